This design comes from an exercise in tuning for small area, a short achievable clock period and few clock cycles on the open sky130 flow, not from production work.
At most, simulation tests tie the RTL to the original design; equivalence was not proved.
Order is by start time. A run may have started before the one above it ended, and the first run may already hold edits.
Not every run is shown, and edits may drop behaviour that the tests do not exercise.
No functional check of the RTL was part of runs 3 to 5.
No activity file was given, so power comes from the tool's default toggle rates.

[constraint.sdc]
create_clock -name core_clock -period 10.0 [get_ports {clk}]
set_input_delay 2.0000 -clock core_clock [delete_from_list [all_inputs] [get_ports {clk}]]
set_output_delay 2.0000 -clock core_clock [all_outputs]
set_load 0.01 [all_outputs]
[run.sh]
#!/bin/bash
# synth_recipe.tcl (not shown) runs the flow's synth.tcl, then flattens the netlist and writes it again
# the make line also repeats each setting of config.mk as NAME=value (left out here)
make -C /OpenROAD-flow-scripts/flow DESIGN_CONFIG=/design/flow/config.mk WORK_HOME=/design/flow/orfs CLKGATE_MAP_FILE= SYNTH_SCRIPT=/design/flow/synth_recipe.tcl finish
[design.v]
module simproc_core (
    input  wire        clk,
    input  wire        rst,           
    input  wire        has_words,     
    output reg         mem_en,
    output reg         mem_we,
    output reg  [14:0] mem_addr,
    output wire [15:0] mem_wdata,
    input  wire [15:0] mem_rdata,
    output reg         halted,
    output reg         faulted,
    output reg  [2:0]  fault_cause,
    output reg  [15:0] fault_value,
    output reg  [15:0] pc,
    output reg  [11:0] cycle_count,
    output reg         warn_valid,
    output reg  [1:0]  warn_kind,
    output reg  [15:0] warn_value,
    input  wire [2:0]  dbg_sel,
    output wire [15:0] dbg_data
);
    localparam [11:0] CYCLE_LIMIT = 12'd3000;
    localparam [2:0] F_PC    = 3'd1;
    localparam [2:0] F_LOAD  = 3'd2;
    localparam [2:0] F_STORE = 3'd3;
    localparam [2:0] F_LIMIT = 3'd5;
    localparam [1:0] W_OPC_R   = 2'd1;
    localparam [1:0] W_OPC_I   = 2'd2;
    localparam [1:0] W_SERVICE = 2'd3;
    localparam [2:0] S_FETCH  = 3'd0;
    localparam [2:0] S_DECODE = 3'd1;
    localparam [2:0] S_EXEC   = 3'd2;
    localparam [2:0] S_LOAD   = 3'd3;
    localparam [2:0] S_DIV    = 3'd4;
    localparam [2:0] S_STOP   = 3'd5;
    reg [2:0]  state;
    reg [15:0] regs [0:7];
    reg [15:0] ir;
    reg [15:0] opa, opb;
    reg [15:0] div_q;
    reg [15:0] div_r;
    reg [4:0]  div_cnt;
    assign dbg_data = regs[dbg_sel];
    wire        f_fmt_i = mem_rdata[15];
    wire [5:0]  f_opr   = mem_rdata[14:9];
    wire [2:0]  f_sel_a = f_fmt_i ? mem_rdata[12:10] :
                          (f_opr == 6'd63) ? 3'd0 : mem_rdata[5:3];
    wire        fmt_i  = ir[15];
    wire [5:0]  opr    = ir[14:9];
    wire [1:0]  opi    = ir[14:13];
    wire [2:0]  rd     = ir[8:6];
    wire [2:0]  ireg   = ir[12:10];
    wire [15:0] imm16  = {6'd0, ir[9:0]};
    wire is_add   = !fmt_i && opr == 6'd0;
    wire is_sub   = !fmt_i && opr == 6'd1;
    wire is_mul   = !fmt_i && opr == 6'd2;
    wire is_div   = !fmt_i && opr == 6'd3;
    wire is_ceq   = !fmt_i && opr == 6'd4;
    wire is_cne   = !fmt_i && opr == 6'd5;
    wire is_load  = !fmt_i && opr == 6'd15;
    wire is_store = !fmt_i && opr == 6'd16;
    wire is_sys   = !fmt_i && opr == 6'd63;
    wire is_jmp   =  fmt_i && opi == 2'd0;
    wire is_jcond =  fmt_i && opi == 2'd1;
    wire is_badi  =  fmt_i && opi == 2'd2;
    wire is_mov   =  fmt_i && opi == 2'd3;
    wire is_badr  = !fmt_i && !(is_add || is_sub || is_mul || is_div || is_ceq ||
                                is_cne || is_load || is_store || is_sys);
    wire running = !halted && !faulted;
    assign mem_wdata = opb;
    always @(*) begin
        mem_en   = 1'b0;
        mem_we   = 1'b0;
        mem_addr = pc[14:0];
        if (running && state == S_FETCH && !pc[15]) begin
            mem_en = 1'b1;
        end else if (running && state == S_EXEC && (is_load || is_store) && !opa[15]) begin
            mem_en   = 1'b1;
            mem_we   = is_store;
            mem_addr = opa[14:0];
        end
    end
    reg [15:0] alu_res;
    always @(*) begin
        alu_res = 16'd0;
        if (is_add)      alu_res = opa + opb;
        else if (is_sub) alu_res = opa - opb;
        else if (is_mul) alu_res = opa * opb;
        else if (is_ceq) alu_res = {15'd0, opa == opb};
        else if (is_cne) alu_res = {15'd0, opa != opb};
    end
    wire [16:0] div_shift = {div_r, div_q[15]};
    wire [16:0] div_diff  = div_shift - {1'b0, opb};
    wire        div_ge    = !div_diff[16];
    wire [11:0] cycles_next = cycle_count + 12'd1;
    wire        over_limit  = cycles_next > CYCLE_LIMIT;
    integer i;
    always @(posedge clk) begin
        warn_valid <= 1'b0;
        if (rst) begin
            state       <= S_FETCH;
            pc          <= 16'd1;
            cycle_count <= 12'd0;
            halted      <= !has_words;
            faulted     <= 1'b0;
            fault_cause <= 3'd0;
            fault_value <= 16'd0;
            warn_kind   <= 2'd0;
            warn_value  <= 16'd0;
            for (i = 0; i < 8; i = i + 1)
                regs[i] <= 16'd0;
        end else if (!halted && !faulted) begin
            case (state)
                S_FETCH: begin
                    if (pc[15]) begin
                        faulted     <= 1'b1;
                        fault_cause <= F_PC;
                        fault_value <= pc;
                        state       <= S_STOP;
                    end else begin
                        pc       <= pc + 16'd1;
                        state    <= S_DECODE;
                    end
                end
                S_DECODE: begin
                    ir    <= mem_rdata;
                    opa   <= regs[f_sel_a];
                    opb   <= regs[mem_rdata[2:0]];
                    state <= S_EXEC;
                end
                S_EXEC: begin
                    state <= S_FETCH;
                    if (is_div) begin
                        div_q   <= opa;
                        div_r   <= 16'd0;
                        div_cnt <= 5'd16;
                        state   <= S_DIV;
                    end else if (is_load && !opa[15]) begin
                        state    <= S_LOAD;
                    end else begin
                        if (is_add || is_sub || is_mul || is_ceq || is_cne)
                            regs[rd] <= alu_res;
                        if (is_mov)
                            regs[ireg] <= imm16;
                        if (is_jmp || (is_jcond && opa != 16'd0))
                            pc <= imm16;    
                        if (is_badr) begin
                            warn_valid <= 1'b1;
                            warn_kind  <= W_OPC_R;
                            warn_value <= {10'd0, opr};
                        end
                        if (is_badi) begin
                            warn_valid <= 1'b1;
                            warn_kind  <= W_OPC_I;
                            warn_value <= 16'd2;
                        end
                        if (is_sys && opa != 16'd0) begin
                            warn_valid <= 1'b1;
                            warn_kind  <= W_SERVICE;
                            warn_value <= opa;
                        end
                        cycle_count <= cycles_next;
                        if ((is_load || is_store) && opa[15]) begin
                            faulted     <= 1'b1;
                            fault_cause <= is_load ? F_LOAD : F_STORE;
                            fault_value <= opa;
                            state       <= S_STOP;
                        end else if (is_sys && opa == 16'd0) begin
                            halted <= 1'b1;
                            state  <= S_STOP;
                        end else if (over_limit) begin
                            faulted     <= 1'b1;
                            fault_cause <= F_LIMIT;
                            fault_value <= {4'd0, CYCLE_LIMIT};
                            state       <= S_STOP;
                        end
                    end
                end
                S_LOAD: begin
                    regs[rd]    <= mem_rdata;
                    cycle_count <= cycles_next;
                    state       <= S_FETCH;
                    if (over_limit) begin
                        faulted     <= 1'b1;
                        fault_cause <= F_LIMIT;
                        fault_value <= {4'd0, CYCLE_LIMIT};
                        state       <= S_STOP;
                    end
                end
                S_DIV: begin
                    div_r   <= div_ge ? div_diff[15:0] : div_shift[15:0];
                    div_q   <= {div_q[14:0], div_ge};
                    div_cnt <= div_cnt - 5'd1;
                    if (div_cnt == 5'd1) begin
                        regs[rd]    <= (opb == 16'd0) ? 16'd0 : {div_q[14:0], div_ge};
                        cycle_count <= cycles_next;
                        state       <= S_FETCH;
                        if (over_limit) begin
                            faulted     <= 1'b1;
                            fault_cause <= F_LIMIT;
                            fault_value <= {4'd0, CYCLE_LIMIT};
                            state       <= S_STOP;
                        end
                    end
                end
                default: state <= S_STOP;
            endcase
        end
    end
endmodule
[config.mk]
export PLATFORM = sky130hd
export DESIGN_NAME = simproc_core
export DESIGN_NICKNAME = simproc_core
export VERILOG_FILES = /design/flow/design.v
export SDC_FILE = /design/flow/constraint.sdc
export NUM_CORES = 4
export LEC_CHECK = 0
export CAP_MARGIN = 20
export CORE_MARGIN = 2
export CORE_UTILIZATION = 40
export PLACE_DENSITY = 0.6
export SLEW_MARGIN = 20
==> metrics.yaml, run 1 <==
dieHeight_um: 236
regToRegSetupSlack_ps: 2640
synth_edf_count: 214
clkPwrFrac_pct: 38.9
p_switching_uw: 908
ys_async_sr_fraction_pct: 0
ant_nets: 0
synth_nets: 2484
start_util_pct: 40.7
slew_violations: 0
fin_crit_ps: 7360
intPower_uw: 2230
cts_resized: 0
fin_cells: 3057
clockBufferDepth: 3
tightest_slew_ps: 1140
cts_root_buf: "clkbuf_16"
rsz0062_at_grt: "no"
clkLatencyLatePin_ps: 560
syn_area_mm2: 0.0215
drc: 0
swShare_pct: 29.0
fin_area_mm2: 0.0245
max_stage_delay_ps: 880
min_to: "warn_value[1]"
syn_to_final_growth_pct: 14.3
viasPerCell: 5.94
grt_pass1_wl_um: 110000
ys.flop_type: "edfxtp_1"
peakVddDrop_uv: 110
htree_levels: 2
place_ws_ps: 2720
worstRegToRegCells: 21
cts_setup_buffers: 0
seqPwrFrac_pct: 42.5
clkSinkCount: 284
slew_headroom_pct: 23.9
cp_cell_sequence: "clkinv_1, nor2_1, fa_1, ha_1, inv_1, fa_1, fa_1, inv_1, fa_1, inv_1, fa_1, inv_1, ha_1, and2_1, a311o_1, a21oi_1, a21oi_1, xnor2_1, o22ai_1, a222oi_1, nor2_1"
nets: 2549
dr.pass1.iters: 6
synth_top_cell_area_share_pct: 29.9
synth.ff_latch_count: 284
drive_gt1_share_pct: 9.88
path_common_cell: "fa_1"
die_w_um: 236
synth_top_area_cell: "edfxtp_1"
worst-path-buf-inv: 5
grtUsageTotal_pct: 25.7
io_buffers: 138
netlist_instances: 2278
cts_hold_buffers: 0
ios: 139
cp_top_family: "adder cells"
power_density_mw_per_mm2: 128
startpoint_type: "flip-flop"
required_ps: 10270
worstReg2RegStart: "opa[1]"
cp-end-kind: "flip-flop"
cts_tree: "done"
placed_cells: 2992
numCtsBuffers: 34
slowest_stage: "a222oi_1"
hold_path_startpoint: "warn_value[1]"
vias: 18100
grt_start_max_net_pins: 73
antenna_found_initial: 0
dp_hpwl_um: 50400
ys_seq_area_share_pct: 36.5
critPathKind: "flip-flop to flip-flop"
path_clk_slew_ps: 60
fin_ws_ps: 2640
place_congestion: 0.924
core_area_mm2: 0.0528
drt_wl_total_um: 72500
avgSynthCellArea_um2: 9.42
setup_viol: 0
r2r_end: "regs[5][14]"
finalCritPeriodShare_pct: 73.6
ys_types: 82
drv_cap: 0
num_antenna_cells: 0
max_freq_mhz: 136
synth_area_leaders: "edfxtp_1 30%, fa_1 7.6%, mux4_2 6.7%, dfxtp_1 6.5%, nand2_1 6.1%"
dpl_cell_area_mm2: 0.0234
finClkSkew_ps: 21.7
drt-initial-drc-count: 2145
min_path_type: "flip-flop to flip-flop"
tns_ps: 0
synth_warnings: 1
status: "no timing/DRC/antenna violations"
hold_viol: 0
power_leakage_uw: 0.00926
grt_overflow: 0
wl_per_cell_um: 23.7
cp.arrival_ps: 7630
crit_fanout: 13
hold-path-cell-count: 2
grt_pass1_vias: 18000
die_area_mm2: 0.0555
p_comb_share_pct: 18.6
row_count: 84
-- sequential cells by signal, indices dropped and copies added, names as in the netlist, 16 cells and up --
| name | cells |
|---|---|
| opa | 16 |
| pc | 16 |
| opb | 16 |
| ir | 16 |
| warn_value | 16 |
| fault_value | 16 |
| div_r | 16 |
| regs | 128 |
| div_q | 16 |
-- synth_stat cells, drive strengths merged (47+ instances only) --
library cell,instances
nor3,47
xnor2,56
inv,158
clkbuf,117
nand2,349
nor2,236
nand3,119
ha,102
edfxtp,214
mux4,64
a21oi,105
and2,55
fa,82
dfxtp,70
o21ai,75
-- kinds of logic after synthesis --
| group | Yosys count | synth area share, % |
|---|---|---|
| adders and majority gates | 184 | 13.6 |
| buffers and inverters | 304 | 5.47 |
| xor gates and xnor gates | 83 | 3.45 |
| DFF | 284 | 36.5 |
| AOI/OAI and AO/OA | 347 | 10.6 |
| and+or+nand+nor | 942 | 20.2 |
| muxes | 134 | 10.2 |
-- cells in the final DEF (no fill, tap or decap), types with 14 or more instances in the layout --
cell type,synthesis,final
nor2_1,227,227
mux2_2,45,45
xnor2_1,56,55
o211ai_1,17,17
edfxtp_1,214,214
mux4_2,64,64
dfxtp_1,70,70
a21oi_1,104,103
buf_4,0,31
nor2b_1,14,14
and2_1,54,54
nand3_1,119,119
clkbuf_16,0,34
xor2_1,26,26
mux2i_1,25,25
nand2b_1,30,29
nand2_1,349,349
clkdlybuf4s50_1,0,133
inv_1,158,158
ha_1,102,102
fa_1,82,82
nor3_1,46,45
or3_1,17,17
o21ai_0,69,68
-- worst register-to-register path, stage by stage, from the launching register on --
cell	delay, ps
edfxtp_1	750
clkinv_1	670
nor2_1	300
fa_1	460
ha_1	210
inv_1	70
fa_1	440
fa_1	560
inv_1	50
fa_1	470
inv_1	50
fa_1	480
inv_1	60
ha_1	340
and2_1	170
a311o_1	310
a21oi_1	210
a21oi_1	120
xnor2_1	250
o22ai_1	120
a222oi_1	880
nor2_1	110
-- how the worst max path moves through the flow --
| stage | start | to | slack (ps) | depth (start not counted) |
|---|---|---|---|---|
| after floorplan | rst | ir[0] | 1890 | 3 |
| after global placement | opa[1] | regs[4][14] | 2900 | 21 |
| after detailed placement | opa[1] | regs[5][14] | 2720 | 21 |
| after CTS | opa[1] | regs[5][14] | 2680 | 21 |
| after global routing | opa[1] | regs[5][14] | 2270 | 21 |
| final | opa[1] | regs[5][14] | 2640 | 21 |
-- power groups by stage --
| stage | clock [uW] | sequential [uW] | combinational (uW) |
|---|---|---|---|
| floorplan | 0 | 1340 | 386 |
| global placement | 0 | 1350 | 567 |
| detailed placement | 0 | 1350 | 573 |
| CTS | 1240 | 1330 | 578 |
| global route | 1280 | 1330 | 634 |
| finish | 1220 | 1330 | 583 |
-- layer usage --
layer,up-vias,GRT usage (%),routed length [um]
met1,8934,34.2,29500
li1,8129,-,-
met4,0,9.32,2450
met3,163,5.03,6400
met2,919,41.9,34200
met5,-,0,0
-- through the flow --
step / hold WS, ps / util (%) / power, uW
after floorplan: 476 / - / 1730
after global placement: 448 / 44.4 / 1920
after detailed placement: 450 / 44.4 / 1930
after CTS: 459 / 46.4 / 3140
after global routing: 483 / 46.5 / 3250
final: 455 / 46.5 / 3130
-- cell type report --
type / instances / area (um2)
Tap cell: 688 / 861
Fill cell: 5003 / 28200
Clock inverter: 23 / 199
Sequential cell: 284 / 7830
Clock buffer: 39 / 870
Timing Repair Buffer: 173 / 1640
Multi-Input combinational cell: 1690 / 12500
Inverter: 160 / 601
Testbench counts, summed over its fixed seeds: cycles 650,921.
==> run 2, diff against run 1 <==
==> design.v (replaced) <==
module simproc_core (
    input  wire        clk,
    input  wire        rst,           
    input  wire        has_words,     
    output wire        mem_en,
    output wire        mem_we,
    output wire [14:0] mem_addr,
    output wire [15:0] mem_wdata,
    input  wire [15:0] mem_rdata,
    output reg         halted,
    output reg         faulted,
    output reg  [2:0]  fault_cause,
    output wire [15:0] fault_value,
    output reg  [15:0] pc,
    output reg  [11:0] cycle_count,
    output wire        warn_valid,
    output wire [1:0]  warn_kind,
    output wire [15:0] warn_value,
    input  wire [2:0]  dbg_sel,
    output wire [15:0] dbg_data
);
    localparam [11:0] CYCLE_LIMIT = 12'd3000;
    localparam [2:0] F_PC    = 3'd1;
    localparam [2:0] F_LOAD  = 3'd2;
    localparam [2:0] F_STORE = 3'd3;
    localparam [2:0] F_LIMIT = 3'd5;
    localparam [2:0] S_FETCH = 3'd0;    
    localparam [2:0] S_EXEC  = 3'd1;    
    localparam [2:0] S_LOAD  = 3'd2;    
    localparam [2:0] S_MUL   = 3'd3;
    localparam [2:0] S_DIV   = 3'd4;
    reg [2:0]  state;
    reg [15:0] regs [0:7];
    reg [15:0] opx, opy, opb;    
    reg [2:0]  wrd;              
    reg [2:0]  dcnt;
    wire running = !halted && !faulted;
    wire ex      = running && state == S_EXEC;
    assign dbg_data = regs[dbg_sel];
    wire [15:0] w     = mem_rdata;
    wire        fmt_i = w[15];
    wire [5:0]  opr   = w[14:9];
    wire [1:0]  opi   = w[14:13];
    wire [15:0] imm16 = {6'd0, w[9:0]};
    wire is_add   = !fmt_i && opr == 6'd0;
    wire is_sub   = !fmt_i && opr == 6'd1;
    wire is_mul   = !fmt_i && opr == 6'd2;
    wire is_div   = !fmt_i && opr == 6'd3;
    wire is_ceq   = !fmt_i && opr == 6'd4;
    wire is_cne   = !fmt_i && opr == 6'd5;
    wire is_load  = !fmt_i && opr == 6'd15;
    wire is_store = !fmt_i && opr == 6'd16;
    wire is_sys   = !fmt_i && opr == 6'd63;
    wire is_jmp   =  fmt_i && opi == 2'd0;
    wire is_jcond =  fmt_i && opi == 2'd1;
    wire is_badi  =  fmt_i && opi == 2'd2;
    wire is_mov   =  fmt_i && opi == 2'd3;
    wire is_badr  = !fmt_i && !(is_add || is_sub || is_mul || is_div || is_ceq ||
                                is_cne || is_load || is_store || is_sys);
    wire [15:0] a = regs[w[5:3]];
    wire [15:0] b = regs[w[2:0]];
    wire [7:0] nz;
    genvar gi;
    generate
        for (gi = 0; gi < 8; gi = gi + 1) begin : g_nz
            assign nz[gi] = |regs[gi];
        end
    endgenerate
    wire taken  = is_jmp || (is_jcond && nz[w[12:10]]);
    wire ldst   = is_load || is_store;
    wire halt_i = is_sys && !nz[0];
    assign mem_en    = running;
    assign mem_we    = ex && is_store && !a[15];
    wire   sel_a     = ex && ldst;
    wire   sel_imm   = ex && taken;
    assign mem_addr  = ({15{sel_a}} & a[14:0]) | ({15{sel_imm}} & {5'd0, w[9:0]}) |
                       ({15{!sel_a && !sel_imm}} & pc[14:0]);
    assign mem_wdata = b;
    assign warn_valid = ex && (is_badr || is_badi || (is_sys && nz[0]));
    assign warn_kind  = is_sys ? 2'd3 : fmt_i ? 2'd2 : 2'd1;
    assign warn_value = is_sys ? regs[0] : fmt_i ? 16'd2 : {10'd0, opr};
    assign fault_value = (fault_cause == F_LIMIT) ? {4'd0, CYCLE_LIMIT} :
                         (fault_cause == F_PC)    ? pc : opx;
    wire        subm   = w[9];                   
    wire [16:0] addsub = {1'b0, a} + {1'b0, subm ? ~b : b} + {16'd0, subm};
    wire        a_lt_b = a < b;
    wire        eq     = a == b;
    wire        b_zero = !(|b);
    wire [15:0] ex_res = fmt_i  ? imm16 :
                         opr[2] ? {15'd0, eq ^ opr[0]} :
                         opr[1] ? 16'd0 : addsub[15:0];
    wire ex_wr  = is_add || is_sub || is_ceq || is_cne || is_mov || is_div;
    wire [2:0] ex_wa = fmt_i ? w[12:10] : w[8:6];
    wire div_quick = b_zero || a_lt_b;
    wire swap = is_mul && a_lt_b;
    wire [15:0] pp0 = opb[0] ? opx : 16'd0;
    wire [15:0] pp1 = opb[1] ? {opx[14:0], 1'b0} : 16'd0;
    wire [15:0] pp2 = opb[2] ? {opx[13:0], 2'd0} : 16'd0;
    wire [15:0] pp3 = opb[3] ? {opx[12:0], 3'd0} : 16'd0;
    wire [15:0] prod = opy + pp0 + pp1 + pp2 + pp3;
    wire        mul_last = !(|opb[15:4]);
    wire [17:0] r4 = {opy, opx[15:14]};
    wire [18:0] t1 = {1'b0, r4} - {3'd0, opb};
    wire [18:0] t2 = {1'b0, r4} - {2'd0, opb, 1'b0};
    wire [18:0] t3 = {1'b0, r4} - {3'd0, opb} - {2'd0, opb, 1'b0};
    reg  [15:0] r2;
    reg  [1:0]  qd;
    always @(*) begin
        if (!t3[18])      begin r2 = t3[15:0]; qd = 2'd3; end
        else if (!t2[18]) begin r2 = t2[15:0]; qd = 2'd2; end
        else if (!t1[18]) begin r2 = t1[15:0]; qd = 2'd1; end
        else              begin r2 = r4[15:0]; qd = 2'd0; end
    end
    wire [15:0] q2 = {opx[13:0], qd};
    wire [15:0] pc_next = taken ? imm16 : pc;
    wire [15:0] pc_inc  = pc + 16'd1;
    wire [15:0] pc_cont = taken ? {5'd0, {1'b0, w[9:0]} + 11'd1} : pc_inc;
    wire        at_limit = cycle_count == CYCLE_LIMIT;
    always @(posedge clk) begin
        if (rst) begin
            state       <= S_FETCH;
            pc          <= 16'd1;
            cycle_count <= 12'd0;
            halted      <= !has_words;
            faulted     <= 1'b0;
            fault_cause <= 3'd0;
            regs[0] <= 16'd0; regs[1] <= 16'd0; regs[2] <= 16'd0; regs[3] <= 16'd0;
            regs[4] <= 16'd0; regs[5] <= 16'd0; regs[6] <= 16'd0; regs[7] <= 16'd0;
        end else if (running) begin
            case (state)
                S_FETCH: begin
                    if (pc[15]) begin
                        faulted     <= 1'b1;
                        fault_cause <= F_PC;
                    end else begin
                        pc    <= pc + 16'd1;
                        state <= S_EXEC;
                    end
                end
                S_EXEC: begin
                    opx <= swap ? b : a;
                    opb <= swap ? a : b;
                    opy <= 16'd0;
                    wrd <= w[8:6];
                    dcnt <= 3'd7;
                    if (ex_wr)
                        regs[ex_wa] <= ex_res;
                    if (is_load && !a[15]) begin
                        state <= S_LOAD;
                    end else if (is_mul) begin
                        state <= S_MUL;
                    end else if (is_div && !div_quick) begin
                        state <= S_DIV;
                    end else begin
                        cycle_count <= cycle_count + 12'd1;
                        if (ldst && a[15]) begin
                            faulted     <= 1'b1;
                            fault_cause <= is_load ? F_LOAD : F_STORE;
                        end else if (halt_i) begin
                            halted <= 1'b1;
                        end else if (at_limit) begin
                            faulted     <= 1'b1;
                            fault_cause <= F_LIMIT;
                            pc          <= pc_next;
                        end else if (is_store) begin
                            state <= S_FETCH;
                        end else if (!taken && pc[15]) begin
                            faulted     <= 1'b1;
                            fault_cause <= F_PC;
                            pc          <= pc_next;
                        end else begin
                            pc <= pc_cont;
                        end
                    end
                end
                default: begin    
                    if (state == S_DIV) begin
                        opy  <= r2;
                        opx  <= q2;
                        dcnt <= dcnt - 3'd1;
                    end
                    if (state == S_MUL) begin
                        opy <= prod;
                        opx <= {opx[11:0], 4'd0};
                        opb <= {4'd0, opb[15:4]};
                    end
                    if (state == S_LOAD || (state == S_MUL && mul_last) ||
                        (state == S_DIV && dcnt == 3'd0)) begin
                        regs[wrd] <= (state == S_LOAD) ? mem_rdata :
                                     (state == S_MUL)  ? prod : q2;
                        cycle_count <= cycle_count + 12'd1;
                        if (at_limit) begin
                            faulted     <= 1'b1;
                            fault_cause <= F_LIMIT;
                        end else if (pc[15]) begin
                            faulted     <= 1'b1;
                            fault_cause <= F_PC;
                        end else begin
                            pc    <= pc + 16'd1;
                            state <= S_EXEC;
                        end
                    end
                end
            endcase
        end
    end
endmodule
==> run 2 against run 1 <==
Compared with the run above: still clean on timing, DRC and antenna; non-clock buffer count fell by 4; synthesized cell count fell by 3.5%; clock skew rose by 22 ps; combinational power rose by 46%; cell count fell by 2.8%; critical path depth fell by 10; maximum frequency fell by 14%; global-route usage rose by 2.5 points; critical path type is now input port to output pin.
==> metrics.yaml, run 2 <==
synth_area_leaders: "edfxtp_1 27%, mux4_2 10%, ha_1 6.2%, nor2_1 5.0%, fa_1 4.3%"
vias: 18700  # +2.9%
drt_wl_total_um: 76000  # +4.9%
grt_pass1_vias: 18100  # +0.74%
cts_root_buf: "clkbuf_16"
finClkSkew_ps: 43.4  # +21.6 ps
hold_path_startpoint: "faulted"
drt-initial-drc-count: 2142  # -0.14%
dp_hpwl_um: 58200  # +15%
dieHeight_um: 230  # -2.2%
numCtsBuffers: 26  # -24%
die_w_um: 230  # -2.2%
clkSinkCount: 218  # -23%
cts_hold_buffers: 0  # unchanged
tightest_slew_ps: 1130  # -15.4 ps
cts_tree: "done"
min_path_type: "flip-flop to flip-flop"
viasPerCell: 6.29  # +5.9%
drive_gt1_share_pct: 11.0  # +1.1 points
antenna_found_initial: 1  # +1
nets: 2438  # -4.4%
r2r_end: "regs[6][1]"
finalCritPeriodShare_pct: 85.3  # +12 points
fin_cells: 2970  # -2.8%
hold-path-cell-count: 2  # unchanged
htree_levels: 1  # -1
clkLatencyLatePin_ps: 590  # +30 ps
grt_pass1_wl_um: 114000  # +4.2%
worstRegToRegCells: 17  # -19%
syn_to_final_growth_pct: 13.6
synth_top_area_cell: "edfxtp_1"
start_util_pct: 40.2  # -0.44 points
startpoint_type: "input port"
core_area_mm2: 0.0510  # -3.4%
power_leakage_uw: 0.00890  # -3.9%
row_count: 83  # -1.2%
critPathKind: "input port to output pin"
regMostFlops: "regs"
required_ps: 8000  # -2270 ps
cts_resized: 0  # unchanged
drv_cap: 0  # unchanged
wl_per_cell_um: 25.6  # +8.0%
drc: 0  # unchanged
syn_area_mm2: 0.0205  # -4.4%
rsz0062_at_grt: "no"
ant_nets: 0  # unchanged
synth_warnings: 1  # unchanged
regToRegSetupSlack_ps: 3880  # +1240 ps
synth_common_cells: "274 x nor2_1, 191 x nand2_1, 183 x edfxtp_1"
slew_violations: 0  # unchanged
cp-end-kind: "output pin"
crit_fanout: 21  # +8
fill_cells: 4869  # -2.7%
power_density_mw_per_mm2: 123  # -3.7%
grt_overflow: 0  # unchanged
largest_register_ffs: 128  # unchanged
hold_viol: 0  # unchanged
grtUsageTotal_pct: 28.3  # +2.5 points
slew_headroom_pct: 24.3  # +0.33 points
synth_most_common_cell: "nor2_1"
ys_seq_area_share_pct: 30.2  # -6.3 points
multiInputGateArea_mm2: 0.0133  # +5.8%
io_buffers: 138  # unchanged
placed_cells: 2922  # -2.3%
ys.flop_type: "edfxtp_1"
ios: 139  # unchanged
ys_types: 105  # +28%
mostFrequentLayoutCells: "273 x nor2_1, 191 x nand2_1, 183 x edfxtp_1"
clockBufferDepth: 3  # unchanged
layout_commonest_cell: "nor2_1"
cp.arrival_ps: 6530  # -1100 ps
status: "no timing/DRC/antenna violations"
avgSynthCellArea_um2: 9.33  # -0.91%
grt_start_max_net_pins: 63  # -14%
max_freq_mhz: 117  # -14%
netlist_instances: 2198  # -3.5%
dr.pass1.iters: 5  # -1
die_area_mm2: 0.0531  # -4.3%
worstReg2RegStart: "opb[1]"
ys_async_sr_fraction_pct: 0  # unchanged
path_clk_slew_ps: 60  # about the same
setup_viol: 0  # unchanged
synth.ff_latch_count: 218  # -23%
synth_top_cell_area_share_pct: 26.8  # -3.2 points
seq_area_mm2: 0.00620  # -21%
peakVddDrop_uv: 140  # +27%
fin_crit_ps: 8530  # +1170 ps
place_congestion: 0.944  # +2.2%
synth_edf_count: 183  # -14%
synth_nets: 2366  # -4.8%
min_to: "faulted"
cts_setup_buffers: 0  # unchanged
tns_ps: 0  # unchanged
[run 2: cell types whose count changed in the layout (fill, tap and decap cells not counted), moves of 33 or more]
cell     previous run  this run
nand2_1           349       191
nand3_1           119        43
nor2_1            227       273
fa_1               82        44
dfxtp_1            70        35
mux2i_1            25        58
[run 2: worst max-delay path by stage]
stage                              from           to  slack, ps  cells past startpoint
final                     mem_rdata[10]  mem_addr[1]       1470                     11
after global routing      mem_rdata[10]  mem_addr[1]       1350                     11
after CTS                 mem_rdata[10]  mem_addr[1]       1560                     11
after detailed placement  mem_rdata[10]  mem_addr[1]       1580                     11
after global placement    mem_rdata[10]  mem_addr[0]       1670                     11
after floorplan            mem_rdata[2]  regs[0][14]       3830                     17
[run 2: worst max-delay path, stage by stage]
cell             delay, ps
clkdlybuf4s50_1        990
or4b_1                 490
or4_1                  400
o2111a_1               300
nor4_4                 470
or2_2                  380
nor2_1                 250
buf_4                  260
nor2_1                 250
a221o_1                210
clkdlybuf4s50_1        530
[run 2: kinds of logic after synthesis]
kind of cell / count (synthesis) / synth area share, %
XOR/XNOR: 103 / 4.40
AND/OR/NAND/NOR: 746 / 17.2
AO/OA/AOI/OAI: 513 / 17.0
adder cells (fa/ha/maj): 146 / 10.5
buffers and inverters: 280 / 5.32
flip-flops: 218 / 30.2
multiplexers: 192 / 15.4
[run 2: layout make-up]
class	count	area share (%)
tap	680	3.65
multi-input combinational	1700	56.9
clock buffer	28	2.82
antenna	1	0.0107
clock inverter	19	0.757
inverter	155	2.50
timing repair buffer	169	6.82
sequential	218	26.6
[run 2: power breakdown]
part	switching [uW]	internal [uW]	leakage, uW
registers	49.1	1020	0.00210
clock network	420	530	0.000399
logic	507	343	0.00640
total	976	1890	0.00890
[run 2: routing by layer]
metal | track usage (%) | share of wire [%]
met2 | 44.7 | 45
met3 | 4.43 | 8.4
met4 | 12.7 | 5.1
met5 | 0 | 0.016
met1 | 38.3 | 41
[run 2: metrics by stage]
stage	power [uW]	cell area, um2	utilization, %	setup WS (ps)	hold WS (ps)
after global routing	2980	23300	45.7	1350	562
after floorplan	1630	20500	-	3830	503
after global placement	1910	22500	44.1	1670	498
after detailed placement	1920	22500	44.1	1580	511
final	2870	23300	45.7	1470	534
after CTS	2870	23300	45.7	1560	520
Testbench counts for the RTL of run 2, summed over its fixed seeds: cycles 251,335.
==> run 3, diff against run 2 <==
--- a/design.v
+++ b/design.v
@@ -117,4 +117,21 @@
     wire [15:0] pc_cont = taken ? {5'd0, {1'b0, w[9:0]} + 11'd1} : pc_inc;
     wire        at_limit = cycle_count == CYCLE_LIMIT;
+    wire fin_ld  = state == S_LOAD;
+    wire fin_mul = state == S_MUL && mul_last;
+    wire fin_div = state == S_DIV && dcnt == 3'd0;
+    wire        rf_we = running && ((state == S_EXEC && ex_wr) || fin_ld || fin_mul || fin_div);
+    wire [2:0]  rf_wa = (state == S_EXEC) ? ex_wa : wrd;
+    wire [15:0] rf_wd = (state == S_EXEC) ? ex_res :
+                        (state == S_LOAD) ? mem_rdata :
+                        (state == S_MUL)  ? prod : q2;
+    wire [15:0] rf_d  = rf_wd & {16{!rst}};
+    genvar gr;
+    generate
+        for (gr = 0; gr < 8; gr = gr + 1) begin : g_rf
+            always @(posedge clk)
+                if (rst || (rf_we && rf_wa == gr))
+                    regs[gr] <= rf_d;
+        end
+    endgenerate
     always @(posedge clk) begin
         if (rst) begin
@@ -125,6 +142,4 @@
             faulted     <= 1'b0;
             fault_cause <= 3'd0;
-            regs[0] <= 16'd0; regs[1] <= 16'd0; regs[2] <= 16'd0; regs[3] <= 16'd0;
-            regs[4] <= 16'd0; regs[5] <= 16'd0; regs[6] <= 16'd0; regs[7] <= 16'd0;
         end else if (running) begin
             case (state)
@@ -144,6 +159,4 @@
                     wrd <= w[8:6];
                     dcnt <= 3'd7;
-                    if (ex_wr)
-                        regs[ex_wa] <= ex_res;
                     if (is_load && !a[15]) begin
                         state <= S_LOAD;
@@ -185,8 +198,5 @@
                         opb <= {4'd0, opb[15:4]};
                     end
-                    if (state == S_LOAD || (state == S_MUL && mul_last) ||
-                        (state == S_DIV && dcnt == 3'd0)) begin
-                        regs[wrd] <= (state == S_LOAD) ? mem_rdata :
-                                     (state == S_MUL)  ? prod : q2;
+                    if (fin_ld || fin_mul || fin_div) begin
                         cycle_count <= cycle_count + 12'd1;
                         if (at_limit) begin
--- a/config.mk
+++ b/config.mk
@@ -10,3 +10,4 @@
 export CORE_UTILIZATION = 40
 export PLACE_DENSITY = 0.6
+export SETUP_SLACK_MARGIN = 4
 export SLEW_MARGIN = 20
==> run 3 against run 2 <==
Compared with the run above: non-clock buffer count increased by 134; synthesized cell count is 5.9% higher; area after synthesis decreased by 3.4%; worst hold slack got worse by 54 ps; setup slack better by 2500 ps; clock skew decreased by 14 ps; critical path type unchanged; highest routed layer is now met4.
==> metrics.yaml, run 3 <==
status: "no timing/DRC/antenna violations"
synth_warnings: 2  # +1
row_count: 81  # -2.4%
synth_area_leaders: "edfxtp_1 28%, ha_1 6.6%, nand2_1 5.1%, fa_1 4.4%, nor2_1 4.4%"
placed_cells: 3043  # +4.1%
htree_levels: 1  # unchanged
worstReg2RegStart: "opx[5]"
slew_violations: 0  # unchanged
synth_top_area_cell: "edfxtp_1"
min_path_type: "flip-flop to flip-flop"
synth_nets: 2499  # +5.6%
ant_nets: 0  # unchanged
dr.pass1.iters: 9  # +4
hold_viol: 0  # unchanged
viasPerCell: 6.45  # +2.6%
power_density_mw_per_mm2: 147  # +20%
start_util_pct: 40.5  # +0.26 points
antenna_found_initial: 1  # unchanged
clkLatencyLatePin_ps: 590  # about the same
largest_register_ffs: 128  # unchanged
ys_types: 83  # -21%
nets: 2700  # +11%
cp.depth: 10  # -1
avgSynthCellArea_um2: 8.52  # -8.8%
dpl_cell_area_mm2: 0.0222  # -1.3%
grtUsageTotal_pct: 35.1  # +6.8 points
place_congestion: 0.994  # +5.3%
synth_comb_area_leader: "compound AO/OA/AOI/OAI gates"
slowest_stage: "or4_4"
fin_area_mm2: 0.0251  # +7.7%
synth_xor_area_share_pct: 4.86  # +0.46 points
clockBufferDepth: 3  # unchanged
vias: 20700  # +11%
startpoint_type: "input port"
max_freq_mhz: 165  # +40%
numCtsBuffers: 27  # +3.8%
synth_most_common_cell: "nand2_1"
synth_mux_area_share_pct: 6.73  # -8.6 points
ys.flop_type: "edfxtp_1"
crit_path_end: "mem_wdata[4]"
regToRegSetupSlack_ps: 4340  # +460 ps
dieHeight_um: 227  # -1.7%
die_area_mm2: 0.0514  # -3.3%
synthSimpleGateAreaFrac_pct: 19.0  # +1.8 points
crit_fanout: 8  # -62%
synth_top_cell_area_share_pct: 27.7  # +0.94 points
ys_seq_area_share_pct: 31.3  # +1.1 points
wl_per_cell_um: 28.5  # +12%
required_ps: 8000  # about the same
multiInputGateArea_mm2: 0.0135  # +1.6%
tns_ps: 0  # unchanged
ios: 139  # unchanged
p_total_uw: 3690  # +29%
fill_cells: 4573  # -6.1%
drt-initial-drc-count: 2741  # +28%
clkSinkCount: 218  # unchanged
startpoint: "mem_rdata[1]"
critPathKind: "input port to output pin"
finalCritPeriodShare_pct: 60.8  # -25 points
core_area_mm2: 0.0490  # -4.0%
syn_to_final_growth_pct: 26.6
path_clk_slew_ps: 50  # about the same
layout_commonest_cell: "nand2_1"
mostFrequentLayoutCells: "264 x nand2_1, 206 x nor2_1, 183 x edfxtp_1"
synth_edf_count: 183  # unchanged
grt_start_max_net_pins: 57  # -9.5%
rsz0062_at_grt: "yes"
peakVddDrop_uv: 124  # -11%
finClkSkew_ps: 29.2  # -14.2 ps
cp_top_family: "simple AND/OR/NAND/NOR gates"
die_w_um: 227  # -1.7%
cts_hold_buffers: 0  # unchanged
max_stage_delay_ps: 540  # -450 ps
tightest_slew_ps: 1170  # +44.9 ps
cp_cell_sequence: "buf_12, ha_4, ha_4, buf_6, or4_4, or2_4, buf_6, a31oi_4, buf_6, buf_6"
ys_async_sr_fraction_pct: 0  # unchanged
dp_hpwl_um: 64700  # +11%
grt_pass1_vias: 20200  # +12%
drt_wl_total_um: 91700  # +21%
slew_headroom_pct: 21.3  # -3.0 points
worstRegToRegCells: 18  # +1
io_buffers: 138  # unchanged
cp.arrival_ps: 4080  # -2450 ps
setup_viol: 0  # unchanged
grt_pass1_wl_um: 133000  # +16%
synth-adder-area-share_pct: 11.2  # +0.71 points
cts_tree: "done"
netlist_instances: 2328  # +5.9%
r2r_end: "regs[4][15]"
worst-path-buf-inv: 5  # +2
syn_area_mm2: 0.0198  # -3.4%
drive_gt1_share_pct: 18.2  # +7.2 points
seq_area_mm2: 0.00620  # unchanged
drc: 0  # unchanged
path_common_cell: "buf_6"
power_leakage_uw: 0.0100  # +13%
grt_overflow: 0  # unchanged
regMostFlops: "regs"
synth_compound_area_share_pct: 20.9  # +3.9 points
num_antenna_cells: 0  # -1
synth_common_cells: "268 x nand2_1, 230 x nor2_1, 183 x edfxtp_1"
cts_root_buf: "clkbuf_16"
drv_cap: 0  # unchanged
fin_cells: 3211  # +8.1%
cp-end-kind: "output pin"
synth.ff_latch_count: 218  # unchanged
fin_crit_ps: 6080  # -2460 ps
==> run 3: report_power, final <==
part           leakage [uW]  internal (uW)  switching (uW)
Sequential          0.00209           1080             110
Clock              0.000444            622             424
Combinational       0.00751            587             875
Total                0.0100           2280            1410
==> run 3: area by class of cell <==
type                       count  share of cell area [%]
clock buffer                  29                    2.72
clock inverter                18                   0.927
inverter                     179                    2.77
multi-input combinational   1800                    53.7
sequential                   218                    24.7
tap                          664                    3.31
timing repair buffer         303                    11.9
==> run 3: cell families after synthesis <==
group	after synthesis
fa+ha+maj	152
compound gates	609
xor+xnor	110
mux	107
flops	218
simple gates	817
buf+inv	315
==> run 3: worst reg2reg max path, stage by stage (launching register included) <==
cell	delay [ps]
edfxtp_1	700
nand2_1	160
fa_1	540
inv_1	60
fa_1	530
inv_1	60
fa_1	540
inv_1	50
ha_1	320
nor2b_1	140
o21ai_0	200
a21boi_0	200
o211a_1	280
o21a_1	180
o21a_1	190
o41ai_1	380
xnor2_1	290
o221ai_2	260
nor2_4	350
==> run 3: how the worst min path moves through the flow <==
stage                        start              to  slack [ps]  depth (start not counted)
global placement    fault_cause[1]  fault_cause[1]         470                          2
finish              fault_cause[1]  fault_cause[1]         480                          2
CTS                 fault_cause[1]  fault_cause[1]         480                          2
floorplan           fault_cause[1]  fault_cause[1]         490                          2
detailed placement  fault_cause[1]  fault_cause[1]         470                          2
global route        fault_cause[1]  fault_cause[1]         500                          2
==> run 3: through the flow <==
stage / util [%] / setup slack (ps) / hold slack [ps]
2_1_floorplan: - / 3590 / 491
3_3_place_gp: 45.3 / 1680 / 469
3_5_place_dp: 45.3 / 1540 / 470
4_1_cts: 50.1 / 4000 / 478
5_1_grt: 51.3 / 3890 / 502
6_report: 51.3 / 3920 / 480
==> run 3: repair_timing <==
action / in CTS / in global routing
setup endpoints to repair: 273 / 129
cloned: 11 / 4
gates resized for setup: 295 / 74
setup buffers: 70 / 35
pin swaps: 37 / 31
==> run 3: routing by layer <==
layer,GRT usage (%),share of wire (%),vias up
li1,-,-,8936
met1,44.3,37,9994
met2,55.0,44,1400
met3,6.53,11,371
met4,23.0,8.1,0
met5,0,0,-
==> run 4, diff against run 3 <==
--- a/design.v
+++ b/design.v
@@ -37,5 +37,4 @@
     wire running = !halted && !faulted;
     wire ex      = running && state == S_EXEC;
-    assign dbg_data = regs[dbg_sel];
     wire [15:0] w     = mem_rdata;
     wire        fmt_i = w[15];
@@ -59,5 +58,7 @@
                                 is_cne || is_load || is_store || is_sys);
     wire [15:0] a = regs[w[5:3]];
-    wire [15:0] b = regs[w[2:0]];
+    wire [2:0]  b_sel = running ? w[2:0] : dbg_sel;
+    wire [15:0] b = regs[b_sel];
+    assign dbg_data = b;
     wire [7:0] nz;
     genvar gi;
--- a/config.mk
+++ b/config.mk
@@ -10,4 +10,4 @@
 export CORE_UTILIZATION = 40
 export PLACE_DENSITY = 0.6
-export SETUP_SLACK_MARGIN = 4
+export SETUP_SLACK_MARGIN = 5
 export SLEW_MARGIN = 20
==> run 4 against run 3 <==
Compared with the run above: clock-buffer cell count did not move; critical path depth increased by 2; sequential share of layout area down 2.5 points; clock skew up 1.7 ps; utilization rose by 7.6 points; area after synthesis decreased by 3.5%; global-route usage increased by 0.24 points; first-iteration DRC count decreased by 1.2%; power up 35%; critical endpoint is now mem_addr[9].
==> metrics.yaml, run 4 <==
status: "no timing/DRC/antenna violations"
seqPwrFrac_pct: 25.0  # -7.1 points
clkSinkCount: 218  # unchanged
min_path_type: "flip-flop to flip-flop"
path_common_cell: "buf_6"
finalCritPeriodShare_pct: 64.4  # +3.6 points
mostFrequentLayoutCells: "206 x nand2_1, 187 x buf_4, 183 x edfxtp_1"
num_antenna_cells: 0  # unchanged
largest_register_ffs: 128  # unchanged
cts_tree: "done"
syn_to_final_growth_pct: 46.0
synth_top_area_cell: "edfxtp_1"
fin_ws_ps: 3560  # -363 ps
drc: 0  # unchanged
synth_nets: 2351  # -5.9%
htree_levels: 1  # unchanged
grtUsageTotal_pct: 35.4  # +0.24 points
die_area_mm2: 0.0496  # -3.5%
power_leakage_uw: 0.0113  # +12%
max_stage_delay_ps: 540  # about the same
slew_headroom_pct: 22.4  # +1.1 points
slowest_stage: "mux4_2"
ys_seq_area_share_pct: 32.4  # +1.1 points
tns_ps: 0  # unchanged
drt_wl_total_um: 91900  # +0.28%
grt_pass1_wl_um: 131000  # -1.0%
netlist_instances: 2183  # -6.2%
clockBufferDepth: 3  # unchanged
cp_top_family: "simple AND/OR/NAND/NOR gates"
dr.pass1.iters: 8  # -1
fin_area_mm2: 0.0279  # +11%
row_count: 80  # -1.2%
max_freq_mhz: 155  # -5.6%
swShare_pct: 40.4  # +2.2 points
synth_most_common_cell: "nand2_1"
place_ws_ps: 1810  # +277 ps
dpl_cell_area_mm2: 0.0216  # -2.8%
grt_pass1_vias: 20300  # +0.32%
vias: 20800  # +0.68%
finClkSkew_ps: 30.9  # +1.72 ps
place_congestion: 1.01  # +1.7%
cp_cell_sequence: "buf_16, nor4_4, nand4_1, nor4_2, a31oi_1, mux4_2, o21ai_4, buf_6, nor2_4, buf_6, a221o_1, buf_2"
ios: 139  # unchanged
grt_start_max_net_pins: 63  # +11%
worst-path-buf-inv: 4  # -1
avgSynthCellArea_um2: 8.76  # +2.9%
grt_overflow: 0  # unchanged
ys_async_sr_fraction_pct: 0  # unchanged
cts_root_buf: "clkbuf_16"
nets: 2755  # +2.0%
p_comb_share_pct: 52.6  # +13 points
ys_types: 105  # +27%
hold_viol: 0  # unchanged
startpoint_type: "input port"
synth.ff_latch_count: 218  # unchanged
setup_viol: 0  # unchanged
io_buffers: 138  # unchanged
cp.arrival_ps: 4440  # +360 ps
ys.flop_type: "edfxtp_1"
viasPerCell: 6.47  # +0.31%
intPower_uw: 2970  # +30%
required_ps: 8000  # about the same
core_area_mm2: 0.0474  # -3.1%
synth_area_leaders: "edfxtp_1 29%, ha_1 6.7%, fa_1 4.6%, nand2_1 4.4%, a21oi_1 4.1%"
cp-end-kind: "output pin"
critPathKind: "input port to output pin"
clkPwrFrac_pct: 22.4  # -5.9 points
die_w_um: 223  # -1.7%
drt-initial-drc-count: 2709  # -1.2%
regMostFlops: "regs"
synth_edf_count: 183  # unchanged
dp_hpwl_um: 60100  # -7.1%
start_util_pct: 40.3  # -0.19 points
numCtsBuffers: 27  # unchanged
cts_hold_buffers: 0  # unchanged
synth_warnings: 2  # unchanged
tightest_slew_ps: 1160  # -10.7 ps
wl_per_cell_um: 28.5  # about the same
rsz0062_at_grt: "yes"
antenna_found_initial: 0  # -1
power_density_mw_per_mm2: 178  # +21%
synth_top_cell_area_share_pct: 28.7  # +1.0 points
crit_fanout: 6  # -2
drv_cap: 0  # unchanged
p_switching_uw: 2010  # +43%
peakVddDrop_uv: 143  # +15%
layout_commonest_cell: "nand2_1"
synth_common_cells: "222 x nand2_1, 184 x nor2_1, 183 x edfxtp_1"
syn_area_mm2: 0.0191  # -3.5%
drive_gt1_share_pct: 33.7  # +15 points
fin_crit_ps: 6440  # +363 ps
slew_violations: 0  # unchanged
clkLatencyLatePin_ps: 590  # about the same
dieHeight_um: 223  # -1.7%
ant_nets: 0  # unchanged
path_clk_slew_ps: 60  # about the same
[run 4: cell types whose count changed after synthesis, moves of 14 or more]
| cell | previous run | this run |
|---|---|---|
| a222oi_1 | 17 | 3 |
| xnor2_1 | 86 | 69 |
| mux4_2 | 18 | 3 |
| xor2_1 | 24 | 38 |
| nor2_1 | 230 | 184 |
| mux2_2 | 30 | 3 |
| inv_1 | 177 | 136 |
| buf_4 | 0 | 18 |
| nor3_1 | 61 | 32 |
| o21ai_0 | 125 | 145 |
| clkbuf_1 | 109 | 78 |
| nand2_1 | 268 | 222 |
[run 4: path summary, 6_finish.rpt]
| check | start | endpoint | slack, ps | cells after the start |
|---|---|---|---|---|
| setup / recovery | mem_rdata[10] | mem_addr[9] | 3560 | 12 |
| hold / removal | fault_cause[1] | fault_cause[1] | 500 | 2 |
| setup reg to reg | faulted | regs[4][4] | 4190 | 25 |
| hold reg to reg | fault_cause[1] | fault_cause[1] | 500 | 2 |
[run 4: routing by layer]
| metal | vias up | global-route usage [%] | share of wire [%] |
|---|---|---|---|
| li1 | 8845 | - | - |
| met1 | 10100 | 41.4 | 36 |
| met2 | 1428 | 57.1 | 46 |
| met3 | 477 | 8.23 | 10 |
| met4 | 0 | 25.5 | 8.7 |
| met5 | - | 0 | 0 |
[run 4: what timing repair did]
action	CTS	global route
setup buffers	227	86
setup endpoints to repair	350	278
gates cloned	17	0
hold endpoints to repair	0	0
pin swaps	152	139
gates resized for setup	710	252
[run 4: kinds of logic (layout without fill, tap and decap cells)]
family,count (synthesis),count (layout),share of synthesized area [%]
AOI/OAI and AO/OA,641,642,22.3
muxes,83,83,4.70
and+or+nand+nor,714,715,18.4
adders and majority gates,146,146,11.3
xor gates and xnor gates,107,107,4.90
buffers and inverters,274,697,6.04
DFF,218,218,32.4
[run 4: worst register-to-register path: cells and delay by family (launching register included)]
family | cells | cell delay [ps]
buf+inv | 13 | 2080
compound gates | 7 | 1720
simple gates | 2 | 620
flops | 1 | 570
xor+xnor | 2 | 330
fa+ha+maj | 1 | 260
[run 4: power groups by stage]
stage                     Combinational, uW  Sequential, uW  Clock (uW)
after floorplan                        1250            1180           0
after global placement                 1760            1250           0
after detailed placement               1780            1250           0
after CTS                              2240            1230        1130
after global routing                   2760            1240        1170
final                                  2620            1240        1120
[run 4: through the flow]
step	utilization, %	power (uW)	hold slack, ps	std cells
final	58.9	4980	503	3223
after global routing	58.9	5170	537	3223
after CTS	55.2	4600	530	3136
after detailed placement	45.4	3030	513	2842
after global placement	45.3	3010	512	2840
after floorplan	-	2430	506	2183
[run 4: layout make-up]
cell class	instances	area (um2)
fillers	3938	19500
multi-input cells	1693	14100
flip-flops and latches	218	6200
repair buffers	505	5290
well taps	615	769
clock buffers	29	683
inverters	142	556
clock inverters	21	312
==> run 5, diff against run 4 <==
--- a/config.mk
+++ b/config.mk
@@ -9,5 +9,6 @@
 export CORE_MARGIN = 2
 export CORE_UTILIZATION = 40
+export CTS_BUF_LIST = sky130_fd_sc_hd__clkbuf_4 sky130_fd_sc_hd__clkbuf_8
 export PLACE_DENSITY = 0.6
-export SETUP_SLACK_MARGIN = 5
+export SETUP_SLACK_MARGIN = 4
 export SLEW_MARGIN = 20
==> run 5 against run 4 <==
Compared with the run above: still clean; maximum frequency grew 1.7%; setup slack gained 110 ps; clock-buffer cell count grew 28; wire length shrank 7.1%; combinational power shrank 22%; global-route usage shrank 1.9 points; worst hold slack gained 13 ps; critical path type unchanged; critical endpoint unchanged.
==> metrics.yaml, run 5 <==
status: "no timing/DRC/antenna violations"
required_ps: 8000  # about the same
setup_viol: 0  # unchanged
grt_pass1_wl_um: 124000  # -5.9%
fin_cells: 3094  # -4.0%
syn_area_mm2: 0.0191  # unchanged
slowest_stage: "or4_4"
critPathKind: "input port to output pin"
row_count: 80  # unchanged
grt_overflow: 0  # unchanged
tns_ps: 0  # unchanged
fin_crit_ps: 6340  # -106 ps
finClkSkew_ps: 44.2  # +13.3 ps
dr.pass1.iters: 6  # -2
synth_area_leaders: "edfxtp_1 29%, ha_1 6.7%, fa_1 4.6%, nand2_1 4.4%, a21oi_1 4.1%"
start_util_pct: 40.3  # unchanged
wl_per_cell_um: 27.6  # -3.2%
synth.ff_latch_count: 218  # unchanged
tightest_slew_ps: 1240  # +84.7 ps
dp_hpwl_um: 60200  # +0.13%
synth_common_cells: "222 x nand2_1, 184 x nor2_1, 183 x edfxtp_1"
htree_levels: 2  # +1
worstReg2RegStart: "halted"
slew_headroom_pct: 15.9  # -6.5 points
rsz0062_at_grt: "yes"
clkLatencyLatePin_ps: 630  # +40 ps
min_path_type: "flip-flop to flip-flop"
cp.arrival_ps: 4340  # -100 ps
die_w_um: 223  # unchanged
core_area_mm2: 0.0474  # unchanged
dieHeight_um: 223  # unchanged
grtUsageTotal_pct: 33.5  # -1.9 points
netlist_instances: 2183  # unchanged
viasPerCell: 6.35  # -1.7%
mostFrequentLayoutCells: "214 x nand2_1, 183 x edfxtp_1, 168 x nor2_1"
place_congestion: 0.989  # -2.2%
synth_comb_area_leader: "compound AO/OA/AOI/OAI gates"
synth_edf_count: 183  # unchanged
drt-initial-drc-count: 2439  # -10%
hold-path-cell-count: 2  # unchanged
hold_viol: 0  # unchanged
largest_register_ffs: 128  # unchanged
p_total_uw: 4270  # -14%
antenna_found_initial: 1  # +1
regMostFlops: "regs"
power_leakage_uw: 0.00996  # -12%
r2r_end: "regs[2][14]"
ys_seq_area_share_pct: 32.4  # unchanged
ant_nets: 0  # unchanged
io_buffers: 138  # unchanged
startpoint_type: "input port"
numCtsBuffers: 42  # +56%
avgSynthCellArea_um2: 8.76  # unchanged
synth_mux_area_share_pct: 4.70  # unchanged
ios: 139  # unchanged
worstRegToRegCells: 24  # -4.0%
path_clk_slew_ps: 60  # about the same
synth_top_cell_area_share_pct: 28.7  # unchanged
slew_violations: 0  # unchanged
syn_to_final_growth_pct: 27.8
max_freq_mhz: 158  # +1.7%
drt_wl_total_um: 85400  # -7.1%
vias: 19700  # -5.7%
grt_start_max_net_pins: 43  # -32%
synthSimpleGateAreaFrac_pct: 18.4  # unchanged
ys_types: 105  # unchanged
peakVddDrop_uv: 116  # -18%
synth_top_area_cell: "edfxtp_1"
layout_commonest_cell: "nand2_1"
clkSinkCount: 218  # unchanged
drv_cap: 0  # unchanged
drive_gt1_share_pct: 20.3  # -13 points
crit_fanout: 8  # +2
placed_cells: 2856  # +0.49%
cts_hold_buffers: 0  # unchanged
synth-adder-area-share_pct: 11.3  # unchanged
power_density_mw_per_mm2: 175  # -2.1%
synth_most_common_cell: "nand2_1"
synth_nets: 2351  # unchanged
max_stage_delay_ps: 650  # +110 ps
cp-end-kind: "output pin"
synth_compound_area_share_pct: 22.3  # unchanged
clockBufferDepth: 3  # unchanged
crit_path_end: "mem_addr[9]"
synth_xor_area_share_pct: 4.90  # unchanged
die_area_mm2: 0.0496  # unchanged
grt_pass1_vias: 18900  # -7.0%
cts_tree: "done"
synth_warnings: 2  # unchanged
num_antenna_cells: 0  # unchanged
cts_root_buf: "clkbuf_8"
cp_cell_sequence: "clkdlybuf4s50_1, or4_4, nand2_1, nand3_4, buf_4, nor2_4, a221o_1, clkbuf_2"
ys.flop_type: "edfxtp_1"
startpoint: "mem_rdata[13]"
regToRegSetupSlack_ps: 4160  # -30 ps
drc: 0  # unchanged
nets: 2619  # -4.9%
ys_async_sr_fraction_pct: 0  # unchanged
finalCritPeriodShare_pct: 63.4  # -1.1 points
[run 5: cell counts after synthesis]
Identical to the previous run, type by type.
[run 5: metal layers]
| metal | vias up | GRT usage [%] | routed length, um | part of all wire [%] |
|---|---|---|---|---|
| li1 | 8553 | - | - | - |
| met1 | 9580 | 42.3 | 32700 | 38 |
| met2 | 1211 | 53.5 | 39100 | 46 |
| met3 | 312 | 6.24 | 8040 | 9.4 |
| met4 | 2 | 19.6 | 5570 | 6.5 |
| met5 | - | 0 | 11 | 0.013 |
[run 5: area by class of cell]
| cell class | instances | area [um2] |
|---|---|---|
| Fill cell | 4506 | 23000 |
| Clock buffer | 57 | 709 |
| Clock inverter | 15 | 178 |
| Inverter | 142 | 557 |
| Tap cell | 615 | 769 |
| Sequential cell | 218 | 6200 |
| Multi-Input combinational cell | 1693 | 12700 |
| Timing Repair Buffer | 354 | 3360 |
[run 5: power breakdown]
part	switching [uW]	leakage, uW	total, uW	internal (uW)
Combinational	1200	0.00741	2040	839
Sequential	127	0.00209	1240	1110
Clock	427	0.000468	990	563
[run 5: how the worst min path moves through the flow]
stage | from | end | slack, ps
2_1_floorplan | fault_cause[1] | fault_cause[1] | 510
3_3_place_gp | fault_cause[1] | fault_cause[1] | 490
3_5_place_dp | fault_cause[1] | fault_cause[1] | 510
4_1_cts | fault_cause[1] | fault_cause[1] | 520
5_1_grt | fault_cause[1] | fault_cause[1] | 540
6_report | fault_cause[1] | fault_cause[1] | 520
[run 5: timing repair]
item                                    CTS  global route
setup buffers                           112            46
pin swaps                                62            55
endpoints found under the setup margin  277           192
cloned                                    7             1
gates resized for setup                 334            88
[run 5: cell families after synthesis]
family	after synthesis
buffers and inverters	274
DFF	218
muxes	83
adders and majority gates	146
and+or+nand+nor	714
AOI/OAI and AO/OA	641
xor gates and xnor gates	107
[run 5: metrics by stage]
stage | util [%] | hold WS, ps | setup slack (ps) | area (um2)
after detailed placement | 44.5 | 508 | 1790 | 21100
after global routing | 51.5 | 543 | 3610 | 24400
after CTS | 49.9 | 520 | 3590 | 23700
after floorplan | - | 506 | 4010 | 19200
final | 51.5 | 516 | 3660 | 24400
after global placement | 44.5 | 490 | 1760 | 21100
[run 5: critical path: cells and delay by family]
kind / cells / cell delay [ps]
buffers and inverters: 3 / 1000
AND/OR/NAND/NOR: 4 / 1160
AO/OA/AOI/OAI: 1 / 170
==> run 6, diff against run 5 <==
--- a/design.v
+++ b/design.v
@@ -74,5 +74,5 @@
     assign mem_we    = ex && is_store && !a[15];
     wire   sel_a     = ex && ldst;
-    wire   sel_imm   = ex && taken;
+    wire   sel_imm   = ex && (is_jmp || is_jcond);
     assign mem_addr  = ({15{sel_a}} & a[14:0]) | ({15{sel_imm}} & {5'd0, w[9:0]}) |
                        ({15{!sel_a && !sel_imm}} & pc[14:0]);
@@ -86,12 +86,14 @@
     wire [16:0] addsub = {1'b0, a} + {1'b0, subm ? ~b : b} + {16'd0, subm};
     wire        a_lt_b = a < b;
+    wire        a_lt_2b = {1'b0, a} < {b, 1'b0};
     wire        eq     = a == b;
     wire        b_zero = !(|b);
     wire [15:0] ex_res = fmt_i  ? imm16 :
                          opr[2] ? {15'd0, eq ^ opr[0]} :
-                         opr[1] ? 16'd0 : addsub[15:0];
+                         opr[1] ? {15'd0, opr[0] && div_one} : addsub[15:0];
     wire ex_wr  = is_add || is_sub || is_ceq || is_cne || is_mov || is_div;
     wire [2:0] ex_wa = fmt_i ? w[12:10] : w[8:6];
-    wire div_quick = b_zero || a_lt_b;
+    wire div_quick = b_zero || a_lt_2b;
+    wire div_one   = !b_zero && !a_lt_b;
     wire swap = is_mul && a_lt_b;
     wire [15:0] pp0 = opb[0] ? opx : 16'd0;
@@ -135,4 +137,6 @@
         end
     endgenerate
+    always @(posedge clk)
+        opy <= (state == S_MUL) ? prod : (state == S_DIV) ? r2 : 16'd0;
     always @(posedge clk) begin
         if (rst) begin
@@ -157,5 +161,4 @@
                     opx <= swap ? b : a;
                     opb <= swap ? a : b;
-                    opy <= 16'd0;
                     wrd <= w[8:6];
                     dcnt <= 3'd7;
@@ -177,5 +180,5 @@
                             fault_cause <= F_LIMIT;
                             pc          <= pc_next;
-                        end else if (is_store) begin
+                        end else if (is_store || (is_jcond && !taken)) begin
                             state <= S_FETCH;
                         end else if (!taken && pc[15]) begin
@@ -190,10 +193,8 @@
                 default: begin    
                     if (state == S_DIV) begin
-                        opy  <= r2;
                         opx  <= q2;
                         dcnt <= dcnt - 3'd1;
                     end
                     if (state == S_MUL) begin
-                        opy <= prod;
                         opx <= {opx[11:0], 4'd0};
                         opb <= {4'd0, opb[15:4]};
--- a/config.mk
+++ b/config.mk
@@ -9,5 +9,4 @@
 export CORE_MARGIN = 2
 export CORE_UTILIZATION = 40
-export CTS_BUF_LIST = sky130_fd_sc_hd__clkbuf_4 sky130_fd_sc_hd__clkbuf_8
 export PLACE_DENSITY = 0.6
 export SETUP_SLACK_MARGIN = 4
==> run 6 against run 5 <==
Compared with the run above: clock skew is 20 ps lower; critical path depth up 2; setup slack gained 310 ps; register-to-register slack better by 140 ps; sequential power down 6%.
==> metrics.yaml, run 6 <==
ys_async_sr_fraction_pct: 0  # unchanged
core_area_mm2: 0.0479  # +1.1%
power_density_mw_per_mm2: 154  # -12%
drc: 0  # unchanged
drt_wl_total_um: 84800  # -0.64%
ios: 139  # unchanged
vias: 19500  # -0.67%
tns_ps: 0  # unchanged
layout_commonest_cell: "nand2_1"
multiInputGateArea_mm2: 0.0129  # +1.9%
largest_register_ffs: 128  # unchanged
synth_top_area_cell: "edfxtp_1"
synth-adder-area-share_pct: 12.0  # +0.69 points
hold_viol: 0  # unchanged
synth_warnings: 2  # unchanged
numCtsBuffers: 27  # -36%
setup_viol: 0  # unchanged
synth_comb_area_leader: "compound AO/OA/AOI/OAI gates"
syn_to_final_growth_pct: 23.0
seq_area_mm2: 0.00604  # -2.6%
cp.arrival_ps: 4030  # -310 ps
peakVddDrop_uv: 129  # +11%
synth_compound_area_share_pct: 22.6  # +0.33 points
place_congestion: 1.03  # +3.9%
grt_pass1_vias: 18600  # -1.7%
clkSinkCount: 218  # unchanged
dp_hpwl_um: 60700  # +0.83%
fill_cells: 4525  # +0.42%
dieHeight_um: 225  # +0.92%
mostFrequentLayoutCells: "224 x nand2_1, 183 x nor2_1, 167 x edfxtp_1"
synthSimpleGateAreaFrac_pct: 18.9  # +0.48 points
grt_overflow: 0  # unchanged
drt-initial-drc-count: 2123  # -13%
clockBufferDepth: 3  # unchanged
fin_area_mm2: 0.0240  # -1.9%
highest_layer: "met4"
start_util_pct: 40.6  # +0.33 points
min_path_type: "flip-flop to flip-flop"
wl_met2_um: 39100  # about the same
grt_start_max_net_pins: 66  # +53%
ys.flop_type: "edfxtp_1"
grt_pass1_wl_um: 122000  # -0.91%
startpoint_type: "input port"
ant_nets: 0  # unchanged
nets: 2612  # -0.27%
cp_cell_sequence: "buf_16, or4_4, o31ai_4, buf_12, buf_4, nor2_1, a31oi_1, o22a_2, buf_4, dlygate4sd2_1"
avgSynthCellArea_um2: 8.64  # -1.4%
synth_area_leaders: "edfxtp_1 26%, ha_1 7.4%, dfxtp_1 5.2%, fa_1 4.5%, nand2_1 4.4%"
cts_hold_buffers: 0  # unchanged
synth_edf_count: 167  # -8.7%
status: "no timing/DRC/antenna violations"
die_w_um: 225  # +0.92%
dr.pass1.iters: 6  # unchanged
ys_seq_area_share_pct: 31.0  # -1.4 points
synth_top_cell_area_share_pct: 25.7  # -3.0 points
viasPerCell: 6.37  # +0.27%
power_leakage_uw: 0.00972  # -2.4%
cts_root_buf: "clkbuf_16"
rsz0062_at_grt: "yes"
slew_headroom_pct: 21.5  # +5.6 points
syn_area_mm2: 0.0195  # +1.9%
met3_length_um: 6700  # -17%
row_count: 80  # unchanged
num_antenna_cells: 0  # unchanged
finClkSkew_ps: 24.5  # -19.6 ps
drive_gt1_share_pct: 16.7  # -3.6 points
cts_tree: "done"
cp-end-kind: "output pin"
slowest_stage: "or4_4"
dpl_cell_area_mm2: 0.0213  # +0.66%
path_clk_slew_ps: 60  # about the same
max_stage_delay_ps: 540  # -110 ps
critPathKind: "input port to output pin"
regMostFlops: "regs"
grtUsageTotal_pct: 32.6  # -0.84 points
wl_per_cell_um: 27.7  # +0.30%
wl_met1_um: 32400  # -0.82%
clkLatencyLatePin_ps: 590  # -40 ps
ys_types: 104  # -0.95%
crit_fanout: 11  # +3
synth_common_cells: "229 x nand2_1, 199 x nor2_1, 167 x edfxtp_1"
io_buffers: 138  # unchanged
synth_most_common_cell: "nand2_1"
netlist_instances: 2256  # +3.3%
synth_nets: 2438  # +3.7%
finalCritPeriodShare_pct: 60.3  # -3.1 points
slew_violations: 0  # unchanged
max_freq_mhz: 166  # +5.1%
synth.ff_latch_count: 218  # unchanged
die_area_mm2: 0.0505  # +1.8%
synth_mux_area_share_pct: 4.83  # +0.13 points
htree_levels: 1  # -1
path_common_cell: "buf_4"
drv_cap: 0  # unchanged
regToRegSetupSlack_ps: 4300  # +140 ps
tightest_slew_ps: 1180  # -66.6 ps
synth_xor_area_share_pct: 4.27  # -0.63 points
antenna_found_initial: 0  # -1
fin_crit_ps: 6030  # -307 ps
required_ps: 8000  # about the same
==> run 6: cell count changes in the layout (fill, tap and decap cells not counted), sizes merged, moves of 12 or more <==
cell / delta
ha: +14
xor2: -17
mux2i: -23
buf: -76
a211oi: +19
nor3: +12
clkbuf: -27
dfxtp: +16
edfxtp: -16
a22oi: -15
nor2: +15
==> run 6: report_power, final <==
group	internal [uW]	switching, uW	leakage, uW	total, uW
Combinational	601	895	0.00719	1500
Sequential	1060	95.3	0.00208	1160
Clock	624	417	0.000455	1040
==> run 6: final cells by class <==
type | instances | share of cell area [%]
inverter | 145 | 2.40
timing repair buffer | 287 | 11.5
timing repair inverter | 1 | 0.0209
clock buffer | 30 | 2.87
sequential | 218 | 25.2
tap | 615 | 3.21
clock inverter | 19 | 0.986
multi-input combinational | 1750 | 53.9
==> run 6: worst max-delay path: cells and delay by family <==
family          cells  cell delay, ps
buf+inv             5             840
compound gates      3             570
simple gates        2             610
==> run 6: worst paths after layout <==
kind                  start        endpoint  cells past startpoint
max            mem_rdata[0]    dbg_data[14]                     10
min          cycle_count[9]  cycle_count[9]                      2
max reg2reg          opb[2]      regs[0][0]                     20
min reg2reg  cycle_count[9]  cycle_count[9]                      2
==> run 6: cells by family (layout without fill, tap and decap cells) <==
| kind of cell | count (synthesis) | in the layout |
|---|---|---|
| buffers and inverters | 291 | 482 |
| muxes | 77 | 77 |
| xor gates and xnor gates | 95 | 95 |
| adders and majority gates | 160 | 160 |
| DFF | 218 | 218 |
| AOI/OAI and AO/OA | 659 | 659 |
| and+or+nand+nor | 756 | 759 |
==> run 6: what timing repair did <==
item	CTS	global route
setup endpoints to repair	261	162
gates resized for setup	275	81
gates cloned	8	1
pin swaps	31	31
setup buffers	67	38
==> run 6: per-stage QoR <==
step / hold WS [ps] / setup WS, ps / power (uW) / std cells / utilization (%)
after floorplan: 502 / 4010 / 1970 / 2256 / -
after global placement: 477 / 1730 / 2430 / 2901 / 44.3
after detailed placement: 491 / 1530 / 2440 / 2902 / 44.4
after CTS: 501 / 3850 / 3600 / 3026 / 48.9
after global routing: 538 / 3940 / 3830 / 3065 / 50.0
final: 500 / 3970 / 3690 / 3065 / 50.0
==> run 6: metal layers <==
metal | vias up | global-route usage (%)
met5 | - | 0
met4 | 0 | 20.7
met3 | 320 | 4.61
met2 | 1096 | 53.3
met1 | 9493 | 40.6
li1 | 8617 | -
Testbench counts for the RTL of run 6, summed over its fixed seeds: cycles 245,060.
==> run 7, diff against run 6 <==
--- a/config.mk
+++ b/config.mk
@@ -8,6 +8,6 @@
 export CAP_MARGIN = 20
 export CORE_MARGIN = 2
-export CORE_UTILIZATION = 40
-export PLACE_DENSITY = 0.6
+export CORE_UTILIZATION = 60
+export PLACE_DENSITY = 0.75
 export SETUP_SLACK_MARGIN = 4
 export SLEW_MARGIN = 20
==> run 7 against run 6 <==
Compared with the run above: clock power decreased by 14%; worst hold slack improved by 27 ps; area after synthesis unchanged; synthesized cell count unchanged; sequential cell count unchanged; register-to-register slack got worse by 210 ps; highest routed layer unchanged; clock skew decreased by 4.3 ps; maximum frequency about the same; sequential power about the same; sequential share of layout area increased by 0.69 points; setup slack about the same.
==> metrics.yaml, run 7 <==
status: "no timing/DRC/antenna violations"
numCtsBuffers: 25  # -7.4%
dieHeight_um: 184  # -18%
startpoint_type: "input port"
grtUsageTotal_pct: 46.7  # +14 points
regToRegSetupSlack_ps: 4090  # -210 ps
met2_usage_pct: 73.0  # +20 points
peakVddDrop_uv: 151  # +17%
worstReg2RegStart: "opb[2]"
drc: 0  # unchanged
htree_levels: 1  # unchanged
synth_area_leaders: "edfxtp_1 26%, ha_1 7.4%, dfxtp_1 5.2%, fa_1 4.5%, nand2_1 4.4%"
critPathKind: "input port to output pin"
grt_overflow: 0  # unchanged
cp.arrival_ps: 4030  # about the same
io_buffers: 138  # unchanged
clkSinkCount: 218  # unchanged
dr.pass1.iters: 9  # +3
slew_violations: 0  # unchanged
tightest_slew_ps: 1170  # -7.51 ps
hold-path-cell-count: 2  # unchanged
tns_ps: 0  # unchanged
max_stage_delay_ps: 550  # about the same
cp_cell_sequence: "buf_6, or4_4, o31ai_4, buf_12, buf_4, a222oi_1, a21oi_1, o22a_2, dlygate4sd2_1"
layout_commonest_cell: "nand2_1"
wl_per_cell_um: 28.4  # +2.8%
grt_pass1_vias: 19100  # +2.8%
use_met3_pct: 11.0  # +6.4 points
synth_most_common_cell: "nand2_1"
viasPerCell: 7.10  # +11%
ys.flop_type: "edfxtp_1"
hold_path_startpoint: "cycle_count[11]"
slew_headroom_pct: 21.9  # +0.39 points
intPower_uw: 2130  # -6.7%
seqPwrFrac_pct: 32.9  # +1.6 points
start_util_pct: 61.3  # +21 points
grt_pass1_wl_um: 117000  # -4.1%
synth_nets: 2438  # unchanged
cts_tree: "done"
p_comb_share_pct: 41.9  # +1.4 points
min_to: "cycle_count[11]"
drive_gt1_share_pct: 14.8  # -1.9 points
synth_warnings: 2  # unchanged
synth_top_area_cell: "edfxtp_1"
die_area_mm2: 0.0339  # -33%
synth_common_cells: "229 x nand2_1, 199 x nor2_1, 167 x edfxtp_1"
clockBufferDepth: 3  # unchanged
power_leakage_uw: 0.00963  # -0.93%
worstRegToRegCells: 17  # -15%
ys_seq_area_share_pct: 31.0  # unchanged
hold_viol: 0  # unchanged
place_congestion: 1.01  # -1.9%
max_freq_mhz: 166  # about the same
ios: 139  # unchanged
avgSynthCellArea_um2: 8.64  # unchanged
regMostFlops: "regs"
clkLatencyLatePin_ps: 560  # -30 ps
dp_hpwl_um: 57100  # -6.0%
drv_cap: 0  # unchanged
path_clk_slew_ps: 60  # about the same
r2r_end: "regs[5][0]"
fin_crit_ps: 6030  # -0.0700 ps
required_ps: 8000  # about the same
grt_util_met1_pct: 55.9  # +15 points
synth_top_cell_area_share_pct: 25.7  # unchanged
vias: 20300  # +4.1%
finalCritPeriodShare_pct: 60.3  # about the same
grt_start_max_net_pins: 66  # unchanged
ys_types: 104  # unchanged
grt_busiest_layer: "met2"
final_core_util_pct: 73.4  # +23 points
power_density_mw_per_mm2: 151  # -2.0%
drt-initial-drc-count: 3175  # +50%
core_area_mm2: 0.0318  # -34%
netlist_instances: 2256  # unchanged
ys_async_sr_fraction_pct: 0  # unchanged
synth.ff_latch_count: 218  # unchanged
syn_area_mm2: 0.0195  # unchanged
mostFrequentLayoutCells: "224 x nand2_1, 181 x nor2_1, 167 x edfxtp_1"
synth_edf_count: 167  # unchanged
setup_viol: 0  # unchanged
min_path_type: "flip-flop to flip-flop"
nets: 2592  # -0.77%
finClkSkew_ps: 20.3  # -4.26 ps
ant_nets: 0  # unchanged
row_count: 65  # -19%
antenna_found_initial: 3  # +3
startpoint: "mem_rdata[2]"
rsz0062_at_grt: "yes"
swShare_pct: 39.5  # +1.4 points
clkPwrFrac_pct: 25.3  # -2.9 points
syn_to_final_growth_pct: 19.8
crit_fanout: 12  # +1
p_switching_uw: 1390  # -1.1%
slowest_stage: "or4_4"
cts_hold_buffers: 0  # unchanged
drt_wl_total_um: 81500  # -4.0%
cts_root_buf: "clkbuf_16"
fill_cells: 2360  # -48%
largest_register_ffs: 128  # unchanged
cp-end-kind: "output pin"
die_w_um: 184  # -18%
run 7: cell counts after synthesis:
No cell type changed its count.
run 7: cell families (layout without fill, tap and decap cells):
| logic type | Yosys count | after routing | share of synthesized area (%) |
|---|---|---|---|
| and+or+nand+nor | 756 | 759 | 18.9 |
| adders and majority gates | 160 | 160 | 12.0 |
| buffers and inverters | 291 | 460 | 6.47 |
| AOI/OAI and AO/OA | 659 | 659 | 22.6 |
| xor gates and xnor gates | 95 | 95 | 4.27 |
| muxes | 77 | 77 | 4.83 |
| DFF | 218 | 218 | 31.0 |
| other | 0 | 1 | 0 |
run 7: layout make-up:
class / instances / area [um2] / area share [%]
tap: 435 / 544 / 2.33
sequential: 218 / 6040 / 25.9
inverter: 145 / 564 / 2.42
timing repair buffer: 269 / 2640 / 11.3
antenna: 1 / 2.50 / 0.0107
timing repair inverter: 1 / 5.00 / 0.0214
clock buffer: 28 / 637 / 2.73
clock inverter: 17 / 141 / 0.606
multi-input combinational: 1750 / 12800 / 54.7
run 7: how the worst max path moves through the flow:
stage / to / slack, ps
after floorplan: opx[1] / 4010
after global placement: regs[4][7] / 1930
after detailed placement: regs[2][7] / 1720
after CTS: dbg_data[3] / 3870
after global routing: regs[5][13] / 3830
final: mem_wdata[2] / 3970
run 7: timing repair:
item                       4_1_cts  5_1_grt
setup buffers                   66       19
gates cloned                     7        1
setup endpoints to repair      244      162
resized for setup              215       62
pin swaps                       24       23
run 7: worst max-delay path: cells and delay by family:
kind | cells | cell delay, ps
buffers and inverters | 4 | 780
AND/OR/NAND/NOR | 1 | 550
AO/OA/AOI/OAI | 4 | 670
run 7: metrics by stage:
| stage | setup WS, ps | power [uW] | cells | instance area (um2) | hold WS, ps |
|---|---|---|---|---|---|
| 3_3_place_gp | 1930 | 2410 | 2725 | 21100 | 488 |
| 5_1_grt | 3830 | 3630 | 2863 | 23300 | 535 |
| 3_5_place_dp | 1720 | 2430 | 2725 | 21100 | 513 |
| 6_report | 3970 | 3520 | 2864 | 23300 | 528 |
| 2_1_floorplan | 4010 | 1970 | 2256 | 19600 | 502 |
| 4_1_cts | 3870 | 3410 | 2843 | 22900 | 523 |
run 7: power groups by stage:
stage          clock network [uW]  logic, uW  registers [uW]
2_1_floorplan                   0        856            1120
3_3_place_gp                    0       1250            1170
3_5_place_dp                    0       1260            1170
4_1_cts                       889       1370            1150
5_1_grt                       919       1550            1160
6_report                      890       1480            1160
run 7: layer usage:
layer | vias to the layer above | routed length (um)
li1 | 8578 | -
met3 | 493 | 9620
met2 | 1744 | 36000
met1 | 9516 | 28100
met5 | - | 0
met4 | 0 | 7730
==> run 8, diff against run 7 <==
--- a/design.v
+++ b/design.v
@@ -33,5 +33,6 @@
     reg [15:0] regs [0:7];
     reg [15:0] opx, opy, opb;    
-    reg [2:0]  wrd;              
+    reg [2:0]  wrd;
+    reg        mlt;              
     reg [2:0]  dcnt;
     wire running = !halted && !faulted;
@@ -73,6 +74,7 @@
     assign mem_en    = running;
     assign mem_we    = ex && is_store && !a[15];
-    wire   sel_a     = ex && ldst;
-    wire   sel_imm   = ex && (is_jmp || is_jcond);
+    wire   near_ldst = !fmt_i && !opr[5] && (opr[4] || opr[3]);
+    wire   sel_a     = ex && near_ldst;
+    wire   sel_imm   = ex && fmt_i && !opi[1];
     assign mem_addr  = ({15{sel_a}} & a[14:0]) | ({15{sel_imm}} & {5'd0, w[9:0]}) |
                        ({15{!sel_a && !sel_imm}} & pc[14:0]);
@@ -96,11 +98,12 @@
     wire div_quick = b_zero || a_lt_2b;
     wire div_one   = !b_zero && !a_lt_b;
-    wire swap = is_mul && a_lt_b;
-    wire [15:0] pp0 = opb[0] ? opx : 16'd0;
-    wire [15:0] pp1 = opb[1] ? {opx[14:0], 1'b0} : 16'd0;
-    wire [15:0] pp2 = opb[2] ? {opx[13:0], 2'd0} : 16'd0;
-    wire [15:0] pp3 = opb[3] ? {opx[12:0], 3'd0} : 16'd0;
+    wire [15:0] mcand = mlt ? opb : opx;
+    wire [15:0] mplr  = mlt ? opx : opb;
+    wire [15:0] pp0 = mplr[0] ? mcand : 16'd0;
+    wire [15:0] pp1 = mplr[1] ? {mcand[14:0], 1'b0} : 16'd0;
+    wire [15:0] pp2 = mplr[2] ? {mcand[13:0], 2'd0} : 16'd0;
+    wire [15:0] pp3 = mplr[3] ? {mcand[12:0], 3'd0} : 16'd0;
     wire [15:0] prod = opy + pp0 + pp1 + pp2 + pp3;
-    wire        mul_last = !(|opb[15:4]);
+    wire        mul_last = !(|mplr[15:4]);
     wire [17:0] r4 = {opy, opx[15:14]};
     wire [18:0] t1 = {1'b0, r4} - {3'd0, opb};
@@ -159,6 +162,7 @@
                 end
                 S_EXEC: begin
-                    opx <= swap ? b : a;
-                    opb <= swap ? a : b;
+                    opx <= a;
+                    opb <= b;
+                    mlt <= a_lt_b;
                     wrd <= w[8:6];
                     dcnt <= 3'd7;
@@ -180,5 +184,5 @@
                             fault_cause <= F_LIMIT;
                             pc          <= pc_next;
-                        end else if (is_store || (is_jcond && !taken)) begin
+                        end else if (near_ldst || (is_jcond && !taken)) begin
                             state <= S_FETCH;
                         end else if (!taken && pc[15]) begin
@@ -197,6 +201,7 @@
                     end
                     if (state == S_MUL) begin
-                        opx <= {opx[11:0], 4'd0};
-                        opb <= {4'd0, opb[15:4]};
+                        opx <= {mcand[11:0], 4'd0};
+                        opb <= {4'd0, mplr[15:4]};
+                        mlt <= 1'b0;
                     end
                     if (fin_ld || fin_mul || fin_div) begin
--- a/config.mk
+++ b/config.mk
@@ -8,6 +8,6 @@
 export CAP_MARGIN = 20
 export CORE_MARGIN = 2
-export CORE_UTILIZATION = 60
-export PLACE_DENSITY = 0.75
+export CORE_UTILIZATION = 40
+export PLACE_DENSITY = 0.6
 export SETUP_SLACK_MARGIN = 4
 export SLEW_MARGIN = 20
==> run 8 against run 7 <==
Compared with the run above: via count fell by 0.27%; clock skew is essentially flat; area after synthesis increased by 1.8%; critical endpoint is now mem_wdata[3].
==> metrics.yaml, run 8 <==
p_comb_share_pct: 42.0  # about the same
final_core_util_pct: 51.2  # -22 points
cts_tree: "done"
synth.ff_latch_count: 219  # +0.46%
peakVddDrop_uv: 116  # -23%
viasPerCell: 6.32  # -11%
netlist_instances: 2321  # +2.9%
path_clk_slew_ps: 60  # about the same
placed_cells: 3021  # +11%
tightest_slew_ps: 991  # -179 ps
slew_headroom_pct: 33.9  # +12 points
power_leakage_uw: 0.0101  # +5.3%
p_switching_uw: 1480  # +6.5%
synth_warnings: 2  # unchanged
critPathKind: "input port to output pin"
ys.flop_type: "edfxtp_1"
ys_async_sr_fraction_pct: 0  # unchanged
dpl_cell_area_mm2: 0.0218  # +3.4%
dieHeight_um: 227  # +23%
synth_most_common_cell: "nand2_1"
clockBufferDepth: 3  # unchanged
multiInputGateArea_mm2: 0.0136  # +6.4%
status: "no timing/DRC/antenna violations"
dr.pass1.iters: 7  # -2
nets: 2701  # +4.2%
slowest_stage: "a222oi_1"
max_stage_delay_ps: 540  # about the same
cp_cell_sequence: "buf_12, or3b_4, and2_4, buf_12, mux2_4, a222oi_1, a21oi_4, buf_6, buf_6"
drt-initial-drc-count: 2376  # -25%
cp-end-kind: "output pin"
grt_pass1_vias: 19700  # +3.0%
grtUsageTotal_pct: 34.3  # -12 points
fin_crit_ps: 6080  # +46.6 ps
fill_cells: 4604  # +95%
die_area_mm2: 0.0514  # +51%
ant_nets: 0  # unchanged
slew_violations: 0  # unchanged
tns_ps: 0  # unchanged
finalCritPeriodShare_pct: 60.8  # +0.47 points
ios: 139  # unchanged
numCtsBuffers: 26  # +4.0%
layout_commonest_cell: "nand2_1"
synth_top_area_cell: "edfxtp_1"
synth_area_leaders: "edfxtp_1 25%, ha_1 7.2%, dfxtp_1 5.1%, nand2_1 4.7%, fa_1 4.4%"
die_w_um: 227  # +23%
rsz0062_at_grt: "yes"
intPower_uw: 2280  # +7.1%
ys_seq_area_share_pct: 30.6  # -0.39 points
grt_pass1_wl_um: 130000  # +10%
grt_start_max_net_pins: 55  # -17%
mostFrequentLayoutCells: "239 x nand2_1, 170 x nor2_1, 168 x edfxtp_1"
swShare_pct: 39.3  # -0.15 points
clkLatencyLatePin_ps: 580  # +20 ps
syn_area_mm2: 0.0198  # +1.8%
core_area_mm2: 0.0490  # +54%
drt_wl_total_um: 90500  # +11%
drive_gt1_share_pct: 19.3  # +4.5 points
start_util_pct: 40.5  # -21 points
drv_cap: 0  # unchanged
cts_root_buf: "clkbuf_16"
dp_hpwl_um: 66000  # +16%
crit_fanout: 7  # -5
fin_area_mm2: 0.0250  # +7.3%
min_path_type: "flip-flop to flip-flop"
io_buffers: 138  # unchanged
required_ps: 8000  # about the same
row_count: 81  # +25%
grt_overflow: 0  # unchanged
seqPwrFrac_pct: 30.7  # -2.2 points
clkSinkCount: 219  # +0.46%
largest_register_ffs: 128  # unchanged
fin_cells: 3207  # +12%
synth_edf_count: 168  # +0.60%
cts_hold_buffers: 0  # unchanged
wl_per_cell_um: 28.2  # -0.82%
clkPwrFrac_pct: 27.3  # +2.0 points
drc: 0  # unchanged
synth_top_cell_area_share_pct: 25.4  # -0.30 points
regMostFlops: "regs"
startpoint_type: "input port"
synth_common_cells: "247 x nand2_1, 193 x nor2_1, 175 x inv_1"
place_congestion: 0.992  # -1.6%
cp.arrival_ps: 4080  # +50 ps
p_total_uw: 3770  # +6.9%
seq_area_mm2: 0.00607  # +0.50%
max_freq_mhz: 165  # -0.77%
avgSynthCellArea_um2: 8.54  # -1.1%
synth_nets: 2501  # +2.6%
power_density_mw_per_mm2: 150  # -0.44%
htree_levels: 1  # unchanged
antenna_found_initial: 6  # +3
syn_to_final_growth_pct: 26.3
setup_viol: 0  # unchanged
hold_viol: 0  # unchanged
finClkSkew_ps: 20.6  # +0.363 ps
ys_types: 108  # +3.8%
vias: 20300  # -0.27%
run 8: changes by cell type after synthesis, moves of 14 or more:
cell	delta
clkbuf_1	+15
and2_1	-20
o21ai_0	-14
a21oi_1	-25
mux2i_1	+38
nand2_1	+18
a211oi_1	-15
inv_1	+34
run 8: area by class of cell:
class	instances	area share [%]
repair buffers	314	11.9
flip-flops and latches	219	24.2
clock inverters	20	0.869
well taps	664	3.32
diodes	2	0.0200
multi-input cells	1781	54.2
clock buffers	28	2.71
inverters	179	2.77
run 8: final timing paths:
kind,start,depth (start not counted),to,slack (ps)
max,mem_rdata[1],9,mem_wdata[3],3920
min,cycle_count[11],2,cycle_count[11],520
max reg2reg,mlt,21,regs[3][14],4120
min reg2reg,cycle_count[11],2,cycle_count[11],520
run 8: power groups by stage:
| stage | clock network (uW) | logic [uW] | registers [uW] |
|---|---|---|---|
| final | 1030 | 1580 | 1160 |
| after global routing | 1060 | 1680 | 1160 |
| after CTS | 1030 | 1450 | 1150 |
| after detailed placement | 0 | 1310 | 1160 |
| after global placement | 0 | 1310 | 1170 |
| after floorplan | 0 | 860 | 1120 |
run 8: worst max-delay path: cells and delay by family:
| kind | cells | cell delay, ps |
|---|---|---|
| AOI/OAI and AO/OA | 2 | 730 |
| muxes | 1 | 310 |
| and+or+nand+nor | 2 | 530 |
| buffers and inverters | 4 | 500 |
run 8: cells by family (layout without fill, tap and decap cells):
| logic type | after synthesis | in the layout | share of synthesized area [%] |
|---|---|---|---|
| AOI/OAI and AO/OA | 635 | 637 | 21.9 |
| other | 0 | 2 | 0 |
| DFF | 219 | 219 | 30.6 |
| adders and majority gates | 158 | 158 | 11.6 |
| buffers and inverters | 324 | 541 | 6.72 |
| xor gates and xnor gates | 89 | 89 | 3.93 |
| and+or+nand+nor | 782 | 783 | 19.1 |
| muxes | 114 | 114 | 6.13 |
run 8: metal layers:
metal | global-route usage [%] | routed length (um) | vias to the layer above
li1 | - | - | 8906
met1 | 42.2 | 34000 | 9862
met2 | 54.5 | 40600 | 1188
met3 | 7.09 | 8930 | 317
met4 | 22.4 | 6930 | 4
met5 | 0 | 28 | -
run 8: stage by stage:
stage / hold WS, ps / setup WS [ps]
finish: 516 / 3920
global route: 553 / 3850
CTS: 518 / 3810
detailed placement: 508 / 1670
global placement: 494 / 1820
floorplan: 499 / 4010
run 8: repair_timing:
action	in CTS	in global routing
gates cloned	5	3
gates resized for setup	327	121
pin swaps	49	39
endpoints found under the setup margin	232	187
setup buffers	78	50
Testbench counts for the RTL of run 8, summed over its fixed seeds: cycles 245,060.
==> run 9, diff against run 8 <==
--- a/config.mk
+++ b/config.mk
@@ -6,4 +6,5 @@
 export NUM_CORES = 4
 export LEC_CHECK = 0
+export ABC_AREA = 1
 export CAP_MARGIN = 20
 export CORE_MARGIN = 2
==> run 9 against run 8 <==
Compared with the run above: still clean; register-to-register slack better by 100 ps; cell count is 14% higher; clock skew hardly changed; area after synthesis is 0.15% lower; clock-buffer cell count stayed put; clock power hardly changed; critical path type unchanged.
==> metrics.yaml, run 9 <==
core_area_mm2: 0.0490  # unchanged
grt_overflow: 0  # unchanged
dpl_cell_area_mm2: 0.0216  # -0.61%
power_density_mw_per_mm2: 213  # +42%
nets: 3147  # +17%
clkSinkCount: 219  # unchanged
numCtsBuffers: 27  # +3.8%
dr.pass1.iters: 5  # -2
ys_async_sr_fraction_pct: 0  # unchanged
cp.arrival_ps: 4010  # -70 ps
grtUsageTotal_pct: 35.6  # +1.3 points
syn_area_mm2: 0.0198  # -0.15%
ys_types: 57  # -47%
synth_edf_count: 168  # unchanged
rsz0062_at_grt: "yes"
grt_start_max_net_pins: 82  # +49%
viasPerCell: 5.86  # -7.3%
placed_cells: 3480  # +15%
clkLatencyLatePin_ps: 580  # about the same
ios: 139  # unchanged
netlist_instances: 2759  # +19%
fin_cells: 3652  # +14%
synth_area_leaders: "edfxtp_1 25%, nand2_1 10%, inv_1 8.9%, ha_1 7.2%, dfxtp_1 5.2%"
avgSynthCellArea_um2: 7.18  # -16%
crit_fanout: 10  # +3
regMostFlops: "regs"
setup_viol: 0  # unchanged
antenna_found_initial: 3  # -3
slew_headroom_pct: 28.1  # -5.8 points
finClkSkew_ps: 20.7  # +0.118 ps
fin_area_mm2: 0.0246  # -1.9%
r2r_end: "regs[6][12]"
io_buffers: 138  # unchanged
fin_crit_ps: 6010  # -67.0 ps
htree_levels: 1  # unchanged
dp_hpwl_um: 70300  # +6.5%
startpoint: "mem_rdata[3]"
cp.depth: 14  # +5
synth_warnings: 2  # unchanged
dieHeight_um: 226  # about the same
die_w_um: 226  # about the same
drc: 0  # unchanged
place_ws_ps: 2020  # +353 ps
cts_tree: "done"
startpoint_type: "input port"
synth_nets: 2939  # +18%
vias: 21400  # +5.5%
die_area_mm2: 0.0513  # -0.15%
cp_cell_sequence: "buf_6, nand2_1, clkinvlp_4, buf_12, buf_12, nand2_4, buf_4, o22ai_2, nor2_1, o2111ai_1, o21ai_1, buf_4, o22ai_1, dlygate4sd2_1"
cts_root_buf: "clkbuf_16"
largest_register_ffs: 128  # unchanged
fin_ws_ps: 3990  # +67.0 ps
start_util_pct: 40.4  # -0.061 points
required_ps: 8000  # about the same
ys.flop_type: "edfxtp_1"
tns_ps: 0  # unchanged
min_path_type: "flip-flop to flip-flop"
slew_violations: 0  # unchanged
grt_pass1_vias: 20500  # +4.4%
drv_cap: 0  # unchanged
row_count: 81  # unchanged
p_total_uw: 5230  # +39%
max_freq_mhz: 166  # +1.1%
max_stage_delay_ps: 300  # -240 ps
clockBufferDepth: 3  # unchanged
mostFrequentLayoutCells: "535 x nand2_1, 448 x inv_1, 258 x nor2_1"
synth_common_cells: "546 x nand2_1, 472 x inv_1, 265 x nor2_1"
ant_nets: 0  # unchanged
critPathKind: "input port to output pin"
synth.ff_latch_count: 219  # unchanged
regToRegSetupSlack_ps: 4220  # +100 ps
synth_top_cell_area_share_pct: 25.5  # +0.039 points
cts_hold_buffers: 0  # unchanged
cp_top_family: "buffers and inverters"
tightest_slew_ps: 1070  # +78.8 ps
ys_seq_area_share_pct: 30.6  # +0.046 points
drt_wl_total_um: 92500  # +2.2%
syn_to_final_growth_pct: 24.1
synth_most_common_cell: "nand2_1"
status: "no timing/DRC/antenna violations"
grt_pass1_wl_um: 133000  # +2.7%
worst-path-buf-inv: 7  # +3
path_clk_slew_ps: 50  # about the same
worstRegToRegCells: 25  # +19%
cp-end-kind: "output pin"
power_leakage_uw: 0.0112  # +11%
hold_viol: 0  # unchanged
drt-initial-drc-count: 2155  # -9.3%
wl_per_cell_um: 25.3  # -10%
worstReg2RegStart: "mlt"
peakVddDrop_uv: 161  # +39%
crit_path_end: "mem_addr[14]"
slowest_stage: "dlygate4sd2_1"
finalCritPeriodShare_pct: 60.1  # -0.67 points
layout_commonest_cell: "nand2_1"
synth_top_area_cell: "edfxtp_1"
drive_gt1_share_pct: 12.5  # -6.8 points
place_congestion: 1.04  # +4.6%
[run 9: worst min path at each step]
stage / from / end / slack, ps / depth (start not counted)
floorplan: state[1] / state[1] / 470 / 2
global placement: cycle_count[11] / cycle_count[11] / 480 / 2
detailed placement: cycle_count[11] / cycle_count[11] / 480 / 2
CTS: cycle_count[11] / cycle_count[11] / 490 / 2
global route: cycle_count[11] / cycle_count[11] / 510 / 2
finish: cycle_count[11] / cycle_count[11] / 490 / 2
[run 9: final cells by class]
type                            count  area (um2)
Antenna cell                        2        5.00
Sequential cell                   219        6070
Timing Repair Buffer              284        2610
Inverter                          487        1920
Clock inverter                     20         241
Tap cell                          664         831
Clock buffer                       28         679
Fill cell                        4892       24400
Multi-Input combinational cell   1948       12200
[run 9: cell families (layout without fill, tap and decap cells)]
group | Yosys count | in the layout | share of synthesized area (%)
AO/OA/AOI/OAI | 576 | 576 | 17.1
other | 0 | 2 | 0
AND/OR/NAND/NOR | 1124 | 1127 | 24.7
flip-flops | 219 | 219 | 30.6
XOR/XNOR | 87 | 87 | 3.85
adder cells (fa/ha/maj) | 158 | 158 | 11.7
buffers and inverters | 595 | 819 | 12.1
[run 9: metrics by stage]
stage / utilization, % / hold slack, ps
final: 50.2 / 488
after global routing: 50.2 / 509
after CTS: 49.2 / 493
after detailed placement: 44.2 / 485
after global placement: 44.2 / 476
after floorplan: - / 474
[run 9: metal layers]
metal  global-route usage (%)  wire length (um)  up-vias
met5                        0                13        -
li1                         -                 -     9664
met2                     58.4             42700     1163
met3                     5.84              7460      302
met1                     43.4             35700    10300
met4                     22.5              6610        2
[run 9: power by group]
part,internal (uW),switching (uW)
Combinational,973,1830
Clock,622,438
Sequential,1200,168
Total,2790,2440
[run 9: tightest hold or removal path, cell delays in order, from the launching register on]
cell	delay, ps
dfxtp_1	320
nand2_1	60
a21oi_1	50
[run 9: timing repair]
action | CTS | global route
setup buffers | 94 | 23
setup endpoints to repair | 230 | 103
pin swaps | 42 | 16
cloned | 3 | 1
resized for setup | 304 | 49
==> run 10, diff against run 9 <==
--- a/design.v
+++ b/design.v
@@ -85,7 +85,7 @@
     assign fault_value = (fault_cause == F_LIMIT) ? {4'd0, CYCLE_LIMIT} :
                          (fault_cause == F_PC)    ? pc : opx;
-    wire        subm   = w[9];                   
+    wire        subm   = w[9] | w[10];
     wire [16:0] addsub = {1'b0, a} + {1'b0, subm ? ~b : b} + {16'd0, subm};
-    wire        a_lt_b = a < b;
+    wire        a_lt_b = !addsub[16];
     wire        a_lt_2b = {1'b0, a} < {b, 1'b0};
     wire        eq     = a == b;
--- a/config.mk
+++ b/config.mk
@@ -6,8 +6,10 @@
 export NUM_CORES = 4
 export LEC_CHECK = 0
-export ABC_AREA = 1
 export CAP_MARGIN = 20
 export CORE_MARGIN = 2
 export CORE_UTILIZATION = 40
+export CTS_BUF_LIST = sky130_fd_sc_hd__clkbuf_16
+export CTS_CLUSTER_DIAMETER = 100
+export CTS_CLUSTER_SIZE = 25
 export PLACE_DENSITY = 0.6
 export SETUP_SLACK_MARGIN = 4
==> run 10 against run 9 <==
Compared with the run above: area after synthesis down 1.5%; still clean; non-clock buffer count rose by 52; clock-buffer cell count is 13 lower; die area down 1.4%.
==> metrics.yaml, run 10 <==
status: "no timing/DRC/antenna violations"
path_clk_slew_ps: 100  # +50 ps
dpl_cell_area_mm2: 0.0216  # -0.33%
ys_types: 100  # +75%
fill_cells: 4569  # -6.6%
rsz0062_at_grt: "yes"
hold_viol: 0  # unchanged
avgSynthCellArea_um2: 8.44  # +18%
synth_area_leaders: "edfxtp_1 26%, ha_1 6.3%, dfxtp_1 5.2%, nand2_1 4.7%, fa_1 4.5%"
slowest_stage: "mux4_2"
layout_commonest_cell: "nand2_1"
dieHeight_um: 225  # -0.72%
clockBufferDepth: 3  # unchanged
wl_per_cell_um: 28.6  # +13%
grt_overflow: 0  # unchanged
dr.pass1.iters: 6  # +1
row_count: 80  # -1.2%
synth_nets: 2477  # -16%
slew_violations: 0  # unchanged
power_density_mw_per_mm2: 149  # -30%
ys_seq_area_share_pct: 31.1  # +0.45 points
antenna_found_initial: 6  # +3
required_ps: 8000  # about the same
drc: 0  # unchanged
cp.arrival_ps: 4120  # +110 ps
io_buffers: 138  # unchanged
tns_ps: 0  # unchanged
min_path_type: "flip-flop to flip-flop"
clkSinkCount: 219  # unchanged
p_total_uw: 3630  # -31%
ant_nets: 0  # unchanged
syn_to_final_growth_pct: 25.3
place_ws_ps: 1970  # -48.7 ps
num_antenna_cells: 0  # -2
synth_common_cells: "244 x nand2_1, 199 x nor2_1, 175 x inv_1"
cts_tree: "done"
ys_async_sr_fraction_pct: 0  # unchanged
start_util_pct: 40.7  # +0.25 points
synth_top_cell_area_share_pct: 25.9  # +0.38 points
grtUsageTotal_pct: 34.8  # -0.74 points
drive_gt1_share_pct: 18.6  # +6.1 points
largest_register_ffs: 128  # unchanged
vias: 20000  # -6.3%
cts_hold_buffers: 0  # unchanged
regMostFlops: "regs"
core_area_mm2: 0.0479  # -2.1%
fin_ws_ps: 3880  # -108 ps
die_area_mm2: 0.0506  # -1.4%
grt_start_max_net_pins: 57  # -30%
slew_headroom_pct: 32.2  # +4.0 points
synth_top_area_cell: "edfxtp_1"
ios: 139  # unchanged
dp_hpwl_um: 65800  # -6.4%
finClkSkew_ps: 43.5  # +22.8 ps
numCtsBuffers: 15  # -44%
synth_edf_count: 168  # unchanged
netlist_instances: 2312  # -16%
die_w_um: 225  # -0.72%
max_stage_delay_ps: 520  # +220 ps
cp-end-kind: "output pin"
synth_most_common_cell: "nand2_1"
syn_area_mm2: 0.0195  # -1.5%
place_congestion: 0.983  # -5.2%
fin_crit_ps: 6120  # +108 ps
synth_warnings: 2  # unchanged
grt_pass1_vias: 19000  # -7.6%
drt-initial-drc-count: 2271  # +5.4%
crit_fanout: 16  # +6
synth.ff_latch_count: 219  # unchanged
viasPerCell: 6.36  # +8.5%
drt_wl_total_um: 90300  # -2.4%
fin_area_mm2: 0.0244  # -0.49%
tightest_slew_ps: 1010  # -61.8 ps
path_common_cell: "buf_12"
mostFrequentLayoutCells: "237 x nand2_1, 182 x nor2_1, 168 x inv_1, 168 x edfxtp_1, 160 x buf_4"
critPathKind: "input port to output pin"
grt_pass1_wl_um: 130000  # -2.5%
startpoint_type: "input port"
cp_cell_sequence: "buf_12, buf_12, mux4_2, mux2i_2, nand2_1, a21oi_4, buf_12, o21ai_1, clkdlybuf4s50_1"
cts_root_buf: "clkbuf_16"
setup_viol: 0  # unchanged
peakVddDrop_uv: 179  # +11%
ys.flop_type: "edfxtp_1"
drv_cap: 0  # unchanged
htree_levels: 1  # unchanged
clkLatencyLatePin_ps: 550  # -30 ps
hold-path-cell-count: 2  # unchanged
finalCritPeriodShare_pct: 61.2  # +1.1 points
max_freq_mhz: 163  # -1.8%
worstRegToRegCells: 20  # -20%
nets: 2695  # -14%
power_leakage_uw: 0.00996  # -11%
==> run 10: timing repair <==
item	in CTS	in global routing
resized for setup	330	103
cloned	8	0
hold endpoints to repair	0	0
pin swaps	39	37
setup buffers	93	45
endpoints found under the setup margin	213	122
==> run 10: metal layers <==
| metal | vias to the layer above | share of wire, % | track usage, % |
|---|---|---|---|
| met5 | - | 0.043 | 0 |
| met4 | 6 | 6.6 | 19.0 |
| met3 | 280 | 8.1 | 5.75 |
| met2 | 1102 | 46 | 56.2 |
| met1 | 9774 | 39 | 44.5 |
| li1 | 8883 | - | - |
==> run 10: path summary, 6_finish.rpt <==
kind	from	endpoint	slack (ps)
max	mem_rdata[3]	mem_addr[10]	3880
min	fault_cause[0]	fault_cause[0]	480
max reg2reg	halted	regs[7][0]	4040
min reg2reg	fault_cause[0]	fault_cause[0]	480
==> run 10: cells by family (layout without fill, tap and decap cells) <==
family	after synthesis	after routing	share of synthesized area (%)
compound gates	668	669	22.7
xor+xnor	110	110	4.94
fa+ha+maj	143	143	10.9
buf+inv	317	540	6.54
flops	219	219	31.1
mux	89	89	5.18
simple gates	766	768	18.7
==> run 10: critical path: cells and delay by family <==
kind / cells / cell delay, ps
compound gates: 2 / 270
mux: 2 / 700
buf+inv: 4 / 990
simple gates: 1 / 120
==> run 10: final cells by class <==
cell class              count  area (um2)  share of cell area (%)
clock buffers              15         375                    1.54
clock inverters            10         105                   0.430
inverters                 179         686                    2.80
multi-input cells        1779       13200                    54.1
flip-flops and latches    219        6070                    24.8
well taps                 615         769                    3.15
repair buffers            336        3230                    13.2
==> run 10: power by group <==
group	switching (uW)	total, uW	internal, uW
registers	114	1190	1080
logic	1040	1760	725
clock network	383	677	295
==> run 10: per-stage QoR <==
step / instances / hold WS (ps) / utilization (%)
after floorplan: 2312 / 478 / -
after global placement: 2981 / 466 / 45.0
after detailed placement: 2982 / 463 / 45.0
after CTS: 3108 / 477 / 49.8
after global routing: 3153 / 514 / 51.0
final: 3153 / 481 / 51.0
Testbench counts for the RTL of run 10, summed over its fixed seeds: cycles 245,060.
==> run 11, diff against run 10 <==
==> flow/run.sh (new file) <==
#!/bin/bash
# The standard layout, with every port buffered by a sky130_fd_sc_hd__buf_1
# (the standard flow lets the resizer pick the port buffer, and it picks a
# delay cell); timing repair then resizes the port buffers that need it.
set -euo pipefail
export BUFFER_PORTS_ARGS="-buffer_cell sky130_fd_sc_hd__buf_1"
bash standard.sh > standard.log 2>&1
==> standard.sh (new file) <==
#!/bin/bash
# synth_recipe.tcl (not shown) runs the flow's synth.tcl, then flattens the netlist and writes it again
# the make line also repeats each setting of config.mk as NAME=value (left out here)
make -C /OpenROAD-flow-scripts/flow DESIGN_CONFIG=/design/flow/config.mk WORK_HOME=/design/flow/orfs CLKGATE_MAP_FILE= SYNTH_SCRIPT=/design/flow/synth_recipe.tcl "${@:-finish}"
--- a/config.mk
+++ b/config.mk
@@ -9,7 +9,4 @@
 export CORE_MARGIN = 2
 export CORE_UTILIZATION = 40
-export CTS_BUF_LIST = sky130_fd_sc_hd__clkbuf_16
-export CTS_CLUSTER_DIAMETER = 100
-export CTS_CLUSTER_SIZE = 25
 export PLACE_DENSITY = 0.6
 export SETUP_SLACK_MARGIN = 4
removed: run.sh
==> run 11 against run 10 <==
Compared with the run above: non-clock buffer count fell by 58; design area fell by 5.1%; wire length is 3.7% lower; die area stayed put; first-iteration DRC count is 6.9% higher; via count is 0.32% lower; sequential share of layout area up 1.3 points; register-to-register slack improved by 170 ps.
==> metrics.yaml, run 11 <==
status: "no timing/DRC/antenna violations"
power_density_mw_per_mm2: 166  # +12%
regMostFlops: "regs"
worst-path-buf-inv: 7  # +3
max_stage_delay_ps: 460  # -60 ps
cts_root_buf: "clkbuf_16"
io_buffers: 138  # unchanged
num_antenna_cells: 0  # unchanged
synth_mux_area_share_pct: 5.18  # unchanged
cp_top_family: "buffers and inverters"
synth.ff_latch_count: 219  # unchanged
drt_wl_total_um: 86900  # -3.7%
drive_gt1_share_pct: 15.5  # -3.1 points
cp_cell_sequence: "buf_6, buf_6, or3b_4, buf_6, a22oi_2, buf_4, buf_12, a221o_1, o22ai_2, a21oi_4, buf_4, buf_4"
clkLatencyLatePin_ps: 600  # +50 ps
wl_per_cell_um: 27.8  # -2.8%
synth_most_common_cell: "nand2_1"
antenna_found_initial: 2  # -4
layout_commonest_cell: "nand2_1"
finClkSkew_ps: 21.8  # -21.8 ps
synth_top_cell_area_share_pct: 25.9  # unchanged
die_area_mm2: 0.0506  # unchanged
dp_hpwl_um: 63800  # -3.0%
grt_pass1_vias: 19000  # +0.095%
syn_to_final_growth_pct: 18.9
viasPerCell: 6.40  # +0.67%
multiInputGateArea_mm2: 0.0130  # -2.0%
critPathKind: "input port to output pin"
core_area_mm2: 0.0479  # unchanged
ys_seq_area_share_pct: 31.1  # unchanged
drv_cap: 0  # unchanged
synthSimpleGateAreaFrac_pct: 18.7  # unchanged
seq_area_mm2: 0.00607  # unchanged
rsz0062_at_grt: "yes"
fill_cells: 4658  # +1.9%
ys_types: 100  # unchanged
slew_headroom_pct: 26.9  # -5.2 points
slew_violations: 0  # unchanged
syn_area_mm2: 0.0195  # unchanged
clkSinkCount: 219  # unchanged
largest_register_ffs: 128  # unchanged
ys.flop_type: "edfxtp_1"
dr.pass1.iters: 8  # +2
mostFrequentLayoutCells: "239 x nand2_1, 189 x nor2_1, 169 x inv_1"
nets: 2651  # -1.6%
drt-initial-drc-count: 2427  # +6.9%
min_path_type: "flip-flop to flip-flop"
place_congestion: 0.996  # +1.3%
peakVddDrop_uv: 132  # -26%
ios: 139  # unchanged
max_freq_mhz: 164  # +0.22%
start_util_pct: 40.7  # unchanged
synth_nets: 2477  # unchanged
grt_start_max_net_pins: 57  # unchanged
hold_viol: 0  # unchanged
power_leakage_uw: 0.00913  # -8.3%
synth-adder-area-share_pct: 10.9  # unchanged
clockBufferDepth: 3  # unchanged
synth_common_cells: "244 x nand2_1, 199 x nor2_1, 175 x inv_1"
grtUsageTotal_pct: 33.2  # -1.6 points
grt_overflow: 0  # unchanged
synth_warnings: 2  # unchanged
slowest_stage: "or3b_4"
numCtsBuffers: 27  # +12
path_clk_slew_ps: 60  # -40 ps
vias: 20000  # -0.32%
synth_compound_area_share_pct: 22.7  # unchanged
die_w_um: 225  # unchanged
crit_fanout: 8  # -8
startpoint_type: "input port"
synth_area_leaders: "edfxtp_1 26%, ha_1 6.3%, dfxtp_1 5.2%, nand2_1 4.7%, fa_1 4.5%"
ys_async_sr_fraction_pct: 0  # unchanged
ant_nets: 0  # unchanged
netlist_instances: 2312  # unchanged
required_ps: 8000  # about the same
fin_crit_ps: 6100  # -13.6 ps
setup_viol: 0  # unchanged
dieHeight_um: 225  # unchanged
drc: 0  # unchanged
finalCritPeriodShare_pct: 61.0  # -0.14 points
holdWs_ps: 495  # +13.9 ps
cts_tree: "done"
grt_pass1_wl_um: 125000  # -3.8%
avgSynthCellArea_um2: 8.44  # unchanged
synth_comb_area_leader: "compound AO/OA/AOI/OAI gates"
tns_ps: 0  # unchanged
cp.arrival_ps: 4100  # -20 ps
synth_xor_area_share_pct: 4.94  # unchanged
tightest_slew_ps: 1100  # +87.6 ps
htree_levels: 1  # unchanged
p_total_uw: 3860  # +6.3%
row_count: 80  # unchanged
synth_top_area_cell: "edfxtp_1"
synth_edf_count: 168  # unchanged
cp-end-kind: "output pin"
[run 11: cells by family (layout without fill, tap and decap cells)]
logic type / count (synthesis) / after routing
multiplexers: 89 / 89
buffers and inverters: 317 / 507
flip-flops: 219 / 219
XOR/XNOR: 110 / 110
AND/OR/NAND/NOR: 766 / 771
AO/OA/AOI/OAI: 668 / 668
adder cells (fa/ha/maj): 143 / 143
[run 11: routing by layer]
| metal | track usage (%) | routed length (um) | vias up |
|---|---|---|---|
| li1 | - | - | 8780 |
| met1 | 42.4 | 34000 | 9703 |
| met2 | 52.7 | 39100 | 1193 |
| met3 | 5.53 | 7370 | 305 |
| met4 | 20.5 | 6470 | 0 |
| met5 | 0 | 0 | - |
[run 11: stage by stage]
stage               instances  cell area [um2]  utilization, %  setup WS [ps]
floorplan                2312            19700               -           3970
global placement         2977            20700            43.1           1850
detailed placement       2978            20700            43.2           1910
CTS                      3061            22300            46.6           3970
global route             3122            23200            48.4           3820
finish                   3122            23200            48.4           3900
[run 11: worst reg2reg max path: stages, from the launching register on]
cell      delay, ps
edfxtp_1        420
buf_12          180
mux2_2          380
nand2_1         110
fa_1            510
inv_1            60
fa_1            520
inv_1            50
fa_1            460
inv_1            70
ha_1            160
inv_1            60
fa_1            390
inv_1            70
a21oi_1          50
o21bai_1        230
a21oi_1         120
o21bai_1        200
a21o_1          220
a31oi_1         130
a211o_1         280
xor2_1          300
a21oi_1         210
a21oi_4         380
[run 11: repair_timing]
action | 4_1_cts | 5_1_grt
pin swaps | 17 | 46
gates resized for setup | 100 | 96
hold buffers | 0 | 0
setup buffers | 29 | 58
setup endpoints to repair | 199 | 120
cloned | 4 | 3
[run 11: final cells by class]
cell class / instances / area share, %
clock buffers: 40 / 3.34
multi-input cells: 1781 / 55.8
flip-flops and latches: 219 / 26.2
well taps: 615 / 3.32
inverters: 179 / 2.97
repair buffers: 278 / 7.86
clock inverters: 10 / 0.518
[run 11: path summary, 6_finish.rpt]
| path | start | end | slack, ps | depth (start not counted) |
|---|---|---|---|---|
| setup / recovery | mem_rdata[0] | dbg_data[4] | 3900 | 12 |
| hold / removal | fault_cause[0] | fault_cause[0] | 500 | 2 |
| setup reg to reg | mlt | regs[6][15] | 4210 | 23 |
| hold reg to reg | fault_cause[0] | fault_cause[0] | 500 | 2 |
[run 11: report_power, final]
part	leakage [uW]	total, uW	switching (uW)	internal, uW
clock	0.000429	1020	427	588
combinational	0.00662	1660	1020	632
sequential	0.00209	1190	110	1080
==> run 12, diff against run 11 <==
--- a/config.mk
+++ b/config.mk
@@ -10,4 +10,4 @@
 export CORE_UTILIZATION = 40
 export PLACE_DENSITY = 0.6
-export SETUP_SLACK_MARGIN = 4
+export SETUP_SLACK_MARGIN = 3.8
 export SLEW_MARGIN = 20
==> run 12 against run 11 <==
Compared with the run above: still clean on timing, DRC and antenna; sequential cell count did not move; via count fell by 2.9%; power decreased by 4.6%; cell count is 2.2% lower; wire length is 1.8% lower; non-clock buffer count fell by 69; area after synthesis stayed put; first-iteration DRC count is 14% lower; utilization down 2.0 points; synthesized cell count unchanged; sequential power barely moved; sequential share of layout area up 1.1 points; critical endpoint is now mem_addr[4]; highest routed layer unchanged.
==> metrics.yaml, run 12 <==
status: "no timing/DRC/antenna violations"
ys_types: 100  # unchanged
tightest_slew_ps: 1070  # -25.8 ps
grt_start_max_net_pins: 57  # unchanged
mostFrequentLayoutCells: "240 x nand2_1, 191 x nor2_1, 172 x inv_1"
grt_overflow: 0  # unchanged
finClkSkew_ps: 30.4  # +8.65 ps
nets: 2581  # -2.6%
required_ps: 8000  # about the same
cts_root_buf: "clkbuf_16"
slowest_stage: "o21ai_0"
cp.arrival_ps: 4130  # +30 ps
ys_async_sr_fraction_pct: 0  # unchanged
final_core_util_pct: 46.4  # -2.0 points
peakVddDrop_uv: 137  # +4.1%
ios: 139  # unchanged
setup_viol: 0  # unchanged
synth_area_leaders: "edfxtp_1 26%, ha_1 6.3%, dfxtp_1 5.2%, nand2_1 4.7%, fa_1 4.5%"
path_clk_slew_ps: 60  # about the same
holdWs_ps: 484  # -11.1 ps
p_switching_uw: 1500  # -4.2%
row_count: 80  # unchanged
dpl_cell_area_mm2: 0.0206  # -0.41%
cp_top_family: "buffers and inverters"
hold_path_startpoint: "fault_cause[0]"
hold-path-cell-count: 2  # unchanged
start_util_pct: 40.7  # unchanged
cts_hold_buffers: 0  # unchanged
syn_area_mm2: 0.0195  # unchanged
regMostFlops: "regs"
numCtsBuffers: 28  # +3.7%
drive_gt1_share_pct: 11.2  # -4.3 points
fin_area_mm2: 0.0222  # -4.2%
worstRegToRegCells: 23  # unchanged
max_stage_delay_ps: 320  # -140 ps
slew_violations: 0  # unchanged
rsz0062_at_grt: "yes"
slew_headroom_pct: 28.7  # +1.7 points
die_area_mm2: 0.0506  # unchanged
power_leakage_uw: 0.00865  # -5.3%
startpoint_type: "input port"
cts_tree: "done"
ant_nets: 0  # unchanged
min_to: "fault_cause[0]"
die_w_um: 225  # unchanged
synth_nets: 2477  # unchanged
vias: 19400  # -2.9%
max_freq_mhz: 163  # -0.41%
io_buffers: 138  # unchanged
dr.pass1.iters: 5  # -3
power_density_mw_per_mm2: 166  # -0.41%
synth.ff_latch_count: 219  # unchanged
grt_pass1_vias: 18700  # -1.5%
crit_fanout: 31  # +23
min_path_type: "flip-flop to flip-flop"
regToRegSetupSlack_ps: 4040  # -170 ps
core_area_mm2: 0.0479  # unchanged
clockBufferDepth: 3  # unchanged
synth_top_cell_area_share_pct: 25.9  # unchanged
p_comb_share_pct: 40.5  # -2.4 points
finalCritPeriodShare_pct: 61.3  # +0.25 points
synth_most_common_cell: "nand2_1"
seqPwrFrac_pct: 32.3  # +1.5 points
dp_hpwl_um: 64200  # +0.66%
antenna_found_initial: 0  # -2
wl_per_cell_um: 28.0  # +0.48%
synth_common_cells: "244 x nand2_1, 199 x nor2_1, 175 x inv_1"
swShare_pct: 40.6  # +0.18 points
netlist_instances: 2312  # unchanged
r2r_end: "regs[4][11]"
viasPerCell: 6.35  # -0.72%
clkSinkCount: 219  # unchanged
drt_wl_total_um: 85400  # -1.8%
hold_viol: 0  # unchanged
dieHeight_um: 225  # unchanged
clkPwrFrac_pct: 27.2  # +0.9 points
htree_levels: 1  # unchanged
fin_crit_ps: 6130  # +25.4 ps
ys_seq_area_share_pct: 31.1  # unchanged
drv_cap: 0  # unchanged
cp_cell_sequence: "clkbuf_8, buf_8, nor2b_4, buf_4, a22o_1, a221oi_1, nor2_2, inv_1, o21ai_0, buf_1"
num_antenna_cells: 0  # unchanged
synth_warnings: 2  # unchanged
grtUsageTotal_pct: 32.9  # -0.31 points
synth_top_area_cell: "edfxtp_1"
synth_edf_count: 168  # unchanged
cp-end-kind: "output pin"
layout_commonest_cell: "nand2_1"
clkLatencyLatePin_ps: 600  # about the same
worst-path-buf-inv: 5  # -2
tns_ps: 0  # unchanged
place_congestion: 1.00  # +0.49%
drc: 0  # unchanged
largest_register_ffs: 128  # unchanged
critPathKind: "input port to output pin"
intPower_uw: 2190  # -4.9%
fill_cells: 4662  # +0.086%
ys.flop_type: "edfxtp_1"
grt_pass1_wl_um: 124000  # -0.75%
avgSynthCellArea_um2: 8.44  # unchanged
worstReg2RegStart: "opb[1]"
drt-initial-drc-count: 2081  # -14%
syn_to_final_growth_pct: 13.9
## run 12: layout make-up
| cell class | instances | area, um2 | share of cell area, % |
|---|---|---|---|
| clock inverter | 12 | 111 | 0.501 |
| timing repair buffer | 209 | 1150 | 5.17 |
| clock buffer | 39 | 783 | 3.52 |
| sequential | 219 | 6070 | 27.3 |
| tap | 615 | 769 | 3.46 |
| multi-input combinational | 1779 | 12700 | 57.0 |
| inverter | 179 | 684 | 3.08 |
## run 12: cell families after synthesis
logic type | share of synthesized area, %
simple gates | 18.7
compound gates | 22.7
buf+inv | 6.54
flops | 31.1
fa+ha+maj | 10.9
xor+xnor | 4.94
mux | 5.18
## run 12: worst max-delay path by stage
| stage | to | start | cells past startpoint |
|---|---|---|---|
| 2_1_floorplan | regs[0][0] | mem_rdata[1] | 21 |
| 4_1_cts | regs[1][0] | mem_rdata[3] | 17 |
| 5_1_grt | regs[1][0] | mem_rdata[0] | 19 |
| 3_5_place_dp | regs[4][14] | mem_rdata[0] | 18 |
| 6_report | mem_addr[4] | mem_rdata[4] | 10 |
| 3_3_place_gp | regs[2][14] | mem_rdata[0] | 18 |
## run 12: through the flow
step / total power, uW / instances / worst slack, ps
after CTS: 3600 / 3039 / 3700
final: 3680 / 3052 / 3870
after floorplan: 2100 / 2312 / 3840
after global placement: 2550 / 2976 / 2070
after detailed placement: 2550 / 2977 / 1960
after global routing: 3850 / 3052 / 3690
## run 12: worst min-delay path: stages, from the launching register on
cell and delay [ps]:
dfxtp_1 330, inv_1 60, a21oi_1 50
## run 12: timing repair
item / CTS / global route
setup buffers: 9 / 12
pin swaps: 7 / 12
setup endpoints to repair: 180 / 122
cloned: 2 / 1
endpoints found under the hold margin: 0 / 0
gates resized for setup: 75 / 52
## run 12: power groups by stage
| stage | logic [uW] | clock network, uW | registers [uW] |
|---|---|---|---|
| after floorplan | 953 | 0 | 1140 |
| after global placement | 1350 | 0 | 1200 |
| after detailed placement | 1360 | 0 | 1200 |
| after CTS | 1410 | 1020 | 1180 |
| after global routing | 1610 | 1050 | 1190 |
| final | 1490 | 1000 | 1190 |
## run 12: layer usage
layer  routed length (um)  GRT usage, %
met1                34500          43.0
met2                38800          52.9
met3                 6670          4.89
met4                 5480          17.2
met5                    0             0
==> run 13, diff against run 12 <==
--- a/config.mk
+++ b/config.mk
@@ -8,6 +8,6 @@
 export CAP_MARGIN = 20
 export CORE_MARGIN = 2
-export CORE_UTILIZATION = 40
-export PLACE_DENSITY = 0.6
-export SETUP_SLACK_MARGIN = 3.8
+export CORE_UTILIZATION = 60
+export PLACE_DENSITY = 0.75
+export SETUP_SLACK_MARGIN = 4
 export SLEW_MARGIN = 20
==> run 13 against run 12 <==
Compared with the run above: combinational power increased by 9%; design area is 2.9% higher; area after synthesis unchanged; register-to-register slack better by 60 ps; sequential share of layout area fell by 0.77 points; power increased by 4.8%; non-clock buffer count increased by 47; critical path depth is 1 lower.
==> metrics.yaml, run 13 <==
crit_fanout: 22  # -29%
cts_root_buf: "clkbuf_16"
antenna_found_initial: 3  # +3
grt_start_max_net_pins: 57  # unchanged
largest_register_ffs: 128  # unchanged
tns_ps: 0  # unchanged
ys.flop_type: "edfxtp_1"
swShare_pct: 40.7  # +0.11 points
synth_common_cells: "244 x nand2_1, 199 x nor2_1, 175 x inv_1"
syn_to_final_growth_pct: 17.2
p_comb_share_pct: 42.4  # +1.9 points
finalCritPeriodShare_pct: 61.6  # +0.30 points
drc: 0  # unchanged
clkLatencyLatePin_ps: 590  # about the same
holdWs_ps: 492  # +8.42 ps
fin_ws_ps: 3840  # -30.4 ps
path_clk_slew_ps: 60  # about the same
drt_wl_total_um: 85400  # about the same
min_path_type: "flip-flop to flip-flop"
io_buffers: 138  # unchanged
vias: 20700  # +6.7%
synth_most_common_cell: "nand2_1"
slew_headroom_pct: 28.7  # +0.063 points
synth_warnings: 2  # unchanged
syn_area_mm2: 0.0195  # unchanged
rsz0062_at_grt: "yes"
drt-initial-drc-count: 2886  # +39%
die_area_mm2: 0.0340  # -33%
p_switching_uw: 1570  # +5.0%
die_w_um: 184  # -18%
synth.ff_latch_count: 219  # unchanged
row_count: 66  # -18%
htree_levels: 1  # unchanged
cp.arrival_ps: 4160  # +30 ps
finClkSkew_ps: 24.3  # -6.08 ps
nets: 2625  # +1.7%
dr.pass1.iters: 7  # +2
fin_crit_ps: 6160  # +30.4 ps
max_stage_delay_ps: 430  # +110 ps
mostFrequentLayoutCells: "240 x nand2_1, 192 x nor2_1, 169 x inv_1"
clockBufferDepth: 3  # unchanged
power_density_mw_per_mm2: 169  # +1.8%
synth_nets: 2477  # unchanged
core_area_mm2: 0.0323  # -33%
final_core_util_pct: 70.8  # +24 points
grt_pass1_vias: 19200  # +2.4%
cp-end-kind: "output pin"
dp_hpwl_um: 60700  # -5.5%
power_leakage_uw: 0.00902  # +4.3%
synth_top_cell_area_share_pct: 25.9  # unchanged
place_congestion: 1.09  # +8.7%
wl_per_cell_um: 29.3  # +4.6%
cp_cell_sequence: "buf_1, buf_4, clkinvlp_4, buf_4, nor2_1, o21ai_2, a22oi_1, o21ai_2, buf_1"
startpoint_type: "input port"
intPower_uw: 2290  # +4.6%
viasPerCell: 7.08  # +11%
grt_pass1_wl_um: 122000  # -1.3%
dieHeight_um: 184  # -18%
ant_nets: 0  # unchanged
start_util_pct: 60.4  # +20 points
critPathKind: "input port to output pin"
grtUsageTotal_pct: 49.3  # +16 points
netlist_instances: 2312  # unchanged
slowest_stage: "a22oi_1"
required_ps: 8000  # about the same
seqPwrFrac_pct: 31.0  # -1.3 points
ios: 139  # unchanged
hold_viol: 0  # unchanged
max_freq_mhz: 162  # -0.49%
cts_tree: "done"
ys_async_sr_fraction_pct: 0  # unchanged
clkPwrFrac_pct: 26.6  # -0.6 points
drive_gt1_share_pct: 15.1  # +3.9 points
grt_overflow: 0  # unchanged
fill_cells: 2503  # -46%
synth_area_leaders: "edfxtp_1 26%, ha_1 6.3%, dfxtp_1 5.2%, nand2_1 4.7%, fa_1 4.5%"
ys_types: 100  # unchanged
slew_violations: 0  # unchanged
peakVddDrop_uv: 196  # +43%
setup_viol: 0  # unchanged
tightest_slew_ps: 1070  # -0.951 ps
status: "no timing/DRC/antenna violations"
synth_edf_count: 168  # unchanged
regMostFlops: "regs"
num_antenna_cells: 0  # unchanged
place_ws_ps: 2460  # +499 ps
drv_cap: 0  # unchanged
synth_top_area_cell: "edfxtp_1"
p_total_uw: 3860  # +4.8%
clkSinkCount: 219  # unchanged
avgSynthCellArea_um2: 8.44  # unchanged
numCtsBuffers: 25  # -11%
layout_commonest_cell: "nand2_1"
ys_seq_area_share_pct: 31.1  # unchanged
[run 13: cell type report]
type                       count  area [um2]  area share (%)
timing repair buffer         256        1680            7.32
tap                          442         553            2.42
sequential                   219        6070            26.5
inverter                     179         687            3.00
clock inverter                18         250            1.09
clock buffer                  27         633            2.77
multi-input combinational   1779       13000            56.9
[run 13: stage by stage]
| stage | std cells | cell area [um2] |
|---|---|---|
| detailed placement | 2804 | 20500 |
| finish | 2920 | 22900 |
| CTS | 2877 | 22100 |
| global placement | 2804 | 20500 |
| floorplan | 2312 | 19700 |
| global route | 2920 | 22900 |
[run 13: worst paths after layout]
| path | start | to | slack [ps] | cells after the start |
|---|---|---|---|---|
| max | mem_rdata[15] | mem_addr[9] | 3840 | 9 |
| min | fault_cause[0] | fault_cause[0] | 490 | 2 |
| max reg2reg | halted | regs[3][0] | 4100 | 19 |
| min reg2reg | fault_cause[0] | fault_cause[0] | 490 | 2 |
[run 13: logic make-up (layout without fill, tap and decap cells)]
logic type | count (synthesis) | in the layout | share of synthesized area, %
AO/OA/AOI/OAI | 668 | 668 | 22.7
multiplexers | 89 | 89 | 5.18
AND/OR/NAND/NOR | 766 | 769 | 18.7
adder cells (fa/ha/maj) | 143 | 143 | 10.9
XOR/XNOR | 110 | 110 | 4.94
buffers and inverters | 317 | 480 | 6.54
flip-flops | 219 | 219 | 31.1
[run 13: routing by layer]
layer	track usage [%]	wire length, um
met1	58.3	29900
met2	73.9	36800
met3	16.9	10800
met4	37.2	7900
met5	0	13
[run 13: what timing repair did]
| item | 4_1_cts | 5_1_grt |
|---|---|---|
| setup buffers | 25 | 41 |
| gates resized for setup | 105 | 94 |
| pin swaps | 16 | 39 |
| hold buffers | 0 | 0 |
| setup endpoints to repair | 188 | 146 |
| cloned | 3 | 1 |
[run 13: critical path: cells and delay by family]
kind	cells	cell delay (ps)
AND/OR/NAND/NOR	1	300
AO/OA/AOI/OAI	3	830
buffers and inverters	5	1020
[run 13: power groups by stage]
stage / clock, uW / sequential [uW] / combinational [uW]
floorplan: 0 / 1140 / 974
global placement: 0 / 1200 / 1330
detailed placement: 0 / 1200 / 1350
CTS: 1020 / 1180 / 1440
global route: 1060 / 1190 / 1720
finish: 1030 / 1200 / 1630
==> run 14, diff against run 13 <==
--- a/config.mk
+++ b/config.mk
@@ -8,6 +8,6 @@
 export CAP_MARGIN = 20
 export CORE_MARGIN = 2
-export CORE_UTILIZATION = 60
-export PLACE_DENSITY = 0.75
-export SETUP_SLACK_MARGIN = 4
+export CORE_UTILIZATION = 40
+export PLACE_DENSITY = 0.6
+export SETUP_SLACK_MARGIN = 3.5
 export SLEW_MARGIN = 20
==> run 14 against run 13 <==
Compared with the run above: still clean; critical path depth decreased by 1; global-route usage fell by 17 points; utilization shrank 25 points; power fell by 5.7%; register-to-register slack got worse by 270 ps; wire length down 0.76%.
==> metrics.yaml, run 14 <==
fill_cells: 4723  # +89%
core_area_mm2: 0.0479  # +48%
holdWs_ps: 463  # -29.6 ps
drt-initial-drc-count: 2362  # -18%
peakVddDrop_uv: 130  # -33%
row_count: 80  # +21%
synth_warnings: 2  # unchanged
max_stage_delay_ps: 710  # +280 ps
finClkSkew_ps: 17.8  # -6.53 ps
hold_viol: 0  # unchanged
tns_ps: 0  # unchanged
intPower_uw: 2170  # -5.0%
clkLatencyLatePin_ps: 570  # -20 ps
ys_types: 100  # unchanged
die_area_mm2: 0.0506  # +49%
ios: 139  # unchanged
regMostFlops: "regs"
clkPwrFrac_pct: 27.6  # +1.0 points
synth_edf_count: 168  # unchanged
ys.flop_type: "edfxtp_1"
rsz0062_at_grt: "no"
synth_most_common_cell: "nand2_1"
synth_area_leaders: "edfxtp_1 26%, ha_1 6.3%, dfxtp_1 5.2%, nand2_1 4.7%, fa_1 4.5%"
clockBufferDepth: 3  # unchanged
grt_pass1_vias: 18500  # -3.6%
viasPerCell: 6.35  # -10%
p_switching_uw: 1470  # -6.6%
netlist_instances: 2312  # unchanged
synth_top_cell_area_share_pct: 25.9  # unchanged
hold-path-cell-count: 2  # unchanged
cts_root_buf: "clkbuf_16"
mostFrequentLayoutCells: "240 x nand2_1, 194 x nor2_1, 174 x inv_1"
synth.ff_latch_count: 219  # unchanged
drive_gt1_share_pct: 10.1  # -5.0 points
max_freq_mhz: 154  # -5.4%
io_buffers: 138  # unchanged
largest_register_ffs: 128  # unchanged
slew_violations: 0  # unchanged
dr.pass1.iters: 7  # unchanged
met2_usage_pct: 53.5  # -20 points
grt_overflow: 0  # unchanged
seqPwrFrac_pct: 32.6  # +1.6 points
ys_async_sr_fraction_pct: 0  # unchanged
power_density_mw_per_mm2: 166  # -1.5%
ys_seq_area_share_pct: 31.1  # unchanged
multiInputGateArea_mm2: 0.0124  # -4.3%
required_ps: 8000  # about the same
avgSynthCellArea_um2: 8.44  # unchanged
finalCritPeriodShare_pct: 65.1  # +3.5 points
synth_common_cells: "244 x nand2_1, 199 x nor2_1, 175 x inv_1"
dieHeight_um: 225  # +22%
drt_wl_total_um: 84800  # -0.76%
r2r_end: "regs[1][0]"
cp_top_family: "compound AO/OA/AOI/OAI gates"
status: "no timing/DRC/antenna violations"
antenna_found_initial: 2  # -1
grtUsageTotal_pct: 32.7  # -17 points
p_comb_share_pct: 39.8  # -2.6 points
cp_cell_sequence: "clkbuf_4, buf_4, nor2_1, a221oi_1, a21oi_1, o22ai_1, o21ai_0, buf_1"
drv_cap: 0  # unchanged
syn_to_final_growth_pct: 12.3
die_w_um: 225  # +22%
cp.arrival_ps: 4510  # +350 ps
swShare_pct: 40.3  # -0.40 points
worstReg2RegStart: "halted"
dp_hpwl_um: 64900  # +6.9%
place_congestion: 1.00  # -7.7%
grt_pass1_wl_um: 122000  # -0.13%
crit_fanout: 25  # +14%
clkSinkCount: 219  # unchanged
grt_start_max_net_pins: 57  # unchanged
startpoint_type: "input port"
wl_per_cell_um: 27.9  # -4.8%
regToRegSetupSlack_ps: 3830  # -270 ps
htree_levels: 1  # unchanged
tightest_slew_ps: 1120  # +54.3 ps
placed_cells: 2987  # +6.5%
slew_headroom_pct: 25.0  # -3.7 points
drc: 0  # unchanged
cp.depth: 8  # -1
setup_viol: 0  # unchanged
fin_crit_ps: 6510  # +353 ps
cp-end-kind: "output pin"
power_leakage_uw: 0.00855  # -5.2%
dpl_cell_area_mm2: 0.0207  # +0.98%
crit_path_end: "mem_addr[12]"
synth_nets: 2477  # unchanged
critPathKind: "input port to output pin"
fin_cells: 3043  # +4.2%
layout_commonest_cell: "nand2_1"
startpoint: "mem_rdata[4]"
grt_util_met1_pct: 42.3  # -16 points
slowest_stage: "o22ai_1"
synth_top_area_cell: "edfxtp_1"
ant_nets: 0  # unchanged
start_util_pct: 40.7  # -20 points
numCtsBuffers: 27  # +8.0%
worstRegToRegCells: 19  # unchanged
use_met3_pct: 4.30  # -13 points
num_antenna_cells: 0  # unchanged
fin_area_mm2: 0.0219  # -4.2%
worst-path-buf-inv: 3  # -2
vias: 19300  # -6.6%
cts_tree: "done"
seq_area_mm2: 0.00607  # unchanged
path_clk_slew_ps: 60  # about the same
grt_busiest_layer: "met2"
syn_area_mm2: 0.0195  # unchanged
min_path_type: "flip-flop to flip-flop"
nets: 2575  # -1.9%
==> run 14: cell types whose count changed in the layout (fill, tap and decap cells not counted), moves of 6 or more <==
| cell | change |
|---|---|
| buf_4 | -39 |
| buf_1 | +11 |
| a21oi_1 | +14 |
| buf_12 | -10 |
| a21oi_2 | -8 |
| a21oi_4 | -6 |
| o21ai_0 | +9 |
==> run 14: power groups by stage <==
stage                     clock (uW)  combinational [uW]  sequential, uW
final                           1000                1450            1190
after CTS                       1020                1390            1180
after global routing            1050                1550            1190
after detailed placement           0                1370            1200
after floorplan                    0                 950            1140
after global placement             0                1360            1200
==> run 14: what timing repair did <==
| action | CTS | global route |
|---|---|---|
| gates resized for setup | 28 | 38 |
| setup buffers | 4 | 5 |
| hold buffers | 0 | 0 |
| endpoints found under the setup margin | 138 | 89 |
| pin swaps | 3 | 7 |
==> run 14: cell type report <==
| type | instances | area share (%) |
|---|---|---|
| Inverter | 179 | 3.10 |
| Sequential cell | 219 | 27.7 |
| Clock inverter | 16 | 0.765 |
| Tap cell | 615 | 3.51 |
| Clock buffer | 31 | 3.24 |
| Multi-Input combinational cell | 1776 | 56.8 |
| Timing Repair Buffer | 207 | 4.91 |
==> run 14: tightest hold or removal path: cells and delay by family (launching register included) <==
| kind | cells | cell delay (ps) |
|---|---|---|
| compound gates | 1 | 50 |
| buf+inv | 1 | 50 |
| flops | 1 | 320 |
==> run 14: worst min-delay path by stage <==
stage | end | slack (ps) | from
finish | fault_cause[0] | 460 | fault_cause[0]
global route | fault_cause[0] | 490 | fault_cause[0]
CTS | fault_cause[0] | 460 | fault_cause[0]
detailed placement | fault_cause[0] | 460 | fault_cause[0]
global placement | fault_cause[0] | 460 | fault_cause[0]
floorplan | fault_cause[0] | 480 | fault_cause[0]
==> run 14: per-layer routing <==
metal | part of all wire [%] | wire (um)
met3 | 7.8 | 6610
met1 | 40 | 34000
met4 | 6.0 | 5050
met2 | 46 | 39100
met5 | 0.013 | 11
==> run 14: cells by family after synthesis <==
group / after synthesis / share of synthesized area, %
xor+xnor: 110 / 4.94
simple gates: 766 / 18.7
flops: 219 / 31.1
mux: 89 / 5.18
fa+ha+maj: 143 / 10.9
buf+inv: 317 / 6.54
compound gates: 668 / 22.7
==> run 14: metrics by stage <==
stage	setup WS, ps	utilization (%)	power, uW
finish	3490	45.7	3640
global route	3470	45.7	3790
CTS	3510	45.3	3590
detailed placement	2110	43.2	2570
global placement	2230	43.1	2560
floorplan	3640	-	2090
==> run 15, diff against run 14 <==
--- a/config.mk
+++ b/config.mk
@@ -10,4 +10,4 @@
 export CORE_UTILIZATION = 40
 export PLACE_DENSITY = 0.6
-export SETUP_SLACK_MARGIN = 3.5
+export SETUP_SLACK_MARGIN = 3.2
 export SLEW_MARGIN = 20
==> run 15 against run 14 <==
Compared with the run above: sequential cell count is the same; clock-buffer cell count shrank 1; highest routed layer unchanged; first-iteration DRC count shrank 6.9%.
==> metrics.yaml, run 15 <==
startpoint_type: "input port"
peakVddDrop_uv: 175  # +34%
cp.arrival_ps: 4770  # +260 ps
finClkSkew_ps: 16.8  # -0.981 ps
syn_area_mm2: 0.0195  # unchanged
ios: 139  # unchanged
setup_viol: 0  # unchanged
max_stage_delay_ps: 770  # +60 ps
drc: 0  # unchanged
fill_cells: 4758  # +0.74%
core_area_mm2: 0.0479  # unchanged
wl_per_cell_um: 28.1  # +0.84%
fin_crit_ps: 6770  # +260 ps
critPathKind: "input port to output pin"
startpoint: "mem_rdata[4]"
ant_nets: 0  # unchanged
num_antenna_cells: 0  # unchanged
cp_cell_sequence: "clkbuf_2, buf_4, mux2i_1, o31ai_1, o32ai_1, o21ai_0, buf_1"
place_congestion: 0.980  # -2.5%
min_path_type: "flip-flop to flip-flop"
dieHeight_um: 225  # unchanged
regToRegSetupSlack_ps: 3460  # -370 ps
finalCritPeriodShare_pct: 67.7  # +2.6 points
synth_nets: 2477  # unchanged
netlist_instances: 2312  # unchanged
power_leakage_uw: 0.00852  # -0.39%
die_area_mm2: 0.0506  # unchanged
numCtsBuffers: 27  # unchanged
grtUsageTotal_pct: 33.4  # +0.73 points
ys_async_sr_fraction_pct: 0  # unchanged
grt_pass1_wl_um: 125000  # +2.3%
start_util_pct: 40.7  # unchanged
nets: 2576  # +0.039%
dp_hpwl_um: 65100  # +0.27%
synth_top_area_cell: "edfxtp_1"
hold_path_startpoint: "fault_cause[0]"
synth_warnings: 2  # unchanged
row_count: 80  # unchanged
htree_levels: 1  # unchanged
synth_common_cells: "244 x nand2_1, 199 x nor2_1, 175 x inv_1"
path_clk_slew_ps: 60  # about the same
viasPerCell: 6.33  # -0.36%
largest_register_ffs: 128  # unchanged
multiInputGateArea_mm2: 0.0123  # -0.79%
syn_to_final_growth_pct: 11.7
synth_edf_count: 168  # unchanged
tightest_slew_ps: 1190  # +63.7 ps
crit_fanout: 29  # +16%
synth_area_leaders: "edfxtp_1 26%, ha_1 6.3%, dfxtp_1 5.2%, nand2_1 4.7%, fa_1 4.5%"
worst-path-buf-inv: 3  # unchanged
grt_start_max_net_pins: 57  # unchanged
p_total_uw: 3660  # +0.46%
layout_commonest_cell: "nand2_1"
drt_wl_total_um: 85600  # +0.94%
slew_violations: 0  # unchanged
cts_tree: "done"
slowest_stage: "o32ai_1"
synth_top_cell_area_share_pct: 25.9  # unchanged
io_buffers: 138  # unchanged
mostFrequentLayoutCells: "241 x nand2_1, 196 x nor2_1, 175 x inv_1"
cp-end-kind: "output pin"
ys.flop_type: "edfxtp_1"
power_density_mw_per_mm2: 168  # +1.0%
clkLatencyLatePin_ps: 580  # about the same
rsz0062_at_grt: "yes"
die_w_um: 225  # unchanged
antenna_found_initial: 2  # unchanged
vias: 19300  # -0.26%
required_ps: 8000  # about the same
dr.pass1.iters: 5  # -2
cp_top_family: "compound AO/OA/AOI/OAI gates"
tns_ps: 0  # unchanged
clkSinkCount: 219  # unchanged
hold_viol: 0  # unchanged
seq_area_mm2: 0.00607  # about the same
synth.ff_latch_count: 219  # unchanged
grt_pass1_vias: 18600  # +0.74%
drt-initial-drc-count: 2198  # -6.9%
cts_root_buf: "clkbuf_16"
drv_cap: 0  # unchanged
place_ws_ps: 2150  # +42.7 ps
ys_types: 100  # unchanged
fin_ws_ps: 3230  # -260 ps
drive_gt1_share_pct: 9.09  # -1.0 points
cts_hold_buffers: 0  # unchanged
max_freq_mhz: 148  # -3.8%
ys_seq_area_share_pct: 31.1  # unchanged
slew_headroom_pct: 20.9  # -4.2 points
status: "no timing/DRC/antenna violations"
avgSynthCellArea_um2: 8.44  # unchanged
worstReg2RegStart: "faulted"
regMostFlops: "regs"
clockBufferDepth: 3  # unchanged
grt_overflow: 0  # unchanged
synth_most_common_cell: "nand2_1"
==> run 15: cell count changes in the layout (fill, tap and decap cells not counted), sizes merged <==
cell | before | now
buf | 201 | 204
clkbuf | 37 | 34
clkinv | 13 | 14
inv | 176 | 178
==> run 15: report_power, final <==
part	internal (uW)	total, uW	switching, uW	leakage (uW)
Combinational	499	1440	941	0.00601
Sequential	1080	1190	115	0.00209
Clock	578	1020	445	0.000428
==> run 15: cells by family (layout without fill, tap and decap cells) <==
family          Yosys count  in the layout  share of synthesized area (%)
compound gates          668            668                           22.7
xor+xnor                110            110                           4.94
fa+ha+maj               143            143                           10.9
buf+inv                 317            436                           6.54
flops                   219            219                           31.1
mux                      89             89                           5.18
simple gates            766            766                           18.7
==> run 15: worst reg2reg max path, stage by stage (launching register included) <==
cell and delay [ps]:
dfxtp_1 760, or2_1 580, clkinv_1 570, o31ai_1 770, a22oi_1 190, a31o_2 340
inv_1 160, xnor2_1 90, ha_1 360, a21oi_1 110, o21ai_0 180, o2111ai_1 190
a2111o_1 440, a21oi_1 160, o21ai_0 130, a21oi_1 240, a31o_2 250, a21oi_1 70
or4_1 420, o21ai_2 310
==> run 15: repair_timing <==
action,4_1_cts,5_1_grt
gates resized for setup,7,18
hold endpoints to repair,0,0
cloned,0,0
setup buffers,4,4
setup endpoints to repair,26,45
pin swaps,1,2
==> run 15: cell type report <==
| type | instances | area share [%] |
|---|---|---|
| clock buffer | 30 | 3.15 |
| clock inverter | 19 | 0.930 |
| inverter | 179 | 3.08 |
| multi-input combinational | 1776 | 56.6 |
| sequential | 219 | 27.8 |
| tap | 615 | 3.53 |
| timing repair buffer | 208 | 4.82 |
==> run 15: path summary, 6_finish.rpt <==
| check | to | depth (start not counted) |
|---|---|---|
| max | mem_addr[5] | 7 |
| min | fault_cause[0] | 2 |
| max reg2reg | regs[0][0] | 19 |
| min reg2reg | fault_cause[0] | 2 |
==> run 15: metrics by stage <==
stage / hold WS (ps) / util [%] / instances / area (um2)
2_1_floorplan: 478 / - / 2312 / 19500
3_3_place_gp: 454 / 43.2 / 2988 / 20700
3_5_place_dp: 458 / 43.2 / 2988 / 20700
4_1_cts: 468 / 45.2 / 3041 / 21700
5_1_grt: 508 / 45.5 / 3046 / 21800
6_report: 473 / 45.5 / 3046 / 21800
==> run 15: metal layers <==
metal | up-vias | global-route usage, % | share of wire (%)
li1 | 8611 | - | -
met1 | 9456 | 43.1 | 40
met2 | 991 | 54.8 | 47
met3 | 205 | 4.99 | 7.8
met4 | 4 | 16.1 | 5.7
met5 | - | 0 | 0.030
==> run 16, diff against run 15 <==
--- a/config.mk
+++ b/config.mk
@@ -10,4 +10,4 @@
 export CORE_UTILIZATION = 40
 export PLACE_DENSITY = 0.6
-export SETUP_SLACK_MARGIN = 3.2
+export SETUP_SLACK_MARGIN = 3.9
 export SLEW_MARGIN = 20
==> run 16 against run 15 <==
Compared with the run above: still clean on timing, DRC and antenna; global-route usage grew 0.14 points; critical path depth grew 1; combinational power grew 11%; cell count grew 2.3%; worst hold slack gained 13 ps; wire length grew 1.6%; area after synthesis is the same; register-to-register slack gained 530 ps; die area is the same; utilization grew 2.5 points; via count grew 2.9%; largest cell class unchanged.
==> metrics.yaml, run 16 <==
status: "no timing/DRC/antenna violations"
regToRegSetupSlack_ps: 3990  # +530 ps
drc: 0  # unchanged
synth_warnings: 2  # unchanged
min_to: "fault_cause[0]"
dieHeight_um: 225  # unchanged
largest_register_ffs: 128  # unchanged
synth_most_common_cell: "nand2_1"
layout_commonest_cell: "nand2_1"
grt_pass1_wl_um: 126000  # +0.62%
met2_usage_pct: 53.9  # -0.90 points
netlist_instances: 2312  # unchanged
use_met3_pct: 4.86  # -0.13 points
wl_per_cell_um: 27.9  # -0.64%
p_switching_uw: 1530  # +2.2%
fin_crit_ps: 6110  # -668 ps
io_buffers: 138  # unchanged
grt_busiest_layer: "met2"
critPathKind: "input port to output pin"
startpoint_type: "input port"
grt_util_met1_pct: 43.3  # +0.20 points
r2r_end: "regs[1][0]"
ys_types: 100  # unchanged
clkSinkCount: 219  # unchanged
tns_ps: 0  # unchanged
final_core_util_pct: 47.9  # +2.5 points
ys_async_sr_fraction_pct: 0  # unchanged
required_ps: 8000  # about the same
antenna_found_initial: 2  # unchanged
dr.pass1.iters: 6  # +1
grt_pass1_vias: 18900  # +1.7%
hold_path_startpoint: "fault_cause[0]"
tightest_slew_ps: 1070  # -115 ps
dp_hpwl_um: 64600  # -0.78%
drv_cap: 0  # unchanged
vias: 19800  # +2.9%
peakVddDrop_uv: 177  # +1.1%
drt_wl_total_um: 87000  # +1.6%
cts_tree: "done"
ios: 139  # unchanged
avgSynthCellArea_um2: 8.44  # unchanged
synth_edf_count: 168  # unchanged
rsz0062_at_grt: "yes"
die_w_um: 225  # unchanged
ys_seq_area_share_pct: 31.1  # unchanged
grtUsageTotal_pct: 33.5  # +0.14 points
power_density_mw_per_mm2: 166  # -1.3%
ys.flop_type: "edfxtp_1"
regMostFlops: "regs"
nets: 2642  # +2.6%
core_area_mm2: 0.0479  # unchanged
drt-initial-drc-count: 2589  # +18%
grt_overflow: 0  # unchanged
ant_nets: 0  # unchanged
synth_top_cell_area_share_pct: 25.9  # unchanged
fin_ws_ps: 3890  # +668 ps
intPower_uw: 2270  # +5.3%
synth_nets: 2477  # unchanged
syn_to_final_growth_pct: 17.8
min_path_type: "flip-flop to flip-flop"
path_clk_slew_ps: 60  # about the same
clkLatencyLatePin_ps: 590  # about the same
synth.ff_latch_count: 219  # unchanged
viasPerCell: 6.36  # +0.55%
slew_headroom_pct: 28.5  # +7.7 points
power_leakage_uw: 0.00900  # +5.7%
clkPwrFrac_pct: 26.6  # -1.4 points
synth_common_cells: "244 x nand2_1, 199 x nor2_1, 175 x inv_1"
cp.arrival_ps: 4110  # -660 ps
drive_gt1_share_pct: 14.3  # +5.2 points
crit_fanout: 15  # -48%
worstReg2RegStart: "faulted"
cts_root_buf: "clkbuf_16"
finalCritPeriodShare_pct: 61.1  # -6.7 points
hold-path-cell-count: 2  # unchanged
swShare_pct: 40.3  # -0.73 points
synth_area_leaders: "edfxtp_1 26%, ha_1 6.3%, dfxtp_1 5.2%, nand2_1 4.7%, fa_1 4.5%"
cp-end-kind: "output pin"
die_area_mm2: 0.0506  # unchanged
syn_area_mm2: 0.0195  # unchanged
htree_levels: 1  # unchanged
clockBufferDepth: 3  # unchanged
slew_violations: 0  # unchanged
row_count: 80  # unchanged
numCtsBuffers: 27  # unchanged
seqPwrFrac_pct: 31.3  # -1.3 points
synth_top_area_cell: "edfxtp_1"
grt_start_max_net_pins: 57  # unchanged
place_ws_ps: 2270  # +125 ps
finClkSkew_ps: 18.1  # +1.26 ps
setup_viol: 0  # unchanged
mostFrequentLayoutCells: "239 x nand2_1, 191 x nor2_1, 170 x inv_1"
p_comb_share_pct: 42.1  # +2.7 points
max_freq_mhz: 164  # +11%
place_congestion: 0.979  # about the same
hold_viol: 0  # unchanged
start_util_pct: 40.7  # unchanged
worstRegToRegCells: 19  # unchanged
==> run 16: changes by cell type in the layout (fill, tap and decap cells not counted), sizes merged <==
cell | previous run | this run
clkinv | 14 | 9
clkinvlp | 3 | 6
diode | 0 | 3
and2 | 28 | 32
clkbuf | 34 | 42
nor2 | 200 | 201
buf | 204 | 263
inv | 178 | 175
==> run 16: worst max-delay path, cell delays in order <==
cell,delay [ps]
clkbuf_2,170
o21ai_2,310
and2_4,410
nand2_8,170
o21a_1,240
a221oi_4,420
inv_2,190
buf_1,170
==> run 16: layout make-up <==
cell class	instances	area, um2
Antenna cell	3	7.51
Clock buffer	36	719
Clock inverter	14	174
Fill cell	4706	25000
Inverter	179	689
Multi-Input combinational cell	1781	12900
Sequential cell	219	6070
Tap cell	615	769
Timing Repair Buffer	269	1690
==> run 16: power by group through the flow <==
| stage | combinational, uW | sequential [uW] | clock, uW |
|---|---|---|---|
| after floorplan | 963 | 1140 | 0 |
| after global placement | 1360 | 1210 | 0 |
| after detailed placement | 1370 | 1200 | 0 |
| after CTS | 1450 | 1180 | 1020 |
| after global routing | 1710 | 1190 | 1050 |
| final | 1600 | 1190 | 1010 |
==> run 16: cell families (layout without fill, tap and decap cells) <==
family	Yosys count	in the layout	share of synthesized area, %
AO/OA/AOI/OAI	668	668	22.7
multiplexers	89	89	5.18
XOR/XNOR	110	110	4.94
buffers and inverters	317	498	6.54
other	0	3	0
AND/OR/NAND/NOR	766	771	18.7
flip-flops	219	219	31.1
adder cells (fa/ha/maj)	143	143	10.9
==> run 16: worst max path at each step <==
stage,end,startpoint
after detailed placement,regs[4][14],mem_rdata[2]
after floorplan,regs[0][0],mem_rdata[2]
after CTS,mem_addr[6],mem_rdata[3]
final,mem_wdata[9],dbg_sel[0]
after global placement,cycle_count[9],mem_rdata[2]
after global routing,regs[4][0],mem_rdata[1]
==> run 16: repair_timing <==
item,4_1_cts,5_1_grt
gates resized for setup,93,65
hold buffers,0,0
setup endpoints to repair,171,112
gates cloned,5,0
pin swaps,10,34
setup buffers,24,50
==> run 16: per-stage QoR <==
step           total power [uW]  instances  area [um2]  hold WS, ps
4_1_cts                    3660       3063       22300          481
5_1_grt                    3960       3113       23000          497
3_5_place_dp               2580       2984       20700          468
2_1_floorplan              2110       2312       19600          478
6_report                   3800       3116       23000          486
3_3_place_gp               2560       2984       20700          472
==> run 16: layer usage <==
metal	part of all wire, %	vias up
met5	0	-
met3	8.2	248
met2	46	1102
met1	39	9697
li1	-	8772
met4	6.4	0
==> run 17, diff against run 16 <==
==> flow/run.sh (replaced) <==
#!/bin/bash
# The standard layout, with two changes:
# - every port is buffered by a sky130_fd_sc_hd__buf_1 (the standard flow lets
#   the resizer pick the port buffer, and it picks a delay cell); timing
#   repair then resizes the port buffers that need it;
# - clock tree synthesis inserts no dummy loads.
set -euo pipefail
export BUFFER_PORTS_ARGS="-buffer_cell sky130_fd_sc_hd__buf_1"
export CTS_ARGS="-sink_clustering_enable -repair_clock_nets -dont_use_dummy_load"
bash standard.sh > standard.log 2>&1
--- a/config.mk
+++ b/config.mk
@@ -10,4 +10,4 @@
 export CORE_UTILIZATION = 40
 export PLACE_DENSITY = 0.6
-export SETUP_SLACK_MARGIN = 3.9
+export SETUP_SLACK_MARGIN = 3.8
 export SLEW_MARGIN = 20
==> run 17 against run 16 <==
Compared with the run above: worst hold slack worse by 2.2 ps; die area stayed put; critical path depth is 2 higher; clock-buffer cell count is 8 lower; utilization is 1.9 points lower; area after synthesis stayed put; first-iteration DRC count is 20% lower; critical endpoint is now mem_addr[4]; wire length is 2.0% lower; non-clock buffer count is 54 lower; sequential power hardly changed; register-to-register slack better by 160 ps; via count is 2.4% lower; largest cell class unchanged.
==> metrics.yaml, run 17 <==
status: "no timing/DRC/antenna violations"
ant_nets: 0  # unchanged
min_path_type: "flip-flop to flip-flop"
clkSinkCount: 219  # unchanged
ys_async_sr_fraction_pct: 0  # unchanged
max_stage_delay_ps: 510  # +90 ps
cts_root_buf: "clkbuf_16"
finClkSkew_ps: 66.4  # +48.3 ps
swShare_pct: 40.8  # +0.46 points
dieHeight_um: 225  # unchanged
slowest_stage: "a221oi_1"
cp_top_family: "buffers and inverters"
grt_overflow: 0  # unchanged
start_util_pct: 40.7  # unchanged
grt_start_max_net_pins: 57  # unchanged
cp.arrival_ps: 4130  # +20 ps
fill_cells: 4659  # -1.0%
mostFrequentLayoutCells: "240 x nand2_1, 192 x nor2_1, 172 x inv_1"
finalCritPeriodShare_pct: 61.3  # +0.21 points
num_antenna_cells: 0  # -3
grt_pass1_wl_um: 124000  # -1.6%
multiInputGateArea_mm2: 0.0127  # -1.5%
regMostFlops: "regs"
drt_wl_total_um: 85200  # -2.0%
drv_cap: 0  # unchanged
seq_area_mm2: 0.00607  # unchanged
io_buffers: 138  # unchanged
peakVddDrop_uv: 144  # -19%
synth_edf_count: 168  # unchanged
clkPwrFrac_pct: 24.4  # -2.2 points
netlist_instances: 2312  # unchanged
place_congestion: 1.00  # +2.3%
cp_cell_sequence: "clkbuf_8, buf_6, nor2b_4, buf_4, a22o_1, a221oi_1, nor2_2, inv_1, o21ai_0, buf_1"
nets: 2586  # -2.1%
numCtsBuffers: 28  # +3.7%
slew_violations: 0  # unchanged
startpoint_type: "input port"
tns_ps: 0  # unchanged
row_count: 80  # unchanged
clockBufferDepth: 3  # unchanged
drive_gt1_share_pct: 11.1  # -3.3 points
core_area_mm2: 0.0479  # unchanged
intPower_uw: 2100  # -7.4%
cts_tree: "done"
worst-path-buf-inv: 5  # +2
p_switching_uw: 1450  # -5.6%
die_w_um: 225  # unchanged
drc: 0  # unchanged
htree_levels: 1  # unchanged
synth_area_leaders: "edfxtp_1 26%, ha_1 6.3%, dfxtp_1 5.2%, nand2_1 4.7%, fa_1 4.5%"
drt-initial-drc-count: 2082  # -20%
ys_seq_area_share_pct: 31.1  # unchanged
synth_warnings: 2  # unchanged
clkLatencyLatePin_ps: 600  # about the same
ys_types: 100  # unchanged
vias: 19300  # -2.4%
viasPerCell: 6.38  # +0.26%
required_ps: 8000  # about the same
cp.depth: 10  # +2
path_clk_slew_ps: 60  # about the same
slew_headroom_pct: 21.5  # -7.0 points
rsz0062_at_grt: "no"
layout_commonest_cell: "nand2_1"
antenna_found_initial: 0  # -2
synth_top_area_cell: "edfxtp_1"
placed_cells: 2977  # -0.23%
grt_pass1_vias: 18600  # -1.5%
worstRegToRegCells: 19  # unchanged
wl_per_cell_um: 28.1  # +0.64%
dp_hpwl_um: 64200  # -0.57%
critPathKind: "input port to output pin"
syn_area_mm2: 0.0195  # unchanged
synth_top_cell_area_share_pct: 25.9  # unchanged
power_leakage_uw: 0.00860  # -4.5%
seqPwrFrac_pct: 33.5  # +2.2 points
fin_cells: 3034  # -2.6%
tightest_slew_ps: 1170  # +96.3 ps
synth_most_common_cell: "nand2_1"
crit_fanout: 18  # +3
power_density_mw_per_mm2: 161  # -2.8%
syn_to_final_growth_pct: 13.1
hold_viol: 0  # unchanged
cts_hold_buffers: 0  # unchanged
max_freq_mhz: 163  # -0.34%
setup_viol: 0  # unchanged
p_comb_share_pct: 42.1  # about the same
die_area_mm2: 0.0506  # unchanged
avgSynthCellArea_um2: 8.44  # unchanged
grtUsageTotal_pct: 32.9  # -0.60 points
cp-end-kind: "output pin"
fin_crit_ps: 6130  # +21.0 ps
synth_common_cells: "244 x nand2_1, 199 x nor2_1, 175 x inv_1"
synth_nets: 2477  # unchanged
synth.ff_latch_count: 219  # unchanged
ios: 139  # unchanged
ys.flop_type: "edfxtp_1"
largest_register_ffs: 128  # unchanged
hold-path-cell-count: 2  # unchanged
dr.pass1.iters: 8  # +2
-- run 17: power groups by stage --
stage               registers (uW)  clock network [uW]  logic [uW]
floorplan                     1140                   0         953
global placement              1200                   0        1350
detailed placement            1200                   0        1360
CTS                           1180                 875        1420
global route                  1190                 904        1610
finish                        1190                 867        1490
-- run 17: path summary, 6_finish.rpt --
path | start | end | slack, ps
hold / removal | fault_cause[0] | fault_cause[0] | 480
setup reg to reg | halted | regs[1][0] | 4150
hold reg to reg | fault_cause[0] | fault_cause[0] | 480
setup / recovery | mem_rdata[5] | mem_addr[4] | 3870
-- run 17: what timing repair did --
item,4_1_cts,5_1_grt
gates resized for setup,75,57
setup buffers,17,10
hold endpoints to repair,0,0
endpoints found under the setup margin,182,137
cloned,2,0
pin swaps,9,18
-- run 17: kinds of logic after synthesis --
family                   synth area share, %
XOR/XNOR                                4.94
multiplexers                            5.18
flip-flops                              31.1
adder cells (fa/ha/maj)                 10.9
buffers and inverters                   6.54
AO/OA/AOI/OAI                           22.7
AND/OR/NAND/NOR                         18.7
-- run 17: layout make-up --
class                           count  share of cell area, %
Clock buffer                       28                   3.17
Inverter                          179                   3.10
Multi-Input combinational cell   1778                   57.4
Sequential cell                   219                   27.5
Tap cell                          615                   3.49
Timing Repair Buffer              215                   5.37
-- run 17: stage by stage --
stage          power [uW]  worst slack (ps)  hold WS, ps  area [um2]  util [%]
6_report             3550              3870          484       22100      46.0
5_1_grt              3710              3790          530       22100      46.0
4_1_cts              3470              3700          482       21800      45.4
3_5_place_dp         2550              1960          473       20600      43.0
3_3_place_gp         2550              2070          458       20600      43.0
2_1_floorplan        2100              3840          478       19500         -
-- run 17: layer usage --
layer / routed length [um] / track usage [%] / share of wire, %
met3: 6400 / 4.74 / 7.5
met4: 5650 / 17.2 / 6.6
met5: 0 / 0 / 0
met1: 34700 / 43.1 / 41
met2: 38500 / 52.8 / 45
-- run 17: worst min-delay path, delay by kind of cell (launching register included) --
kind            cells  cell delay, ps
flops               1             330
buf+inv             1              60
compound gates      1              60
==> run 18, diff against run 17 <==
==> flow/run.sh (replaced) <==
#!/bin/bash
# The standard layout, with every port buffered by a sky130_fd_sc_hd__buf_1
# (the standard flow lets the resizer pick the port buffer, and it picks a
# delay cell); timing repair then resizes the port buffers that need it.
set -euo pipefail
export BUFFER_PORTS_ARGS="-buffer_cell sky130_fd_sc_hd__buf_1"
bash standard.sh > standard.log 2>&1
--- a/config.mk
+++ b/config.mk
@@ -10,4 +10,4 @@
 export CORE_UTILIZATION = 40
 export PLACE_DENSITY = 0.6
-export SETUP_SLACK_MARGIN = 3.8
+export SETUP_SLACK_MARGIN = 3.7
 export SLEW_MARGIN = 20
==> run 18 against run 17 <==
Compared with the run above: die area stayed put; still clean; sequential power about the same; clock-buffer cell count grew 3; largest power group unchanged; global-route usage about the same; sequential share of layout area fell by 0.17 points; non-clock buffer count up 2; via count is 0.93% higher; largest cell class unchanged; wire length rose by 0.93%; critical path type is now input port to flip-flop.
==> metrics.yaml, run 18 <==
ant_nets: 0  # unchanged
startpoint_type: "input port"
fill_cells: 4741  # +1.8%
grt_start_max_net_pins: 57  # unchanged
drc: 0  # unchanged
drt_wl_total_um: 86000  # +0.93%
nets: 2586  # unchanged
max_freq_mhz: 158  # -3.0%
dp_hpwl_um: 65000  # +1.2%
clkLatencyLatePin_ps: 570  # -30 ps
power_density_mw_per_mm2: 167  # +3.6%
die_area_mm2: 0.0506  # unchanged
core_area_mm2: 0.0479  # unchanged
cts_root_buf: "clkbuf_16"
hold_viol: 0  # unchanged
slew_violations: 0  # unchanged
synth_common_cells: "244 x nand2_1, 199 x nor2_1, 175 x inv_1"
cp-end-kind: "flip-flop"
row_count: 80  # unchanged
drive_gt1_share_pct: 11.3  # +0.19 points
viasPerCell: 6.39  # +0.17%
synth_edf_count: 168  # unchanged
required_ps: 10440  # +2440 ps
synth_top_area_cell: "edfxtp_1"
ys_types: 100  # unchanged
status: "no timing/DRC/antenna violations"
cts_tree: "done"
grt_pass1_vias: 18500  # -0.61%
grtUsageTotal_pct: 32.9  # about the same
ys_seq_area_share_pct: 31.1  # unchanged
worst-path-buf-inv: 4  # -1
htree_levels: 1  # unchanged
avgSynthCellArea_um2: 8.44  # unchanged
wl_per_cell_um: 28.1  # +0.17%
cp_top_family: "compound AO/OA/AOI/OAI gates"
synth_nets: 2477  # unchanged
rsz0062_at_grt: "no"
max_stage_delay_ps: 510  # about the same
synth.ff_latch_count: 219  # unchanged
layout_commonest_cell: "nand2_1"
largest_register_ffs: 128  # unchanged
synth_area_leaders: "edfxtp_1 26%, ha_1 6.3%, dfxtp_1 5.2%, nand2_1 4.7%, fa_1 4.5%"
regMostFlops: "regs"
clockBufferDepth: 3  # unchanged
holdWs_ps: 475  # -9.26 ps
slew_headroom_pct: 30.3  # +8.8 points
finalCritPeriodShare_pct: 63.1  # +1.9 points
synth_top_cell_area_share_pct: 25.9  # unchanged
mostFrequentLayoutCells: "241 x nand2_1, 191 x nor2_1, 173 x inv_1"
syn_to_final_growth_pct: 13.8
synth_warnings: 2  # unchanged
multiInputGateArea_mm2: 0.0126  # -0.38%
place_congestion: 1.01  # +0.69%
dieHeight_um: 225  # unchanged
tns_ps: 0  # unchanged
peakVddDrop_uv: 141  # -1.6%
syn_area_mm2: 0.0195  # unchanged
path_clk_slew_ps: 60  # about the same
seq_area_mm2: 0.00607  # unchanged
critPathKind: "input port to flip-flop"
cp.arrival_ps: 6760  # +2630 ps
drt-initial-drc-count: 2023  # -2.8%
ys_async_sr_fraction_pct: 0  # unchanged
die_w_um: 225  # unchanged
synth_most_common_cell: "nand2_1"
tightest_slew_ps: 1030  # -134 ps
grt_pass1_wl_um: 123000  # -0.59%
crit_fanout: 14  # -4
drv_cap: 0  # unchanged
clkSinkCount: 219  # unchanged
grt_overflow: 0  # unchanged
start_util_pct: 40.7  # unchanged
dr.pass1.iters: 6  # -2
numCtsBuffers: 27  # -3.6%
ios: 139  # unchanged
io_buffers: 138  # unchanged
fin_crit_ps: 6310  # +189 ps
cp_cell_sequence: "buf_4, or3b_4, a22oi_2, buf_4, buf_4, a22oi_1, o221ai_1, o22a_1, inv_1, ha_1, a21o_1, a21oi_1, nor2b_1, o21ai_0, a21oi_1, or3_1, a21oi_1, or2_2, o21ai_2, a21boi_0, mux2_2"
power_leakage_uw: 0.00864  # +0.52%
netlist_instances: 2312  # unchanged
finClkSkew_ps: 15.0  # -51.4 ps
min_path_type: "flip-flop to flip-flop"
antenna_found_initial: 0  # unchanged
slowest_stage: "or3b_4"
vias: 19500  # +0.93%
ys.flop_type: "edfxtp_1"
setup_viol: 0  # unchanged
run 18: cell counts after synthesis:
No cell type changed its count.
run 18: area by class of cell:
type,count,share of cell area (%)
Antenna cell,1,0.0113
Clock buffer,31,3.11
Clock inverter,18,0.958
Inverter,179,3.08
Multi-Input combinational cell,1777,56.8
Sequential cell,219,27.3
Tap cell,615,3.46
Timing Repair Buffer,217,5.26
run 18: per-stage QoR:
stage	std cells	power (uW)	utilization (%)	cell area [um2]	worst slack (ps)
final	3057	3700	46.3	22200	3690
after global placement	2984	2560	43.1	20700	2190
after CTS	3039	3630	45.5	21800	3630
after floorplan	2312	2100	-	19500	3710
after detailed placement	2984	2560	43.1	20700	2090
after global routing	3056	3850	46.3	22200	3660
run 18: repair_timing:
item,4_1_cts,5_1_grt
hold buffers,0,0
resized for setup,53,48
endpoints found under the setup margin,160,105
pin swaps,6,8
gates cloned,0,1
setup buffers,6,15
run 18: power breakdown:
part	internal (uW)	switching, uW
registers	1080	113
logic	526	954
clock network	600	431
run 18: worst min-delay path: cells and delay by family (launching register included):
family	cells	cell delay, ps
AOI/OAI and AO/OA	1	50
buffers and inverters	1	60
DFF	1	330
run 18: worst paths after layout:
kind / startpoint / endpoint / slack (ps) / cells past startpoint
worst max-delay path: mem_rdata[2] / cycle_count[3] / 3690 / 21
worst min-delay path: fault_cause[0] / fault_cause[0] / 470 / 2
worst max register to register: opb[1] / regs[2][1] / 4050 / 21
worst min register to register: fault_cause[0] / fault_cause[0] / 470 / 2
run 18: metal layers:
layer	vias to the layer above	global-route usage [%]	share of wire [%]
met5	-	0	0
met2	1081	52.2	46
met3	234	5.34	8.5
li1	8634	-	-
met1	9578	43.0	40
met4	0	17.5	6.1
run 18: cell families (layout without fill, tap and decap cells):
group	Yosys count	after routing	share of synthesized area, %
xor gates and xnor gates	110	110	4.94
and+or+nand+nor	766	767	18.7
adders and majority gates	143	143	10.9
muxes	89	89	5.18
buffers and inverters	317	445	6.54
other	0	1	0
AOI/OAI and AO/OA	668	668	22.7
DFF	219	219	31.1
==> run 19, diff against run 18 <==
--- a/design.v
+++ b/design.v
@@ -107,15 +107,11 @@
     wire        mul_last = !(|mplr[15:4]);
     wire [17:0] r4 = {opy, opx[15:14]};
-    wire [18:0] t1 = {1'b0, r4} - {3'd0, opb};
     wire [18:0] t2 = {1'b0, r4} - {2'd0, opb, 1'b0};
-    wire [18:0] t3 = {1'b0, r4} - {3'd0, opb} - {2'd0, opb, 1'b0};
-    reg  [15:0] r2;
-    reg  [1:0]  qd;
-    always @(*) begin
-        if (!t3[18])      begin r2 = t3[15:0]; qd = 2'd3; end
-        else if (!t2[18]) begin r2 = t2[15:0]; qd = 2'd2; end
-        else if (!t1[18]) begin r2 = t1[15:0]; qd = 2'd1; end
-        else              begin r2 = r4[15:0]; qd = 2'd0; end
-    end
+    wire        q1 = !t2[18];
+    wire [17:0] u  = q1 ? t2[17:0] : r4;
+    wire [18:0] t1 = {1'b0, u} - {3'd0, opb};
+    wire        q0 = !t1[18];
+    wire [15:0] r2 = q0 ? t1[15:0] : u[15:0];
+    wire [1:0]  qd = {q1, q0};
     wire [15:0] q2 = {opx[13:0], qd};
     wire [15:0] pc_next = taken ? imm16 : pc;
==> flow/run.sh (replaced) <==
#!/bin/bash
# The standard layout, with two changes:
# - every port is buffered by a sky130_fd_sc_hd__buf_1 (the standard flow lets
#   the resizer pick the port buffer, and it picks a delay cell); timing
#   repair then resizes the port buffers that need it;
# - clock tree synthesis inserts no dummy loads.
set -euo pipefail
export BUFFER_PORTS_ARGS="-buffer_cell sky130_fd_sc_hd__buf_1"
export CTS_ARGS="-sink_clustering_enable -repair_clock_nets -dont_use_dummy_load"
bash standard.sh > standard.log 2>&1
--- a/config.mk
+++ b/config.mk
@@ -10,4 +10,4 @@
 export CORE_UTILIZATION = 40
 export PLACE_DENSITY = 0.6
-export SETUP_SLACK_MARGIN = 3.7
+export SETUP_SLACK_MARGIN = 3.8
 export SLEW_MARGIN = 20
==> run 19 against run 18 <==
Compared with the run above: critical path depth down 15; utilization up 0.20 points; clock power down 17%; combinational power down 4%; area after synthesis down 3.7%; synthesized cell count down 5.9%; critical endpoint is now mem_addr[3]; setup slack better by 81 ps.
==> metrics.yaml, run 19 <==
drc: 0  # unchanged
synth_common_cells: "227 x nand2_1, 180 x o21ai_0, 179 x nor2_1"
dieHeight_um: 221  # -1.8%
cts_tree: "done"
required_ps: 8000  # -2440 ps
tns_ps: 0  # unchanged
ys_seq_area_share_pct: 32.3  # +1.2 points
wl_per_cell_um: 26.0  # -7.4%
regToRegSetupSlack_ps: 4020  # -30 ps
vias: 18500  # -5.5%
max_stage_delay_ps: 660  # +150 ps
cp.depth: 6  # -71%
cp_top_family: "compound AO/OA/AOI/OAI gates"
synth_top_cell_area_share_pct: 26.8  # +0.99 points
layout_commonest_cell: "nand2_1"
die_area_mm2: 0.0487  # -3.6%
syn_to_final_growth_pct: 15.0
r2r_end: "regs[4][0]"
hold_viol: 0  # unchanged
nets: 2467  # -4.6%
crit_path_end: "mem_addr[3]"
cts_root_buf: "clkbuf_16"
peakVddDrop_uv: 133  # -5.7%
dr.pass1.iters: 6  # unchanged
synth_most_common_cell: "nand2_1"
power_density_mw_per_mm2: 159  # -4.3%
drt_wl_total_um: 76200  # -11%
worstReg2RegStart: "halted"
synth.ff_latch_count: 219  # unchanged
viasPerCell: 6.31  # -1.2%
avgSynthCellArea_um2: 8.64  # +2.3%
syn_area_mm2: 0.0188  # -3.7%
worst-path-buf-inv: 3  # -1
setup_viol: 0  # unchanged
synth_nets: 2324  # -6.2%
min_path_type: "flip-flop to flip-flop"
drv_cap: 0  # unchanged
ys.flop_type: "edfxtp_1"
finalCritPeriodShare_pct: 62.3  # -0.81 points
finClkSkew_ps: 77.1  # +62.1 ps
cp_cell_sequence: "clkbuf_2, or3_1, buf_4, o21ai_0, o21ai_0, buf_1"
regMostFlops: "regs"
antenna_found_initial: 0  # unchanged
path_clk_slew_ps: 50  # about the same
startpoint_type: "input port"
path_common_cell: "o21ai_0"
crit_fanout: 13  # -1
grt_pass1_wl_um: 110000  # -11%
row_count: 79  # -1.3%
drt-initial-drc-count: 2357  # +17%
ant_nets: 0  # unchanged
ys_types: 102  # +2.0%
grt_pass1_vias: 17000  # -8.2%
io_buffers: 138  # unchanged
clockBufferDepth: 3  # unchanged
cp.arrival_ps: 4230  # -2530 ps
place_congestion: 1.01  # -0.20%
slowest_stage: "o21ai_0"
start_util_pct: 40.5  # -0.24 points
placed_cells: 2828  # -5.2%
slew_violations: 0  # unchanged
critPathKind: "input port to output pin"
fin_crit_ps: 6230  # -81.0 ps
drive_gt1_share_pct: 12.4  # +1.2 points
synth_area_leaders: "edfxtp_1 27%, ha_1 5.5%, dfxtp_1 5.4%, o21ai_0 4.8%, fa_1 4.6%"
clkLatencyLatePin_ps: 600  # +30 ps
netlist_instances: 2176  # -5.9%
grtUsageTotal_pct: 30.2  # -2.7 points
numCtsBuffers: 28  # +3.7%
hold_path_startpoint: "fault_cause[1]"
clkSinkCount: 219  # unchanged
synth_top_area_cell: "edfxtp_1"
synth_edf_count: 168  # unchanged
slew_headroom_pct: 19.2  # -11 points
tightest_slew_ps: 1190  # +160 ps
mostFrequentLayoutCells: "224 x nand2_1, 173 x nor2_1, 171 x o21ai_0"
htree_levels: 1  # unchanged
core_area_mm2: 0.0465  # -3.1%
status: "no timing/DRC/antenna violations"
grt_start_max_net_pins: 59  # +3.5%
synth_warnings: 2  # unchanged
startpoint: "mem_rdata[4]"
ys_async_sr_fraction_pct: 0  # unchanged
fin_cells: 2925  # -4.3%
power_leakage_uw: 0.00845  # -2.3%
worstRegToRegCells: 20  # -4.8%
cts_hold_buffers: 0  # unchanged
die_w_um: 221  # -1.8%
largest_register_ffs: 128  # unchanged
rsz0062_at_grt: "yes"
dp_hpwl_um: 57200  # -12%
grt_overflow: 0  # unchanged
cp-end-kind: "output pin"
ios: 139  # unchanged
max_freq_mhz: 160  # +1.3%
-- run 19: cell count changes after synthesis, sizes merged, moves of 14 or more --
cell,previous run,this run
clkbuf,97,83
nor2b,34,19
xnor2,86,64
nand2,245,227
mux2,37,17
ha,99,83
nor2,200,181
a21oi,160,126
-- run 19: timing repair --
| action | 4_1_cts | 5_1_grt |
|---|---|---|
| setup buffers | 21 | 43 |
| pin swaps | 11 | 32 |
| cloned | 3 | 1 |
| resized for setup | 68 | 51 |
| setup endpoints to repair | 195 | 105 |
-- run 19: worst register-to-register path, delay by kind of cell, from the launching register on --
family	cells	cell delay, ps
compound gates	11	2350
xor+xnor	1	170
fa+ha+maj	1	460
buf+inv	2	690
flops	1	690
simple gates	5	1330
-- run 19: area by class of cell --
type	instances	area [um2]
sequential	219	6070
clock buffer	28	701
antenna	1	2.50
inverter	167	627
multi-input combinational	1658	12000
tap	607	759
fill	4500	24800
timing repair buffer	245	1440
-- run 19: per-stage QoR --
stage	power (uW)	area [um2]	utilization, %	setup WS [ps]	hold slack (ps)
2_1_floorplan	2030	18800	-	3800	517
3_3_place_gp	2430	19800	42.6	2250	499
3_5_place_dp	2430	19800	42.6	1870	495
4_1_cts	3360	21000	45.2	3700	505
5_1_grt	3590	21600	46.5	3770	557
6_report	3450	21600	46.5	3770	515
-- run 19: how the worst min path moves through the flow --
stage | endpoint | slack (ps) | cells past startpoint
after floorplan | cycle_count[5] | 520 | 2
after global placement | fault_cause[1] | 500 | 2
after detailed placement | fault_cause[1] | 490 | 2
after CTS | fault_cause[1] | 510 | 2
after global routing | cycle_count[10] | 560 | 2
final | fault_cause[1] | 520 | 2
-- run 19: cells by family (layout without fill, tap and decap cells) --
kind of cell,count (synthesis),count (layout),synth area share (%)
fa+ha+maj,126,126,10.1
simple gates,744,746,19.7
flops,219,219,32.3
other cells,0,1,0
xor+xnor,89,89,4.15
buf+inv,303,440,6.66
mux,87,87,5.48
compound gates,608,610,21.6
-- run 19: routing by layer --
| layer | track usage (%) | wire [um] | up-vias |
|---|---|---|---|
| met5 | 0 | 0 | - |
| met4 | 17.0 | 5340 | 0 |
| met3 | 4.63 | 6120 | 244 |
| met2 | 48.1 | 34600 | 1026 |
| met1 | 39.3 | 30100 | 8948 |
| li1 | - | - | 8237 |
-- run 19: power breakdown --
group,internal (uW),total [uW],switching (uW),leakage [uW]
combinational,522,1420,894,0.00602
sequential,1080,1170,98.8,0.00208
clock,485,856,372,0.000345
Testbench counts for the RTL of run 19, summed over its fixed seeds: cycles 245,060.
==> run 20, diff against run 19 <==
--- a/config.mk
+++ b/config.mk
@@ -6,7 +6,10 @@
 export NUM_CORES = 4
 export LEC_CHECK = 0
+export ABC_AREA = 1
 export CAP_MARGIN = 20
 export CORE_MARGIN = 2
 export CORE_UTILIZATION = 40
+export CTS_CLUSTER_DIAMETER = 100
+export CTS_CLUSTER_SIZE = 20
 export PLACE_DENSITY = 0.6
 export SETUP_SLACK_MARGIN = 3.8
==> run 20 against run 19 <==
Compared with the run above: via count is 5.4% higher; area after synthesis is 0.41% higher; sequential power is 7% higher; sequential cell count stayed put; non-clock buffer count is 62 lower; sequential share of layout area is 0.74 points higher; cell count is 16% higher; global-route usage is 1.7 points higher; synthesized cell count is 23% higher; setup slack better by 28 ps; maximum frequency is 0.45% higher; clock power is 2% higher.
==> metrics.yaml, run 20 <==
netlist_instances: 2671  # +23%
power_leakage_uw: 0.00936  # +11%
hold_path_startpoint: "state[1]"
nets: 2934  # +19%
cp-end-kind: "output pin"
clkLatencyLatePin_ps: 590  # about the same
syn_to_final_growth_pct: 11.6
slew_headroom_pct: 34.3  # +15 points
htree_levels: 1  # unchanged
synth_area_leaders: "edfxtp_1 27%, nand2_1 11%, inv_1 8.5%, nor2_1 6.8%, o21ai_0 6.0%"
slew_violations: 0  # unchanged
die_w_um: 221  # +0.20%
cp.arrival_ps: 4210  # -20 ps
synth-adder-area-share_pct: 10.1  # -0.041 points
synth_common_cells: "563 x nand2_1, 425 x inv_1, 341 x nor2_1"
status: "no timing/DRC/antenna violations"
worstReg2RegStart: "mlt"
ios: 139  # unchanged
layout_commonest_cell: "nand2_1"
dieHeight_um: 221  # +0.20%
hold_viol: 0  # unchanged
die_area_mm2: 0.0489  # +0.40%
synth_top_cell_area_share_pct: 26.7  # -0.11 points
wl_per_cell_um: 23.9  # -8.3%
numCtsBuffers: 28  # unchanged
worstRegToRegCells: 25  # +25%
crit_path_end: "warn_value[5]"
synth_mux_area_share_pct: 0.119  # -5.4 points
fin_area_mm2: 0.0211  # -2.6%
tns_ps: 0  # unchanged
ys_seq_area_share_pct: 32.1  # -0.13 points
synth_nets: 2819  # +21%
viasPerCell: 5.73  # -9.1%
crit_fanout: 6  # -7
ys_types: 55  # -46%
syn_area_mm2: 0.0189  # +0.41%
ys.flop_type: "edfxtp_1"
min_path_type: "flip-flop to flip-flop"
io_buffers: 138  # unchanged
vias: 19400  # +5.4%
path_clk_slew_ps: 50  # about the same
clockBufferDepth: 3  # unchanged
critPathKind: "input port to output pin"
slowest_stage: "o22ai_1"
synth_xor_area_share_pct: 3.25  # -0.90 points
p_total_uw: 3870  # +12%
cp_cell_sequence: "buf_1, nand2_1, nor2_1, nand2_1, nor2_1, clkinvlp_4, o22ai_1, buf_1"
synth_compound_area_share_pct: 16.2  # -5.4 points
drc: 0  # unchanged
regToRegSetupSlack_ps: 4150  # +130 ps
drive_gt1_share_pct: 7.00  # -5.4 points
ant_nets: 0  # unchanged
drt_wl_total_um: 81000  # +6.3%
required_ps: 8000  # about the same
ys_async_sr_fraction_pct: 0  # unchanged
holdWs_ps: 508  # -7.27 ps
power_density_mw_per_mm2: 184  # +15%
synth_edf_count: 168  # unchanged
avgSynthCellArea_um2: 7.06  # -18%
core_area_mm2: 0.0466  # +0.21%
drt-initial-drc-count: 2287  # -3.0%
regMostFlops: "regs"
antenna_found_initial: 1  # +1
startpoint: "mem_rdata[11]"
tightest_slew_ps: 981  # -214 ps
row_count: 79  # unchanged
fin_crit_ps: 6210  # -27.7 ps
grt_overflow: 0  # unchanged
rsz0062_at_grt: "yes"
max_freq_mhz: 161  # +0.45%
grt_start_max_net_pins: 75  # +27%
cts_tree: "done"
synthSimpleGateAreaFrac_pct: 26.7  # +7.0 points
grtUsageTotal_pct: 31.9  # +1.7 points
peakVddDrop_uv: 147  # +11%
synth_top_area_cell: "edfxtp_1"
setup_viol: 0  # unchanged
finClkSkew_ps: 39.4  # -37.7 ps
synth.ff_latch_count: 219  # unchanged
dp_hpwl_um: 63900  # +12%
mostFrequentLayoutCells: "558 x nand2_1, 415 x inv_1, 334 x nor2_1"
start_util_pct: 40.5  # +0.078 points
largest_register_ffs: 128  # unchanged
dr.pass1.iters: 6  # unchanged
grt_pass1_vias: 18300  # +7.8%
cts_root_buf: "clkbuf_16"
cts_hold_buffers: 0  # unchanged
startpoint_type: "input port"
finalCritPeriodShare_pct: 62.1  # -0.28 points
dpl_cell_area_mm2: 0.0199  # +0.47%
place_congestion: 1.02  # +1.6%
drv_cap: 0  # unchanged
num_antenna_cells: 0  # -1
fill_cells: 4819  # +7.1%
r2r_end: "regs[0][9]"
grt_pass1_wl_um: 119000  # +8.0%
max_stage_delay_ps: 410  # -250 ps
synth_warnings: 2  # unchanged
clkSinkCount: 219  # unchanged
synth_comb_area_leader: "simple AND/OR/NAND/NOR gates"
synth_most_common_cell: "nand2_1"
[run 20: changes by cell type in the layout (fill, tap and decap cells not counted), moves of 44 or more]
cell / delta
mux2i_1: -58
buf_4: -50
inv_1: +251
o22ai_1: +47
nand2_1: +334
xnor2_1: -54
o21ai_0: +44
nand3_1: +47
nor2_1: +161
[run 20: worst min path at each step]
stage	slack [ps]	cells after the start	end
5_1_grt	530	2	cycle_count[9]
4_1_cts	500	2	state[1]
6_report	510	2	state[1]
2_1_floorplan	450	2	state[1]
3_5_place_dp	490	2	state[1]
3_3_place_gp	480	2	state[1]
[run 20: kinds of logic (layout without fill, tap and decap cells)]
| group | count (synthesis) | count (layout) |
|---|---|---|
| multiplexers | 2 | 2 |
| XOR/XNOR | 70 | 70 |
| AND/OR/NAND/NOR | 1172 | 1173 |
| AO/OA/AOI/OAI | 541 | 541 |
| flip-flops | 219 | 219 |
| adder cells (fa/ha/maj) | 126 | 126 |
| buffers and inverters | 541 | 653 |
[run 20: per-layer routing]
layer | up-vias | track usage, % | part of all wire (%)
li1 | 9044 | - | -
met4 | 0 | 16.6 | 6.2
met5 | - | 0 | 0
met1 | 9157 | 41.4 | 40
met2 | 1032 | 51.1 | 45
met3 | 210 | 5.34 | 8.7
[run 20: critical path: cells and delay by family]
kind / cells / cell delay [ps]
AND/OR/NAND/NOR: 4 / 980
buffers and inverters: 3 / 790
AO/OA/AOI/OAI: 1 / 410
[run 20: power breakdown]
group | switching, uW | total [uW] | internal (uW)
combinational | 1240 | 1750 | 511
sequential | 123 | 1250 | 1120
clock | 385 | 870 | 485
[run 20: what timing repair did]
action,in CTS,in global routing
endpoints found under the setup margin,101,91
gates cloned,0,1
setup buffers,4,7
resized for setup,44,42
pin swaps,0,6
[run 20: final cells by class]
class | instances | area, um2 | area share, %
multi-input cells | 1912 | 11000 | 52.1
inverters | 442 | 1680 | 8.00
flip-flops and latches | 219 | 6070 | 28.8
well taps | 607 | 759 | 3.61
clock buffers | 28 | 701 | 3.33
repair buffers | 183 | 886 | 4.21
[run 20: stage by stage]
step | util (%) | cells | setup slack, ps
2_1_floorplan | - | 2671 | 4500
3_3_place_gp | 42.7 | 3350 | 2620
3_5_place_dp | 42.8 | 3351 | 2690
4_1_cts | 44.7 | 3383 | 3760
5_1_grt | 45.2 | 3391 | 3720
6_report | 45.2 | 3391 | 3790
==> run 21, diff against run 20 <==
--- a/config.mk
+++ b/config.mk
@@ -10,6 +10,4 @@
 export CORE_MARGIN = 2
 export CORE_UTILIZATION = 40
-export CTS_CLUSTER_DIAMETER = 100
-export CTS_CLUSTER_SIZE = 20
 export PLACE_DENSITY = 0.6
 export SETUP_SLACK_MARGIN = 3.8
==> run 21 against run 20 <==
Compared with the run above: clock power is essentially flat; area after synthesis did not move; via count unchanged; synthesized cell count is the same; clock skew unchanged; register-to-register slack barely moved; utilization did not move; wire length unchanged; global-route usage unchanged; first-iteration DRC count unchanged; critical endpoint unchanged; largest cell class unchanged.
==> metrics.yaml, run 21 <==
largest_register_ffs: 128  # unchanged
vias: 19400  # unchanged
ys_types: 55  # unchanged
final_core_util_pct: 45.2  # unchanged
p_comb_share_pct: 45.3  # about the same
rsz0062_at_grt: "yes"
die_w_um: 221  # unchanged
tns_ps: 0  # unchanged
io_buffers: 138  # unchanged
dr.pass1.iters: 6  # unchanged
clkSinkCount: 219  # unchanged
hold_viol: 0  # unchanged
grt_start_max_net_pins: 75  # unchanged
swShare_pct: 45.2  # unchanged
syn_area_mm2: 0.0189  # unchanged
fill_cells: 4819  # unchanged
drc: 0  # unchanged
ys_seq_area_share_pct: 32.1  # unchanged
status: "no timing/DRC/antenna violations"
wl_per_cell_um: 23.9  # unchanged
drive_gt1_share_pct: 7.00  # unchanged
intPower_uw: 2120  # unchanged
layout_commonest_cell: "nand2_1"
die_area_mm2: 0.0489  # unchanged
min_path_type: "flip-flop to flip-flop"
grt_pass1_vias: 18300  # unchanged
fin_crit_ps: 6210  # unchanged
place_congestion: 1.02  # unchanged
ys_async_sr_fraction_pct: 0  # unchanged
required_ps: 8000  # about the same
synth_common_cells: "563 x nand2_1, 425 x inv_1, 341 x nor2_1"
power_leakage_uw: 0.00936  # unchanged
avgSynthCellArea_um2: 7.06  # unchanged
grt_busiest_layer: "met2"
antenna_found_initial: 1  # unchanged
drt-initial-drc-count: 2287  # unchanged
peakVddDrop_uv: 147  # unchanged
cp.arrival_ps: 4210  # about the same
synth_nets: 2819  # unchanged
synth_area_leaders: "edfxtp_1 27%, nand2_1 11%, inv_1 8.5%, nor2_1 6.8%, o21ai_0 6.0%"
cts_tree: "done"
cts_root_buf: "clkbuf_16"
met2_usage_pct: 51.1  # unchanged
num_antenna_cells: 0  # unchanged
synth_edf_count: 168  # unchanged
drt_wl_total_um: 81000  # unchanged
critPathKind: "input port to output pin"
netlist_instances: 2671  # unchanged
startpoint_type: "input port"
core_area_mm2: 0.0466  # unchanged
ys.flop_type: "edfxtp_1"
use_met3_pct: 5.34  # unchanged
drv_cap: 0  # unchanged
setup_viol: 0  # unchanged
mostFrequentLayoutCells: "558 x nand2_1, 415 x inv_1, 334 x nor2_1"
synth.ff_latch_count: 219  # unchanged
synth_top_area_cell: "edfxtp_1"
finClkSkew_ps: 39.4  # unchanged
fin_cells: 3391  # unchanged
slew_violations: 0  # unchanged
dp_hpwl_um: 63900  # unchanged
nets: 2934  # unchanged
row_count: 79  # unchanged
clockBufferDepth: 3  # unchanged
seqPwrFrac_pct: 32.2  # about the same
viasPerCell: 5.73  # unchanged
max_freq_mhz: 161  # unchanged
htree_levels: 1  # unchanged
tightest_slew_ps: 981  # unchanged
ios: 139  # unchanged
synth_most_common_cell: "nand2_1"
grt_util_met1_pct: 41.4  # unchanged
grt_pass1_wl_um: 119000  # unchanged
cp-end-kind: "output pin"
grt_overflow: 0  # unchanged
synth_warnings: 2  # unchanged
dieHeight_um: 221  # unchanged
regMostFlops: "regs"
placed_cells: 3351  # unchanged
seq_area_mm2: 0.00607  # unchanged
cts_hold_buffers: 0  # unchanged
grtUsageTotal_pct: 31.9  # unchanged
multiInputGateArea_mm2: 0.0110  # unchanged
ant_nets: 0  # unchanged
p_switching_uw: 1750  # unchanged
clkLatencyLatePin_ps: 590  # about the same
syn_to_final_growth_pct: 11.6  # unchanged
slew_headroom_pct: 34.3  # unchanged
numCtsBuffers: 28  # unchanged
synth_top_cell_area_share_pct: 26.7  # unchanged
p_total_uw: 3870  # unchanged
crit_fanout: 6  # unchanged
clkPwrFrac_pct: 22.5  # about the same
finalCritPeriodShare_pct: 62.1  # unchanged
start_util_pct: 40.5  # unchanged
path_clk_slew_ps: 50  # about the same
power_density_mw_per_mm2: 184  # unchanged
## run 21: stage by stage
| step | hold slack (ps) | instance area (um2) | setup slack, ps |
|---|---|---|---|
| final | 508 | 21100 | 3790 |
| after global placement | 482 | 19900 | 2620 |
| after detailed placement | 495 | 19900 | 2690 |
| after global routing | 531 | 21100 | 3720 |
| after CTS | 502 | 20800 | 3760 |
| after floorplan | 452 | 18900 | 4500 |
## run 21: final timing paths
path,start,endpoint,slack (ps),depth (start not counted)
worst max-delay path,mem_rdata[11],warn_value[5],3790,8
worst min-delay path,state[1],state[1],510,2
worst max register to register,mlt,regs[0][9],4150,25
worst min register to register,state[1],state[1],510,2
## run 21: metal layers
| layer | vias up | part of all wire, % |
|---|---|---|
| met5 | - | 0 |
| met4 | 0 | 6.2 |
| met3 | 210 | 8.7 |
| met2 | 1032 | 45 |
| met1 | 9157 | 40 |
| li1 | 9044 | - |
## run 21: logic make-up (layout without fill, tap and decap cells)
| group | after synthesis | count (layout) | share of synthesized area, % |
|---|---|---|---|
| AND/OR/NAND/NOR | 1172 | 1173 | 26.7 |
| AO/OA/AOI/OAI | 541 | 541 | 16.2 |
| buffers and inverters | 541 | 653 | 11.5 |
| flip-flops | 219 | 219 | 32.1 |
| adder cells (fa/ha/maj) | 126 | 126 | 10.1 |
| XOR/XNOR | 70 | 70 | 3.25 |
| multiplexers | 2 | 2 | 0.119 |
## run 21: critical path, cell delays in order
cell	delay [ps]
buf_1	350
nand2_1	270
nor2_1	260
nand2_1	160
nor2_1	290
clkinvlp_4	240
o22ai_1	410
buf_1	200
## run 21: repair_timing
action / CTS / global route
gates cloned: 0 / 1
setup endpoints to repair: 101 / 91
gates resized for setup: 44 / 42
setup buffers: 4 / 7
pin swaps: 0 / 6
## run 21: power by group through the flow
stage	logic, uW	registers [uW]	clock network, uW
4_1_cts	1690	1240	881
6_report	1750	1250	870
2_1_floorplan	1130	1210	0
5_1_grt	1920	1250	915
3_3_place_gp	1660	1260	0
3_5_place_dp	1660	1260	0
## run 21: layout make-up
class,count,area share (%)
timing repair buffer,183,4.21
multi-input combinational,1912,52.1
clock buffer,28,3.33
tap,607,3.61
sequential,219,28.8
inverter,442,8.00
==> run 22, diff against run 21 <==
==> flow/run.sh (replaced) <==
#!/bin/bash
# The standard layout, with two changes:
# - every port is buffered by a sky130_fd_sc_hd__buf_1 (the standard flow lets
#   the resizer pick the port buffer, and it picks a delay cell); timing
#   repair then resizes the port buffers that need it;
# - clock tree synthesis inserts no dummy loads, and clusters up to 20 sinks
#   within 100 um per leaf buffer.
set -euo pipefail
export BUFFER_PORTS_ARGS="-buffer_cell sky130_fd_sc_hd__buf_1"
export CTS_ARGS="-sink_clustering_enable -repair_clock_nets -dont_use_dummy_load -sink_clustering_size 20 -sink_clustering_max_diameter 100"
bash standard.sh > standard.log 2>&1
==> run 22 against run 21 <==
Compared with the run above: wire length decreased by 0.34%; first-iteration DRC count grew 2.9%; maximum frequency fell by 0.36%; power shrank 5.7%; largest cell class unchanged.
==> metrics.yaml, run 22 <==
nets: 2925  # -0.31%
cp.depth: 8  # unchanged
largest_register_ffs: 128  # unchanged
crit_fanout: 11  # +5
grt_pass1_vias: 18300  # -0.33%
required_ps: 8000  # about the same
grtUsageTotal_pct: 31.9  # -0.045 points
drt-initial-drc-count: 2353  # +2.9%
io_buffers: 138  # unchanged
grt_start_max_net_pins: 75  # unchanged
worst-path-buf-inv: 4  # +1
critPathKind: "input port to output pin"
synth_common_cells: "563 x nand2_1, 425 x inv_1, 341 x nor2_1"
dr.pass1.iters: 6  # unchanged
drt_wl_total_um: 80700  # -0.34%
ys_async_sr_fraction_pct: 0  # unchanged
min_to: "state[1]"
drc: 0  # unchanged
die_area_mm2: 0.0489  # unchanged
clkPwrFrac_pct: 17.8  # -4.7 points
row_count: 79  # unchanged
htree_levels: 1  # unchanged
cp_cell_sequence: "buf_1, inv_1, nand2_2, inv_1, nor2_2, nand2_1, o221ai_2, buf_1"
worstReg2RegStart: "opb[3]"
num_antenna_cells: 0  # unchanged
intPower_uw: 1940  # -8.6%
cp.arrival_ps: 4230  # +20 ps
ys_seq_area_share_pct: 32.1  # unchanged
fin_crit_ps: 6230  # +22.5 ps
hold_viol: 0  # unchanged
synth_top_cell_area_share_pct: 26.7  # unchanged
p_switching_uw: 1710  # -2.2%
regMostFlops: "regs"
layout_commonest_cell: "nand2_1"
synth_edf_count: 168  # unchanged
slew_headroom_pct: 38.3  # +4.0 points
slowest_stage: "buf_1"
hold-path-cell-count: 2  # unchanged
cp-end-kind: "output pin"
worstRegToRegCells: 30  # +20%
ios: 139  # unchanged
core_area_mm2: 0.0466  # unchanged
ys.flop_type: "edfxtp_1"
path_clk_slew_ps: 70  # +20 ps
syn_to_final_growth_pct: 10.2
setup_viol: 0  # unchanged
slew_violations: 0  # unchanged
peakVddDrop_uv: 118  # -20%
drive_gt1_share_pct: 6.70  # -0.30 points
grt_pass1_wl_um: 118000  # -0.20%
syn_area_mm2: 0.0189  # unchanged
clkSinkCount: 219  # unchanged
finClkSkew_ps: 63.7  # +24.3 ps
synth_nets: 2819  # unchanged
start_util_pct: 40.5  # unchanged
seqPwrFrac_pct: 34.1  # +1.9 points
max_freq_mhz: 161  # -0.36%
die_w_um: 221  # unchanged
max_stage_delay_ps: 430  # +20 ps
rsz0062_at_grt: "yes"
grt_overflow: 0  # unchanged
p_comb_share_pct: 48.1  # +2.8 points
wl_per_cell_um: 23.9  # about the same
cts_root_buf: "clkbuf_16"
avgSynthCellArea_um2: 7.06  # unchanged
mostFrequentLayoutCells: "558 x nand2_1, 416 x inv_1, 335 x nor2_1"
synth_most_common_cell: "nand2_1"
netlist_instances: 2671  # unchanged
tns_ps: 0  # unchanged
synth_warnings: 2  # unchanged
r2r_end: "regs[0][0]"
cts_tree: "done"
ant_nets: 0  # unchanged
clockBufferDepth: 3  # unchanged
min_path_type: "flip-flop to flip-flop"
cp_top_family: "simple AND/OR/NAND/NOR gates"
tightest_slew_ps: 921  # -59.8 ps
synth.ff_latch_count: 219  # unchanged
status: "no timing/DRC/antenna violations"
viasPerCell: 5.71  # -0.36%
finalCritPeriodShare_pct: 62.3  # +0.22 points
regToRegSetupSlack_ps: 4200  # +50 ps
drv_cap: 0  # unchanged
synth_area_leaders: "edfxtp_1 27%, nand2_1 11%, inv_1 8.5%, nor2_1 6.8%, o21ai_0 6.0%"
clkLatencyLatePin_ps: 550  # -40 ps
p_total_uw: 3650  # -5.7%
vias: 19300  # -0.63%
place_congestion: 1.02  # unchanged
swShare_pct: 46.9  # +1.7 points
hold_path_startpoint: "state[1]"
dieHeight_um: 221  # unchanged
antenna_found_initial: 0  # -1
power_leakage_uw: 0.00924  # -1.3%
synth_top_area_cell: "edfxtp_1"
startpoint_type: "input port"
dp_hpwl_um: 63900  # unchanged
numCtsBuffers: 17  # -39%
ys_types: 55  # unchanged
power_density_mw_per_mm2: 175  # -4.5%
-- run 22: cell count changes in the layout (fill, tap and decap cells not counted), sizes merged --
cell	before	now
clkinvlp	5	4
buf	180	182
clkbuf	31	20
inv	428	429
-- run 22: per-layer routing --
metal | share of wire, % | routed length (um) | track usage [%] | vias to the layer above
li1 | - | - | - | 9035
met5 | 0 | 0 | 0 | -
met2 | 46 | 36800 | 51.9 | 927
met1 | 41 | 32700 | 41.3 | 9167
met4 | 5.7 | 4630 | 15.0 | 0
met3 | 8.2 | 6590 | 5.13 | 192
-- run 22: tightest hold or removal path: stages (launching register included) --
cell     delay, ps
dfxtp_1        340
nand2_1         70
a21oi_1         50
-- run 22: cell type report --
cell class              count  area, um2
well taps                 607        759
flip-flops and latches    219       6070
clock buffers              17        425
multi-input cells        1912      11000
repair buffers            185        901
inverters                 442       1680
fillers                  4829      25800
-- run 22: how the worst max path moves through the flow --
stage                  start     endpoint  slack (ps)
2_1_floorplan            mlt  regs[0][15]        4500
3_3_place_gp    mem_rdata[3]   regs[1][8]        2620
3_5_place_dp    mem_rdata[5]  regs[4][12]        2690
4_1_cts         mem_rdata[3]  mem_addr[4]        3760
5_1_grt         mem_rdata[4]  mem_addr[5]        3730
6_report       mem_rdata[14]  mem_addr[7]        3770
-- run 22: kinds of logic (layout without fill, tap and decap cells) --
family,after synthesis,in the layout,share of synthesized area (%)
multiplexers,2,2,0.119
buffers and inverters,541,644,11.5
adder cells (fa/ha/maj),126,126,10.1
AND/OR/NAND/NOR,1172,1173,26.7
XOR/XNOR,70,70,3.25
flip-flops,219,219,32.1
AO/OA/AOI/OAI,541,541,16.2
-- run 22: stage by stage --
step | hold slack (ps) | cell area, um2 | setup slack, ps | std cells | util [%]
floorplan | 452 | 18900 | 4500 | 2671 | -
global placement | 482 | 19900 | 2620 | 3350 | 42.7
detailed placement | 495 | 19900 | 2690 | 3351 | 42.8
CTS | 505 | 20500 | 3760 | 3372 | 44.1
global route | 537 | 20800 | 3730 | 3382 | 44.6
finish | 501 | 20800 | 3770 | 3382 | 44.6
-- run 22: repair_timing --
action,in CTS,in global routing
gates cloned,0,1
resized for setup,45,38
pin swaps,0,6
setup buffers,4,9
setup endpoints to repair,101,90
hold buffers,0,0
-- run 22: power groups by stage --
| stage | combinational (uW) | clock [uW] | sequential, uW |
|---|---|---|---|
| 2_1_floorplan | 1130 | 0 | 1210 |
| 3_3_place_gp | 1660 | 0 | 1260 |
| 5_1_grt | 1920 | 692 | 1250 |
| 3_5_place_dp | 1660 | 0 | 1260 |
| 4_1_cts | 1690 | 661 | 1240 |
| 6_report | 1750 | 649 | 1240 |
==> run 23, diff against run 22 <==
==> flow/run.sh (replaced) <==
#!/bin/bash
# The standard layout, with two changes:
# - every port is buffered by a sky130_fd_sc_hd__buf_1 (the standard flow lets
#   the resizer pick the port buffer, and it picks a delay cell); timing
#   repair then resizes the port buffers that need it;
# - clock tree synthesis inserts no dummy loads.
set -euo pipefail
export BUFFER_PORTS_ARGS="-buffer_cell sky130_fd_sc_hd__buf_1"
export CTS_ARGS="-sink_clustering_enable -repair_clock_nets -dont_use_dummy_load"
bash standard.sh > standard.log 2>&1
--- a/config.mk
+++ b/config.mk
@@ -11,4 +11,4 @@
 export CORE_UTILIZATION = 40
 export PLACE_DENSITY = 0.6
-export SETUP_SLACK_MARGIN = 3.8
+export SETUP_SLACK_MARGIN = 4.0
 export SLEW_MARGIN = 20
==> run 23 against run 22 <==
Compared with the run above: cell count up 1.1%; register-to-register slack better by 100 ps; synthesized cell count unchanged; maximum frequency up 3.6%; worst hold slack better by 2.7 ps; area after synthesis unchanged; via count up 1.4%; die area unchanged.
==> metrics.yaml, run 23 <==
wl_per_cell_um: 23.8  # -0.28%
numCtsBuffers: 28  # +11
synth_common_cells: "563 x nand2_1, 425 x inv_1, 341 x nor2_1"
dpl_cell_area_mm2: 0.0199  # unchanged
clkSinkCount: 219  # unchanged
vias: 19600  # +1.4%
place_ws_ps: 2690  # unchanged
synth_area_leaders: "edfxtp_1 27%, nand2_1 11%, inv_1 8.5%, nor2_1 6.8%, o21ai_0 6.0%"
final_core_util_pct: 46.0  # +1.4 points
drive_gt1_share_pct: 8.72  # +2.0 points
ys.flop_type: "edfxtp_1"
cp.arrival_ps: 4010  # -220 ps
clkLatencyLatePin_ps: 590  # +40 ps
grt_overflow: 0  # unchanged
cp-end-kind: "output pin"
drt-initial-drc-count: 2224  # -5.5%
path_clk_slew_ps: 50  # -20 ps
dp_hpwl_um: 63900  # unchanged
synth_warnings: 2  # unchanged
fin_area_mm2: 0.0214  # +3.1%
synth_xor_area_share_pct: 3.25  # unchanged
dieHeight_um: 221  # unchanged
synth_comb_area_leader: "simple AND/OR/NAND/NOR gates"
worstReg2RegStart: "mlt"
io_buffers: 138  # unchanged
min_to: "state[1]"
fin_crit_ps: 6010  # -216 ps
row_count: 79  # unchanged
r2r_end: "regs[0][9]"
finClkSkew_ps: 43.8  # -19.9 ps
grtUsageTotal_pct: 32.0  # +0.13 points
synth_top_area_cell: "edfxtp_1"
finalCritPeriodShare_pct: 60.1  # -2.2 points
power_leakage_uw: 0.00953  # +3.2%
holdWs_ps: 503  # +2.67 ps
status: "no timing/DRC/antenna violations"
slew_violations: 0  # unchanged
syn_to_final_growth_pct: 13.5
regMostFlops: "regs"
htree_levels: 1  # unchanged
regToRegSetupSlack_ps: 4300  # +100 ps
setup_viol: 0  # unchanged
cts_tree: "done"
dr.pass1.iters: 6  # unchanged
fin_ws_ps: 3990  # +216 ps
synth_nets: 2819  # unchanged
largest_register_ffs: 128  # unchanged
synthSimpleGateAreaFrac_pct: 26.7  # unchanged
ys_async_sr_fraction_pct: 0  # unchanged
syn_area_mm2: 0.0189  # unchanged
grt_pass1_vias: 18400  # +0.74%
cts_root_buf: "clkbuf_16"
peakVddDrop_uv: 147  # +24%
grt_pass1_wl_um: 119000  # +0.30%
max_freq_mhz: 166  # +3.6%
startpoint_type: "input port"
synth_top_cell_area_share_pct: 26.7  # unchanged
core_area_mm2: 0.0466  # unchanged
synth-adder-area-share_pct: 10.1  # unchanged
avgSynthCellArea_um2: 7.06  # unchanged
mostFrequentLayoutCells: "557 x nand2_1, 408 x inv_1, 333 x nor2_1"
die_w_um: 221  # unchanged
ys_types: 55  # unchanged
drt_wl_total_um: 81300  # +0.78%
layout_commonest_cell: "nand2_1"
nets: 2959  # +1.2%
die_area_mm2: 0.0489  # unchanged
slew_headroom_pct: 38.9  # +0.62 points
critPathKind: "input port to output pin"
antenna_found_initial: 0  # unchanged
ys_seq_area_share_pct: 32.1  # unchanged
required_ps: 8000  # about the same
worstRegToRegCells: 24  # -20%
synth.ff_latch_count: 219  # unchanged
netlist_instances: 2671  # unchanged
power_density_mw_per_mm2: 182  # +3.8%
ant_nets: 0  # unchanged
synth_most_common_cell: "nand2_1"
tightest_slew_ps: 912  # -9.25 ps
place_congestion: 1.02  # unchanged
min_path_type: "flip-flop to flip-flop"
crit_fanout: 13  # +2
synth_mux_area_share_pct: 0.119  # unchanged
grt_start_max_net_pins: 75  # unchanged
start_util_pct: 40.5  # unchanged
drv_cap: 0  # unchanged
ios: 139  # unchanged
synth_edf_count: 168  # unchanged
viasPerCell: 5.73  # +0.35%
rsz0062_at_grt: "yes"
fill_cells: 4800  # -0.60%
hold_path_startpoint: "state[1]"
drc: 0  # unchanged
synth_compound_area_share_pct: 16.2  # unchanged
hold-path-cell-count: 2  # unchanged
clockBufferDepth: 3  # unchanged
tns_ps: 0  # unchanged
hold_viol: 0  # unchanged
[run 23: cell count changes in the layout (fill, tap and decap cells not counted), sizes merged]
cell | previous run | this run
diode | 0 | 2
clkinvlp | 4 | 7
clkbuf | 20 | 34
nand3 | 123 | 124
buf | 182 | 201
inv | 429 | 426
[run 23: cell type report]
cell class              count  area (um2)  share of cell area [%]
multi-input cells        1913       11100                    51.7
flip-flops and latches    219        6070                    28.3
inverters                 442        1690                    7.90
repair buffers            207        1120                    5.24
well taps                 607         759                    3.54
clock buffers              28         701                    3.27
diodes                      2        5.00                  0.0234
[run 23: power breakdown]
group	internal [uW]	switching, uW	total [uW]	leakage (uW)
clock network	485	385	870	0.000345
logic	530	1250	1780	0.00710
registers	1120	123	1250	0.00208
total	2140	1760	3900	0.00953
[run 23: worst max-delay path by stage]
stage,from,end,slack (ps),depth (start not counted)
final,mem_rdata[3],mem_addr[5],3990,12
after global routing,mem_rdata[3],mem_addr[5],3930,12
after detailed placement,mem_rdata[5],regs[4][12],2690,26
after floorplan,mlt,regs[0][15],4500,34
after global placement,mem_rdata[3],regs[1][8],2620,22
after CTS,mem_rdata[3],mem_addr[5],3930,12
[run 23: worst max-delay path, cell delays in order]
cell and delay (ps):
buf_4 170, clkinvlp_4 90, buf_4 210, nand3_4 230
inv_2 160, nand2_1 60, o21ai_0 100, nor2_1 110
a21oi_4 230, inv_1 130, o221ai_1 310, buf_1 200
[run 23: cells by family (layout without fill, tap and decap cells)]
kind of cell	count (synthesis)	after routing
xor+xnor	70	70
compound gates	541	541
other cells	0	2
fa+ha+maj	126	126
buf+inv	541	677
simple gates	1172	1174
mux	2	2
flops	219	219
[run 23: what timing repair did]
item,CTS,global route
resized for setup,75,50
cloned,0,2
endpoints found under the setup margin,126,121
setup buffers,10,25
hold buffers,0,0
pin swaps,6,14
[run 23: per-stage QoR]
step                      cells  power [uW]
after floorplan            2671        2350
after global placement     3350        2920
after detailed placement   3351        2920
after CTS                  3389        3820
after global routing       3416        4120
final                      3418        3900
[run 23: layer usage]
layer,GRT usage (%),share of wire (%)
met1,41.3,40
met2,51.3,45
met3,5.50,8.1
met4,16.9,6.4
met5,0,0
==> run 24, diff against run 23 <==
==> flow/run.sh (replaced) <==
#!/bin/bash
# The standard layout, with two changes:
# - every port is buffered by a sky130_fd_sc_hd__buf_1 (the standard flow lets
#   the resizer pick the port buffer, and it picks a delay cell); timing
#   repair then resizes the port buffers that need it;
# - clock tree synthesis inserts no dummy loads, and clusters up to 20 sinks
#   within 100 um per leaf buffer.
set -euo pipefail
export BUFFER_PORTS_ARGS="-buffer_cell sky130_fd_sc_hd__buf_1"
export CTS_ARGS="-sink_clustering_enable -repair_clock_nets -dont_use_dummy_load -sink_clustering_size 20 -sink_clustering_max_diameter 100"
bash standard.sh > standard.log 2>&1
--- a/config.mk
+++ b/config.mk
@@ -9,6 +9,6 @@
 export CAP_MARGIN = 20
 export CORE_MARGIN = 2
-export CORE_UTILIZATION = 40
-export PLACE_DENSITY = 0.6
-export SETUP_SLACK_MARGIN = 4.0
+export CORE_UTILIZATION = 50
+export PLACE_DENSITY = 0.7
+export SETUP_SLACK_MARGIN = 3.8
 export SLEW_MARGIN = 20
==> run 24 against run 23 <==
Compared with the run above: still clean; first-iteration DRC count down 4.7%; utilization up 8.9 points; sequential power about the same; synthesized cell count unchanged; die area down 20%; clock skew down 0.85 ps; sequential cell count unchanged; clock power down 29%; cell count down 4.0%; global-route usage up 6.2 points; critical path type unchanged; highest routed layer unchanged.
==> metrics.yaml, run 24 <==
status: "no timing/DRC/antenna violations"
ios: 139  # unchanged
synth_nets: 2819  # unchanged
wl_per_cell_um: 23.2  # -2.6%
viasPerCell: 5.96  # +3.9%
peakVddDrop_uv: 165  # +12%
drv_cap: 0  # unchanged
rsz0062_at_grt: "yes"
htree_levels: 1  # unchanged
fin_crit_ps: 6220  # +212 ps
crit_fanout: 16  # +3
intPower_uw: 1910  # -10%
vias: 19500  # -0.31%
die_w_um: 198  # -10%
dp_hpwl_um: 60300  # -5.6%
power_leakage_uw: 0.00919  # -3.6%
cts_root_buf: "clkbuf_16"
core_area_mm2: 0.0374  # -20%
synth_warnings: 2  # unchanged
synth_common_cells: "563 x nand2_1, 425 x inv_1, 341 x nor2_1"
grtUsageTotal_pct: 38.2  # +6.2 points
netlist_instances: 2671  # unchanged
layout_commonest_cell: "nand2_1"
synth_edf_count: 168  # unchanged
tightest_slew_ps: 1010  # +102 ps
max_freq_mhz: 161  # -3.4%
antenna_found_initial: 2  # +2
ant_nets: 0  # unchanged
clkPwrFrac_pct: 17.3  # -5.0 points
grt_start_max_net_pins: 65  # -13%
row_count: 71  # -10%
ys_async_sr_fraction_pct: 0  # unchanged
syn_to_final_growth_pct: 8.89
clkLatencyLatePin_ps: 540  # -50 ps
ys_seq_area_share_pct: 32.1  # unchanged
place_ws_ps: 2760  # +69.9 ps
synth_top_area_cell: "edfxtp_1"
start_util_pct: 50.5  # +9.9 points
synth_area_leaders: "edfxtp_1 27%, nand2_1 11%, inv_1 8.5%, nor2_1 6.8%, o21ai_0 6.0%"
swShare_pct: 46.6  # +1.4 points
p_switching_uw: 1670  # -5.1%
hold_viol: 0  # unchanged
dieHeight_um: 198  # -10%
regMostFlops: "regs"
tns_ps: 0  # unchanged
synth_most_common_cell: "nand2_1"
largest_register_ffs: 128  # unchanged
synth_top_cell_area_share_pct: 26.7  # unchanged
finClkSkew_ps: 43.0  # -0.851 ps
ys.flop_type: "edfxtp_1"
ys_types: 55  # unchanged
nets: 2919  # -1.4%
io_buffers: 138  # unchanged
place_congestion: 1.02  # -0.20%
p_total_uw: 3590  # -8.0%
die_area_mm2: 0.0393  # -20%
syn_area_mm2: 0.0189  # unchanged
drt-initial-drc-count: 2120  # -4.7%
fin_ws_ps: 3780  # -212 ps
grt_pass1_vias: 18100  # -1.8%
synth.ff_latch_count: 219  # unchanged
final_core_util_pct: 54.9  # +8.9 points
dr.pass1.iters: 8  # +2
drc: 0  # unchanged
critPathKind: "input port to output pin"
slew_headroom_pct: 32.2  # -6.8 points
setup_viol: 0  # unchanged
mostFrequentLayoutCells: "561 x nand2_1, 415 x inv_1, 334 x nor2_1"
startpoint_type: "input port"
slew_violations: 0  # unchanged
numCtsBuffers: 16  # -43%
grt_overflow: 0  # unchanged
num_antenna_cells: 0  # -2
clkSinkCount: 219  # unchanged
seqPwrFrac_pct: 34.8  # +2.8 points
avgSynthCellArea_um2: 7.06  # unchanged
power_density_mw_per_mm2: 174  # -4.1%
regToRegSetupSlack_ps: 4210  # -90 ps
drive_gt1_share_pct: 6.32  # -2.4 points
cp.arrival_ps: 4220  # +210 ps
finalCritPeriodShare_pct: 62.2  # +2.1 points
drt_wl_total_um: 76000  # -6.5%
cts_tree: "done"
min_path_type: "flip-flop to flip-flop"
cp-end-kind: "output pin"
path_clk_slew_ps: 80  # +30 ps
required_ps: 8000  # about the same
grt_pass1_wl_um: 111000  # -6.1%
fill_cells: 3710  # -23%
clockBufferDepth: 3  # unchanged
p_comb_share_pct: 47.9  # +2.2 points
==> run 24: changes by cell type in the layout (fill, tap and decap cells not counted), moves of 6 or more <==
cell,previous run,this run
inv_1,408,415
o221ai_2,6,0
clkbuf_16,28,16
buf_4,63,37
o221ai_1,9,15
==> run 24: final cells by class <==
class / count / area (um2) / area share (%)
timing repair buffer: 181 / 886 / 4.31
tap: 511 / 639 / 3.11
multi-input combinational: 1911 / 10900 / 52.9
sequential: 219 / 6070 / 29.5
inverter: 442 / 1680 / 8.17
clock buffer: 16 / 400 / 1.95
==> run 24: through the flow <==
| stage | hold WS (ps) | std cells | instance area, um2 |
|---|---|---|---|
| final | 505 | 3280 | 20500 |
| after global routing | 524 | 3280 | 20500 |
| after CTS | 503 | 3271 | 20300 |
| after detailed placement | 491 | 3249 | 19700 |
| after global placement | 475 | 3249 | 19700 |
| after floorplan | 452 | 2671 | 18900 |
==> run 24: final timing paths <==
| check | cells after the start | endpoint | startpoint |
|---|---|---|---|
| setup / recovery | 8 | warn_value[0] | mem_rdata[11] |
| hold / removal | 2 | cycle_count[4] | cycle_count[4] |
| setup reg to reg | 33 | regs[7][15] | mlt |
| hold reg to reg | 2 | cycle_count[4] | cycle_count[4] |
==> run 24: critical path: stages <==
cell	delay, ps
buf_1	350
nand2_1	290
nor2_1	290
nand2_1	160
nor2_1	190
inv_1	310
o22ai_1	430
buf_1	200
==> run 24: metal layers <==
| layer | vias up | share of wire [%] | global-route usage (%) |
|---|---|---|---|
| li1 | 8995 | - | - |
| met1 | 9160 | 39 | 48.8 |
| met2 | 1115 | 45 | 60.9 |
| met3 | 265 | 9.2 | 6.05 |
| met4 | 0 | 7.1 | 22.7 |
| met5 | - | 0 | 0 |
==> run 24: cell families after synthesis <==
| group | after synthesis | share of synthesized area (%) |
|---|---|---|
| and+or+nand+nor | 1172 | 26.7 |
| DFF | 219 | 32.1 |
| buffers and inverters | 541 | 11.5 |
| adders and majority gates | 126 | 10.1 |
| xor gates and xnor gates | 70 | 3.25 |
| AOI/OAI and AO/OA | 541 | 16.2 |
| muxes | 2 | 0.119 |
==> run 24: what timing repair did <==
item | 4_1_cts | 5_1_grt
hold buffers | 0 | 0
pin swaps | 1 | 7
gates resized for setup | 43 | 32
hold endpoints to repair | 0 | 0
setup endpoints to repair | 87 | 85
setup buffers | 6 | 7
==> run 24: power groups by stage <==
stage	Sequential [uW]	Combinational [uW]	Clock, uW
6_report	1250	1720	621
5_1_grt	1250	1880	653
4_1_cts	1240	1650	629
3_5_place_dp	1260	1630	0
3_3_place_gp	1260	1630	0
2_1_floorplan	1210	1130	0
==> run 25, diff against run 24 <==
--- a/config.mk
+++ b/config.mk
@@ -9,6 +9,6 @@
 export CAP_MARGIN = 20
 export CORE_MARGIN = 2
-export CORE_UTILIZATION = 50
-export PLACE_DENSITY = 0.7
-export SETUP_SLACK_MARGIN = 3.8
+export CORE_UTILIZATION = 40
+export PLACE_DENSITY = 0.6
+export SETUP_SLACK_MARGIN = 4.0
 export SLEW_MARGIN = 20
==> run 25 against run 24 <==
Compared with the run above: sequential power barely moved; worst hold slack worse by 2.2 ps; area after synthesis stayed put; power grew 2.7%.
==> metrics.yaml, run 25 <==
crit_fanout: 16  # unchanged
synth_area_leaders: "edfxtp_1 27%, nand2_1 11%, inv_1 8.5%, nor2_1 6.8%, o21ai_0 6.0%"
status: "no timing/DRC/antenna violations"
synth_top_area_cell: "edfxtp_1"
slowest_stage: "nor2_1"
regMostFlops: "regs"
power_leakage_uw: 0.00942  # +2.5%
wl_per_cell_um: 23.9  # +3.1%
holdWs_ps: 503  # -2.18 ps
fill_cells: 4803  # +29%
cp-end-kind: "output pin"
worst-path-buf-inv: 5  # +2
synth_top_cell_area_share_pct: 26.7  # unchanged
p_total_uw: 3680  # +2.7%
dieHeight_um: 221  # +12%
peakVddDrop_uv: 119  # -28%
synth_common_cells: "563 x nand2_1, 425 x inv_1, 341 x nor2_1"
startpoint: "mem_rdata[12]"
dp_hpwl_um: 63900  # +5.9%
largest_register_ffs: 128  # unchanged
finalCritPeriodShare_pct: 59.5  # -2.8 points
r2r_end: "regs[7][14]"
drt_wl_total_um: 81500  # +7.2%
ys.flop_type: "edfxtp_1"
vias: 19500  # -0.38%
hold_viol: 0  # unchanged
num_antenna_cells: 0  # unchanged
grt_pass1_wl_um: 119000  # +6.5%
worstRegToRegCells: 26  # -21%
drv_cap: 0  # unchanged
die_w_um: 221  # +12%
grt_pass1_vias: 18400  # +1.5%
grtUsageTotal_pct: 31.9  # -6.2 points
path_clk_slew_ps: 70  # about the same
ios: 139  # unchanged
synth.ff_latch_count: 219  # unchanged
synthSimpleGateAreaFrac_pct: 26.7  # unchanged
grt_start_max_net_pins: 75  # +15%
ys_seq_area_share_pct: 32.1  # unchanged
syn_area_mm2: 0.0189  # unchanged
htree_levels: 1  # unchanged
worstReg2RegStart: "mlt"
tightest_slew_ps: 884  # -129 ps
synth_compound_area_share_pct: 16.2  # unchanged
synth_warnings: 2  # unchanged
ys_async_sr_fraction_pct: 0  # unchanged
synth-adder-area-share_pct: 10.1  # unchanged
synth_comb_area_leader: "simple AND/OR/NAND/NOR gates"
core_area_mm2: 0.0466  # +24%
slew_headroom_pct: 40.8  # +8.7 points
dr.pass1.iters: 7  # -1
clkLatencyLatePin_ps: 550  # about the same
hold-path-cell-count: 2  # unchanged
die_area_mm2: 0.0489  # +24%
cp.arrival_ps: 3950  # -270 ps
ant_nets: 0  # unchanged
synth_edf_count: 168  # unchanged
setup_viol: 0  # unchanged
power_density_mw_per_mm2: 174  # -0.54%
finClkSkew_ps: 64.8  # +21.8 ps
max_freq_mhz: 168  # +4.6%
netlist_instances: 2671  # unchanged
tns_ps: 0  # unchanged
ys_types: 55  # unchanged
required_ps: 8000  # about the same
drc: 0  # unchanged
nets: 2952  # +1.1%
min_path_type: "flip-flop to flip-flop"
cts_tree: "done"
start_util_pct: 40.5  # -9.9 points
numCtsBuffers: 17  # +1
mostFrequentLayoutCells: "557 x nand2_1, 407 x inv_1, 331 x nor2_1"
row_count: 79  # +11%
regToRegSetupSlack_ps: 4330  # +120 ps
clkSinkCount: 219  # unchanged
clockBufferDepth: 3  # unchanged
dpl_cell_area_mm2: 0.0199  # +0.84%
synth_xor_area_share_pct: 3.25  # unchanged
cp_top_family: "simple AND/OR/NAND/NOR gates"
place_ws_ps: 2690  # -69.9 ps
layout_commonest_cell: "nand2_1"
critPathKind: "input port to output pin"
avgSynthCellArea_um2: 7.06  # unchanged
viasPerCell: 5.71  # -4.2%
io_buffers: 138  # unchanged
synth_nets: 2819  # unchanged
cp_cell_sequence: "buf_1, buf_4, nand2_1, nor2_1, nand2_1, nor2_1, clkinvlp_4, buf_12, o22ai_2, buf_1"
drive_gt1_share_pct: 8.64  # +2.3 points
slew_violations: 0  # unchanged
cts_root_buf: "clkbuf_16"
synth_most_common_cell: "nand2_1"
rsz0062_at_grt: "yes"
startpoint_type: "input port"
synth_mux_area_share_pct: 0.119  # unchanged
drt-initial-drc-count: 2167  # +2.2%
fin_ws_ps: 4050  # +276 ps
max_stage_delay_ps: 280  # -150 ps
fin_crit_ps: 5950  # -276 ps
antenna_found_initial: 1  # -1
fin_area_mm2: 0.0212  # +3.3%
crit_path_end: "warn_value[4]"
cp.depth: 10  # +2
place_congestion: 1.02  # +0.20%
syn_to_final_growth_pct: 12.5
grt_overflow: 0  # unchanged
-- run 25: final cells by class --
type                       instances  area (um2)  share of cell area (%)
clock buffer                      17         425                    2.00
inverter                         442        1700                    8.00
multi-input combinational       1914       11100                    52.3
sequential                       219        6070                    28.6
tap                              607         759                    3.58
timing repair buffer             210        1170                    5.52
-- run 25: metal layers --
| metal | wire, um | share of wire, % | GRT usage (%) | up-vias |
|---|---|---|---|---|
| li1 | - | - | - | 9080 |
| met1 | 32800 | 40 | 41.2 | 9150 |
| met2 | 36900 | 45 | 51.6 | 1006 |
| met3 | 6720 | 8.2 | 5.24 | 222 |
| met4 | 5100 | 6.3 | 16.4 | 2 |
| met5 | 13 | 0.016 | 0 | - |
-- run 25: how the worst min path moves through the flow --
stage | start | end | slack (ps)
2_1_floorplan | state[1] | state[1] | 450
5_1_grt | cycle_count[9] | cycle_count[9] | 540
3_3_place_gp | state[1] | state[1] | 480
3_5_place_dp | state[1] | state[1] | 490
6_report | state[1] | state[1] | 500
4_1_cts | state[1] | state[1] | 510
-- run 25: where the power goes --
group / internal [uW] / switching [uW] / total [uW]
clock network: 303 / 346 / 649
logic: 535 / 1260 / 1790
registers: 1120 / 123 / 1240
-- run 25: cells by family after synthesis --
logic type / Yosys count
xor gates and xnor gates: 70
DFF: 219
adders and majority gates: 126
AOI/OAI and AO/OA: 541
buffers and inverters: 541
muxes: 2
and+or+nand+nor: 1172
-- run 25: metrics by stage --
stage / std cells / util (%)
4_1_cts: 3381 / 44.6
2_1_floorplan: 2671 / -
3_5_place_dp: 3351 / 42.8
3_3_place_gp: 3350 / 42.7
5_1_grt: 3409 / 45.6
6_report: 3409 / 45.6
-- run 25: worst register-to-register path, stage by stage, from the launching register on --
cell and delay, ps:
edfxtp_1 360, buf_8 280, o21ai_1 270, inv_2 170, buf_12 130, nand2_1 70, fa_1 530, inv_1 60
fa_1 520, inv_1 50, fa_1 520, inv_1 40, ha_1 340, inv_1 90, nor3_1 170, nand2_1 70
o211ai_1 140, nand2_1 90, a21oi_1 260, a21oi_1 120, o21ai_0 220, xor2_1 180, nand2_1 140, nand3b_1 140
o21ai_0 190, a21oi_4 220, buf_12 140
-- run 25: repair_timing --
item,in CTS,in global routing
hold buffers,0,0
setup endpoints to repair,126,119
cloned,0,3
pin swaps,6,12
resized for setup,75,56
setup buffers,13,25
==> run 26, diff against run 25 <==
--- a/config.mk
+++ b/config.mk
@@ -9,6 +9,6 @@
 export CAP_MARGIN = 20
 export CORE_MARGIN = 2
-export CORE_UTILIZATION = 40
-export PLACE_DENSITY = 0.6
+export CORE_UTILIZATION = 50
+export PLACE_DENSITY = 0.7
 export SETUP_SLACK_MARGIN = 4.0
 export SLEW_MARGIN = 20
==> run 26 against run 25 <==
Compared with the run above: register-to-register slack better by 60 ps; first-iteration DRC count down 6.5%; critical path depth down 2; highest routed layer unchanged; clock power decreased by 4.6%; sequential power about the same; critical path type unchanged; sequential share of layout area is 0.47 points higher; clock-buffer cell count fell by 1.
==> metrics.yaml, run 26 <==
status: "no timing/DRC/antenna violations"
cts_tree: "done"
slew_violations: 0  # unchanged
clkPwrFrac_pct: 17.1  # -0.5 points
grtUsageTotal_pct: 38.2  # +6.2 points
max_freq_mhz: 165  # -1.7%
io_buffers: 138  # unchanged
cp_top_family: "simple AND/OR/NAND/NOR gates"
synth-adder-area-share_pct: 10.1  # unchanged
synth_top_cell_area_share_pct: 26.7  # unchanged
ios: 139  # unchanged
synth_warnings: 2  # unchanged
intPower_uw: 1930  # -1.3%
clockBufferDepth: 3  # unchanged
drv_cap: 0  # unchanged
vias: 19500  # +0.18%
row_count: 71  # -10%
clkSinkCount: 219  # unchanged
htree_levels: 1  # unchanged
swShare_pct: 46.5  # -0.29 points
p_switching_uw: 1680  # -2.5%
clkLatencyLatePin_ps: 540  # about the same
core_area_mm2: 0.0374  # -20%
syn_area_mm2: 0.0189  # unchanged
die_w_um: 198  # -10%
num_antenna_cells: 0  # unchanged
dr.pass1.iters: 6  # -1
synth_area_leaders: "edfxtp_1 27%, nand2_1 11%, inv_1 8.5%, nor2_1 6.8%, o21ai_0 6.0%"
die_area_mm2: 0.0393  # -20%
layout_commonest_cell: "nand2_1"
seqPwrFrac_pct: 34.5  # +0.7 points
slew_headroom_pct: 32.5  # -8.3 points
mostFrequentLayoutCells: "558 x nand2_1, 410 x inv_1, 333 x nor2_1"
drive_gt1_share_pct: 7.95  # -0.68 points
synth_comb_area_leader: "simple AND/OR/NAND/NOR gates"
regToRegSetupSlack_ps: 4390  # +60 ps
critPathKind: "input port to output pin"
largest_register_ffs: 128  # unchanged
grt_start_max_net_pins: 65  # -13%
avgSynthCellArea_um2: 7.06  # unchanged
tightest_slew_ps: 1010  # +124 ps
ys_seq_area_share_pct: 32.1  # unchanged
regMostFlops: "regs"
synth_nets: 2819  # unchanged
synth_edf_count: 168  # unchanged
place_congestion: 1.02  # -0.20%
worst-path-buf-inv: 3  # -2
start_util_pct: 50.5  # +9.9 points
p_total_uw: 3620  # -1.8%
syn_to_final_growth_pct: 10.6
numCtsBuffers: 16  # -1
ys.flop_type: "edfxtp_1"
crit_fanout: 8  # -8
drt_wl_total_um: 76100  # -6.6%
synth_mux_area_share_pct: 0.119  # unchanged
antenna_found_initial: 3  # +2
synth_xor_area_share_pct: 3.25  # unchanged
synth_common_cells: "563 x nand2_1, 425 x inv_1, 341 x nor2_1"
ant_nets: 0  # unchanged
rsz0062_at_grt: "yes"
cp-end-kind: "output pin"
synth_compound_area_share_pct: 16.2  # unchanged
grt_pass1_wl_um: 111000  # -6.0%
final_core_util_pct: 55.8  # +10 points
cp.arrival_ps: 4050  # +100 ps
hold_viol: 0  # unchanged
nets: 2941  # -0.37%
cp.depth: 8  # -2
synthSimpleGateAreaFrac_pct: 26.7  # unchanged
peakVddDrop_uv: 165  # +38%
synth_top_area_cell: "edfxtp_1"
slowest_stage: "o22ai_1"
netlist_instances: 2671  # unchanged
synth_most_common_cell: "nand2_1"
drt-initial-drc-count: 2027  # -6.5%
grt_pass1_vias: 18200  # -0.98%
dieHeight_um: 198  # -10%
worstRegToRegCells: 27  # +3.8%
finClkSkew_ps: 45.4  # -19.3 ps
power_leakage_uw: 0.00935  # -0.70%
p_comb_share_pct: 48.4  # -0.2 points
startpoint_type: "input port"
required_ps: 8000  # about the same
ys_async_sr_fraction_pct: 0  # unchanged
setup_viol: 0  # unchanged
path_common_cell: "nand2_1"
hold-path-cell-count: 2  # unchanged
viasPerCell: 5.90  # +3.4%
cts_hold_buffers: 0  # unchanged
synth.ff_latch_count: 219  # unchanged
grt_overflow: 0  # unchanged
path_clk_slew_ps: 80  # about the same
fin_crit_ps: 6050  # +104 ps
fill_cells: 3689  # -23%
power_density_mw_per_mm2: 173  # -0.23%
dp_hpwl_um: 60300  # -5.6%
drc: 0  # unchanged
cp_cell_sequence: "buf_2, nand2_1, nor2_1, nand2_1, nor2_2, clkinvlp_4, o22ai_1, buf_1"
wl_per_cell_um: 23.1  # -3.6%
tns_ps: 0  # unchanged
ys_types: 55  # unchanged
finalCritPeriodShare_pct: 60.5  # +1.0 points
max_stage_delay_ps: 360  # +80 ps
cts_root_buf: "clkbuf_16"
min_path_type: "flip-flop to flip-flop"
## run 26: cell counts after synthesis
Identical to the previous run, type by type.
## run 26: worst paths after layout
path / to / start
worst max-delay path: warn_value[4] / mem_rdata[12]
worst min register to register: cycle_count[4] / cycle_count[4]
worst min-delay path: cycle_count[4] / cycle_count[4]
worst max register to register: regs[6][14] / mlt
## run 26: logic make-up after synthesis
group	count (synthesis)
AND/OR/NAND/NOR	1172
AO/OA/AOI/OAI	541
buffers and inverters	541
flip-flops	219
adder cells (fa/ha/maj)	126
XOR/XNOR	70
multiplexers	2
## run 26: repair_timing
action                     in CTS  in global routing
setup endpoints to repair     121                127
setup buffers                   8                 27
resized for setup              68                 43
pin swaps                       2                 16
## run 26: routing by layer
| layer | track usage (%) | vias to the layer above | wire length (um) |
|---|---|---|---|
| li1 | - | 9051 | - |
| met1 | 48.4 | 9129 | 29700 |
| met2 | 60.7 | 1056 | 34000 |
| met3 | 6.64 | 258 | 6890 |
| met4 | 23.6 | 2 | 5480 |
| met5 | 0 | - | 12 |
## run 26: through the flow
stage | std cells | worst slack, ps | hold WS, ps | instance area, um2
after global placement | 3249 | 2950 | 475 | 19700
after global routing | 3302 | 3910 | 524 | 20900
after CTS | 3273 | 3880 | 503 | 20500
after detailed placement | 3249 | 2760 | 491 | 19700
after floorplan | 2671 | 4500 | 452 | 18900
final | 3302 | 3950 | 501 | 20900
## run 26: area by class of cell
| class | instances | area (um2) | share of cell area, % |
|---|---|---|---|
| sequential | 219 | 6070 | 29.1 |
| timing repair buffer | 203 | 1110 | 5.32 |
| multi-input combinational | 1911 | 11000 | 52.5 |
| tap | 511 | 639 | 3.06 |
| inverter | 442 | 1690 | 8.10 |
| clock buffer | 16 | 400 | 1.92 |
## run 26: tightest hold or removal path, delay by kind of cell (launching register included)
kind	cells	cell delay, ps
flops	1	340
compound gates	1	50
simple gates	1	70
## run 26: power by group through the flow
stage | Clock, uW | Sequential, uW | Combinational, uW
floorplan | 0 | 1210 | 1130
global placement | 0 | 1260 | 1630
detailed placement | 0 | 1260 | 1630
CTS | 629 | 1240 | 1660
global route | 653 | 1250 | 1910
finish | 619 | 1250 | 1750
==> run 27, diff against run 26 <==
--- a/design.v
+++ b/design.v
@@ -33,5 +33,5 @@
     reg [15:0] regs [0:7];
     reg [15:0] opx, opy, opb;    
-    reg [2:0]  wrd;
+    reg [2:0]  wrd;              
     reg        mlt;              
     reg [2:0]  dcnt;
--- a/config.mk
+++ b/config.mk
@@ -9,6 +9,6 @@
 export CAP_MARGIN = 20
 export CORE_MARGIN = 2
-export CORE_UTILIZATION = 50
-export PLACE_DENSITY = 0.7
+export CORE_UTILIZATION = 40
+export PLACE_DENSITY = 0.6
 export SETUP_SLACK_MARGIN = 4.0
 export SLEW_MARGIN = 20
==> run 27 against run 26 <==
Compared with the run above: die area rose by 24%; sequential share of layout area fell by 0.47 points; critical path type unchanged; clock-buffer cell count rose by 1; first-iteration DRC count rose by 6.9%; still clean; largest power group unchanged; power rose by 1.9%; combinational power rose by 2%; highest routed layer unchanged; synthesized cell count did not move.
==> metrics.yaml, run 27 <==
setup_viol: 0  # unchanged
num_antenna_cells: 0  # unchanged
ant_nets: 0  # unchanged
fin_cells: 3409  # +3.2%
cp.arrival_ps: 3950  # -100 ps
tns_ps: 0  # unchanged
avgSynthCellArea_um2: 7.06  # unchanged
fin_area_mm2: 0.0212  # +1.6%
synth.ff_latch_count: 219  # unchanged
peakVddDrop_uv: 119  # -28%
nets: 2952  # +0.37%
max_freq_mhz: 168  # +1.7%
placed_cells: 3351  # +3.1%
ys_types: 55  # unchanged
hold_viol: 0  # unchanged
die_w_um: 221  # +12%
io_buffers: 138  # unchanged
viasPerCell: 5.71  # -3.3%
min_path_type: "flip-flop to flip-flop"
power_leakage_uw: 0.00942  # +0.70%
synth_nets: 2819  # unchanged
largest_register_ffs: 128  # unchanged
place_congestion: 1.02  # +0.20%
grtUsageTotal_pct: 31.9  # -6.2 points
ys_async_sr_fraction_pct: 0  # unchanged
drt_wl_total_um: 81500  # +7.0%
dp_hpwl_um: 63900  # +5.9%
dieHeight_um: 221  # +12%
synth_top_cell_area_share_pct: 26.7  # unchanged
netlist_instances: 2671  # unchanged
clockBufferDepth: 3  # unchanged
cp-end-kind: "output pin"
finalCritPeriodShare_pct: 59.5  # -1.0 points
drt-initial-drc-count: 2167  # +6.9%
syn_to_final_growth_pct: 12.5
fin_crit_ps: 5950  # -104 ps
synth_edf_count: 168  # unchanged
crit_fanout: 16  # +8
grt_start_max_net_pins: 75  # +15%
start_util_pct: 40.5  # -9.9 points
drc: 0  # unchanged
fill_cells: 4803  # +30%
cts_tree: "done"
vias: 19500  # -0.18%
ys_seq_area_share_pct: 32.1  # unchanged
row_count: 79  # +11%
required_ps: 8000  # about the same
grt_pass1_wl_um: 119000  # +6.3%
cts_hold_buffers: 0  # unchanged
grt_overflow: 0  # unchanged
power_density_mw_per_mm2: 174  # +0.23%
clkSinkCount: 219  # unchanged
slew_headroom_pct: 40.8  # +8.3 points
synth_area_leaders: "edfxtp_1 27%, nand2_1 11%, inv_1 8.5%, nor2_1 6.8%, o21ai_0 6.0%"
synth_common_cells: "563 x nand2_1, 425 x inv_1, 341 x nor2_1"
ios: 139  # unchanged
drv_cap: 0  # unchanged
numCtsBuffers: 17  # +1
grt_pass1_vias: 18400  # +0.99%
rsz0062_at_grt: "yes"
tightest_slew_ps: 884  # -124 ps
dr.pass1.iters: 7  # +1
worstRegToRegCells: 26  # -3.7%
synth_top_area_cell: "edfxtp_1"
wl_per_cell_um: 23.9  # +3.7%
hold-path-cell-count: 2  # unchanged
critPathKind: "input port to output pin"
status: "no timing/DRC/antenna violations"
synth_most_common_cell: "nand2_1"
dpl_cell_area_mm2: 0.0199  # +0.84%
layout_commonest_cell: "nand2_1"
regMostFlops: "regs"
synth_warnings: 2  # unchanged
finClkSkew_ps: 64.8  # +19.3 ps
drive_gt1_share_pct: 8.64  # +0.68 points
path_clk_slew_ps: 70  # about the same
mostFrequentLayoutCells: "557 x nand2_1, 407 x inv_1, 331 x nor2_1"
cts_root_buf: "clkbuf_16"
htree_levels: 1  # unchanged
syn_area_mm2: 0.0189  # unchanged
startpoint_type: "input port"
clkLatencyLatePin_ps: 550  # about the same
ys.flop_type: "edfxtp_1"
die_area_mm2: 0.0489  # +24%
antenna_found_initial: 1  # -2
slew_violations: 0  # unchanged
core_area_mm2: 0.0466  # +24%
[run 27: power by group]
part / switching (uW) / internal, uW
combinational: 1260 / 535
sequential: 123 / 1120
clock: 346 / 303
[run 27: final timing paths]
kind	from	to	slack, ps
hold / removal	state[1]	state[1]	500
setup reg to reg	mlt	regs[7][14]	4330
hold reg to reg	state[1]	state[1]	500
setup / recovery	mem_rdata[12]	warn_value[4]	4050
[run 27: repair_timing]
action | CTS | global route
endpoints found under the setup margin | 126 | 119
setup buffers | 13 | 25
gates resized for setup | 75 | 56
pin swaps | 6 | 12
gates cloned | 0 | 3
[run 27: per-stage QoR]
step,utilization [%],setup slack [ps],power (uW),hold WS (ps)
final,45.6,4050,3680,503
after global routing,45.6,3970,3900,537
after CTS,44.6,3930,3600,505
after detailed placement,42.8,2690,2920,495
after global placement,42.7,2620,2920,482
after floorplan,-,4500,2350,452
[run 27: routing by layer]
metal / global-route usage (%) / part of all wire (%) / vias up
li1: - / - / 9080
met1: 41.2 / 40 / 9150
met2: 51.6 / 45 / 1006
met3: 5.24 / 8.2 / 222
met4: 16.4 / 6.3 / 2
met5: 0 / 0.016 / -
[run 27: layout make-up]
| class | count | area [um2] | area share [%] |
|---|---|---|---|
| multi-input cells | 1914 | 11100 | 52.3 |
| well taps | 607 | 759 | 3.58 |
| flip-flops and latches | 219 | 6070 | 28.6 |
| inverters | 442 | 1700 | 8.00 |
| clock buffers | 17 | 425 | 2.00 |
| repair buffers | 210 | 1170 | 5.52 |
[run 27: kinds of logic (layout without fill, tap and decap cells)]
group | Yosys count | after routing | share of synthesized area [%]
multiplexers | 2 | 2 | 0.119
AND/OR/NAND/NOR | 1172 | 1175 | 26.7
buffers and inverters | 541 | 669 | 11.5
AO/OA/AOI/OAI | 541 | 541 | 16.2
XOR/XNOR | 70 | 70 | 3.25
flip-flops | 219 | 219 | 32.1
adder cells (fa/ha/maj) | 126 | 126 | 10.1
[run 27: critical path, stage by stage]
cell and delay [ps]:
buf_1 60, buf_4 210, nand2_1 190, nor2_1 250
nand2_1 160, nor2_1 280, clkinvlp_4 170, buf_12 180
o22ai_2 230, buf_1 190
Testbench counts for the RTL of run 27, summed over its fixed seeds: cycles 245,060.
==> run 28, diff against run 27 <==
--- a/config.mk
+++ b/config.mk
@@ -11,4 +11,4 @@
 export CORE_UTILIZATION = 40
 export PLACE_DENSITY = 0.6
-export SETUP_SLACK_MARGIN = 4.0
+export SETUP_SLACK_MARGIN = 4.2
 export SLEW_MARGIN = 20
==> run 28 against run 27 <==
Compared with the run above: still clean; combinational power is 5% higher; clock-buffer cell count stayed put; global-route usage is 0.27 points higher; sequential power hardly changed; utilization is 1.5 points higher; synthesized cell count stayed put; critical path depth stayed put; setup slack better by 140 ps; area after synthesis stayed put; critical endpoint is now warn_value[0]; largest power group unchanged; highest routed layer unchanged.
==> metrics.yaml, run 28 <==
fill_cells: 4752  # -1.1%
grtUsageTotal_pct: 32.2  # +0.27 points
synth_xor_area_share_pct: 3.25  # unchanged
grt_pass1_vias: 18500  # +1.0%
ys_seq_area_share_pct: 32.1  # unchanged
cts_tree: "done"
min_path_type: "flip-flop to flip-flop"
fin_ws_ps: 4190  # +143 ps
cts_root_buf: "clkbuf_16"
ys_types: 55  # unchanged
dieHeight_um: 221  # unchanged
slew_violations: 0  # unchanged
synth-adder-area-share_pct: 10.1  # unchanged
syn_area_mm2: 0.0189  # unchanged
ios: 139  # unchanged
cp.arrival_ps: 3810  # -140 ps
nets: 3002  # +1.7%
synth_comb_area_leader: "simple AND/OR/NAND/NOR gates"
finClkSkew_ps: 72.0  # +7.26 ps
dp_hpwl_um: 63900  # unchanged
grt_pass1_wl_um: 120000  # +0.84%
clkLatencyLatePin_ps: 560  # about the same
regMostFlops: "regs"
place_ws_ps: 2690  # unchanged
die_w_um: 221  # unchanged
drc: 0  # unchanged
synth_most_common_cell: "nand2_1"
avgSynthCellArea_um2: 7.06  # unchanged
synth_top_area_cell: "edfxtp_1"
cts_hold_buffers: 0  # unchanged
synth_nets: 2819  # unchanged
drt-initial-drc-count: 2182  # +0.69%
hold_path_startpoint: "state[1]"
row_count: 79  # unchanged
wl_per_cell_um: 24.0  # +0.56%
critPathKind: "input port to output pin"
antenna_found_initial: 2  # +1
synth_compound_area_share_pct: 16.2  # unchanged
ys_async_sr_fraction_pct: 0  # unchanged
synth_mux_area_share_pct: 0.119  # unchanged
grt_overflow: 0  # unchanged
netlist_instances: 2671  # unchanged
synth_area_leaders: "edfxtp_1 27%, nand2_1 11%, inv_1 8.5%, nor2_1 6.8%, o21ai_0 6.0%"
hold-path-cell-count: 2  # unchanged
peakVddDrop_uv: 119  # -0.18%
synth_common_cells: "563 x nand2_1, 425 x inv_1, 341 x nor2_1"
power_leakage_uw: 0.00977  # +3.7%
grt_start_max_net_pins: 75  # unchanged
mostFrequentLayoutCells: "550 x nand2_1, 401 x inv_1, 327 x nor2_1"
setup_viol: 0  # unchanged
status: "no timing/DRC/antenna violations"
finalCritPeriodShare_pct: 58.1  # -1.4 points
htree_levels: 1  # unchanged
regToRegSetupSlack_ps: 4460  # +130 ps
required_ps: 8000  # about the same
clockBufferDepth: 3  # unchanged
start_util_pct: 40.5  # unchanged
hold_viol: 0  # unchanged
drt_wl_total_um: 83200  # +2.0%
synth.ff_latch_count: 219  # unchanged
viasPerCell: 5.73  # +0.36%
power_density_mw_per_mm2: 172  # -0.85%
slew_headroom_pct: 36.3  # -4.5 points
fin_crit_ps: 5810  # -143 ps
crit_fanout: 16  # unchanged
largest_register_ffs: 128  # unchanged
p_switching_uw: 1760  # +2.3%
synth_edf_count: 168  # unchanged
drv_cap: 0  # unchanged
r2r_end: "regs[7][14]"
clkPwrFrac_pct: 17.3  # -0.3 points
vias: 19800  # +1.8%
layout_commonest_cell: "nand2_1"
clkSinkCount: 219  # unchanged
num_antenna_cells: 0  # unchanged
cp-end-kind: "output pin"
startpoint_type: "input port"
swShare_pct: 46.7  # -0.12 points
place_congestion: 1.02  # unchanged
die_area_mm2: 0.0489  # unchanged
max_freq_mhz: 172  # +2.5%
tns_ps: 0  # unchanged
seqPwrFrac_pct: 33.0  # -0.8 points
p_comb_share_pct: 49.7  # +1.1 points
numCtsBuffers: 17  # unchanged
worstReg2RegStart: "mlt"
synth_top_cell_area_share_pct: 26.7  # unchanged
worstRegToRegCells: 27  # +3.8%
rsz0062_at_grt: "yes"
io_buffers: 138  # unchanged
dr.pass1.iters: 7  # unchanged
syn_to_final_growth_pct: 16.3
path_clk_slew_ps: 70  # about the same
min_to: "state[1]"
drive_gt1_share_pct: 12.0  # +3.4 points
synthSimpleGateAreaFrac_pct: 26.7  # unchanged
synth_warnings: 2  # unchanged
core_area_mm2: 0.0466  # unchanged
ys.flop_type: "edfxtp_1"
intPower_uw: 2010  # +2.7%
ant_nets: 0  # unchanged
tightest_slew_ps: 945  # +61.2 ps
## run 28: cell counts after synthesis
No cell type changed its count.
## run 28: through the flow
stage               cell area [um2]  total power, uW  instances  hold slack (ps)  utilization (%)
CTS                           21200             3640       3405              505             45.4
finish                        21900             3780       3459              510             47.1
global route                  21900             3980       3459              537             47.1
floorplan                     18900             2350       2671              452                -
global placement              19900             2920       3350              482             42.7
detailed placement            19900             2920       3351              495             42.8
## run 28: cell families after synthesis
group           after synthesis
fa+ha+maj                   126
flops                       219
xor+xnor                     70
simple gates               1172
compound gates              541
buf+inv                     541
mux                           2
## run 28: power by group through the flow
stage | sequential [uW] | clock [uW] | combinational, uW
detailed placement | 1260 | 0 | 1660
finish | 1250 | 654 | 1880
global route | 1250 | 692 | 2030
floorplan | 1210 | 0 | 1130
global placement | 1260 | 0 | 1660
CTS | 1240 | 661 | 1750
## run 28: area by class of cell
| cell class | instances | area (um2) | area share [%] |
|---|---|---|---|
| multi-input cells | 1915 | 11300 | 51.7 |
| repair buffers | 259 | 1640 | 7.46 |
| well taps | 607 | 759 | 3.46 |
| inverters | 442 | 1710 | 7.81 |
| flip-flops and latches | 219 | 6070 | 27.6 |
| clock buffers | 17 | 425 | 1.94 |
## run 28: layer usage
layer | GRT usage (%) | share of wire [%] | wire [um] | vias to the layer above
met5 | 0 | 0.023 | 19 | -
met3 | 5.54 | 8.3 | 6860 | 249
met2 | 52.0 | 45 | 37800 | 1025
li1 | - | - | - | 9186
met4 | 16.7 | 6.4 | 5310 | 4
met1 | 41.4 | 40 | 33100 | 9352
## run 28: how the worst max path moves through the flow
stage                             start             to  slack (ps)  cells after the start
after CTS                  mem_rdata[2]    dbg_data[4]        4170                     10
final                     mem_rdata[12]  warn_value[0]        4190                     10
after detailed placement   mem_rdata[5]    regs[4][12]        2690                     26
after global placement     mem_rdata[3]     regs[1][8]        2620                     22
after floorplan                     mlt    regs[0][15]        4500                     34
after global routing      mem_rdata[13]     warn_valid        4180                     10
## run 28: worst max-delay path, stage by stage
cell        delay [ps]
buf_1               60
buf_4              220
nand2_1            210
nor2_2             210
nand2_1            150
nor2_2             210
clkinvlp_4         140
buf_12             170
o22ai_2            220
buf_1              200
## run 28: repair_timing
item	CTS	global route
gates resized for setup	126	99
endpoints found under the setup margin	187	128
setup buffers	37	49
pin swaps	19	39
cloned	0	5

==> re-timing with driven ports <==
Ports are ideal in the flow. The routed layouts listed here were re-timed in OpenROAD. Step 1: set_driving_cell puts a clkbuf_16 on clk and a buf_2 on each other input, an assumption about the parent block. Step 2, shift: input delay + t, output delay - t, t = (earliest + latest rising clock arrival at the registers) / 2. This alone moves slack from input paths to output paths. a / b / c = ideal / step 1 / step 2; a / b = the first two.
run	t (ns)	slack for setup (ns)	latest minus earliest clock arrival (ns)	slew at the worst register clock pin (ns)	worst data-port slew with drivers (ns)
run 1	0.605	2.640 / 2.640 / 2.640	0.023 / 0.023	0.07 / 0.07	0.06
run 2	0.629	1.465 / 1.443 / 1.443	0.043 / 0.044	0.07 / 0.07	0.04
run 3	0.635	3.921 / 3.831 / 3.335	0.029 / 0.029	0.07 / 0.07	0.11
run 4	0.634	3.558 / 3.483 / 3.398	0.031 / 0.030	0.07 / 0.07	0.11
run 5	0.666	3.664 / 3.563 / 3.396	0.044 / 0.044	0.07 / 0.07	0.13
run 6	0.642	3.971 / 3.895 / 3.428	0.025 / 0.024	0.06 / 0.06	0.17
run 7	0.601	3.971 / 3.915 / 3.422	0.020 / 0.020	0.07 / 0.07	0.08
run 8	0.629	3.924 / 3.789 / 3.303	0.020 / 0.021	0.07 / 0.07	0.13
run 9	0.629	3.991 / 3.934 / 3.577	0.020 / 0.021	0.07 / 0.07	0.11
run 10	0.581	3.883 / 3.817 / 3.372	0.043 / 0.044	0.11 / 0.11	0.08
run 11	0.645	3.897 / 3.856 / 3.336	0.021 / 0.021	0.07 / 0.07	0.05
run 12	0.645	3.871 / 3.838 / 3.255	0.030 / 0.030	0.06 / 0.06	0.05
run 13	0.628	3.841 / 3.816 / 3.347	0.025 / 0.024	0.07 / 0.07	0.06
run 14	0.625	3.488 / 3.458 / 2.962	0.018 / 0.018	0.07 / 0.07	0.04
run 15	0.637	3.227 / 3.200 / 2.692	0.017 / 0.017	0.07 / 0.07	0.04
run 16	0.636	3.895 / 3.865 / 3.336	0.018 / 0.018	0.07 / 0.07	0.05
run 17	0.625	3.874 / 3.840 / 3.387	0.066 / 0.066	0.06 / 0.06	0.05
run 18	0.617	3.685 / 3.689 / 3.090	0.015 / 0.015	0.07 / 0.07	0.04
run 19	0.619	3.766 / 3.745 / 3.294	0.077 / 0.077	0.06 / 0.06	0.05
run 20	0.627	3.794 / 3.701 / 3.380	0.040 / 0.040	0.06 / 0.06	0.10
run 21	0.627	3.794 / 3.701 / 3.380	0.040 / 0.040	0.06 / 0.06	0.10
run 22	0.576	3.771 / 3.729 / 3.502	0.064 / 0.064	0.09 / 0.09	0.09
run 23	0.623	3.987 / 3.914 / 3.556	0.044 / 0.044	0.06 / 0.06	0.10
run 24	0.573	3.775 / 3.749 / 3.449	0.043 / 0.043	0.09 / 0.09	0.08
run 25	0.576	4.051 / 3.962 / 3.581	0.065 / 0.065	0.09 / 0.09	0.09
run 26	0.572	3.948 / 3.917 / 3.690	0.046 / 0.046	0.09 / 0.09	0.08
run 27	0.576	4.051 / 3.962 / 3.581	0.065 / 0.065	0.09 / 0.09	0.09
run 28	0.581	4.194 / 4.102 / 3.839	0.072 / 0.072	0.10 / 0.10	0.12
After both steps setup and hold are still met in every run listed. The setup slack of run 8, which loses most, moves by -0.135 ns with the drivers and by -0.621 ns with both steps.
